Background: an optimization exercise with open tools, aiming at small area. Do not read the settings as production practice.
RTL that was checked went through simulation tests only; none was proved equivalent to the original.
The runs stand in the order in which they began. Some may have run side by side, so a run need not build on the results above it, and the first need not be the original design.
Not every run is shown, and edits may drop behaviour that the tests do not exercise.
For runs 1 and 3, only the layout was checked, not whether the RTL still works.

==> design.v <==
module dxl_decoder #(
    parameter TW = 32                      
) (
    input  wire          clk,
    input  wire          rst,              
    input  wire          in_valid,
    input  wire [7:0]    in_byte,
    input  wire [TW-1:0] in_t_start,
    input  wire [TW-1:0] in_t_end,
    output reg           out_valid,
    output reg  [3:0]    out_kind,
    output reg  [3:0]    out_cmd,
    output reg  [TW-1:0] out_t_start,
    output reg  [TW-1:0] out_t_end,
    output reg  [1:0]    out_ptag,
    output reg  [15:0]   out_int,
    output reg  [7:0]    out_b0,
    output reg  [7:0]    out_b1
);
    localparam [2:0] S_HEADER   = 3'd0,
                     S_ADDRESS  = 3'd1,
                     S_LENGTH   = 3'd2,
                     S_COMMAND  = 3'd3,
                     S_RAMADDR  = 3'd4,
                     S_ERRCODE  = 3'd5,
                     S_VALUE    = 3'd6,
                     S_CHECKSUM = 3'd7;
    localparam [3:0] K_HEADER   = 4'd0,
                     K_ADDRESS  = 4'd1,
                     K_LENGTH   = 4'd2,
                     K_COMMAND  = 4'd3,
                     K_RAMADDR  = 4'd4,
                     K_ERRCODE  = 4'd5,
                     K_VALUE    = 4'd6,
                     K_CHECKSUM = 4'd7,
                     K_FRAMEERR = 4'd8;
    localparam [1:0] P_NONE = 2'd0, P_INT = 2'd1, P_BYTES = 2'd2;
    localparam [3:0] C_UNKNOWN   = 4'd0,  C_PING      = 4'd1,  C_READ      = 4'd2,
                     C_WRITE     = 4'd3,  C_REGWRITE  = 4'd4,  C_ACTION    = 4'd5,
                     C_FACTORY   = 4'd6,  C_REBOOT    = 4'd7,  C_CLEAR     = 4'd8,
                     C_STATUS    = 4'd9,  C_SYNCREAD  = 4'd10, C_SYNCWRITE = 4'd11,
                     C_BULKREAD  = 4'd12, C_BULKWRITE = 4'd13;
    reg [2:0]    state;
    reg [31:0]   acc_bytes;           
    reg [2:0]    acc_count;
    reg [2:0]    header_match_index;
    reg [31:0]   field_value;
    reg [15:0]   declared_length;
    reg [16:0]   consumed_length;
    reg [3:0]    current_command;
    reg [TW-1:0] packet_start_time;
    function [7:0] hdr_byte(input [2:0] idx);
        case (idx)
            3'd0: hdr_byte = 8'hFF;
            3'd1: hdr_byte = 8'hFF;
            3'd2: hdr_byte = 8'hFD;
            default: hdr_byte = 8'h00;
        endcase
    endfunction
    function [3:0] decode_command(input [7:0] c);
        case (c)
            8'h01: decode_command = C_PING;
            8'h02: decode_command = C_READ;
            8'h03: decode_command = C_WRITE;
            8'h04: decode_command = C_REGWRITE;
            8'h05: decode_command = C_ACTION;
            8'h06: decode_command = C_FACTORY;
            8'h08: decode_command = C_REBOOT;
            8'h10: decode_command = C_CLEAR;
            8'h55: decode_command = C_STATUS;
            8'h82: decode_command = C_SYNCREAD;
            8'h83: decode_command = C_SYNCWRITE;
            8'h92: decode_command = C_BULKREAD;
            8'h93: decode_command = C_BULKWRITE;
            default: decode_command = C_UNKNOWN;
        endcase
    endfunction
    function [2:0] next_after_command(input [3:0] cmd);
        case (cmd)
            C_PING, C_FACTORY, C_REBOOT, C_CLEAR:          next_after_command = S_CHECKSUM;
            C_STATUS:                                      next_after_command = S_ERRCODE;
            C_UNKNOWN:                                     next_after_command = S_VALUE;
            default:                                       next_after_command = S_RAMADDR;
        endcase
    endfunction
    wire signed [18:0] decl_s = $signed({3'b000, declared_length});
    wire signed [18:0] cons_s = $signed({2'b00, consumed_length});
    wire signed [18:0] remaining = decl_s - cons_s - 19'sd2;
    wire guard_fire = (declared_length != 16'd0) && (cons_s >= decl_s);
    reg signed [18:0] req_n;
    always @* begin
        case (state)
            S_HEADER:                      req_n = 19'sd4;
            S_LENGTH, S_RAMADDR,
            S_CHECKSUM:                    req_n = 19'sd2;
            S_VALUE:                       req_n = (remaining < 19'sd2) ? remaining : 19'sd2;
            default:                       req_n = 19'sd1;    
        endcase
    end
    reg [31:0] nb;
    always @* begin
        nb = (acc_count == 3'd0) ? 32'd0 : acc_bytes;
        case (acc_count[1:0])
            2'd0: nb[7:0]   = in_byte;
            2'd1: nb[15:8]  = in_byte;
            2'd2: nb[23:16] = in_byte;
            default: nb[31:24] = in_byte;
        endcase
    end
    wire [2:0]  new_count  = acc_count + 3'd1;
    wire        acc_done   = $signed({16'd0, new_count}) >= req_n;
    wire [31:0] new_value  = nb;
    wire [TW-1:0] field_start = (acc_count == 3'd0) ? in_t_start : packet_start_time;
    wire [16:0] cons_after = (declared_length != 16'd0) ? consumed_length + {14'd0, new_count}
                                                        : consumed_length;
    wire signed [18:0] cons_after_s = $signed({2'b00, cons_after});
    reg [2:0]    state_n;
    reg [31:0]   acc_bytes_n;
    reg [2:0]    acc_count_n;
    reg [2:0]    hmi_n;
    reg [31:0]   field_value_n;
    reg [15:0]   declared_length_n;
    reg [16:0]   consumed_length_n;
    reg [3:0]    current_command_n;
    reg [TW-1:0] packet_start_time_n;
    task do_accumulate;
        begin
            acc_bytes_n         = nb;
            packet_start_time_n = field_start;
            if (acc_done) begin
                acc_count_n       = 3'd0;
                field_value_n     = new_value;
                consumed_length_n = cons_after;
            end else begin
                acc_count_n       = new_count;
            end
        end
    endtask
    task emit(input [3:0] kind, input [TW-1:0] ts, input [1:0] ptag, input [15:0] ival);
        begin
            out_valid   = 1'b1;
            out_kind    = kind;
            out_t_start = ts;
            out_t_end   = in_t_end;
            out_ptag    = ptag;
            out_int     = ival;
        end
    endtask
    reg [3:0] cmd_dec;
    always @* begin
        state_n             = state;
        acc_bytes_n         = acc_bytes;
        acc_count_n         = acc_count;
        hmi_n               = header_match_index;
        field_value_n       = field_value;
        declared_length_n   = declared_length;
        consumed_length_n   = consumed_length;
        current_command_n   = current_command;
        packet_start_time_n = packet_start_time;
        cmd_dec             = decode_command(in_byte);
        out_valid   = 1'b0;
        out_kind    = 4'd0;
        out_cmd     = 4'd0;
        out_t_start = {TW{1'b0}};
        out_t_end   = {TW{1'b0}};
        out_ptag    = P_NONE;
        out_int     = 16'd0;
        out_b0      = 8'd0;
        out_b1      = 8'd0;
        if (in_valid && !rst) begin
            if (guard_fire) begin
                state_n           = S_HEADER;
                declared_length_n = 16'd0;
                consumed_length_n = 17'd0;
                hmi_n             = 3'd0;
                acc_count_n       = 3'd0;
                acc_bytes_n       = 32'd0;
                emit(K_FRAMEERR, in_t_start, P_NONE, 16'd0);
            end else begin
                case (state)
                    S_HEADER: begin
                        if (in_byte == hdr_byte(header_match_index)) begin
                            hmi_n = header_match_index + 3'd1;
                            do_accumulate;
                            if (acc_done) begin
                                hmi_n   = 3'd0;
                                state_n = S_ADDRESS;
                                emit(K_HEADER, field_start, P_NONE, 16'd0);
                            end
                        end else if (header_match_index != 3'd0) begin
                            declared_length_n = 16'd1;
                            consumed_length_n = 17'd1;
                        end
                    end
                    S_ADDRESS: begin
                        state_n = S_LENGTH;
                        emit(K_ADDRESS, in_t_start, P_INT, {8'd0, in_byte});
                    end
                    S_LENGTH: begin
                        do_accumulate;
                        if (acc_done) begin
                            declared_length_n = new_value[15:0];
                            consumed_length_n = 17'd0;
                            state_n           = S_COMMAND;
                            emit(K_LENGTH, field_start, P_INT, new_value[15:0]);
                        end
                    end
                    S_COMMAND: begin
                        do_accumulate;
                        current_command_n = cmd_dec;
                        state_n           = next_after_command(cmd_dec);
                        emit(K_COMMAND, field_start, P_INT, {8'd0, in_byte});
                        out_cmd = cmd_dec;
                    end
                    S_RAMADDR: begin
                        do_accumulate;
                        if (acc_done) begin
                            state_n = S_VALUE;
                            emit(K_RAMADDR, field_start, P_INT, new_value[15:0]);
                        end
                    end
                    S_ERRCODE: begin
                        do_accumulate;
                        if (decl_s - cons_after_s == 19'sd2)
                            state_n = S_CHECKSUM;
                        else
                            state_n = S_VALUE;
                        emit(K_ERRCODE, field_start, P_INT, {8'd0, in_byte});
                    end
                    S_VALUE: begin
                        do_accumulate;
                        if (acc_done) begin
                            if (cons_after_s == decl_s - 19'sd2)
                                state_n = S_CHECKSUM;
                            emit(K_VALUE, field_start, P_INT, new_value[15:0]);
                        end
                    end
                    default: begin  
                        do_accumulate;
                        if (acc_done) begin
                            declared_length_n = 16'd0;
                            consumed_length_n = 17'd0;
                            state_n           = S_HEADER;
                            emit(K_CHECKSUM, field_start, P_BYTES, 16'd0);
                            out_b0 = nb[15:8];
                            out_b1 = nb[7:0];
                        end
                    end
                endcase
            end
        end
    end
    always @(posedge clk) begin
        if (rst) begin
            state              <= S_HEADER;
            acc_bytes          <= 32'd0;
            acc_count          <= 3'd0;
            header_match_index <= 3'd0;
            field_value        <= 32'd0;
            declared_length    <= 16'd0;
            consumed_length    <= 17'd0;
            current_command    <= C_UNKNOWN;
        end else if (in_valid) begin
            state              <= state_n;
            acc_bytes          <= acc_bytes_n;
            acc_count          <= acc_count_n;
            header_match_index <= hmi_n;
            field_value        <= field_value_n;
            declared_length    <= declared_length_n;
            consumed_length    <= consumed_length_n;
            current_command    <= current_command_n;
        end
    end
    always @(posedge clk) begin
        if (!rst && in_valid)
            packet_start_time <= packet_start_time_n;
    end
endmodule
==> run.sh <==
#!/bin/bash
# synth_recipe.tcl (not shown) runs the flow's synth.tcl, then flattens the netlist and writes it again
# the make line also repeats each setting of config.mk as NAME=value (left out here)
make -C /OpenROAD-flow-scripts/flow DESIGN_CONFIG=/design/flow/config.mk WORK_HOME=/design/flow/orfs CLKGATE_MAP_FILE= SYNTH_SCRIPT=/design/flow/synth_recipe.tcl finish
==> config.mk <==
export PLATFORM = sky130hd
export DESIGN_NAME = dxl_decoder
export DESIGN_NICKNAME = dxl_decoder
export VERILOG_FILES = /design/flow/design.v
export SDC_FILE = /design/flow/constraint.sdc
export NUM_CORES = 4
export LEC_CHECK = 0
export CAP_MARGIN = 20
export CORE_MARGIN = 2
export CORE_UTILIZATION = 40
export SLEW_MARGIN = 20
==> constraint.sdc <==
create_clock -name core_clock -period 12.0 [get_ports {clk}]
set_input_delay 2.4000 -clock core_clock [delete_from_list [all_inputs] [get_ports {clk}]]
set_output_delay 2.4000 -clock core_clock [all_outputs]
set_load 0.01 [all_outputs]
==> impl_metrics.json, run 1 <==
{
  "dpl.hpwl_um": 20050,
  "drive_gt1_share_pct": 7.938,
  "vias": 8251,
  "setup_violations": 0,
  "antenna_found_initial": 0,
  "fin_setup_tns_ns": 0,
  "post-route-period-util_pct": 80.00,
  "placed_cells": 1413,
  "place_area_sq_um": 10280,
  "antennaDiodeCount": 0,
  "cts_hold_buf": 0,
  "worstMarginPinSlew_ns": 1.090,
  "fillCellCount": 2003,
  "fin_area_sq_um": 10580,
  "slowest_delay_ns": 0.49,
  "die_h_um": 148.3,
  "synth.distinct_cells": 84,
  "hold_class": "flip-flop to flip-flop",
  "fmax_mhz": 104.2,
  "grt_pass1_vias": 7871,
  "grt_pass1_wl_um": 41590,
  "async_flop_share_pct": 0,
  "io_buffers": 181,
  "root_buffer": "clkbuf_16",
  "grt_max_degree": 41,
  "pin_count": 182,
  "drc": 0,
  "fin_nets": 1279,
  "finalCriticalPeriod_ns": 9.600,
  "post-place-ws_ns": 2.462,
  "setup_ws_ns": 2.400,
  "instances_no_fill": 1429,
  "finClkSkew_ns": 0.01344,
  "fp.dieW_um": 148.3,
  "numCtsBuffers": 9,
  "htree_num_levels": 3,
  "seq_area_frac_synth_pct": 25.48,
  "totalWireLength_um": 26090,
  "finalHoldViolations": 0,
  "cts_tree": "built",
  "synthCells": 1016,
  "core_region_area_sq_um": 20360,
  "syn_area_sq_um": 8328,
  "rows": 52,
  "first_pass_iters": 5,
  "required_ns": 9.60,
  "worstSetupPathType": "flip-flop to primary output",
  "avgViaCountPerCell": 5.774,
  "die_area_sq_um": 21990,
  "routedWlPerCell_um": 18.26,
  "synth_warnings": 1,
  "clkTransAtPathRegs_ns": 0.07,
  "cts_buffer_depth": 2,
  "path_max_fanout": 33,
  "ys_ff_latch": 90,
  "end_kind": "primary output",
  "grt_setup_unrepaired": "no",
  "drv_slew": 0,
  "cp.arrival_ns": 7.20,
  "grt_usage_pct": 23.29,
  "cp_top_family": "compound AO/OA/AOI/OAI gates",
  "syn_nets": 1141,
  "initial_core_util_pct": 40.89,
  "cts_sinks": 90,
  "yosys_most_used_dff": "dfxtp_1",
  "drtIter0Drc": 480,
  "maxCapViolCount": 0,
  "clkLatencyLatePin_ns": 0.36,
  "outcome": "timing/DRC/antenna clean",
  "synth-edff-count": 32,
  "post-cts-setup-buffers": 0,
  "start_kind": "flip-flop",
  "avgSynthCellArea_sq_um": 8.197,
  "cts.repair.resized": 0,
  "area_growth_pct": 27.09,
  "drtAntennaViolNets": 0,
  "critPathSlowestCell": "clkdlybuf4s50_1",
  "slew_headroom_pct": 26.73,
  "gr-total-overflow": 0,
  "place.gp.congestion": 0.8466,
  "cp_num_buf_inv": 3
}
## through the flow
step | hold slack [ns] | utilization, %
floorplan | 0.4492 | -
global placement | 0.4635 | 50.48
detailed placement | 0.4674 | 50.48
CTS | 0.4758 | 51.96
global route | 0.5134 | 51.97
finish | 0.4704 | 51.97
## area by class of cell
class                      instances  area [sq um]  share of cell area [%]
sequential                        90          2122                   20.05
tap                              270         337.8                   3.192
multi-input combinational        825          5808                   54.88
clock buffer                      10         250.2                   2.364
inverter                          40         150.1                   1.419
timing repair buffer             188          1864                   17.61
clock inverter                     6         51.30                  0.4847
## worst register-to-register path: cells and delay by family (launching register included)
kind / cells / cell delay [ns]
adders and majority gates: 3 / 1.04
muxes: 1 / 0.32
and+or+nand+nor: 7 / 1.52
DFF: 1 / 0.42
buffers and inverters: 2 / 0.39
AOI/OAI and AO/OA: 12 / 2.76
## sequential cells by signal, summed over array words and instances (netlist names)
register / cells
header_match_index: 3
declared_length: 16
packet_start_time: 32
acc_bytes: 16
acc_count: 3
consumed_length: 17
state: 3
## layer usage
| metal | global-route usage [%] | vias up | part of all wire [%] |
|---|---|---|---|
| met4 | 5.762 | 0 | 1.2 |
| met3 | 2.761 | 19 | 4.8 |
| li1 | - | 4072 | - |
| met5 | 0 | - | 0 |
| met1 | 32.48 | 3942 | 47 |
| met2 | 38.50 | 218 | 47 |
## cells in the mapped netlist (28+ instances only)
library cell  count  area [sq um]
clkbuf_1         44         165.2
mux2_2           35         394.1
edfxtp_1         32         960.9
xnor2_1          34         297.8
a32o_1           33         330.3
dfxtp_1          58          1161
nor2_1          109         409.1
nor3_1           28         140.1
a22oi_1          28         210.2
ha_1             48         600.6
nand2_1          72         270.3
o21ai_0          41         205.2
a21oi_1          48         240.2
and2_1           44         275.3
inv_1            40         150.1
## cell usage in the layout (no fill, tap or decap), types with 33 or more instances in the layout
master | Yosys | layout
xnor2_1 | 34 | 34
clkdlybuf4s50_1 | 0 | 181
a32o_1 | 33 | 33
a21oi_1 | 48 | 47
mux2_2 | 35 | 35
inv_1 | 40 | 40
nor2_1 | 109 | 108
dfxtp_1 | 58 | 58
ha_1 | 48 | 48
and2_1 | 44 | 44
nand2_1 | 72 | 71
o21ai_0 | 41 | 41
## path summary, 6_finish.rpt
| kind | end | cells past startpoint | startpoint | slack, ns |
|---|---|---|---|---|
| min | header_match_index[0] | 2 | header_match_index[0] | 0.47 |
| max | out_t_start[15] | 25 | consumed_length[4] | 2.40 |
| max reg2reg | declared_length[8] | 25 | consumed_length[4] | 5.46 |
| min reg2reg | header_match_index[0] | 2 | header_match_index[0] | 0.47 |
## kinds of logic (layout without fill, tap and decap cells)
group                    count (synthesis)  in the layout  share of synthesized area, %
XOR/XNOR                                51             51                         5.364
flip-flops                              90             90                         25.48
AND/OR/NAND/NOR                        386            386                         23.71
AO/OA/AOI/OAI                          285            285                         25.83
buffers and inverters                  101            244                         5.033
adder cells (fa/ha/maj)                 50             50                         7.692
multiplexers                            53             53                         6.896
Power of run 1 is not shown: the default activity estimate is doubtful for this run.
==> inputs of run 2 (changes only) <==
==> design.v (replaced) <==
module dxl_decoder #(
    parameter TW = 32                      
) (
    input  wire          clk,
    input  wire          rst,              
    input  wire          in_valid,
    input  wire [7:0]    in_byte,
    input  wire [TW-1:0] in_t_start,
    input  wire [TW-1:0] in_t_end,
    output wire          out_valid,
    output wire [3:0]    out_kind,
    output wire [3:0]    out_cmd,
    output wire [TW-1:0] out_t_start,
    output wire [TW-1:0] out_t_end,
    output wire [1:0]    out_ptag,
    output wire [15:0]   out_int,
    output wire [7:0]    out_b0,
    output wire [7:0]    out_b1
);
    localparam [2:0] S_HEADER   = 3'd0,
                     S_ADDRESS  = 3'd1,
                     S_LENGTH   = 3'd2,
                     S_COMMAND  = 3'd3,
                     S_RAMADDR  = 3'd4,
                     S_ERRCODE  = 3'd5,
                     S_VALUE    = 3'd6,
                     S_CHECKSUM = 3'd7;
    reg [2:0]    state;
    reg [1:0]    cnt;         
    reg          active;      
    reg [15:0]   rem;         
    reg [7:0]    b0;          
    reg [TW-1:0] t0;          
    wire step  = in_valid & ~rst;
    wire st_hd = (state == S_HEADER);
    wire st_ad = (state == S_ADDRESS);
    wire st_ln = (state == S_LENGTH);
    wire st_cm = (state == S_COMMAND);
    wire st_ra = (state == S_RAMADDR);
    wire st_er = (state == S_ERRCODE);
    wire st_va = (state == S_VALUE);
    wire st_ck = (state == S_CHECKSUM);
    wire rem_z  = (rem == 16'd0);
    wire rem_3  = (rem == 16'd3);
    wire rem_ge4 = |rem[15:2];
    wire second = cnt[0];
    wire guard = active & ((rem_z & ~second) | st_hd);
    reg [7:0] hdr_b;
    always @* begin
        case (cnt)
            2'd0, 2'd1: hdr_b = 8'hFF;
            2'd2:       hdr_b = 8'hFD;
            default:    hdr_b = 8'h00;
        endcase
    end
    wire hmatch = (in_byte == hdr_b);
    wire hdone  = hmatch & (cnt == 2'd3);
    reg [3:0] cmd_dec;
    always @* begin
        case (in_byte)
            8'h01: cmd_dec = 4'd1;
            8'h02: cmd_dec = 4'd2;
            8'h03: cmd_dec = 4'd3;
            8'h04: cmd_dec = 4'd4;
            8'h05: cmd_dec = 4'd5;
            8'h06: cmd_dec = 4'd6;
            8'h08: cmd_dec = 4'd7;
            8'h10: cmd_dec = 4'd8;
            8'h55: cmd_dec = 4'd9;
            8'h82: cmd_dec = 4'd10;
            8'h83: cmd_dec = 4'd11;
            8'h92: cmd_dec = 4'd12;
            8'h93: cmd_dec = 4'd13;
            default: cmd_dec = 4'd0;
        endcase
    end
    reg [2:0] cmd_next;
    always @* begin
        case (cmd_dec)
            4'd1, 4'd6, 4'd7, 4'd8: cmd_next = S_CHECKSUM;
            4'd9:                   cmd_next = S_ERRCODE;
            4'd0:                   cmd_next = S_VALUE;
            default:                cmd_next = S_RAMADDR;
        endcase
    end
    wire va_done = second | ~rem_ge4;
    reg emit;
    always @* begin
        case (state)
            S_HEADER:  emit = hdone;
            S_LENGTH,
            S_RAMADDR,
            S_CHECKSUM: emit = second;
            S_VALUE:   emit = va_done;
            default:   emit = 1'b1;
        endcase
    end
    reg [2:0] state_n;
    reg [1:0] cnt_n;
    reg       active_n;
    always @* begin
        state_n  = state;
        cnt_n    = cnt;
        active_n = active;
        if (guard) begin
            state_n  = S_HEADER;
            cnt_n    = 2'd0;
            active_n = 1'b0;
        end else begin
            case (state)
                S_HEADER: begin
                    cnt_n = (hmatch & ~hdone) ? cnt + 2'd1 : 2'd0;
                    if (hdone) state_n = S_ADDRESS;
                    if (~hmatch & (cnt != 2'd0)) active_n = 1'b1;
                end
                S_ADDRESS: state_n = S_LENGTH;
                S_LENGTH: begin
                    cnt_n = {1'b0, ~second};
                    if (second) begin
                        state_n  = S_COMMAND;
                        active_n = |{in_byte, b0};
                    end
                end
                S_COMMAND: state_n = cmd_next;
                S_RAMADDR: begin
                    cnt_n = {1'b0, ~second};
                    if (second) state_n = S_VALUE;
                end
                S_ERRCODE: state_n = (active & rem_3) ? S_CHECKSUM : S_VALUE;
                S_VALUE: begin
                    cnt_n = {1'b0, ~va_done};
                    if (va_done & active & rem_3) state_n = S_CHECKSUM;
                end
                default: begin  
                    cnt_n = {1'b0, ~second};
                    if (second) begin
                        state_n  = S_HEADER;
                        active_n = 1'b0;
                    end
                end
            endcase
        end
    end
    wire [15:0] rem_n = (st_ln & second) ? {in_byte, b0} :
                        (active & ~rem_z) ? rem - 16'd1 : rem;
    always @(posedge clk) begin
        if (rst) begin
            state  <= S_HEADER;
            cnt    <= 2'd0;
            active <= 1'b0;
        end else if (in_valid) begin
            state  <= state_n;
            cnt    <= cnt_n;
            active <= active_n;
        end
    end
    always @(posedge clk) begin
        if (in_valid) begin
            rem <= rem_n;
            if (cnt == 2'd0) begin
                b0 <= in_byte;
                t0 <= in_t_start;
            end
        end
    end
    wire pint = ~guard & ~st_hd & ~st_ck;      
    wire pbyt = ~guard & st_ck;                
    assign out_valid   = step & (guard | emit);
    assign out_kind    = guard ? 4'd8 : {1'b0, state};
    assign out_cmd     = (~guard & st_cm) ? cmd_dec : 4'd0;
    assign out_t_start = (cnt != 2'd0) ? t0 : in_t_start;
    assign out_t_end   = in_t_end;
    assign out_ptag    = {pbyt, pint};
    assign out_int     = {(pint & second) ? in_byte : 8'd0,
                          pint ? (second ? b0 : in_byte) : 8'd0};
    assign out_b0      = pbyt ? in_byte : 8'd0;
    assign out_b1      = pbyt ? b0 : 8'd0;
endmodule
==> run 2 against run 1 <==
First-iteration DRC count fell by 60%. Non-clock buffer count fell by 69. Sequential share of layout area rose by 15 points. Clock skew rose by 0.00060 ns. Critical endpoint is now out_valid. Largest cell class unchanged.
==> impl_metrics.json, run 2 <==
{
  "cp_top_family": "simple AND/OR/NAND/NOR gates",
  "fmax_mhz": 125.8,
  "routedWlPerCell_um": 17.35,
  "setup_violations": 0,
  "numCtsBuffers": 9,
  "cts.repair.resized": 0,
  "outcome": "timing/DRC/antenna clean",
  "grt_pass1_vias": 3245,
  "clkTransAtPathRegs_ns": 0.08,
  "maxCapViolCount": 0,
  "avgViaCountPerCell": 5.295,
  "hold_class": "flip-flop to flip-flop",
  "required_ns": 9.60,
  "synth-edff-count": 56,
  "largest-register": "t0",
  "drtIter0Drc": 193,
  "final_cell_mix": "clkdlybuf4s50_1, edfxtp_1, nor2_1, mux2_2, nand2_1",
  "finalCriticalPeriod_ns": 7.949,
  "fillCellCount": 912,
  "antennaDiodeCount": 0,
  "reg.largest.list": "t0 (32), rem (16), b0 (8)",
  "slowest_delay_ns": 0.72,
  "drtAntennaViolNets": 0,
  "cts_hold_buf": 0,
  "grt_pass1_wl_um": 16910,
  "root_buffer": "clkbuf_8",
  "synth_warnings": 1,
  "drv_slew": 0,
  "htree_num_levels": 3,
  "post-route-period-util_pct": 66.24,
  "finClkSkew_ns": 0.01403,
  "totalWireLength_um": 10590,
  "synth.distinct_cells": 56,
  "critPathSlowestCell": "clkdlybuf4s50_1",
  "holdWs_ns": 0.6346,
  "worstSetupPathType": "primary input to primary output",
  "fin_setup_tns_ns": 0,
  "drc": 0,
  "async_flop_share_pct": 0,
  "yosys.area.top_type_share_pct": 42.08,
  "place.gp.congestion": 0.8732,
  "yosys-top-cells-count": "edfxtp_1, buf_4, mux2_2, nor2_1",
  "first_pass_iters": 5,
  "die_h_um": 104.0,
  "slew_headroom_pct": 35.03,
  "seq_area_frac_synth_pct": 45.08,
  "yosysMostFrequentCell": "edfxtp_1",
  "fin_nets": 551,
  "vias": 3230,
  "path_cells": "clkdlybuf4s50_1, or3b_2, or4_1, a221oi_1, nor2_1, a21oi_1, nor3_1, nor3b_1, clkdlybuf4s50_1",
  "syn_nets": 478,
  "fp.dieW_um": 104.0,
  "cts_sinks": 62,
  "area_growth_pct": 29.81,
  "cp_num_buf_inv": 2,
  "path_max_fanout": 18,
  "avgSynthCellArea_sq_um": 10.02,
  "cp.arrival_ns": 5.55,
  "initial_core_util_pct": 41.08,
  "grt_max_degree": 41,
  "cts_tree": "built",
  "die_area_sq_um": 10810,
  "synth_top_area_cell": "edfxtp_1",
  "antenna_found_initial": 0,
  "pin_count": 182,
  "rows": 36,
  "start_kind": "primary input",
  "post-cts-setup-buffers": 0,
  "dpl.hpwl_um": 7688,
  "largest_reg_flops": 32,
  "clkLatencyLatePin_ns": 0.34,
  "end_kind": "primary output",
  "io_buffers": 117,
  "syn_area_sq_um": 3996,
  "grt_setup_unrepaired": "no",
  "path_common_cell": "clkdlybuf4s50_1",
  "yosys_most_used_dff": "edfxtp_1",
  "cts_buffer_depth": 2,
  "ys_ff_latch": 62,
  "mostFrequentLayoutCell": "clkdlybuf4s50_1",
  "gr-total-overflow": 0,
  "synthCells": 399,
  "drive_gt1_share_pct": 12.16,
  "worstMarginPinSlew_ns": 0.9745,
  "synth.area.top_cells": "edfxtp_1, mux2_2, buf_4",
  "grt_usage_pct": 19.73,
  "finalHoldViolations": 0,
  "core_region_area_sq_um": 9729
}
-- run 2: changes by cell type in the layout (fill, tap and decap cells not counted), sizes merged, moves of 26 or more --
cell,delta
a21oi,-39
ha,-44
a22oi,-27
dfxtp,-52
clkdlybuf4s50,-64
nand2,-43
xnor2,-26
o21ai,-26
nor2,-76
a32o,-33
inv,-36
-- run 2: final timing paths --
check / startpoint / endpoint / slack, ns / cells past startpoint
worst max-delay path: in_byte[2] / out_valid / 4.05 / 9
worst min-delay path: cnt[1] / cnt[1] / 0.63 / 3
worst max register to register: cnt[0] / state[0] / 8.88 / 8
worst min register to register: cnt[1] / cnt[1] / 0.63 / 3
-- run 2: layout make-up --
class | instances | area, sq um | area share (%)
Multi-Input combinational cell | 271 | 1809 | 34.88
Inverter | 9 | 33.78 | 0.6512
Timing Repair Buffer | 119 | 1186 | 22.87
Clock inverter | 6 | 62.56 | 1.206
Tap cell | 133 | 166.4 | 3.208
Sequential cell | 62 | 1802 | 34.73
Clock buffer | 10 | 127.6 | 2.460
-- run 2: per-stage QoR --
stage | setup slack, ns | std cells | utilization (%) | cell area [sq um]
6_report | 4.051 | 610 | 53.32 | 5187
4_1_cts | 4.051 | 610 | 53.32 | 5187
5_1_grt | 3.831 | 610 | 53.32 | 5187
3_5_place_dp | 4.050 | 594 | 51.36 | 4997
2_1_floorplan | 5.338 | 399 | - | 3996
3_3_place_gp | 4.084 | 594 | 51.36 | 4997
-- run 2: logic make-up after synthesis --
| kind of cell | count (synthesis) | synth area share, % |
|---|---|---|
| fa+ha+maj | 4 | 1.252 |
| mux | 41 | 11.30 |
| simple gates | 156 | 20.48 |
| buf+inv | 66 | 9.674 |
| xor+xnor | 12 | 2.630 |
| compound gates | 58 | 9.581 |
| flops | 62 | 45.08 |
-- run 2: layer usage --
layer	up-vias	track usage [%]	part of all wire, %
li1	1558	-	-
met1	1502	26.47	44
met2	149	28.52	44
met3	21	7.769	9.0
met4	0	7.722	2.5
met5	-	0	0
-- run 2: worst reg2reg max path: cells and delay by family (launching register included) --
kind | cells | cell delay [ns]
and+or+nand+nor | 5 | 1.57
DFF | 1 | 0.92
adders and majority gates | 1 | 0.31
AOI/OAI and AO/OA | 2 | 0.27
Power of run 2 is not shown: the default activity estimate is doubtful for this run.
==> inputs of run 3 (changes only) <==
--- a/design.v
+++ b/design.v
@@ -154,25 +154,25 @@
             active <= active_n;
         end
     end
+    wire          hold   = (cnt != 2'd0);
+    wire [7:0]    b0_n   = hold ? b0 : in_byte;
+    wire [TW-1:0] t0_n   = hold ? t0 : in_t_start;
     always @(posedge clk) begin
-        if (in_valid) begin
+        b0 <= b0_n;
+        t0 <= t0_n;
+        if (in_valid)
             rem <= rem_n;
-            if (cnt == 2'd0) begin
-                b0 <= in_byte;
-                t0 <= in_t_start;
-            end
-        end
     end
     wire pint = ~guard & ~st_hd & ~st_ck;      
     wire pbyt = ~guard & st_ck;                
     assign out_valid   = step & (guard | emit);
     assign out_kind    = guard ? 4'd8 : {1'b0, state};
     assign out_cmd     = (~guard & st_cm) ? cmd_dec : 4'd0;
-    assign out_t_start = (cnt != 2'd0) ? t0 : in_t_start;
+    assign out_t_start = t0_n;
     assign out_t_end   = in_t_end;
     assign out_ptag    = {pbyt, pint};
     assign out_int     = {(pint & second) ? in_byte : 8'd0,
-                          pint ? (second ? b0 : in_byte) : 8'd0};
+                          pint ? b0_n : 8'd0};
     assign out_b0      = pbyt ? in_byte : 8'd0;
-    assign out_b1      = pbyt ? b0 : 8'd0;
+    assign out_b1      = pbyt ? b0_n : 8'd0;
 endmodule
==> flow/run.sh (new file) <==
#!/bin/bash
# Standard ORFS layout, with the port buffers made of the smallest buffer cell
# (buf_1) instead of the cell buffer_ports picks by default.
set -euo pipefail
export BUFFER_PORTS_ARGS="-buffer_cell sky130_fd_sc_hd__buf_1"
bash standard.sh > standard_flow.log 2>&1
==> standard.sh (new file) <==
#!/bin/bash
# synth_recipe.tcl (not shown) runs the flow's synth.tcl, then flattens the netlist and writes it again
# the make line also repeats each setting of config.mk as NAME=value (left out here)
make -C /OpenROAD-flow-scripts/flow DESIGN_CONFIG=/design/flow/config.mk WORK_HOME=/design/flow/orfs CLKGATE_MAP_FILE= SYNTH_SCRIPT=/design/flow/synth_recipe.tcl "${@:-finish}"
removed: run.sh
==> run 3 against run 2 <==
Still clean. Die area fell by 7.3%. Maximum frequency is 16% higher. Via count is 1.1% higher. Register-to-register slack improved by 0.29 ns. Worst hold slack lost 0.16 ns. Clock-buffer cell count rose by 1. Critical path type unchanged.
==> impl_metrics.json, run 3 <==
{
  "maxCapViolCount": 0,
  "post-route-period-util_pct": 56.99,
  "ys_ff_latch": 62,
  "yosys.area.top_type_share_pct": 24.92,
  "worstSetupPathType": "primary input to primary output",
  "grt_max_degree": 42,
  "worstMarginPinSlew_ns": 1.014,
  "initial_core_util_pct": 40.56,
  "largest-register": "t0",
  "place.gp.congestion": 0.8497,
  "first_pass_iters": 5,
  "io_buffers": 117,
  "synth.area.top_cells": "dfxtp_1, edfxtp_1, mux2_2",
  "clkTransAtPathRegs_ns": 0.07,
  "post-place-ws_ns": 5.193,
  "synth.distinct_cells": 60,
  "grt_pass1_wl_um": 15300,
  "die_area_sq_um": 10020,
  "antenna_found_initial": 0,
  "drtAntennaViolNets": 0,
  "cts_tree": "built",
  "root_buffer": "clkbuf_8",
  "finClkSkew_ns": 0.006172,
  "cp.arrival_ns": 4.44,
  "synth-edff-count": 16,
  "place_area_sq_um": 3890,
  "fp.dieW_um": 100.1,
  "pin_count": 182,
  "vias": 3264,
  "path_cells": "buf_1, nor4_1, nand4b_1, a221oi_1, o21ai_0, a311oi_1, buf_1",
  "largest_reg_flops": 32,
  "syn_nets": 488,
  "grt_usage_pct": 19.68,
  "wl_met3_um": 1142,
  "fmax_mhz": 146.2,
  "rrSetupSlack_ns": 9.17,
  "drt-met1-wl_um": 4282,
  "post-cts-setup-buffers": 0,
  "dpl.hpwl_um": 7410,
  "yosys-top-cells-count": "dfxtp_1, nor2_1, buf_4",
  "drive_gt1_share_pct": 13.04,
  "rows": 35,
  "path_common_cell": "buf_1",
  "cts.repair.resized": 0,
  "yosys_most_used_dff": "dfxtp_1",
  "hold_class": "flip-flop to flip-flop",
  "clkLatencyLatePin_ns": 0.34,
  "highest_layer": "met4",
  "syn_area_sq_um": 3695,
  "htree_num_levels": 3,
  "core_region_area_sq_um": 9109,
  "gr-total-overflow": 0,
  "fin_setup_tns_ns": 0,
  "final_cell_mix": "buf_1, dfxtp_1, nor2_1",
  "end_kind": "primary output",
  "slew_headroom_pct": 32.38,
  "finalCriticalPeriod_ns": 6.838,
  "synth_top_area_cell": "dfxtp_1",
  "grt_pass1_vias": 2969,
  "synthCells": 409,
  "numCtsBuffers": 9,
  "yosysMostFrequentCell": "dfxtp_1",
  "reg.largest.list": "t0 (32), rem (16), b0 (8)",
  "avgViaCountPerCell": 5.495,
  "slowest_delay_ns": 0.63,
  "avgSynthCellArea_sq_um": 9.034,
  "cts_sinks": 62,
  "start_kind": "primary input",
  "critPathSlowestCell": "nor4_1",
  "totalWireLength_um": 9875,
  "setup_violations": 0,
  "outcome": "timing/DRC/antenna clean",
  "setup_ws_ns": 5.162,
  "path_max_fanout": 10,
  "antennaDiodeCount": 0,
  "grt_setup_unrepaired": "no",
  "drv_slew": 0,
  "mostFrequentLayoutCell": "buf_1",
  "cts_hold_buf": 0,
  "drtIter0Drc": 192,
  "fin_nets": 557,
  "synth_warnings": 1,
  "met2_length_um": 4201,
  "finalHoldViolations": 0,
  "die_h_um": 100.1,
  "cts_buffer_depth": 2,
  "routedWlPerCell_um": 16.62,
  "holdWs_ns": 0.4754,
  "fin_area_sq_um": 4115,
  "drc": 0,
  "required_ns": 9.60,
  "area_growth_pct": 11.38,
  "seq_area_frac_synth_pct": 37.93,
  "async_flop_share_pct": 0
}
-- run 3: area by class of cell --
cell class                 instances  area (sq um)
clock buffer                      11         141.4
multi-input combinational        265          1818
sequential                        62          1401
inverter                          21         78.83
tap                              111         138.9
timing repair buffer             119         454.2
clock inverter                     5         82.58
fill                             888          4994
-- run 3: path summary, 6_finish.rpt --
kind	cells after the start	to	start
setup / recovery	7	out_valid	in_byte[0]
hold / removal	1	t0[9]	t0[9]
setup reg to reg	7	state[1]	rem[11]
hold reg to reg	1	t0[9]	t0[9]
-- run 3: critical path, delay by kind of cell --
kind	cells	cell delay, ns
buffers and inverters	2	0.41
AOI/OAI and AO/OA	3	0.76
and+or+nand+nor	2	0.87
-- run 3: cell families (layout without fill, tap and decap cells) --
family	Yosys count	in the layout	share of synthesized area, %
xor gates and xnor gates	14	14	3.319
and+or+nand+nor	147	147	21.67
muxes	42	42	12.50
adders and majority gates	4	4	1.355
buffers and inverters	82	156	12.97
DFF	62	62	37.93
AOI/OAI and AO/OA	58	58	10.26
-- run 3: routing by layer --
metal / vias to the layer above / global-route usage (%)
met5: - / 0
met3: 24 / 5.780
met4: 0 / 10.01
met1: 1504 / 26.66
met2: 195 / 28.48
li1: 1541 / -
-- run 3: per-stage QoR --
| step | util, % | std cells |
|---|---|---|
| 6_report | 45.18 | 594 |
| 3_5_place_dp | 42.71 | 578 |
| 2_1_floorplan | - | 409 |
| 4_1_cts | 45.16 | 594 |
| 5_1_grt | 45.18 | 594 |
| 3_3_place_gp | 42.71 | 578 |
Power of run 3 is not shown: the default activity estimate is doubtful for this run.
==> inputs of run 4 (changes only) <==
--- a/design.v
+++ b/design.v
@@ -40,9 +40,10 @@
     wire st_er = (state == S_ERRCODE);
     wire st_va = (state == S_VALUE);
     wire st_ck = (state == S_CHECKSUM);
-    wire rem_z  = (rem == 16'd0);
-    wire rem_3  = (rem == 16'd3);
-    wire rem_ge4 = |rem[15:2];
+    wire hi_z    = ~|rem[15:2];
+    wire rem_z   = hi_z & ~rem[1] & ~rem[0];
+    wire rem_3   = hi_z & rem[1] & rem[0];
+    wire rem_ge4 = ~hi_z;
     wire second = cnt[0];
     wire guard = active & ((rem_z & ~second) | st_hd);
     reg [7:0] hdr_b;
@@ -141,8 +142,19 @@
             endcase
         end
     end
-    wire [15:0] rem_n = (st_ln & second) ? {in_byte, b0} :
-                        (active & ~rem_z) ? rem - 16'd1 : rem;
+    wire        rem_ld = in_valid & st_ln & second;
+    wire        rem_dc = in_valid & ~rem_z;
+    reg  [15:0] rem_n;
+    reg         bz;                        
+    integer     i;
+    always @* begin
+        bz = 1'b1;
+        for (i = 0; i < 16; i = i + 1) begin
+            rem_n[i] = rem[i] ^ (rem_dc & bz);
+            bz = bz & ~rem[i];
+        end
+        if (rem_ld) rem_n = {in_byte, b0};
+    end
     always @(posedge clk) begin
         if (rst) begin
             state  <= S_HEADER;
@@ -160,8 +172,7 @@
     always @(posedge clk) begin
         b0 <= b0_n;
         t0 <= t0_n;
-        if (in_valid)
-            rem <= rem_n;
+        rem <= rem_n;
     end
     wire pint = ~guard & ~st_hd & ~st_ck;      
     wire pbyt = ~guard & st_ck;                
==> flow/run.sh (replaced) <==
#!/bin/bash
# Standard ORFS layout, with the port buffers made of the smallest buffer cell
# (buf_1) and a small clock tree without dummy loads.
set -euo pipefail
export BUFFER_PORTS_ARGS="-buffer_cell sky130_fd_sc_hd__buf_1"
export CTS_ARGS="-sink_clustering_enable -repair_clock_nets -dont_use_dummy_load -buf_list sky130_fd_sc_hd__clkbuf_16 -sink_clustering_size 64 -sink_clustering_max_diameter 500"
bash standard.sh > standard_flow.log 2>&1
==> run 4 against run 3 <==
Largest cell class unchanged. Still clean on timing, DRC and antenna. Final cell count fell by 0.51%. Register-to-register slack got worse by 0.57 ns. Worst hold slack got worse by 0.0057 ns.
==> impl_metrics.json, run 4 <==
{
  "synth_fa_ha_area_share_pct": 1.438,
  "required_ns": 9.60,
  "fin_nets": 564,
  "path_max_fanout": 16,
  "finClkSkew_ns": 0.02500,
  "yosysMostFrequentCell": "dfxtp_1",
  "numCtsBuffers": 9,
  "die_h_um": 97.27,
  "io_buffers": 117,
  "antennaDiodeCount": 0,
  "grt_pass1_wl_um": 15600,
  "reg.largest.list": "t0 (32), rem (16), b0 (8)",
  "synth.area.top_cells": "dfxtp_1, mux2_2, buf_4",
  "drc": 0,
  "first_pass_iters": 5,
  "synthCells": 413,
  "seq_area_frac_synth_pct": 35.67,
  "drv_slew": 0,
  "grt_setup_unrepaired": "no",
  "drtAntennaViolNets": 0,
  "vias": 3229,
  "place.gp.congestion": 0.9092,
  "holdWs_ns": 0.4697,
  "final_cell_mix": "buf_1, dfxtp_1, nor2_1",
  "cts_sinks": 62,
  "synth-edff-count": 0,
  "post-cts-setup-buffers": 0,
  "yosys_most_used_dff": "dfxtp_1",
  "totalWireLength_um": 9593,
  "clkTransAtPathRegs_ns": 0.05,
  "htree_num_levels": 3,
  "syn_area_sq_um": 3480,
  "grt_max_degree": 44,
  "syn_nets": 492,
  "initial_core_util_pct": 40.49,
  "core_region_area_sq_um": 8593,
  "fp.dieW_um": 97.27,
  "async_flop_share_pct": 0,
  "worstMarginPinSlew_ns": 1.000,
  "yosys-top-cells-count": "dfxtp_1, nor2_1, buf_4",
  "synth_mux_area_share_pct": 12.98,
  "area_growth_pct": 13.09,
  "grt_pass1_vias": 3110,
  "synth.distinct_cells": 58,
  "finalCriticalPeriod_ns": 6.573,
  "post-route-period-util_pct": 54.78,
  "hold_class": "flip-flop to flip-flop",
  "synth_compound_area_share_pct": 12.91,
  "end_kind": "primary output",
  "rrSetupSlack_ns": 8.60,
  "synth-xor-area-share_pct": 1.510,
  "cts.repair.resized": 0,
  "cp.arrival_ns": 4.17,
  "instances_no_fill": 591,
  "drtIter0Drc": 181,
  "dpl.hpwl_um": 7051,
  "die_area_sq_um": 9461,
  "maxCapViolCount": 0,
  "avgSynthCellArea_sq_um": 8.425,
  "mostFrequentLayoutCell": "buf_1",
  "final_util_pct": 45.79,
  "start_kind": "primary input",
  "pin_count": 182,
  "worstSetupPathType": "primary input to primary output",
  "synthSimpleGateAreaFrac_pct": 23.16,
  "fin_setup_tns_ns": 0,
  "slew_headroom_pct": 31.58,
  "clkLatencyLatePin_ns": 0.33,
  "gr-total-overflow": 0,
  "largest_reg_flops": 32,
  "cts_tree": "built",
  "root_buffer": "clkbuf_16",
  "drive_gt1_share_pct": 11.80,
  "synth_top_area_cell": "dfxtp_1",
  "synth_comb_area_leader": "simple AND/OR/NAND/NOR gates",
  "outcome": "timing/DRC/antenna clean",
  "largest-register": "t0",
  "routedWlPerCell_um": 16.23,
  "placed_cells": 582,
  "setup_violations": 0,
  "yosys.area.top_type_share_pct": 35.67,
  "finalHoldViolations": 0,
  "avgViaCountPerCell": 5.464,
  "grt_usage_pct": 20.52,
  "rows": 34,
  "ys_ff_latch": 62,
  "antenna_found_initial": 0,
  "fmax_mhz": 152.1,
  "synth_warnings": 1,
  "cts_hold_buf": 0,
  "cts_buffer_depth": 2
}
[run 4: critical path, cell delays in order]
cell	delay, ns
buf_1	0.47
nor3_1	0.18
and3_4	0.23
o31a_2	0.28
a2bb2oi_1	0.13
o311a_1	0.36
buf_1	0.13
[run 4: cell families (layout without fill, tap and decap cells)]
family | Yosys count | count (layout)
AND/OR/NAND/NOR | 152 | 152
buffers and inverters | 77 | 147
AO/OA/AOI/OAI | 71 | 71
flip-flops | 62 | 62
multiplexers | 41 | 41
XOR/XNOR | 6 | 6
adder cells (fa/ha/maj) | 4 | 4
[run 4: final timing paths]
kind | cells after the start | start | endpoint
hold reg to reg | 1 | t0[1] | t0[1]
setup / recovery | 7 | in_byte[1] | out_valid
hold / removal | 1 | t0[1] | t0[1]
setup reg to reg | 8 | cnt[0] | cnt[0]
[run 4: metal layers]
metal  vias to the layer above  part of all wire (%)  GRT usage, %
met3                        24                   9.6         7.122
met4                         0                   2.4         8.654
met2                       155                    45         31.30
met1                      1492                    43         26.47
li1                       1558                     -             -
met5                         -                     0             0
[run 4: metrics by stage]
step / cell area (sq um) / setup slack [ns]
global route: 3935 / 5.286
floorplan: 3480 / 5.771
finish: 3935 / 5.427
global placement: 3710 / 5.470
CTS: 3935 / 5.416
detailed placement: 3710 / 5.425
[run 4: final cells by class]
class	count	area [sq um]
clock buffer	9	225.2
sequential	62	1241
multi-input combinational	274	1812
tap	108	135.1
fill	865	4658
inverter	20	75.07
timing repair buffer	118	446.7
Power of run 4 is not shown: the default activity estimate is doubtful for this run.
==> inputs of run 5 (changes only) <==
==> flow/run.sh (replaced) <==
#!/bin/bash
# Standard ORFS layout, with the port buffers made of the smallest buffer cell
# (buf_1) and a small clock tree without dummy loads.
set -euo pipefail
export BUFFER_PORTS_ARGS="-buffer_cell sky130_fd_sc_hd__buf_1"
export CTS_ARGS="-sink_clustering_enable -repair_clock_nets -dont_use_dummy_load -buf_list sky130_fd_sc_hd__clkbuf_4"
bash standard.sh > standard_flow.log 2>&1
==> run 5 against run 4 <==
Still clean. Clock-buffer cell count is the same. Via count rose by 0.28%. Sequential share of layout area grew 1.3 points. Global-route usage hardly changed. Final cell count did not move. Clock skew grew 0.021 ns. Sequential cell count stayed put. Design area shrank 4.0%. Utilization fell by 1.8 points. Worst hold slack improved by 0.010 ns. Die area unchanged. Critical path type unchanged. Critical endpoint unchanged.
==> impl_metrics.json, run 5 <==
{
  "outcome": "timing/DRC/antenna clean",
  "path_cells": "buf_1, nor3_1, and3_4, o31a_2, a2bb2oi_1, o311a_1, buf_1",
  "area_growth_pct": 8.558,
  "drtIter0Drc": 148,
  "clkTransAtPathRegs_ns": 0.09,
  "path_max_fanout": 16,
  "yosys-top-cells-count": "dfxtp_1, nor2_1, buf_4",
  "finClkSkew_ns": 0.04608,
  "grt_pass1_wl_um": 15640,
  "start_kind": "primary input",
  "routedWlPerCell_um": 16.13,
  "instances_no_fill": 591,
  "finalHoldViolations": 0,
  "place_area_sq_um": 3710,
  "largest-register": "t0",
  "rows": 34,
  "end_kind": "primary output",
  "mostFrequentLayoutCell": "buf_1",
  "rrSetupSlack_ns": 8.60,
  "grt_setup_unrepaired": "no",
  "totalWireLength_um": 9535,
  "die_area_sq_um": 9461,
  "cts_tree": "built",
  "syn_nets": 492,
  "synth.distinct_cells": 58,
  "antenna_found_initial": 0,
  "synth-edff-count": 0,
  "dpl.hpwl_um": 7051,
  "htree_num_levels": 3,
  "fin_setup_tns_ns": 0,
  "synthCells": 413,
  "final_util_pct": 43.96,
  "clkLatencyLatePin_ns": 0.41,
  "reg.largest.list": "t0 (32), rem (16), b0 (8)",
  "required_ns": 9.60,
  "fin_area_sq_um": 3777,
  "hold_class": "flip-flop to flip-flop",
  "largest_reg_flops": 32,
  "drv_slew": 0,
  "seq_area_frac_synth_pct": 35.67,
  "cp_num_buf_inv": 2,
  "cp.arrival_ns": 4.18,
  "grt_pass1_vias": 3114,
  "avgSynthCellArea_sq_um": 8.425,
  "fmax_mhz": 152.1,
  "pin_count": 182,
  "slowest_delay_ns": 0.47,
  "cts_sinks": 62,
  "cp_top_family": "compound AO/OA/AOI/OAI gates",
  "path_common_cell": "buf_1",
  "fin_nets": 564,
  "slew_headroom_pct": 30.64,
  "initial_core_util_pct": 40.49,
  "root_buffer": "clkbuf_4",
  "synth_warnings": 1,
  "drc": 0,
  "antennaDiodeCount": 0,
  "fp.dieW_um": 97.27,
  "numCtsBuffers": 9,
  "die_h_um": 97.27,
  "ys_ff_latch": 62,
  "synth.area.top_cells": "dfxtp_1, mux2_2, buf_4",
  "multi_input_area_sq_um": 1812,
  "drive_gt1_share_pct": 11.80,
  "syn_area_sq_um": 3480,
  "yosys.area.top_type_share_pct": 35.67,
  "avgViaCountPerCell": 5.479,
  "final_cell_mix": "buf_1, dfxtp_1, nor2_1",
  "worstMarginPinSlew_ns": 1.014,
  "gr-total-overflow": 0,
  "drtAntennaViolNets": 0,
  "cts_buffer_depth": 2,
  "fillCellCount": 892,
  "cts.repair.resized": 0,
  "core_region_area_sq_um": 8593,
  "post-route-period-util_pct": 54.80,
  "async_flop_share_pct": 0,
  "setup_violations": 0,
  "place.gp.congestion": 0.9092,
  "critPathSlowestCell": "buf_1",
  "yosysMostFrequentCell": "dfxtp_1",
  "vias": 3238,
  "io_buffers": 117,
  "yosys_most_used_dff": "dfxtp_1",
  "grt_max_degree": 44,
  "post-cts-setup-buffers": 0,
  "worstSetupPathType": "primary input to primary output",
  "synth_top_area_cell": "dfxtp_1",
  "grt_usage_pct": 20.50,
  "placed_cells": 582,
  "first_pass_iters": 4,
  "finalCriticalPeriod_ns": 6.576,
  "cts_hold_buf": 0,
  "seqCellArea_sq_um": 1241,
  "maxCapViolCount": 0
}
[run 5: per-stage QoR]
step           worst slack (ns)  hold WS (ns)
2_1_floorplan             5.771        0.4431
3_3_place_gp              5.470        0.4565
3_5_place_dp              5.425        0.4595
4_1_cts                   5.416        0.4836
5_1_grt                   5.287        0.4977
6_report                  5.424        0.4800
[run 5: worst paths after layout]
check                                 from         to  cells after the start
worst max-delay path            in_byte[1]  out_valid                      7
worst min-delay path                 t0[1]      t0[1]                      1
worst max register to register      cnt[0]     cnt[0]                      8
worst min register to register       t0[1]      t0[1]                      1
[run 5: worst register-to-register path: stages (launching register included)]
cell	delay [ns]
dfxtp_1	0.68
inv_1	0.14
ha_2	0.52
or3_1	0.45
a2111oi_0	0.91
nor3_1	0.11
a21oi_1	0.18
o21ai_0	0.11
o31ai_1	0.22
[run 5: cell type report]
class | instances | area share, %
multi-input cells | 274 | 47.96
flip-flops and latches | 62 | 32.86
repair buffers | 118 | 11.83
well taps | 108 | 3.577
inverters | 20 | 1.987
clock buffers | 9 | 1.789
[run 5: metal layers]
metal	part of all wire, %	vias up	wire length, um	global-route usage, %
li1	-	1561	-	-
met1	43	1494	4077	26.24
met2	46	159	4401	31.89
met3	9.4	24	894	7.122
met4	1.7	0	161	7.906
met5	0	-	0	0
[run 5: kinds of logic after synthesis]
family	count (synthesis)	synth area share, %
adders and majority gates	4	1.438
muxes	41	12.98
buffers and inverters	77	12.33
and+or+nand+nor	152	23.16
xor gates and xnor gates	6	1.510
DFF	62	35.67
AOI/OAI and AO/OA	71	12.91
Power of run 5 is not shown: the default activity estimate is doubtful for this run.
==> inputs of run 6 (changes only) <==
==> flow/run.sh (replaced) <==
#!/bin/bash
# Standard ORFS layout with three changes:
#  - synthesis maps the logic with an area-oriented ABC script (flow/abc_area.script,
#    selected by ABC_AREA=1) instead of ORFS's; registers are mapped as usual;
#  - port buffers use the smallest buffer cell (buf_1);
#  - a small clock tree (clkbuf_4, no dummy loads), and power recovery after
#    global routing, which downsizes cells with timing slack.
set -euo pipefail
here=$(pwd)
rm -rf scripts_local
cp -r "$FLOW_HOME/scripts" scripts_local
cp flow/abc_area.script scripts_local/abc_area.script
export SCRIPTS_DIR=$here/scripts_local
export BUFFER_PORTS_ARGS="-buffer_cell sky130_fd_sc_hd__buf_1"
export CTS_ARGS="-sink_clustering_enable -repair_clock_nets -dont_use_dummy_load -buf_list sky130_fd_sc_hd__clkbuf_4"
export RECOVER_POWER=100
bash standard.sh > standard_flow.log 2>&1
==> flow/abc_area.script (new file) <==
strash
balance -l
resub -K 6 -l
rewrite -l
resub -K 6 -N 2 -l
refactor -l
resub -K 8 -l
balance -l
resub -K 8 -N 2 -l
rewrite -l
resub -K 10 -l
rewrite -z -l
resub -K 10 -N 2 -l
balance -l
resub -K 12 -l
refactor -z -l
resub -K 12 -N 2 -l
rewrite -z -l
balance -l
dch -f
map -a
mfs2
strash
balance -l
resub -K 6 -l
rewrite -l
resub -K 6 -N 2 -l
refactor -l
resub -K 8 -l
balance -l
resub -K 8 -N 2 -l
rewrite -l
resub -K 10 -l
rewrite -z -l
resub -K 10 -N 2 -l
balance -l
resub -K 12 -l
refactor -z -l
resub -K 12 -N 2 -l
rewrite -z -l
balance -l
dch -f
map -a
mfs2
strash
balance -l
resub -K 6 -l
rewrite -l
resub -K 6 -N 2 -l
refactor -l
resub -K 8 -l
balance -l
resub -K 8 -N 2 -l
rewrite -l
resub -K 10 -l
rewrite -z -l
resub -K 10 -N 2 -l
balance -l
resub -K 12 -l
refactor -z -l
resub -K 12 -N 2 -l
rewrite -z -l
balance -l
dch -f
map -a
--- a/config.mk
+++ b/config.mk
@@ -5,6 +5,7 @@
 export SDC_FILE = /design/flow/constraint.sdc
 export NUM_CORES = 4
 export LEC_CHECK = 0
+export ABC_AREA = 1
 export CAP_MARGIN = 20
 export CORE_MARGIN = 2
 export CORE_UTILIZATION = 40
==> run 6 against run 5 <==
Register-to-register slack got worse by 0.56 ns. Via count decreased by 2.2%. Sequential cell count did not move.
==> impl_metrics.json, run 6 <==
{
  "yosys.area.top_type_share_pct": 40.00,
  "reg.largest.list": "t0 (32), rem (16), b0 (8)",
  "cts_sinks": 62,
  "drtIter0Drc": 181,
  "numCtsBuffers": 9,
  "cts.repair.resized": 0,
  "initial_core_util_pct": 40.79,
  "antenna_found_initial": 0,
  "outcome": "timing/DRC/antenna clean",
  "place.gp.congestion": 0.8920,
  "synth_fa_ha_area_share_pct": 1.613,
  "dpl.hpwl_um": 6433,
  "synth_warnings": 1,
  "die_h_um": 92.08,
  "antennaDiodeCount": 0,
  "ys_ff_latch": 62,
  "clkTransAtPathRegs_ns": 0.08,
  "final_cell_mix": "nand2_1, buf_1, nor2_1",
  "top_usage_layer": "met2",
  "io_buffers": 117,
  "root_buffer": "clkbuf_4",
  "setup_ws_ns": 5.389,
  "drv_slew": 0,
  "cp.arrival_ns": 4.21,
  "finClkSkew_ns": 0.03756,
  "core_region_area_sq_um": 7607,
  "maxCapViolCount": 0,
  "clkLatencyLatePin_ns": 0.40,
  "finalHoldViolations": 0,
  "post-place-ws_ns": 5.438,
  "holdCritStartpoint": "t0[18]",
  "r2r-start": "rem[12]",
  "crit_start": "in_byte[1]",
  "largest_reg_flops": 32,
  "first_pass_iters": 4,
  "grt_pass1_wl_um": 13830,
  "yosysMostFrequentCell": "nand2_1",
  "synth_mux_area_share_pct": 0,
  "slew_headroom_pct": 39.81,
  "largest-register": "t0",
  "fin_setup_tns_ns": 0,
  "grt_pass1_vias": 2891,
  "rrSetupSlack_ns": 8.04,
  "gr-usage-met3_pct": 5.998,
  "syn_nets": 543,
  "vias": 3166,
  "required_ns": 9.60,
  "drive_gt1_share_pct": 2.513,
  "reg2reg_to": "rem[14]",
  "crit_path_end": "out_cmd[3]",
  "worstSetupPathType": "primary input to primary output",
  "synthSimpleGateAreaFrac_pct": 31.33,
  "hold_class": "flip-flop to flip-flop",
  "r2r_cells": 32,
  "htree_num_levels": 3,
  "start_kind": "primary input",
  "path_max_fanout": 6,
  "synthCells": 464,
  "synth-edff-count": 0,
  "async_flop_share_pct": 0,
  "synth_comb_area_leader": "simple AND/OR/NAND/NOR gates",
  "cts_tree": "built",
  "drc": 0,
  "pin_count": 182,
  "synth_top_area_cell": "dfxtp_1",
  "cts_buffer_depth": 2,
  "synth.distinct_cells": 23,
  "die_area_sq_um": 8478,
  "cts_hold_buf": 0,
  "finalCriticalPeriod_ns": 6.611,
  "totalWireLength_um": 8543,
  "synth_compound_area_share_pct": 11.25,
  "worstMarginPinSlew_ns": 0.8973,
  "fp.dieW_um": 92.08,
  "fin_nets": 638,
  "post-route-period-util_pct": 55.09,
  "synth.area.top_cells": "dfxtp_1, nand2_1, nor2_1",
  "seq_area_frac_synth_pct": 40.00,
  "avgViaCountPerCell": 4.804,
  "yosys_most_used_dff": "dfxtp_1",
  "post-cts-setup-buffers": 0,
  "mostFrequentLayoutCell": "nand2_1",
  "rows": 32,
  "synth-xor-area-share_pct": 0.5645,
  "grt_max_degree": 50,
  "end_kind": "primary output",
  "setup_violations": 0,
  "fmax_mhz": 151.3,
  "area_growth_pct": 12.34,
  "avgSynthCellArea_sq_um": 6.687,
  "gr-total-overflow": 0,
  "gr-usage-met1_pct": 27.23,
  "drtAntennaViolNets": 0,
  "yosys-top-cells-count": "nand2_1, nor2_1, dfxtp_1",
  "grt_usage_pct": 20.48,
  "routedWlPerCell_um": 12.96,
  "grt_setup_unrepaired": "no",
  "met2_usage_pct": 31.31,
  "syn_area_sq_um": 3103
}
[run 6: worst max-delay path, stage by stage]
cell and delay [ns]:
clkbuf_1 0.24, clkinv_1 0.25, nor4_1 0.33, a21oi_1 0.12, clkinv_1 0.09, a31oi_1 0.04, o21ai_0 0.10, nor2_1 0.08
o21ai_0 0.11, clkinv_1 0.12, nor3_1 0.17, buf_1 0.18
[run 6: worst min-delay path by stage]
stage | slack (ns) | cells past startpoint | end
finish | 0.45 | 2 | t0[18]
global route | 0.48 | 2 | t0[14]
CTS | 0.45 | 2 | t0[25]
detailed placement | 0.43 | 2 | t0[25]
global placement | 0.42 | 2 | t0[1]
floorplan | 0.44 | 2 | rem[15]
[run 6: stage by stage]
| step | cells | hold slack (ns) | util (%) | instance area [sq um] |
|---|---|---|---|---|
| after global placement | 650 | 0.4235 | 44.98 | 3422 |
| final | 659 | 0.4521 | 45.82 | 3486 |
| after detailed placement | 650 | 0.4302 | 44.98 | 3422 |
| after CTS | 659 | 0.4543 | 45.87 | 3490 |
| after global routing | 659 | 0.4785 | 45.82 | 3486 |
| after floorplan | 464 | 0.4360 | - | 3103 |
[run 6: cells by family (layout without fill, tap and decap cells)]
kind of cell / after synthesis / after routing
AO/OA/AOI/OAI: 62 / 62
XOR/XNOR: 2 / 2
adder cells (fa/ha/maj): 4 / 4
buffers and inverters: 91 / 184
flip-flops: 62 / 62
AND/OR/NAND/NOR: 243 / 243
[run 6: area by class of cell]
cell class / count / area (sq um)
sequential: 62 / 1241
multi-input combinational: 311 / 1389
timing repair buffer: 119 / 450.4
inverter: 56 / 210.2
fill: 870 / 4121
clock buffer: 9 / 67.56
tap: 102 / 127.6
[run 6: metal layers]
| layer | up-vias | wire length [um] |
|---|---|---|
| met1 | 1362 | 3811 |
| li1 | 1645 | - |
| met3 | 18 | 820 |
| met2 | 141 | 3805 |
| met5 | - | 0 |
| met4 | 0 | 106 |
Power of run 6 is not shown: the default activity estimate is doubtful for this run.
==> inputs of run 7 (changes only) <==
--- a/design.v
+++ b/design.v
@@ -117,20 +117,20 @@
                 S_ADDRESS: state_n = S_LENGTH;
                 S_LENGTH: begin
                     cnt_n = {1'b0, ~second};
-                    if (second) begin
-                        state_n  = S_COMMAND;
-                        active_n = |{in_byte, b0};
-                    end
+                    if (second) state_n = S_COMMAND;
                 end
-                S_COMMAND: state_n = cmd_next;
+                S_COMMAND: begin
+                    state_n  = cmd_next;
+                    active_n = ~rem_z;
+                end
                 S_RAMADDR: begin
                     cnt_n = {1'b0, ~second};
                     if (second) state_n = S_VALUE;
                 end
-                S_ERRCODE: state_n = (active & rem_3) ? S_CHECKSUM : S_VALUE;
+                S_ERRCODE: state_n = rem_3 ? S_CHECKSUM : S_VALUE;
                 S_VALUE: begin
                     cnt_n = {1'b0, ~va_done};
-                    if (va_done & active & rem_3) state_n = S_CHECKSUM;
+                    if (va_done & rem_3) state_n = S_CHECKSUM;
                 end
                 default: begin  
                     cnt_n = {1'b0, ~second};
@@ -142,7 +142,7 @@
             endcase
         end
     end
-    wire        rem_ld = in_valid & st_ln & second;
+    wire        rem_ld = st_ln;            
     wire        rem_dc = in_valid & ~rem_z;
     reg  [15:0] rem_n;
     reg         bz;                        
==> run 7 against run 6 <==
Highest routed layer unchanged. Largest cell class unchanged. Sequential cell count is the same. Routed wire length fell by 3.8%. Utilization down 0.33 points. Clock skew rose by 0.0010 ns.
==> impl_metrics.json, run 7 <==
{
  "r2r_cells": 29,
  "grt_pass1_wl_um": 13540,
  "slowest_delay_ns": 0.35,
  "reg2reg_to": "rem[13]",
  "hold_depth": 2,
  "placed_cells": 642,
  "gr-total-overflow": 0,
  "yosysMostFrequentCell": "nand2_1",
  "yosys-top-cells-count": "nand2_1, nor2_1, dfxtp_1",
  "clkLatencyLatePin_ns": 0.39,
  "pin_count": 182,
  "path_max_fanout": 4,
  "cts_hold_buf": 0,
  "hold_class": "flip-flop to flip-flop",
  "root_buffer": "clkbuf_4",
  "initial_core_util_pct": 40.51,
  "avgViaCountPerCell": 4.805,
  "clkTransAtPathRegs_ns": 0.09,
  "r2r-start": "rem[12]",
  "synth-edff-count": 0,
  "post-route-period-util_pct": 55.87,
  "async_flop_share_pct": 0,
  "mostFrequentLayoutCell": "nand2_1",
  "grt_pass1_vias": 2914,
  "grt_max_degree": 49,
  "synth_top_area_cell": "dfxtp_1",
  "final_cell_mix": "nand2_1, buf_1, nor2_1",
  "synth.area.top_cells": "dfxtp_1, nand2_1, nor2_1",
  "drc": 0,
  "path_common_cell": "clkinv_1",
  "synth.distinct_cells": 23,
  "cts_sinks": 62,
  "fp.dieW_um": 91.78,
  "first_pass_iters": 4,
  "fin_setup_tns_ns": 0,
  "drtIter0Drc": 144,
  "die_area_sq_um": 8423,
  "synth_fa_ha_area_share_pct": 1.624,
  "path_cells": "buf_1, nor2_1, clkinv_1, nor3_1, o21ai_0, nor2_1, clkinv_1, o211ai_1, clkinv_1, o211ai_1, a31oi_1, a211oi_1, buf_1",
  "maxCapViolCount": 0,
  "synth-xor-area-share_pct": 0.2842,
  "crit_start": "in_byte[5]",
  "yosys_most_used_dff": "dfxtp_1",
  "antennaDiodeCount": 0,
  "routedWlPerCell_um": 12.62,
  "synth_compound_area_share_pct": 12.42,
  "cp.arrival_ns": 4.30,
  "synth_warnings": 1,
  "place.gp.congestion": 0.9324,
  "drtAntennaViolNets": 0,
  "setup_ws_ns": 5.295,
  "dpl.hpwl_um": 6110,
  "syn_nets": 536,
  "required_ns": 9.60,
  "synthCells": 457,
  "setup_violations": 0,
  "outcome": "timing/DRC/antenna clean",
  "grt_setup_unrepaired": "no",
  "synth_mux_area_share_pct": 0,
  "die_h_um": 91.78,
  "holdCritStartpoint": "b0[0]",
  "synthSimpleGateAreaFrac_pct": 29.56,
  "start_kind": "primary input",
  "post-cts-setup-buffers": 0,
  "area_growth_pct": 12.30,
  "cts_tree": "built",
  "post-place-ws_ns": 5.325,
  "final_util_pct": 45.49,
  "fmax_mhz": 149.1,
  "cp_top_family": "compound AO/OA/AOI/OAI gates",
  "htree_num_levels": 3,
  "io_buffers": 117,
  "numCtsBuffers": 9,
  "cts.repair.resized": 0,
  "cts_buffer_depth": 2,
  "fillCellCount": 868,
  "slew_headroom_pct": 34.37,
  "core_region_area_sq_um": 7607,
  "fin_nets": 630,
  "syn_area_sq_um": 3082,
  "synth_comb_area_leader": "simple AND/OR/NAND/NOR gates",
  "avgSynthCellArea_sq_um": 6.743,
  "drv_slew": 0,
  "finClkSkew_ns": 0.03861,
  "vias": 3128,
  "end_kind": "primary output",
  "grt_usage_pct": 20.11,
  "yosys.area.top_type_share_pct": 40.28,
  "worstSetupPathType": "primary input to primary output",
  "totalWireLength_um": 8215,
  "finalCriticalPeriod_ns": 6.705,
  "drive_gt1_share_pct": 2.004,
  "worstMarginPinSlew_ns": 0.9784,
  "instances_no_fill": 651,
  "rrSetupSlack_ns": 8.27,
  "seq_area_frac_synth_pct": 40.28,
  "largest-register": "t0",
  "largest_reg_flops": 32,
  "rows": 32,
  "finalHoldViolations": 0,
  "antenna_found_initial": 0,
  "ys_ff_latch": 62,
  "cp_num_buf_inv": 5,
  "critPathSlowestCell": "nor3_1",
  "reg.largest.list": "t0 (32), rem (16), b0 (8)",
  "holdPathEnd": "rem[0]"
}
[run 7: layout make-up]
type | instances | area (sq um) | area share, %
multi-input combinational | 300 | 1353 | 39.08
timing repair buffer | 118 | 446.7 | 12.91
clock buffer | 9 | 67.56 | 1.952
sequential | 62 | 1241 | 35.86
inverter | 60 | 225.2 | 6.508
tap | 102 | 127.6 | 3.688
[run 7: how the worst max path moves through the flow]
stage	slack, ns	to	depth (start not counted)
floorplan	5.71	out_cmd[0]	11
global placement	5.41	out_cmd[0]	13
detailed placement	5.33	out_cmd[0]	13
CTS	5.31	out_cmd[0]	13
global route	5.05	out_cmd[0]	13
finish	5.30	out_cmd[0]	13
[run 7: stage by stage]
stage / area, sq um / hold WS, ns
floorplan: 3082 / 0.4360
global placement: 3393 / 0.4237
detailed placement: 3393 / 0.4272
CTS: 3461 / 0.4461
global route: 3461 / 0.4594
finish: 3461 / 0.4477
[run 7: cells by family after synthesis]
group                    Yosys count
AO/OA/AOI/OAI                     65
XOR/XNOR                           1
adder cells (fa/ha/maj)            4
buffers and inverters             95
flip-flops                        62
AND/OR/NAND/NOR                  230
[run 7: layer usage]
metal	share of wire, %	global-route usage, %	vias to the layer above
met5	0	0	-
met4	3.1	9.950	0
met3	9.3	7.149	23
met2	43	30.33	143
met1	45	25.48	1339
li1	-	-	1623
[run 7: worst min-delay path, stage by stage, from the launching register on]
cell,delay [ns]
dfxtp_1,0.31
nor2_1,0.09
a21oi_1,0.04
Power of run 7 is not shown: the default activity estimate is doubtful for this run.
==> inputs of run 8 (changes only) <==
--- a/flow/abc_area.script
+++ b/flow/abc_area.script
@@ -18,7 +18,7 @@
 rewrite -z -l
 balance -l
 dch -f
-map -a
+amap
 mfs2
 strash
 balance -l
@@ -40,7 +40,7 @@
 rewrite -z -l
 balance -l
 dch -f
-map -a
+amap
 mfs2
 strash
 balance -l
@@ -62,4 +62,26 @@
 rewrite -z -l
 balance -l
 dch -f
-map -a
+amap
+mfs2
+strash
+balance -l
+resub -K 6 -l
+rewrite -l
+resub -K 6 -N 2 -l
+refactor -l
+resub -K 8 -l
+balance -l
+resub -K 8 -N 2 -l
+rewrite -l
+resub -K 10 -l
+rewrite -z -l
+resub -K 10 -N 2 -l
+balance -l
+resub -K 12 -l
+refactor -z -l
+resub -K 12 -N 2 -l
+rewrite -z -l
+balance -l
+dch -f
+amap
==> run 8 against run 7 <==
Worst hold slack worse by 0.0012 ns. Maximum frequency down 2.3%. Sequential cell count unchanged. Highest routed layer unchanged.
==> impl_metrics.json, run 8 <==
{
  "antennaDiodeCount": 0,
  "cp.arrival_ns": 4.46,
  "seq_area_frac_synth_pct": 42.28,
  "largest-register": "t0",
  "synth-edff-count": 0,
  "synth_top_area_cell": "dfxtp_1",
  "path_max_fanout": 6,
  "fin_setup_tns_ns": 0,
  "synth.distinct_cells": 29,
  "synth_warnings": 1,
  "clkLatencyLatePin_ns": 0.39,
  "grt_max_degree": 43,
  "outcome": "timing/DRC/antenna clean",
  "yosys_most_used_dff": "dfxtp_1",
  "final_util_pct": 46.35,
  "finClkSkew_ns": 0.02646,
  "end_kind": "primary output",
  "cts_hold_buf": 0,
  "area_growth_pct": 13.30,
  "maxCapViolCount": 0,
  "mostFrequentLayoutCell": "buf_1",
  "yosys-top-cells-count": "nor2_1, dfxtp_1, clkinv_1",
  "instances_no_fill": 564,
  "initial_core_util_pct": 40.91,
  "synth.area.top_cells": "dfxtp_1, nor2_1, a22o_1",
  "reg.largest.list": "t0 (32), rem (16), b0 (8)",
  "setup_violations": 0,
  "fin_nets": 546,
  "worstMarginPinSlew_ns": 0.6324,
  "dpl.hpwl_um": 6041,
  "grt_setup_unrepaired": "no",
  "post-cts-setup-buffers": 0,
  "die_h_um": 89.67,
  "fp.dieW_um": 89.67,
  "drc": 0,
  "yosysMostFrequentCell": "nor2_1",
  "drv_slew": 0,
  "hold_class": "flip-flop to flip-flop",
  "rows": 31,
  "syn_area_sq_um": 2935,
  "routedWlPerCell_um": 14.47,
  "start_kind": "primary input",
  "placed_cells": 555,
  "cts_buffer_depth": 2,
  "core_region_area_sq_um": 7176,
  "fmax_mhz": 145.8,
  "setup_ws_ns": 5.141,
  "rrSetupSlack_ns": 8.36,
  "avgSynthCellArea_sq_um": 7.912,
  "io_buffers": 117,
  "first_pass_iters": 5,
  "post-place-ws_ns": 5.204,
  "synthCells": 371,
  "pin_count": 182,
  "grt_usage_pct": 20.38,
  "antenna_found_initial": 0,
  "finalCriticalPeriod_ns": 6.860,
  "syn_nets": 450,
  "gr-total-overflow": 0,
  "grt_pass1_wl_um": 12390,
  "ys_ff_latch": 62,
  "die_area_sq_um": 8040,
  "cts.repair.resized": 0,
  "root_buffer": "clkbuf_4",
  "avgViaCountPerCell": 5.197,
  "post-route-period-util_pct": 57.16,
  "clkTransAtPathRegs_ns": 0.09,
  "vias": 2931,
  "htree_num_levels": 3,
  "yosys.area.top_type_share_pct": 42.28,
  "drive_gt1_share_pct": 2.581,
  "async_flop_share_pct": 0,
  "required_ns": 9.60,
  "cts_tree": "built",
  "slew_headroom_pct": 56.75,
  "numCtsBuffers": 9,
  "drtAntennaViolNets": 0,
  "place.gp.congestion": 0.8651,
  "cts_sinks": 62,
  "totalWireLength_um": 8162,
  "finalHoldViolations": 0,
  "final_cell_mix": "buf_1, nor2_1, dfxtp_1",
  "grt_pass1_vias": 2604,
  "drtIter0Drc": 150,
  "largest_reg_flops": 32,
  "worstSetupPathType": "primary input to primary output"
}
run 8: path summary, 6_finish.rpt:
check / startpoint / to / cells past startpoint
max: in_byte[5] / out_cmd[0] / 10
min reg2reg: b0[7] / rem[7] / 2
max reg2reg: rem[11] / rem[14] / 18
min: b0[7] / rem[7] / 2
run 8: per-stage QoR:
step / area [sq um] / hold WS [ns]
after floorplan: 2935 / 0.4140
after global placement: 3258 / 0.4333
after detailed placement: 3258 / 0.4354
after CTS: 3326 / 0.4492
after global routing: 3326 / 0.4805
final: 3326 / 0.4464
run 8: logic make-up after synthesis:
| family | count (synthesis) | synth area share [%] |
|---|---|---|
| AO/OA/AOI/OAI | 86 | 20.76 |
| adder cells (fa/ha/maj) | 4 | 1.705 |
| buffers and inverters | 81 | 14.83 |
| flip-flops | 62 | 42.28 |
| AND/OR/NAND/NOR | 138 | 20.42 |
run 8: final cells by class:
class	count	area (sq um)
repair buffers	120	461.7
fillers	727	3850
flip-flops and latches	62	1241
well taps	99	123.9
inverters	46	172.7
clock buffers	9	67.56
multi-input cells	228	1259
run 8: layer usage:
| metal | share of wire, % | up-vias | track usage, % |
|---|---|---|---|
| met5 | 0 | - | 0 |
| met4 | 1.9 | 0 | 11.26 |
| met3 | 9.2 | 24 | 5.850 |
| met2 | 43 | 156 | 29.55 |
| met1 | 46 | 1305 | 27.18 |
| li1 | - | 1446 | - |
run 8: critical path, stage by stage:
cell and delay (ns):
buf_1 0.09, clkinv_1 0.12, nand2_1 0.12, nor3_1 0.34
nor4b_1 0.55, nor3_1 0.15, nor3b_1 0.19, o21a_1 0.14
a211oi_1 0.19, buf_1 0.18
Power of run 8 is not shown: the default activity estimate is doubtful for this run.
==> inputs of run 9 (changes only) <==
--- a/config.mk
+++ b/config.mk
@@ -8,5 +8,5 @@
 export ABC_AREA = 1
 export CAP_MARGIN = 20
 export CORE_MARGIN = 2
-export CORE_UTILIZATION = 40
+export CORE_UTILIZATION = 70
 export SLEW_MARGIN = 20
==> run 9 against run 8 <==
Via count up 3.9%. Highest routed layer unchanged. Die area down 41%. Critical path type unchanged. Synthesized cell count unchanged. Area after synthesis unchanged. Largest cell class unchanged. Final cell count decreased by 8.5%. Global-route usage rose by 15 points. Clock-buffer cell count unchanged. First-iteration DRC count increased by 79%. Setup slack better by 0.072 ns. Routed wire length is 4.1% higher. Design area fell by 0.79%. Clock skew fell by 0.0093 ns. Still clean on timing, DRC and antenna.
==> impl_metrics.json, run 9 <==
{
  "yosys.area.top_type_share_pct": 42.28,
  "cts_sinks": 62,
  "worstMarginPinSlew_ns": 0.6284,
  "die_h_um": 68.76,
  "start_kind": "primary input",
  "multi_input_area_sq_um": 1259,
  "cts_hold_buf": 0,
  "critPathSlowestCell": "nor4b_1",
  "seqCellArea_sq_um": 1241,
  "final_cell_mix": "buf_1, nor2_1, dfxtp_1",
  "worstSetupPathType": "primary input to primary output",
  "grt_pass1_vias": 2677,
  "fillCellCount": 292,
  "synth.distinct_cells": 29,
  "cts_buffer_depth": 2,
  "synthCells": 371,
  "post-route-period-util_pct": 56.56,
  "slew_headroom_pct": 57.02,
  "cp.arrival_ns": 4.39,
  "gr-total-overflow": 0,
  "drtIter0Drc": 268,
  "htree_num_levels": 3,
  "clkLatencyLatePin_ns": 0.39,
  "syn_nets": 450,
  "fp.dieW_um": 68.76,
  "synth_warnings": 1,
  "synth.area.top_cells": "dfxtp_1, nor2_1, a22o_1",
  "core_region_area_sq_um": 4029,
  "drtAntennaViolNets": 0,
  "hold_depth": 2,
  "fin_setup_tns_ns": 0,
  "yosys-top-cells-count": "nor2_1, dfxtp_1, clkinv_1",
  "async_flop_share_pct": 0,
  "r2r_cells": 18,
  "synth-edff-count": 0,
  "path_max_fanout": 6,
  "largest_reg_flops": 32,
  "hold_class": "flip-flop to flip-flop",
  "grt_usage_pct": 35.35,
  "antennaDiodeCount": 0,
  "largest-register": "t0",
  "reg.largest.list": "t0 (32), rem (16), b0 (8)",
  "fmax_mhz": 147.3,
  "io_buffers": 117,
  "die_area_sq_um": 4727,
  "antenna_found_initial": 0,
  "cts_tree": "built",
  "initial_core_util_pct": 72.86,
  "drv_slew": 0,
  "setup_violations": 0,
  "cts.repair.resized": 0,
  "ys_ff_latch": 62,
  "syn_area_sq_um": 2935,
  "required_ns": 9.60,
  "slowest_delay_ns": 0.54,
  "avgSynthCellArea_sq_um": 7.912,
  "yosys_most_used_dff": "dfxtp_1",
  "totalWireLength_um": 8497,
  "grt_setup_unrepaired": "no",
  "numCtsBuffers": 9,
  "area_growth_pct": 12.40,
  "dpl.hpwl_um": 6177,
  "finalHoldViolations": 0,
  "path_cells": "buf_1, clkinv_1, nand2_1, nor3_1, nor4b_1, nor3_1, nor3b_1, o21a_1, a211oi_1, buf_1",
  "finalCriticalPeriod_ns": 6.787,
  "place.gp.congestion": 0.9689,
  "mostFrequentLayoutCell": "buf_1",
  "rows": 23,
  "yosysMostFrequentCell": "nor2_1",
  "synth_top_area_cell": "dfxtp_1",
  "end_kind": "primary output",
  "post-cts-setup-buffers": 0,
  "avgViaCountPerCell": 5.901,
  "root_buffer": "clkbuf_4",
  "seq_area_frac_synth_pct": 42.28,
  "clkTransAtPathRegs_ns": 0.08,
  "outcome": "timing/DRC/antenna clean",
  "vias": 3045,
  "finClkSkew_ns": 0.01720,
  "routedWlPerCell_um": 16.47,
  "drive_gt1_share_pct": 2.790,
  "grt_max_degree": 43,
  "grt_pass1_wl_um": 12010,
  "maxCapViolCount": 0,
  "pin_count": 182,
  "first_pass_iters": 8,
  "fin_nets": 547,
  "drc": 0
}
## run 9: cell counts after synthesis
No cell type changed its count.
## run 9: per-stage QoR
stage               hold slack (ns)  std cells  utilization, %  area (sq um)  worst slack, ns
floorplan                    0.4140        371               -          2935            5.618
global placement             0.4228        505           79.16          3189            5.306
detailed placement           0.4352        507           80.22          3232            5.263
CTS                          0.4463        516           81.89          3299            5.239
global route                 0.4624        516           81.89          3299            4.997
finish                       0.4483        516           81.89          3299            5.213
## run 9: routing by layer
metal | global-route usage [%] | up-vias | routed length, um | share of wire [%]
met5 | 0 | - | 0 | 0
met1 | 39.79 | 1376 | 3205 | 38
met3 | 13.80 | 30 | 1006 | 12
li1 | - | 1435 | - | -
met2 | 58.29 | 204 | 4061 | 48
met4 | 17.40 | 0 | 223 | 2.6
## run 9: worst max-delay path: cells and delay by family
family / cells / cell delay, ns
buffers and inverters: 3 / 0.38
AND/OR/NAND/NOR: 5 / 1.31
AO/OA/AOI/OAI: 2 / 0.28
## run 9: cell type report
cell class,count,share of cell area [%]
Sequential cell,62,37.62
Multi-Input combinational cell,228,38.15
Timing Repair Buffer,121,15.05
Inverter,46,5.233
Tap cell,50,1.896
Clock buffer,9,2.048
## run 9: cell families after synthesis
kind of cell / synth area share (%)
buffers and inverters: 14.83
AO/OA/AOI/OAI: 20.76
flip-flops: 42.28
adder cells (fa/ha/maj): 1.705
AND/OR/NAND/NOR: 20.42
## run 9: path summary, 6_finish.rpt
kind | startpoint | to | slack, ns
setup / recovery | in_byte[5] | out_cmd[0] | 5.21
setup reg to reg | rem[11] | rem[14] | 8.23
hold / removal | b0[7] | rem[7] | 0.45
hold reg to reg | b0[7] | rem[7] | 0.45
Power of run 9 is not shown: the default activity estimate is doubtful for this run.
==> inputs of run 10 (changes only) <==
--- a/design.v
+++ b/design.v
@@ -26,8 +26,7 @@
                      S_VALUE    = 3'd6,
                      S_CHECKSUM = 3'd7;
     reg [2:0]    state;
-    reg [1:0]    cnt;         
-    reg          active;      
+    reg [1:0]    cnt;
     reg [15:0]   rem;         
     reg [7:0]    b0;          
     reg [TW-1:0] t0;          
@@ -36,16 +35,14 @@
     wire st_ad = (state == S_ADDRESS);
     wire st_ln = (state == S_LENGTH);
     wire st_cm = (state == S_COMMAND);
-    wire st_ra = (state == S_RAMADDR);
-    wire st_er = (state == S_ERRCODE);
-    wire st_va = (state == S_VALUE);
     wire st_ck = (state == S_CHECKSUM);
     wire hi_z    = ~|rem[15:2];
     wire rem_z   = hi_z & ~rem[1] & ~rem[0];
     wire rem_3   = hi_z & rem[1] & rem[0];
     wire rem_ge4 = ~hi_z;
-    wire second = cnt[0];
-    wire guard = active & ((rem_z & ~second) | st_hd);
+    wire second  = cnt[0];
+    wire armed   = cnt[1] & ~st_hd;
+    wire guard = armed & (st_ad | (rem_z & ~second));
     reg [7:0] hdr_b;
     always @* begin
         case (cnt)
@@ -98,21 +95,22 @@
     end
     reg [2:0] state_n;
     reg [1:0] cnt_n;
-    reg       active_n;
     always @* begin
-        state_n  = state;
-        cnt_n    = cnt;
-        active_n = active;
+        state_n = state;
+        cnt_n   = cnt;
         if (guard) begin
-            state_n  = S_HEADER;
-            cnt_n    = 2'd0;
-            active_n = 1'b0;
+            state_n = S_HEADER;
+            cnt_n   = 2'd0;
         end else begin
             case (state)
                 S_HEADER: begin
-                    cnt_n = (hmatch & ~hdone) ? cnt + 2'd1 : 2'd0;
-                    if (hdone) state_n = S_ADDRESS;
-                    if (~hmatch & (cnt != 2'd0)) active_n = 1'b1;
+                    if (hmatch) begin
+                        cnt_n = cnt + 2'd1;
+                        if (hdone) state_n = S_ADDRESS;
+                    end else if (cnt != 2'd0) begin
+                        state_n = S_ADDRESS;
+                        cnt_n   = 2'b10;
+                    end
                 end
                 S_ADDRESS: state_n = S_LENGTH;
                 S_LENGTH: begin
@@ -120,23 +118,23 @@
                     if (second) state_n = S_COMMAND;
                 end
                 S_COMMAND: begin
-                    state_n  = cmd_next;
-                    active_n = ~rem_z;
+                    state_n = cmd_next;
+                    cnt_n   = {~rem_z, 1'b0};
                 end
                 S_RAMADDR: begin
-                    cnt_n = {1'b0, ~second};
+                    cnt_n[0] = ~second;
                     if (second) state_n = S_VALUE;
                 end
                 S_ERRCODE: state_n = rem_3 ? S_CHECKSUM : S_VALUE;
                 S_VALUE: begin
-                    cnt_n = {1'b0, ~va_done};
+                    cnt_n[0] = ~va_done;
                     if (va_done & rem_3) state_n = S_CHECKSUM;
                 end
                 default: begin  
-                    cnt_n = {1'b0, ~second};
+                    cnt_n[0] = ~second;
                     if (second) begin
-                        state_n  = S_HEADER;
-                        active_n = 1'b0;
+                        state_n = S_HEADER;
+                        cnt_n   = 2'd0;
                     end
                 end
             endcase
@@ -157,21 +155,19 @@
     end
     always @(posedge clk) begin
         if (rst) begin
-            state  <= S_HEADER;
-            cnt    <= 2'd0;
-            active <= 1'b0;
+            state <= S_HEADER;
+            cnt   <= 2'd0;
         end else if (in_valid) begin
-            state  <= state_n;
-            cnt    <= cnt_n;
-            active <= active_n;
+            state <= state_n;
+            cnt   <= cnt_n;
         end
     end
-    wire          hold   = (cnt != 2'd0);
+    wire          hold   = second | (st_hd & cnt[1]);
     wire [7:0]    b0_n   = hold ? b0 : in_byte;
     wire [TW-1:0] t0_n   = hold ? t0 : in_t_start;
     always @(posedge clk) begin
-        b0 <= b0_n;
-        t0 <= t0_n;
+        b0  <= b0_n;
+        t0  <= t0_n;
         rem <= rem_n;
     end
     wire pint = ~guard & ~st_hd & ~st_ck;      
==> flow/run.sh (replaced) <==
#!/bin/bash
# Standard ORFS layout with these changes:
#  - synthesis maps the logic with an area-oriented ABC script (flow/abc_area.script,
#    selected by ABC_AREA=1) instead of ORFS's, and without extracting half/full
#    adders first; registers are mapped as usual;
#  - port buffers use the smallest buffer cell (buf_1);
#  - a small clock tree (clkbuf_4, no dummy loads), and power recovery after
#    global routing, which downsizes cells with timing slack.
set -euo pipefail
here=$(pwd)
rm -rf scripts_local
cp -r "$FLOW_HOME/scripts" scripts_local
cp flow/abc_area.script scripts_local/abc_area.script
export SCRIPTS_DIR=$here/scripts_local
export ADDER_MAP_FILE=
export BUFFER_PORTS_ARGS="-buffer_cell sky130_fd_sc_hd__buf_1"
export CTS_ARGS="-sink_clustering_enable -repair_clock_nets -dont_use_dummy_load -buf_list sky130_fd_sc_hd__clkbuf_4"
export RECOVER_POWER=100
bash standard.sh > standard_flow.log 2>&1
--- a/config.mk
+++ b/config.mk
@@ -8,5 +8,6 @@
 export ABC_AREA = 1
 export CAP_MARGIN = 20
 export CORE_MARGIN = 2
-export CORE_UTILIZATION = 70
+export CORE_UTILIZATION = 40
+export GPL_TIMING_DRIVEN = 0
 export SLEW_MARGIN = 20
==> run 10 against run 9 <==
Now fails the layout checks on capacitance limit, slew limit. Non-clock buffer count grew 64. Synthesized cell count shrank 1.3%. Utilization shrank 31 points. Maximum frequency shrank 23%. Critical path type is now flip-flop to primary output.
==> impl_metrics.json, run 10 <==
{
  "reg.largest.list": "t0 (32), rem (16), b0 (8)",
  "r2r_cells": 9,
  "synth.distinct_cells": 27,
  "slowest_delay_ns": 1.75,
  "synth_comb_area_leader": "compound AO/OA/AOI/OAI gates",
  "synth_fa_ha_area_share_pct": 0,
  "hold_class": "flip-flop to flip-flop",
  "fin_nets": 602,
  "reg2reg_to": "b0[4]",
  "first_pass_iters": 4,
  "holdPathEnd": "t0[2]",
  "post-place-ws_ns": 5.077,
  "path_cells": "clkinv_1, nand2_1, nor2_1, clkinv_1, o21ai_0, clkbuf_1, clkinvlp_2, o22ai_1, nor2_1, buf_1",
  "pin_count": 182,
  "fillCellCount": 753,
  "drv_slew": 20,
  "cts_sinks": 61,
  "totalWireLength_um": 8139,
  "violatedChecks": "capacitance limit, slew limit",
  "syn_nets": 441,
  "cts_buffer_depth": 2,
  "root_buffer": "clkbuf_4",
  "required_ns": 9.60,
  "cp.arrival_ns": 6.43,
  "grt_pass1_wl_um": 12120,
  "async_flop_share_pct": 0,
  "start_kind": "flip-flop",
  "place.gp.congestion": 0.8794,
  "holdCritStartpoint": "t0[2]",
  "synthSimpleGateAreaFrac_pct": 17.46,
  "clkTransAtPathRegs_ns": 0.09,
  "rows": 31,
  "antennaDiodeCount": 0,
  "dpl.hpwl_um": 6279,
  "core_region_area_sq_um": 7137,
  "yosysMostFrequentCell": "nor2_1",
  "ys_ff_latch": 61,
  "largest-register": "t0",
  "htree_num_levels": 3,
  "post-cts-setup-buffers": 0,
  "grt_setup_unrepaired": "no",
  "seq_area_frac_synth_pct": 42.07,
  "antenna_found_initial": 0,
  "initial_core_util_pct": 40.67,
  "worstMarginPinSlew_ns": 2.303,
  "seqCellArea_sq_um": 1221,
  "finalHoldViolations": 0,
  "met2_length_um": 3717,
  "synth-edff-count": 0,
  "synth-xor-area-share_pct": 0,
  "syn_area_sq_um": 2903,
  "slew_headroom_pct": -55.14,
  "multi_input_area_sq_um": 1224,
  "yosys.area.top_type_share_pct": 42.07,
  "outcome": "failed layout checks",
  "synthCells": 366,
  "die_area_sq_um": 7954,
  "rrSetupSlack_ns": 5.95,
  "maxCapViolCount": 2,
  "synth_mux_area_share_pct": 0,
  "synth_compound_area_share_pct": 24.70,
  "io_buffers": 149,
  "numCtsBuffers": 9,
  "fp.dieW_um": 89.19,
  "die_h_um": 89.19,
  "critPathSlowestCell": "o21ai_0",
  "avgViaCountPerCell": 5.000,
  "routedWlPerCell_um": 13.04,
  "drt-met1-wl_um": 3590,
  "yosys-top-cells-count": "nor2_1, dfxtp_1, clkinv_1",
  "synth_warnings": 1,
  "vias": 3120,
  "drc": 0,
  "r2r-start": "state[0]",
  "finalCriticalPeriod_ns": 8.833,
  "fin_setup_tns_ns": 0,
  "setup_ws_ns": 3.167,
  "mostFrequentLayoutCell": "buf_1",
  "yosys_most_used_dff": "dfxtp_1",
  "grt_max_degree": 41,
  "highest_layer": "met4",
  "finClkSkew_ns": 0.02331,
  "grt_pass1_vias": 2615,
  "area_growth_pct": 26.03,
  "worstSetupPathType": "flip-flop to primary output",
  "clkLatencyLatePin_ns": 0.39,
  "final_cell_mix": "buf_1, nor2_1, dfxtp_1",
  "drtIter0Drc": 84,
  "cts.repair.resized": 0,
  "cts_hold_buf": 0,
  "wl_met3_um": 757,
  "synth_top_area_cell": "dfxtp_1",
  "hold_depth": 1,
  "cts_tree": "built",
  "fmax_mhz": 113.2,
  "post-route-period-util_pct": 73.61,
  "grt_usage_pct": 19.61,
  "drive_gt1_share_pct": 8.571,
  "synth.area.top_cells": "dfxtp_1, nor2_1, a22o_1",
  "gr-total-overflow": 0,
  "end_kind": "primary output",
  "setup_violations": 0,
  "avgSynthCellArea_sq_um": 7.931,
  "drtAntennaViolNets": 0,
  "path_max_fanout": 40,
  "largest_reg_flops": 32,
  "final_util_pct": 51.26
}
[run 10: cell count changes in the layout (fill, tap and decap cells not counted), sizes merged, moves of 3 or more]
cell	delta
clkbuf	+36
buf	+28
nor3	-9
o32a	+8
o21ai	+7
a21oi	-5
clkinv	+5
ha	-4
o22ai	-4
o221ai	+3
or3	-3
[run 10: per-layer routing]
| layer | vias to the layer above | GRT usage [%] |
|---|---|---|
| li1 | 1575 | - |
| met5 | - | 0 |
| met4 | 0 | 7.870 |
| met3 | 8 | 3.786 |
| met1 | 1375 | 25.88 |
| met2 | 162 | 31.58 |
[run 10: worst max path at each step]
stage | start | to | slack [ns] | cells past startpoint
6_report | state[0] | out_int[4] | 3.17 | 10
4_1_cts | in_byte[6] | out_cmd[0] | 5.06 | 13
2_1_floorplan | state[0] | out_int[0] | 4.28 | 8
3_5_place_dp | in_byte[4] | out_cmd[0] | 5.08 | 13
5_1_grt | state[0] | out_b1[4] | 2.52 | 10
3_3_place_gp | state[0] | out_int[3] | 1.51 | 9
[run 10: cells by family (layout without fill, tap and decap cells)]
group           Yosys count  after routing
compound gates           97             97
buf+inv                  87            246
flops                    61             61
simple gates            121            121
[run 10: cell type report]
cell class,count,share of cell area [%]
Clock buffer,9,1.847
Buffer,35,7.182
Timing Repair Buffer,150,15.39
Inverter,52,5.369
Tap cell,99,3.386
Multi-Input combinational cell,218,33.45
Sequential cell,61,33.38
[run 10: stage by stage]
stage	cell area, sq um	hold slack [ns]	cells
6_report	3659	0.4727	624
2_1_floorplan	2903	0.4473	366
4_1_cts	3694	0.4762	624
5_1_grt	3659	0.4830	624
3_3_place_gp	3586	0.4495	614
3_5_place_dp	3626	0.4537	615
[run 10: critical path: cells and delay by family, from the launching register on]
| family | cells | cell delay, ns |
|---|---|---|
| AO/OA/AOI/OAI | 2 | 2.57 |
| buffers and inverters | 5 | 2.73 |
| flip-flops | 1 | 0.36 |
| AND/OR/NAND/NOR | 3 | 0.38 |
Power of run 10 is not shown: the default activity estimate is doubtful for this run.
==> inputs of run 11 (changes only) <==
--- a/config.mk
+++ b/config.mk
@@ -9,5 +9,4 @@
 export CAP_MARGIN = 20
 export CORE_MARGIN = 2
 export CORE_UTILIZATION = 40
-export GPL_TIMING_DRIVEN = 0
 export SLEW_MARGIN = 20
==> run 11 against run 10 <==
The run now finishes clean. Critical endpoint is now out_cmd[0]. Utilization decreased by 4.8 points. Setup slack improved by 1.8 ns. Die area unchanged. Maximum frequency increased by 26%.
==> impl_metrics.json, run 11 <==
{
  "maxCapViolCount": 0,
  "largest-register": "t0",
  "fp.dieW_um": 89.19,
  "r2r-start": "rem[10]",
  "core_region_area_sq_um": 7137,
  "rows": 31,
  "final_cell_mix": "buf_1, nor2_1, dfxtp_1",
  "synth.distinct_cells": 27,
  "synth_mux_area_share_pct": 0,
  "finalHoldViolations": 0,
  "die_h_um": 89.19,
  "cts.repair.resized": 0,
  "final_util_pct": 46.44,
  "hold_class": "flip-flop to flip-flop",
  "grt_setup_unrepaired": "no",
  "yosys-top-cells-count": "nor2_1, dfxtp_1, clkinv_1",
  "end_kind": "primary output",
  "syn_area_sq_um": 2903,
  "reg.largest.list": "t0 (32), rem (16), b0 (8)",
  "yosys_most_used_dff": "dfxtp_1",
  "synth_comb_area_leader": "compound AO/OA/AOI/OAI gates",
  "area_growth_pct": 14.18,
  "post-cts-setup-buffers": 0,
  "drtIter0Drc": 93,
  "drive_gt1_share_pct": 2.826,
  "setup_violations": 0,
  "root_buffer": "clkbuf_4",
  "largest_reg_flops": 32,
  "pin_count": 182,
  "syn_nets": 441,
  "initial_core_util_pct": 40.67,
  "holdPathEnd": "rem[7]",
  "cts_hold_buf": 0,
  "reg2reg_to": "rem[14]",
  "mostFrequentLayoutCell": "buf_1",
  "hold_depth": 1,
  "async_flop_share_pct": 0,
  "dpl.hpwl_um": 5986,
  "rrSetupSlack_ns": 8.55,
  "clkLatencyLatePin_ns": 0.39,
  "cts_tree": "built",
  "holdCritStartpoint": "b0[7]",
  "r2r_cells": 21,
  "gr-total-overflow": 0,
  "synth_warnings": 1,
  "synth-xor-area-share_pct": 0,
  "critPathSlowestCell": "nor3b_1",
  "avgSynthCellArea_sq_um": 7.931,
  "start_kind": "primary input",
  "drv_slew": 0,
  "antennaDiodeCount": 0,
  "ys_ff_latch": 61,
  "synth-edff-count": 0,
  "fin_area_sq_um": 3314,
  "numCtsBuffers": 9,
  "grt_pass1_vias": 2492,
  "place.gp.congestion": 0.9005,
  "worstMarginPinSlew_ns": 0.7378,
  "path_max_fanout": 5,
  "drtAntennaViolNets": 0,
  "antenna_found_initial": 0,
  "synth.area.top_cells": "dfxtp_1, nor2_1, a22o_1",
  "fin_nets": 537,
  "htree_num_levels": 3,
  "grt_max_degree": 41,
  "vias": 2896,
  "cts_buffer_depth": 2,
  "fmax_mhz": 143.1,
  "slowest_delay_ns": 0.28,
  "synth_compound_area_share_pct": 24.70,
  "synth_fa_ha_area_share_pct": 0,
  "grt_pass1_wl_um": 11610,
  "post-place-ws_ns": 5.053,
  "synthSimpleGateAreaFrac_pct": 17.46,
  "first_pass_iters": 4,
  "die_area_sq_um": 7954,
  "grt_usage_pct": 19.16,
  "post-route-period-util_pct": 58.22,
  "finClkSkew_ns": 0.02174,
  "slew_headroom_pct": 50.36,
  "setup_ws_ns": 5.013,
  "outcome": "timing/DRC/antenna clean",
  "routedWlPerCell_um": 13.95,
  "finalCriticalPeriod_ns": 6.987,
  "worstSetupPathType": "primary input to primary output",
  "drc": 0,
  "synth_top_area_cell": "dfxtp_1",
  "totalWireLength_um": 7798,
  "place_area_sq_um": 3222,
  "io_buffers": 117,
  "clkTransAtPathRegs_ns": 0.10,
  "required_ns": 9.60,
  "cp.arrival_ns": 4.59,
  "synthCells": 366,
  "yosysMostFrequentCell": "nor2_1",
  "path_cells": "buf_1, clkinv_1, nand3_1, nor2_1, o21ai_0, nor3_1, a31o_1, a211oi_1, nor2b_1, nor3b_1, o21a_1, nor3_1, buf_1",
  "fin_setup_tns_ns": 0,
  "avgViaCountPerCell": 5.181,
  "seq_area_frac_synth_pct": 42.07,
  "yosys.area.top_type_share_pct": 42.07,
  "cts_sinks": 61
}
-- run 11: per-layer routing --
metal,vias to the layer above,GRT usage [%],wire (um)
li1,1445,-,-
met1,1311,23.27,3562
met3,13,4.340,597
met4,0,8.955,125
met5,-,0,0
met2,127,32.12,3512
-- run 11: worst max-delay path by stage --
stage / from / endpoint / slack [ns] / cells past startpoint
2_1_floorplan: state[0] / out_int[0] / 4.28 / 8
3_3_place_gp: in_byte[5] / out_cmd[0] / 5.21 / 13
3_5_place_dp: in_byte[5] / out_cmd[0] / 5.05 / 13
4_1_cts: in_byte[5] / out_cmd[0] / 5.02 / 13
5_1_grt: in_byte[6] / out_cmd[0] / 4.88 / 13
6_report: in_byte[5] / out_cmd[0] / 5.01 / 13
-- run 11: kinds of logic after synthesis --
logic type | after synthesis
compound gates | 97
buf+inv | 87
flops | 61
simple gates | 121
-- run 11: critical path: cells and delay by family --
kind	cells	cell delay (ns)
compound gates	4	0.78
buf+inv	3	0.54
simple gates	6	0.85
-- run 11: area by class of cell --
class                   instances  area, sq um
clock buffers                   9        67.56
fillers                       767         3822
inverters                      52        195.2
multi-input cells             218         1227
flip-flops and latches         61         1221
well taps                      99        123.9
repair buffers                120        479.2
-- run 11: per-stage QoR --
stage / hold slack [ns] / std cells
floorplan: 0.4473 / 366
global placement: 0.4497 / 549
detailed placement: 0.4537 / 549
CTS: 0.4666 / 558
global route: 0.4913 / 559
finish: 0.4712 / 559
Power of run 11 is not shown: the default activity estimate is doubtful for this run.
==> inputs of run 12 (changes only) <==
--- a/config.mk
+++ b/config.mk
@@ -6,7 +6,7 @@
 export NUM_CORES = 4
 export LEC_CHECK = 0
 export ABC_AREA = 1
-export CAP_MARGIN = 20
+export CAP_MARGIN = 0
 export CORE_MARGIN = 2
 export CORE_UTILIZATION = 40
-export SLEW_MARGIN = 20
+export SLEW_MARGIN = 0
==> run 12 against run 11 <==
Clock skew is 0.0013 ns higher. Register-to-register slack is essentially flat. Design area shrank 0.87%. Critical path depth unchanged. Via count fell by 0.38%. Critical path type unchanged. Still clean.
==> impl_metrics.json, run 12 <==
{
  "post-cts-setup-buffers": 0,
  "final_util_pct": 46.04,
  "io_buffers": 117,
  "required_ns": 9.60,
  "antenna_found_initial": 0,
  "grt_pass1_wl_um": 11610,
  "syn_area_sq_um": 2903,
  "drc": 0,
  "dpl.hpwl_um": 5986,
  "rows": 31,
  "path_cells": "buf_1, clkinv_1, nand3_1, nor2_1, o21ai_0, nor3_1, a31o_1, a211oi_1, nor2b_1, nor3b_1, o21a_1, nor3_1, buf_1",
  "antennaDiodeCount": 0,
  "holdWs_ns": 0.4706,
  "reg2reg_to": "rem[14]",
  "die_area_sq_um": 7954,
  "start_kind": "primary input",
  "reg.largest.list": "t0 (32), rem (16), b0 (8)",
  "rrSetupSlack_ns": 8.54,
  "holdCritStartpoint": "b0[7]",
  "synthCells": 366,
  "place.gp.congestion": 0.9005,
  "avgSynthCellArea_sq_um": 7.931,
  "cts.repair.resized": 0,
  "drtIter0Drc": 93,
  "async_flop_share_pct": 0,
  "yosysMostFrequentCell": "nor2_1",
  "drtAntennaViolNets": 0,
  "ys_ff_latch": 61,
  "cts_hold_buf": 0,
  "largest_reg_flops": 32,
  "finClkSkew_ns": 0.02300,
  "finalHoldViolations": 0,
  "worstMarginPinSlew_ns": 1.066,
  "gr-total-overflow": 0,
  "grt_max_degree": 41,
  "synth.distinct_cells": 27,
  "hold_depth": 1,
  "worstSetupPathType": "primary input to primary output",
  "avgViaCountPerCell": 5.170,
  "drive_gt1_share_pct": 2.397,
  "initial_core_util_pct": 40.67,
  "yosys-top-cells-count": "nor2_1, dfxtp_1, clkinv_1",
  "cp.arrival_ns": 4.59,
  "drv_slew": 0,
  "yosys_most_used_dff": "dfxtp_1",
  "r2r-start": "rem[10]",
  "fin_area_sq_um": 3286,
  "post-route-period-util_pct": 58.25,
  "maxCapViolCount": 0,
  "grt_pass1_vias": 2492,
  "cts_tree": "built",
  "routedWlPerCell_um": 14.02,
  "fin_setup_tns_ns": 0,
  "clkTransAtPathRegs_ns": 0.10,
  "grt_setup_unrepaired": "no",
  "die_h_um": 89.19,
  "largest-register": "t0",
  "syn_nets": 441,
  "first_pass_iters": 4,
  "hold_class": "flip-flop to flip-flop",
  "slowest_delay_ns": 0.28,
  "fillCellCount": 770,
  "mostFrequentLayoutCell": "buf_1",
  "multi_input_area_sq_um": 1224,
  "holdPathEnd": "rem[7]",
  "area_growth_pct": 13.19,
  "vias": 2885,
  "place_area_sq_um": 3222,
  "core_region_area_sq_um": 7137,
  "synth-edff-count": 0,
  "fp.dieW_um": 89.19,
  "grt_usage_pct": 19.16,
  "pin_count": 182,
  "cts_sinks": 61,
  "path_max_fanout": 5,
  "critPathSlowestCell": "nor3b_1",
  "root_buffer": "clkbuf_4",
  "synth_warnings": 1,
  "r2r_cells": 21,
  "synth.area.top_cells": "dfxtp_1, nor2_1, a22o_1",
  "cts_buffer_depth": 2,
  "slew_headroom_pct": 28.51,
  "outcome": "timing/DRC/antenna clean",
  "final_cell_mix": "buf_1, nor2_1, dfxtp_1",
  "setup_violations": 0,
  "htree_num_levels": 3,
  "numCtsBuffers": 9,
  "clkLatencyLatePin_ns": 0.39,
  "yosys.area.top_type_share_pct": 42.07,
  "seqCellArea_sq_um": 1221,
  "fin_nets": 536,
  "end_kind": "primary output",
  "finalCriticalPeriod_ns": 6.990,
  "totalWireLength_um": 7821,
  "fmax_mhz": 143.1,
  "synth_top_area_cell": "dfxtp_1",
  "seq_area_frac_synth_pct": 42.07
}
## run 12: worst max-delay path, delay by kind of cell
family	cells	cell delay, ns
AND/OR/NAND/NOR	6	0.85
AO/OA/AOI/OAI	4	0.78
buffers and inverters	3	0.54
## run 12: per-layer routing
metal	routed length (um)	GRT usage (%)	vias to the layer above	share of wire (%)
met5	0	0	-	0
met3	635	4.340	15	8.1
met4	143	8.955	0	1.8
met1	3492	23.27	1299	45
met2	3549	32.12	126	45
li1	-	-	1445	-
## run 12: how the worst max path moves through the flow
stage                           from    endpoint  slack (ns)
after floorplan             state[0]  out_int[0]        4.28
after global placement    in_byte[5]  out_cmd[0]        5.21
after detailed placement  in_byte[5]  out_cmd[0]        5.05
after CTS                 in_byte[5]  out_cmd[0]        5.02
after global routing      in_byte[6]  out_cmd[0]        4.88
final                     in_byte[5]  out_cmd[0]        5.01
## run 12: layout make-up
| cell class | instances | area share (%) |
|---|---|---|
| clock buffer | 9 | 2.056 |
| timing repair buffer | 119 | 13.82 |
| multi-input combinational | 218 | 37.24 |
| tap | 99 | 3.770 |
| sequential | 61 | 37.17 |
| inverter | 52 | 5.941 |
## run 12: kinds of logic after synthesis
kind of cell	synth area share, %
AOI/OAI and AO/OA	24.70
buffers and inverters	15.78
and+or+nand+nor	17.46
DFF	42.07
## run 12: stage by stage
stage          worst slack (ns)  instances
2_1_floorplan             4.279        366
3_5_place_dp              5.053        549
6_report                  5.010        558
4_1_cts                   5.023        558
3_3_place_gp              5.205        549
5_1_grt                   4.883        558
Power of run 12 is not shown: the default activity estimate is doubtful for this run.
==> inputs of run 13 (changes only) <==
--- a/design.v
+++ b/design.v
@@ -17,14 +17,15 @@
     output wire [7:0]    out_b0,
     output wire [7:0]    out_b1
 );
-    localparam [2:0] S_HEADER   = 3'd0,
-                     S_ADDRESS  = 3'd1,
-                     S_LENGTH   = 3'd2,
-                     S_COMMAND  = 3'd3,
-                     S_RAMADDR  = 3'd4,
-                     S_ERRCODE  = 3'd5,
-                     S_VALUE    = 3'd6,
-                     S_CHECKSUM = 3'd7;
+    localparam [2:0] K_MASK     = 3'd6;
+    localparam [2:0] S_HEADER   = 3'd6,
+                     S_ADDRESS  = 3'd7,
+                     S_LENGTH   = 3'd4,
+                     S_COMMAND  = 3'd5,
+                     S_RAMADDR  = 3'd2,
+                     S_ERRCODE  = 3'd3,
+                     S_VALUE    = 3'd0,
+                     S_CHECKSUM = 3'd1;
     reg [2:0]    state;
     reg [1:0]    cnt;
     reg [15:0]   rem;         
@@ -173,7 +174,7 @@
     wire pint = ~guard & ~st_hd & ~st_ck;      
     wire pbyt = ~guard & st_ck;                
     assign out_valid   = step & (guard | emit);
-    assign out_kind    = guard ? 4'd8 : {1'b0, state};
+    assign out_kind    = guard ? 4'd8 : {1'b0, state ^ K_MASK};
     assign out_cmd     = (~guard & st_cm) ? cmd_dec : 4'd0;
     assign out_t_start = t0_n;
     assign out_t_end   = in_t_end;
==> run 13 against run 12 <==
The layout now fails its checks (capacitance limit, slew limit). Setup slack worse by 0.60 ns. Register-to-register slack worse by 1.4 ns. Design area is 1.4% lower.
==> impl_metrics.json, run 13 <==
{
  "outcome": "failed layout checks",
  "violatedChecks": "capacitance limit, slew limit",
  "worstSetupPathType": "flip-flop to primary output",
  "critPathSlowestCell": "clkinv_1",
  "gr-usage-met1_pct": 24.01,
  "rows": 30,
  "final_cell_mix": "buf_1, nor2_1, dfxtp_1",
  "finalHoldViolations": 0,
  "top_usage_layer": "met2",
  "antennaDiodeCount": 0,
  "fp.dieW_um": 88.58,
  "root_buffer": "clkbuf_4",
  "avgSynthCellArea_sq_um": 8.015,
  "first_pass_iters": 4,
  "syn_nets": 432,
  "gr-usage-met3_pct": 7.743,
  "path_common_cell": "nor2_1",
  "totalWireLength_um": 7730,
  "cts_tree": "built",
  "grt_usage_pct": 19.99,
  "largest_reg_flops": 32,
  "drtAntennaViolNets": 0,
  "antenna_found_initial": 0,
  "mostFrequentLayoutCell": "buf_1",
  "clkLatencyLatePin_ns": 0.39,
  "cts_buffer_depth": 2,
  "hold_class": "flip-flop to flip-flop",
  "syn_area_sq_um": 2861,
  "htree_num_levels": 3,
  "die_area_sq_um": 7846,
  "grt_pass1_vias": 2662,
  "pin_count": 182,
  "largest-register": "t0",
  "io_buffers": 117,
  "path_cells": "nand2_1, nor2_1, nor2_1, nor2_2, clkbuf_1, clkinv_1, o22ai_1, nor2_1, buf_1",
  "yosys_most_used_dff": "dfxtp_1",
  "met2_usage_pct": 32.88,
  "grt_setup_unrepaired": "no",
  "grt_max_degree": 42,
  "clkTransAtPathRegs_ns": 0.07,
  "synth_warnings": 1,
  "drtIter0Drc": 92,
  "synth_top_area_cell": "dfxtp_1",
  "async_flop_share_pct": 0,
  "grt_pass1_wl_um": 12100,
  "fin_setup_tns_ns": 0,
  "cts_sinks": 61,
  "cts.repair.resized": 0,
  "post-route-period-util_pct": 63.29,
  "place.gp.congestion": 0.9095,
  "slew_headroom_pct": -25.44,
  "maxCapViolCount": 1,
  "reg.largest.list": "t0 (32), rem (16), b0 (8)",
  "cp.arrival_ns": 5.19,
  "yosysMostFrequentCell": "nor2_1",
  "post-cts-setup-buffers": 0,
  "yosys.area.top_type_share_pct": 42.68,
  "start_kind": "flip-flop",
  "setup_violations": 0,
  "fillCellCount": 739,
  "numCtsBuffers": 9,
  "synth.area.top_cells": "dfxtp_1, nor2_1, o22a_1",
  "vias": 2869,
  "end_kind": "primary output",
  "seq_area_frac_synth_pct": 42.68,
  "area_growth_pct": 13.21,
  "gr-total-overflow": 0,
  "synthCells": 357,
  "path_max_fanout": 41,
  "core_region_area_sq_um": 6869,
  "fin_nets": 527,
  "initial_core_util_pct": 41.66,
  "required_ns": 9.60,
  "yosys-top-cells-count": "nor2_1, dfxtp_1, clkinv_1",
  "synth-edff-count": 0,
  "worstMarginPinSlew_ns": 1.882,
  "drive_gt1_share_pct": 2.444,
  "fmax_mhz": 131.7,
  "cts_hold_buf": 0,
  "avgViaCountPerCell": 5.255,
  "synth.distinct_cells": 30,
  "slowest_delay_ns": 1.55,
  "drv_slew": 42,
  "die_h_um": 88.58,
  "finClkSkew_ns": 0.03574,
  "dpl.hpwl_um": 5883,
  "finalCriticalPeriod_ns": 7.594,
  "drc": 0,
  "ys_ff_latch": 61,
  "routedWlPerCell_um": 14.16
}
[run 13: cell families (layout without fill, tap and decap cells)]
logic type | after synthesis | count (layout) | share of synthesized area (%)
simple gates | 120 | 120 | 17.49
compound gates | 92 | 92 | 24.23
buf+inv | 84 | 177 | 15.61
flops | 61 | 61 | 42.68
[run 13: metal layers]
layer	wire length, um	share of wire, %
met4	118	1.5
met5	0	0
met2	3432	44
met3	685	8.9
met1	3494	45
[run 13: worst max-delay path, delay by kind of cell, from the launching register on]
kind	cells	cell delay (ns)
flip-flops	1	0.47
buffers and inverters	3	3.05
AND/OR/NAND/NOR	5	0.66
AO/OA/AOI/OAI	1	0.65
[run 13: cell type report]
cell class | instances | area, sq um | area share [%]
Tap cell | 96 | 120.1 | 3.708
Inverter | 49 | 183.9 | 5.678
Timing Repair Buffer | 119 | 450.4 | 13.90
Clock buffer | 9 | 67.56 | 2.086
Sequential cell | 61 | 1221 | 37.70
Multi-Input combinational cell | 212 | 1196 | 36.93
[run 13: per-stage QoR]
stage               cell area, sq um  util [%]  std cells  hold WS (ns)  setup slack, ns
finish                          3239     47.16        546        0.4746            4.406
global route                    3239     47.16        546        0.4942            3.643
CTS                             3243     47.21        546        0.4781            4.602
detailed placement              3176     46.23        537        0.4618            4.610
global placement                3176     46.23        537        0.4570            4.758
floorplan                       2861         -        357        0.4473            5.225
[run 13: final timing paths]
path / from / end / slack (ns) / cells after the start
hold / removal: t0[7] / t0[7] / 0.47 / 1
hold reg to reg: t0[7] / t0[7] / 0.47 / 1
setup reg to reg: state[2] / b0[0] / 7.18 / 8
setup / recovery: state[2] / out_int[1] / 4.41 / 9
Power of run 13 is not shown: the default activity estimate is doubtful for this run.
==> inputs of run 14 (changes only) <==
--- a/config.mk
+++ b/config.mk
@@ -6,7 +6,7 @@
 export NUM_CORES = 4
 export LEC_CHECK = 0
 export ABC_AREA = 1
-export CAP_MARGIN = 0
+export CAP_MARGIN = 20
 export CORE_MARGIN = 2
 export CORE_UTILIZATION = 40
-export SLEW_MARGIN = 0
+export SLEW_MARGIN = 20
==> run 14 against run 13 <==
Still fails the layout checks on capacitance limit, slew limit. Sequential share of layout area about the same. Critical endpoint is now out_valid. Sequential cell count unchanged. Critical path depth increased by 2. Area after synthesis unchanged. First-iteration DRC count increased by 16%. Setup slack improved by 0.10 ns. Maximum frequency increased by 1.4%. Via count decreased by 0.49%. Clock skew about the same. Critical path type is now primary input to primary output. Non-clock buffer count increased by 1. Global-route usage increased by 0.097 points.
==> impl_metrics.json, run 14 <==
{
  "gr-usage-met3_pct": 7.183,
  "largest_reg_flops": 32,
  "drtAntennaViolNets": 0,
  "outcome": "failed layout checks",
  "async_flop_share_pct": 0,
  "pin_count": 182,
  "grt_usage_pct": 20.09,
  "io_buffers": 117,
  "maxCapViolCount": 1,
  "gr-total-overflow": 0,
  "holdCritStartpoint": "t0[23]",
  "synth-edff-count": 0,
  "clkLatencyLatePin_ns": 0.41,
  "yosys-top-cells-count": "nor2_1, dfxtp_1, clkinv_1",
  "dpl.hpwl_um": 5893,
  "seqCellArea_sq_um": 1221,
  "mostFrequentLayoutCell": "buf_1",
  "avgSynthCellArea_sq_um": 8.015,
  "reg2reg_to": "t0[15]",
  "core_region_area_sq_um": 6869,
  "r2r_cells": 8,
  "start_kind": "primary input",
  "cts_tree": "built",
  "final_cell_mix": "buf_1, nor2_1, dfxtp_1",
  "area_growth_pct": 13.34,
  "fillCellCount": 772,
  "cts_buffer_depth": 2,
  "synth-xor-area-share_pct": 0,
  "post-route-period-util_pct": 62.41,
  "cts.repair.resized": 0,
  "fp.dieW_um": 88.58,
  "seq_area_frac_synth_pct": 42.68,
  "totalWireLength_um": 7834,
  "setup_violations": 0,
  "synth_warnings": 1,
  "met2_usage_pct": 31.03,
  "slew_headroom_pct": -24.88,
  "synthCells": 357,
  "hold_class": "flip-flop to flip-flop",
  "drive_gt1_share_pct": 2.439,
  "fmax_mhz": 133.5,
  "rrSetupSlack_ns": 7.48,
  "syn_nets": 432,
  "cts_sinks": 61,
  "place.gp.congestion": 0.9095,
  "antennaDiodeCount": 0,
  "hold_depth": 1,
  "antenna_found_initial": 0,
  "finalHoldViolations": 0,
  "violatedChecks": "capacitance limit, slew limit",
  "htree_num_levels": 3,
  "fin_setup_tns_ns": 0,
  "avgViaCountPerCell": 5.219,
  "grt_max_degree": 42,
  "first_pass_iters": 4,
  "synth_compound_area_share_pct": 24.22,
  "multi_input_area_sq_um": 1196,
  "yosysMostFrequentCell": "nor2_1",
  "holdPathEnd": "t0[23]",
  "routedWlPerCell_um": 14.32,
  "end_kind": "primary output",
  "ys_ff_latch": 61,
  "grt_pass1_vias": 2593,
  "finalCriticalPeriod_ns": 7.490,
  "cp.arrival_ns": 5.09,
  "fin_nets": 528,
  "grt_pass1_wl_um": 12010,
  "largest-register": "t0",
  "die_h_um": 88.58,
  "synth.distinct_cells": 30,
  "grt_setup_unrepaired": "no",
  "vias": 2855,
  "synth_comb_area_leader": "compound AO/OA/AOI/OAI gates",
  "reg.largest.list": "t0 (32), rem (16), b0 (8)",
  "worstSetupPathType": "primary input to primary output",
  "numCtsBuffers": 9,
  "clkTransAtPathRegs_ns": 0.08,
  "syn_area_sq_um": 2861,
  "yosys.area.top_type_share_pct": 42.68,
  "rows": 30,
  "drv_slew": 42,
  "drtIter0Drc": 107,
  "finClkSkew_ns": 0.03564,
  "worstMarginPinSlew_ns": 1.873,
  "synthSimpleGateAreaFrac_pct": 17.49,
  "die_area_sq_um": 7846,
  "synth.area.top_cells": "dfxtp_1, nor2_1, o22a_1",
  "path_max_fanout": 8,
  "synth_mux_area_share_pct": 0,
  "initial_core_util_pct": 41.66,
  "cts_hold_buf": 0,
  "gr-usage-met1_pct": 24.87,
  "required_ns": 9.60,
  "synth_fa_ha_area_share_pct": 0,
  "root_buffer": "clkbuf_4",
  "post-cts-setup-buffers": 0,
  "top_usage_layer": "met2",
  "synth_top_area_cell": "dfxtp_1",
  "yosys_most_used_dff": "dfxtp_1",
  "r2r-start": "state[2]",
  "drc": 0
}
## run 14: kinds of logic (layout without fill, tap and decap cells)
family | Yosys count | count (layout)
flip-flops | 61 | 61
buffers and inverters | 84 | 178
AO/OA/AOI/OAI | 92 | 92
AND/OR/NAND/NOR | 120 | 120
## run 14: final cells by class
| class | instances | share of cell area (%) |
|---|---|---|
| Tap cell | 96 | 3.704 |
| Clock buffer | 9 | 2.083 |
| Timing Repair Buffer | 120 | 14.00 |
| Inverter | 49 | 5.671 |
| Sequential cell | 61 | 37.65 |
| Multi-Input combinational cell | 212 | 36.88 |
## run 14: worst max-delay path: stages
cell	delay, ns
buf_1	0.20
clkinv_1	0.27
o41a_1	0.48
a221oi_1	0.21
o221ai_1	0.22
o21ai_0	0.30
clkinv_1	0.14
o21ai_0	0.13
o21ai_0	0.17
nor4_1	0.40
buf_1	0.19
## run 14: routing by layer
metal / share of wire (%) / up-vias
met3: 9.7 / 12
met2: 44 / 149
met1: 44 / 1284
li1: - / 1410
met5: 0 / -
met4: 1.7 / 0
## run 14: worst max path at each step
stage | start | endpoint | slack [ns] | depth (start not counted)
after floorplan | in_byte[3] | out_valid | 5.22 | 9
after global placement | in_byte[3] | out_valid | 4.76 | 11
after CTS | in_byte[3] | out_valid | 4.57 | 11
after detailed placement | in_byte[3] | out_valid | 4.58 | 11
final | in_byte[3] | out_valid | 4.51 | 11
after global routing | state[2] | out_t_start[21] | 4.20 | 9
## run 14: stage by stage
step	hold slack (ns)	std cells	cell area (sq um)	util (%)	setup WS [ns]
3_3_place_gp	0.4570	537	3176	46.23	4.758
4_1_cts	0.4820	547	3271	47.61	4.574
5_1_grt	0.4922	547	3243	47.21	4.204
2_1_floorplan	0.4473	357	2861	-	5.225
6_report	0.4791	547	3243	47.21	4.510
3_5_place_dp	0.4614	538	3203	46.63	4.580
Power of run 14 is not shown: the default activity estimate is doubtful for this run.
==> inputs of run 15 (changes only) <==
--- a/flow/run.sh
+++ b/flow/run.sh
@@ -4,8 +4,7 @@
 #    selected by ABC_AREA=1) instead of ORFS's, and without extracting half/full
 #    adders first; registers are mapped as usual;
 #  - port buffers use the smallest buffer cell (buf_1);
-#  - a small clock tree (clkbuf_4, no dummy loads), and power recovery after
-#    global routing, which downsizes cells with timing slack.
+#  - a small clock tree (clkbuf_4, no dummy loads).
 set -euo pipefail
 here=$(pwd)
 rm -rf scripts_local
@@ -15,5 +14,4 @@
 export ADDER_MAP_FILE=
 export BUFFER_PORTS_ARGS="-buffer_cell sky130_fd_sc_hd__buf_1"
 export CTS_ARGS="-sink_clustering_enable -repair_clock_nets -dont_use_dummy_load -buf_list sky130_fd_sc_hd__clkbuf_4"
-export RECOVER_POWER=100
 bash standard.sh > standard_flow.log 2>&1
==> run 15 against run 14 <==
Now clean on timing, DRC and antenna. Synthesized cell count stayed put. Sequential share of layout area is 0.32 points lower. Maximum frequency is 0.13% higher. Design area is 0.85% higher. Register-to-register slack better by 0.61 ns. Non-clock buffer count stayed put. Final cell count stayed put. Global-route usage stayed put. Area after synthesis stayed put. Setup slack better by 0.0094 ns. Critical path type unchanged. Critical endpoint unchanged. Largest cell class unchanged. Highest routed layer unchanged.
==> impl_metrics.json, run 15 <==
{
  "core_region_area_sq_um": 6869,
  "die_h_um": 88.58,
  "syn_area_sq_um": 2861,
  "synthSimpleGateAreaFrac_pct": 17.49,
  "antenna_found_initial": 0,
  "syn_nets": 432,
  "cts_hold_buf": 0,
  "initial_core_util_pct": 41.66,
  "path_common_cell": "o21ai_0",
  "totalWireLength_um": 7782,
  "gr-total-overflow": 0,
  "antennaDiodeCount": 0,
  "grt_setup_unrepaired": "no",
  "grt_usage_pct": 20.09,
  "worstSetupPathType": "primary input to primary output",
  "cts_buffer_depth": 2,
  "first_pass_iters": 4,
  "synthCells": 357,
  "drive_gt1_share_pct": 2.882,
  "synth_compound_area_share_pct": 24.22,
  "vias": 2841,
  "cp.arrival_ns": 5.08,
  "synth.distinct_cells": 30,
  "required_ns": 9.60,
  "path_max_fanout": 8,
  "path_cells": "buf_1, clkinv_1, o41a_1, a221oi_1, o221ai_1, o21ai_0, clkinv_1, o21ai_0, o21ai_0, nor4_1, buf_1",
  "post-cts-setup-buffers": 0,
  "setup_violations": 0,
  "numCtsBuffers": 9,
  "finalHoldViolations": 0,
  "synth_fa_ha_area_share_pct": 0,
  "synth-xor-area-share_pct": 0,
  "slew_headroom_pct": 55.51,
  "pin_count": 182,
  "reg.largest.list": "t0 (32), rem (16), b0 (8)",
  "worstMarginPinSlew_ns": 0.6632,
  "drv_slew": 0,
  "drtIter0Drc": 108,
  "start_kind": "primary input",
  "clkLatencyLatePin_ns": 0.41,
  "hold_class": "flip-flop to flip-flop",
  "synth-edff-count": 0,
  "fmax_mhz": 133.7,
  "rrSetupSlack_ns": 8.09,
  "dpl.hpwl_um": 5893,
  "die_area_sq_um": 7846,
  "slowest_delay_ns": 0.48,
  "fillCellCount": 766,
  "async_flop_share_pct": 0,
  "synth.area.top_cells": "dfxtp_1, nor2_1, o22a_1",
  "yosys_most_used_dff": "dfxtp_1",
  "maxCapViolCount": 0,
  "post-route-period-util_pct": 62.34,
  "outcome": "timing/DRC/antenna clean",
  "end_kind": "primary output",
  "largest_reg_flops": 32,
  "synth_mux_area_share_pct": 0,
  "yosys.area.top_type_share_pct": 42.68,
  "cts.repair.resized": 0,
  "io_buffers": 117,
  "cts_tree": "built",
  "final_cell_mix": "buf_1, nor2_1, dfxtp_1",
  "fp.dieW_um": 88.58,
  "synth_warnings": 1,
  "grt_pass1_vias": 2593,
  "fin_nets": 528,
  "fin_setup_tns_ns": 0,
  "drc": 0,
  "synth_comb_area_leader": "compound AO/OA/AOI/OAI gates",
  "htree_num_levels": 3,
  "critPathSlowestCell": "o41a_1",
  "avgSynthCellArea_sq_um": 8.015,
  "area_growth_pct": 14.30,
  "avgViaCountPerCell": 5.194,
  "root_buffer": "clkbuf_4",
  "cts_sinks": 61,
  "seq_area_frac_synth_pct": 42.68,
  "grt_max_degree": 42,
  "yosys-top-cells-count": "nor2_1, dfxtp_1, clkinv_1",
  "drtAntennaViolNets": 0,
  "place.gp.congestion": 0.9095,
  "finalCriticalPeriod_ns": 7.480,
  "mostFrequentLayoutCell": "buf_1",
  "synth_top_area_cell": "dfxtp_1",
  "largest-register": "t0",
  "yosysMostFrequentCell": "nor2_1",
  "finClkSkew_ns": 0.03583,
  "rows": 30,
  "clkTransAtPathRegs_ns": 0.08,
  "grt_pass1_wl_um": 12010,
  "ys_ff_latch": 61,
  "routedWlPerCell_um": 14.23
}
## run 15: logic make-up (layout without fill, tap and decap cells)
group                  Yosys count  count (layout)
flip-flops                      61              61
AO/OA/AOI/OAI                   92              92
buffers and inverters           84             178
AND/OR/NAND/NOR                120             120
## run 15: worst max-delay path, delay by kind of cell
family	cells	cell delay, ns
and+or+nand+nor	1	0.39
AOI/OAI and AO/OA	6	1.49
buffers and inverters	4	0.79
## run 15: routing by layer
metal,share of wire (%),global-route usage [%]
met1,45,24.87
met2,44,31.03
met3,9.3,7.183
met4,1.6,9.917
met5,0,0
## run 15: path summary, 6_finish.rpt
check / cells past startpoint / startpoint / to
worst max-delay path: 11 / in_byte[3] / out_valid
worst min-delay path: 1 / t0[23] / t0[23]
worst max register to register: 16 / rem[10] / cnt[1]
worst min register to register: 1 / t0[23] / t0[23]
## run 15: stage by stage
step | instance area (sq um) | setup slack (ns) | util [%] | hold WS (ns) | cells
3_5_place_dp | 3203 | 4.580 | 46.63 | 0.4614 | 538
6_report | 3271 | 4.520 | 47.61 | 0.4790 | 547
4_1_cts | 3271 | 4.574 | 47.61 | 0.4820 | 547
5_1_grt | 3271 | 4.270 | 47.61 | 0.4921 | 547
2_1_floorplan | 2861 | 5.225 | - | 0.4473 | 357
3_3_place_gp | 3176 | 4.758 | 46.23 | 0.4570 | 537
## run 15: layout make-up
type                       instances  area [sq um]  share of cell area, %
tap                               96         120.1                  3.673
timing repair buffer             120         481.7                  14.73
clock buffer                       9         67.56                  2.066
multi-input combinational        212          1196                  36.57
sequential                        61          1221                  37.34
inverter                          49         183.9                  5.624
Power of run 15 is not shown: the default activity estimate is doubtful for this run.
==> inputs of run 16 (changes only) <==
--- a/design.v
+++ b/design.v
@@ -172,14 +172,15 @@
         rem <= rem_n;
     end
     wire pint = ~guard & ~st_hd & ~st_ck;      
-    wire pbyt = ~guard & st_ck;                
+    wire pbyt = st_ck & second;                
+    wire phi  = second & ~st_hd & ~st_ck;      
     assign out_valid   = step & (guard | emit);
     assign out_kind    = guard ? 4'd8 : {1'b0, state ^ K_MASK};
-    assign out_cmd     = (~guard & st_cm) ? cmd_dec : 4'd0;
+    assign out_cmd     = st_cm ? cmd_dec : 4'd0;
     assign out_t_start = t0_n;
     assign out_t_end   = in_t_end;
     assign out_ptag    = {pbyt, pint};
-    assign out_int     = {(pint & second) ? in_byte : 8'd0,
+    assign out_int     = {phi ? in_byte : 8'd0,
                           pint ? b0_n : 8'd0};
     assign out_b0      = pbyt ? in_byte : 8'd0;
     assign out_b1      = pbyt ? b0_n : 8'd0;
==> run 16 against run 15 <==
Critical path depth is 3 higher. Global-route usage decreased by 0.38 points. Sequential cell count unchanged. Critical path type unchanged. Largest cell class unchanged.
==> impl_metrics.json, run 16 <==
{
  "outcome": "timing/DRC/antenna clean",
  "largest_reg_flops": 32,
  "reg.largest.list": "t0 (32), rem (16), b0 (8)",
  "r2r-start": "rem[12]",
  "slew_headroom_pct": 28.68,
  "routedWlPerCell_um": 14.33,
  "synth.area.top_cells": "dfxtp_1, nor2_1, a22o_1",
  "antenna_found_initial": 0,
  "grt_pass1_wl_um": 12080,
  "avgViaCountPerCell": 5.185,
  "finalHoldViolations": 0,
  "drc": 0,
  "synth_warnings": 1,
  "worstMarginPinSlew_ns": 1.066,
  "grt_usage_pct": 19.71,
  "synth.distinct_cells": 27,
  "drtAntennaViolNets": 0,
  "synthCells": 364,
  "yosys-top-cells-count": "nor2_1, dfxtp_1, clkinv_1",
  "root_buffer": "clkbuf_4",
  "path_max_fanout": 5,
  "reg2reg_to": "rem[14]",
  "initial_core_util_pct": 41.99,
  "holdPathEnd": "t0[21]",
  "pin_count": 182,
  "seq_area_frac_synth_pct": 42.34,
  "worstSetupPathType": "primary input to primary output",
  "cts_buffer_depth": 2,
  "die_area_sq_um": 7905,
  "finClkSkew_ns": 0.03547,
  "fmax_mhz": 141.3,
  "gr-total-overflow": 0,
  "start_kind": "primary input",
  "synth-edff-count": 0,
  "first_pass_iters": 4,
  "vias": 2862,
  "fillCellCount": 701,
  "numCtsBuffers": 9,
  "hold_depth": 1,
  "rrSetupSlack_ns": 8.46,
  "multi_input_area_sq_um": 1216,
  "dpl.hpwl_um": 5930,
  "end_kind": "primary output",
  "place.gp.congestion": 0.9262,
  "holdCritStartpoint": "t0[21]",
  "rows": 30,
  "maxCapViolCount": 0,
  "cts_hold_buf": 0,
  "io_buffers": 117,
  "yosysMostFrequentCell": "nor2_1",
  "async_flop_share_pct": 0,
  "core_region_area_sq_um": 6869,
  "yosys_most_used_dff": "dfxtp_1",
  "hold_class": "flip-flop to flip-flop",
  "htree_num_levels": 3,
  "r2r_cells": 20,
  "drv_slew": 0,
  "drtIter0Drc": 76,
  "syn_nets": 439,
  "syn_area_sq_um": 2884,
  "ys_ff_latch": 61,
  "yosys.area.top_type_share_pct": 42.34,
  "clkLatencyLatePin_ns": 0.37,
  "grt_pass1_vias": 2644,
  "post-route-period-util_pct": 58.97,
  "clkTransAtPathRegs_ns": 0.08,
  "die_h_um": 88.91,
  "grt_max_degree": 42,
  "cts_tree": "built",
  "cp.arrival_ns": 4.68,
  "mostFrequentLayoutCell": "buf_1",
  "cts_sinks": 61,
  "seqCellArea_sq_um": 1221,
  "drive_gt1_share_pct": 2.412,
  "area_growth_pct": 13.97,
  "setup_violations": 0,
  "antennaDiodeCount": 0,
  "cts.repair.resized": 0,
  "largest-register": "t0",
  "fin_setup_tns_ns": 0,
  "avgSynthCellArea_sq_um": 7.923,
  "totalWireLength_um": 7912,
  "required_ns": 9.60,
  "post-cts-setup-buffers": 0,
  "synth_top_area_cell": "dfxtp_1",
  "fp.dieW_um": 88.91,
  "fin_nets": 533,
  "final_cell_mix": "buf_1, nor2_1, dfxtp_1",
  "grt_setup_unrepaired": "no",
  "finalCriticalPeriod_ns": 7.077
}
run 16: cell count changes after synthesis, moves of 2 or more:
cell,before,now
a31o_1,0,2
o22a_1,32,0
nor2_1,76,78
clkinv_1,49,52
a22o_1,0,32
o21ai_0,18,16
a211oi_1,1,3
run 16: area by class of cell:
class / instances / share of cell area, %
flip-flops and latches: 61 / 37.15
multi-input cells: 216 / 37.00
repair buffers: 118 / 14.20
inverters: 52 / 5.938
well taps: 96 / 3.654
clock buffers: 9 / 2.056
run 16: kinds of logic after synthesis:
| group | after synthesis | synth area share [%] |
|---|---|---|
| simple gates | 121 | 17.14 |
| flops | 61 | 42.34 |
| compound gates | 95 | 24.64 |
| buf+inv | 87 | 15.88 |
run 16: metrics by stage:
stage / setup slack [ns] / cells / util [%] / hold slack (ns) / cell area (sq um)
finish: 4.923 / 552 / 47.85 / 0.4730 / 3287
global route: 4.636 / 552 / 47.85 / 0.4914 / 3287
global placement: 5.031 / 542 / 46.47 / 0.4499 / 3192
detailed placement: 4.992 / 543 / 46.87 / 0.4536 / 3219
CTS: 4.976 / 552 / 47.85 / 0.4691 / 3287
floorplan: 4.289 / 364 / - / 0.4468 / 2884
run 16: layer usage:
layer / up-vias / part of all wire [%] / wire, um / global-route usage (%)
met5: - / 0 / 0 / 0
met1: 1281 / 46 / 3651 / 24.63
li1: 1424 / - / - / -
met2: 143 / 44 / 3508 / 31.68
met3: 14 / 8.2 / 648 / 5.540
met4: 0 / 1.3 / 105 / 8.815
run 16: worst max path at each step:
stage,slack [ns],endpoint,from,depth (start not counted)
finish,4.92,out_cmd[0],in_byte[4],14
global route,4.64,out_cmd[0],in_byte[4],14
CTS,4.98,out_cmd[0],in_byte[4],14
detailed placement,4.99,out_cmd[0],in_byte[4],14
global placement,5.03,out_cmd[0],in_byte[4],14
floorplan,4.29,out_int[0],state[2],7
run 16: worst max-delay path, stage by stage:
cell and delay, ns:
buf_1 0.22, clkinv_1 0.19, nand3_1 0.14, nor2_1 0.07, clkinv_1 0.08, nor2_1 0.06, a31o_1 0.24, a31oi_1 0.22
nor4_1 0.07, nor3_1 0.24, o32a_1 0.20, o21ai_0 0.12, o221a_1 0.26, buf_1 0.13
Power of run 16 is not shown: the default activity estimate is doubtful for this run.
==> inputs of run 17 (changes only) <==
--- a/flow/run.sh
+++ b/flow/run.sh
@@ -4,7 +4,8 @@
 #    selected by ABC_AREA=1) instead of ORFS's, and without extracting half/full
 #    adders first; registers are mapped as usual;
 #  - port buffers use the smallest buffer cell (buf_1);
-#  - a small clock tree (clkbuf_4, no dummy loads).
+#  - a small clock tree (clkbuf_4, no dummy loads), and power recovery after
+#    global routing, which downsizes cells with timing slack.
 set -euo pipefail
 here=$(pwd)
 rm -rf scripts_local
@@ -14,4 +15,5 @@
 export ADDER_MAP_FILE=
 export BUFFER_PORTS_ARGS="-buffer_cell sky130_fd_sc_hd__buf_1"
 export CTS_ARGS="-sink_clustering_enable -repair_clock_nets -dont_use_dummy_load -buf_list sky130_fd_sc_hd__clkbuf_4"
+export RECOVER_POWER=100
 bash standard.sh > standard_flow.log 2>&1
==> run 17 against run 16 <==
Still clean. Critical path depth is the same. Synthesized cell count unchanged. Area after synthesis unchanged. Design area down 0.72%. Die area unchanged. Global-route usage stayed put. Sequential cell count stayed put. Critical path type unchanged. Critical endpoint unchanged. Highest routed layer unchanged.
==> impl_metrics.json, run 17 <==
{
  "r2r_cells": 7,
  "fin_setup_tns_ns": 0,
  "largest_reg_flops": 32,
  "gr-total-overflow": 0,
  "drtIter0Drc": 86,
  "ys_ff_latch": 61,
  "synth-edff-count": 0,
  "r2r-start": "state[2]",
  "die_area_sq_um": 7905,
  "pin_count": 182,
  "async_flop_share_pct": 0,
  "finalHoldViolations": 0,
  "post-route-period-util_pct": 58.78,
  "slowest_delay_ns": 0.26,
  "slew_headroom_pct": 22.79,
  "setup_violations": 0,
  "initial_core_util_pct": 41.99,
  "path_max_fanout": 5,
  "io_buffers": 117,
  "drc": 0,
  "reg2reg_to": "t0[23]",
  "synth_top_area_cell": "dfxtp_1",
  "place.gp.congestion": 0.9262,
  "seq_area_frac_synth_pct": 42.34,
  "die_h_um": 88.91,
  "largest-register": "t0",
  "reg.largest.list": "t0 (32), rem (16), b0 (8)",
  "vias": 2866,
  "critPathSlowestCell": "o221a_1",
  "syn_area_sq_um": 2884,
  "holdPathEnd": "t0[21]",
  "finClkSkew_ns": 0.03473,
  "drtAntennaViolNets": 0,
  "antenna_found_initial": 0,
  "cts.repair.resized": 0,
  "rows": 30,
  "first_pass_iters": 4,
  "cts_sinks": 61,
  "maxCapViolCount": 0,
  "synthCells": 364,
  "drv_slew": 0,
  "finalCriticalPeriod_ns": 7.054,
  "clkLatencyLatePin_ns": 0.38,
  "required_ns": 9.60,
  "yosys-top-cells-count": "nor2_1, dfxtp_1, clkinv_1",
  "avgSynthCellArea_sq_um": 7.923,
  "core_region_area_sq_um": 6869,
  "post-cts-setup-buffers": 0,
  "cts_buffer_depth": 2,
  "path_cells": "clkbuf_1, clkinv_1, nand3_1, nor2_1, clkinv_1, nor2_1, a31o_1, a31oi_1, nor4_1, nor3_1, o32a_1, o21ai_0, o221a_1, buf_1",
  "routedWlPerCell_um": 14.37,
  "grt_pass1_vias": 2644,
  "hold_depth": 1,
  "drive_gt1_share_pct": 2.193,
  "avgViaCountPerCell": 5.192,
  "cts_hold_buf": 0,
  "fin_nets": 533,
  "end_kind": "primary output",
  "final_cell_mix": "buf_1, nor2_1, dfxtp_1",
  "worstSetupPathType": "primary input to primary output",
  "grt_usage_pct": 19.71,
  "cp.arrival_ns": 4.65,
  "root_buffer": "clkbuf_4",
  "hold_class": "flip-flop to flip-flop",
  "grt_setup_unrepaired": "no",
  "outcome": "timing/DRC/antenna clean",
  "synth_warnings": 1,
  "synth.distinct_cells": 27,
  "yosysMostFrequentCell": "nor2_1",
  "grt_pass1_wl_um": 12080,
  "yosys_most_used_dff": "dfxtp_1",
  "holdCritStartpoint": "t0[21]",
  "synth.area.top_cells": "dfxtp_1, nor2_1, a22o_1",
  "worstMarginPinSlew_ns": 1.158,
  "fp.dieW_um": 88.91,
  "htree_num_levels": 3,
  "fmax_mhz": 141.8,
  "rrSetupSlack_ns": 8.32,
  "grt_max_degree": 42,
  "area_growth_pct": 13.15,
  "yosys.area.top_type_share_pct": 42.34,
  "cts_tree": "built",
  "totalWireLength_um": 7932,
  "antennaDiodeCount": 0,
  "mostFrequentLayoutCell": "buf_1",
  "numCtsBuffers": 9,
  "start_kind": "primary input",
  "syn_nets": 439,
  "clkTransAtPathRegs_ns": 0.08,
  "dpl.hpwl_um": 5930
}
## run 17: cell types whose count changed in the layout (fill, tap and decap cells not counted), sizes merged
cell    delta
buf        -4
clkbuf     +4
## run 17: worst max-delay path by stage
stage               startpoint    endpoint  slack, ns  depth (start not counted)
floorplan             state[2]  out_int[0]       4.29                          7
global placement    in_byte[4]  out_cmd[0]       5.03                         14
detailed placement  in_byte[4]  out_cmd[0]       4.99                         14
CTS                 in_byte[4]  out_cmd[0]       4.98                         14
global route        in_byte[4]  out_cmd[0]       4.64                         14
finish              in_byte[4]  out_cmd[0]       4.95                         14
## run 17: cells by family (layout without fill, tap and decap cells)
group           count (synthesis)  in the layout  share of synthesized area [%]
flops                          61             61                          42.34
buf+inv                        87            179                          15.88
simple gates                  121            121                          17.14
compound gates                 95             95                          24.64
## run 17: through the flow
stage | util, % | hold WS, ns | std cells | setup slack (ns) | area, sq um
finish | 47.50 | 0.4731 | 552 | 4.946 | 3263
global route | 47.50 | 0.4915 | 552 | 4.637 | 3263
CTS | 47.85 | 0.4691 | 552 | 4.976 | 3287
detailed placement | 46.87 | 0.4536 | 543 | 4.992 | 3219
global placement | 46.47 | 0.4499 | 542 | 5.031 | 3192
floorplan | - | 0.4468 | 364 | 4.289 | 2884
## run 17: final cells by class
cell class                 count  area (sq um)
inverter                      52         195.2
tap                           96         120.1
timing repair buffer         118         442.9
multi-input combinational    216          1216
clock buffer                   9         67.56
sequential                    61          1221
fill                         704          3606
## run 17: metal layers
metal / vias to the layer above / wire, um / global-route usage, %
met5: - / 0 / 0
met4: 0 / 132 / 8.815
met3: 17 / 638 / 5.540
met2: 146 / 3501 / 31.68
met1: 1281 / 3659 / 24.63
li1: 1422 / - / -
## run 17: critical path, delay by kind of cell
family                 cells  cell delay, ns
buffers and inverters      4            0.63
AOI/OAI and AO/OA          5            1.02
and+or+nand+nor            5            0.60
Power of run 17 is not shown: the default activity estimate is doubtful for this run.
==> inputs of run 18 (changes only) <==
--- a/design.v
+++ b/design.v
@@ -172,15 +172,14 @@
         rem <= rem_n;
     end
     wire pint = ~guard & ~st_hd & ~st_ck;      
-    wire pbyt = st_ck & second;                
-    wire phi  = second & ~st_hd & ~st_ck;      
+    wire pbyt = ~guard & st_ck;                
     assign out_valid   = step & (guard | emit);
     assign out_kind    = guard ? 4'd8 : {1'b0, state ^ K_MASK};
-    assign out_cmd     = st_cm ? cmd_dec : 4'd0;
+    assign out_cmd     = (~guard & st_cm) ? cmd_dec : 4'd0;
     assign out_t_start = t0_n;
     assign out_t_end   = in_t_end;
     assign out_ptag    = {pbyt, pint};
-    assign out_int     = {phi ? in_byte : 8'd0,
+    assign out_int     = {(pint & second) ? in_byte : 8'd0,
                           pint ? b0_n : 8'd0};
     assign out_b0      = pbyt ? in_byte : 8'd0;
     assign out_b1      = pbyt ? b0_n : 8'd0;
--- a/flow/run.sh
+++ b/flow/run.sh
@@ -5,7 +5,8 @@
 #    adders first; registers are mapped as usual;
 #  - port buffers use the smallest buffer cell (buf_1);
 #  - a small clock tree (clkbuf_4, no dummy loads), and power recovery after
-#    global routing, which downsizes cells with timing slack.
+#    global routing, which downsizes cells with timing slack, followed by
+#    another design repair (flow/post_grt.tcl) for any slew it broke.
 set -euo pipefail
 here=$(pwd)
 rm -rf scripts_local
@@ -16,4 +17,5 @@
 export BUFFER_PORTS_ARGS="-buffer_cell sky130_fd_sc_hd__buf_1"
 export CTS_ARGS="-sink_clustering_enable -repair_clock_nets -dont_use_dummy_load -buf_list sky130_fd_sc_hd__clkbuf_4"
 export RECOVER_POWER=100
+export POST_GLOBAL_ROUTE_TCL=$here/flow/post_grt.tcl
 bash standard.sh > standard_flow.log 2>&1
==> flow/post_grt.tcl (new file) <==
# After power recovery has downsized cells, repair any slew or capacitance
# limit it broke, as the resize step before it does.
global_route -start_incremental
repair_design -verbose -cap_margin 20 -slew_margin 20
detailed_placement
global_route -end_incremental
estimate_parasitics -global_routing
==> run 18 against run 17 <==
Sequential cell count is the same. Worst hold slack improved by 0.0064 ns. Register-to-register slack got worse by 0.22 ns. Global-route usage is 0.38 points higher.
==> impl_metrics.json, run 18 <==
{
  "root_buffer": "clkbuf_4",
  "worstSetupPathType": "primary input to primary output",
  "outcome": "timing/DRC/antenna clean",
  "drtIter0Drc": 119,
  "synth-edff-count": 0,
  "cts_buffer_depth": 2,
  "yosys.area.top_type_share_pct": 42.68,
  "area_growth_pct": 14.34,
  "post-route-period-util_pct": 62.26,
  "path_cells": "buf_1, clkinv_1, o41a_1, a221oi_1, o221ai_1, o21ai_0, clkinv_1, o21ai_0, o21ai_0, nor4_1, buf_1",
  "place.gp.congestion": 0.9095,
  "pin_count": 182,
  "yosys_most_used_dff": "dfxtp_1",
  "drv_slew": 0,
  "grt_pass1_vias": 2593,
  "grt_usage_pct": 20.09,
  "crit_start": "in_byte[3]",
  "reg.largest.list": "t0 (32), rem (16), b0 (8)",
  "largest_reg_flops": 32,
  "hold_class": "flip-flop to flip-flop",
  "dpl.hpwl_um": 5893,
  "holdCritStartpoint": "t0[23]",
  "cp.arrival_ns": 5.07,
  "drtAntennaViolNets": 0,
  "cts.repair.resized": 0,
  "fin_nets": 529,
  "synth.area.top_cells": "dfxtp_1, nor2_1, o22a_1",
  "routedWlPerCell_um": 14.39,
  "path_common_cell": "o21ai_0",
  "cts_hold_buf": 0,
  "drive_gt1_share_pct": 2.876,
  "rows": 30,
  "totalWireLength_um": 7887,
  "drc": 0,
  "mostFrequentLayoutCell": "buf_1",
  "vias": 2850,
  "synthCells": 357,
  "end_kind": "primary output",
  "path_max_fanout": 8,
  "fp.dieW_um": 88.58,
  "io_buffers": 117,
  "worstMarginPinSlew_ns": 0.8782,
  "seq_area_frac_synth_pct": 42.68,
  "required_ns": 9.60,
  "syn_nets": 432,
  "yosysMostFrequentCell": "nor2_1",
  "setup_violations": 0,
  "antenna_found_initial": 0,
  "htree_num_levels": 3,
  "avgViaCountPerCell": 5.201,
  "syn_area_sq_um": 2861,
  "ys_ff_latch": 61,
  "slowest_delay_ns": 0.48,
  "fin_setup_tns_ns": 0,
  "largest-register": "t0",
  "cts_sinks": 61,
  "async_flop_share_pct": 0,
  "grt_max_degree": 42,
  "slew_headroom_pct": 41.45,
  "critPathSlowestCell": "o41a_1",
  "clkTransAtPathRegs_ns": 0.08,
  "final_cell_mix": "buf_1, nor2_1, dfxtp_1",
  "cts_tree": "built",
  "clkLatencyLatePin_ns": 0.41,
  "numCtsBuffers": 9,
  "initial_core_util_pct": 41.66,
  "fmax_mhz": 133.9,
  "setup_ws_ns": 4.529,
  "antennaDiodeCount": 0,
  "die_h_um": 88.58,
  "finalHoldViolations": 0,
  "avgSynthCellArea_sq_um": 8.015,
  "finalCriticalPeriod_ns": 7.471,
  "post-place-ws_ns": 4.580,
  "die_area_sq_um": 7846,
  "r2r-start": "rem[10]",
  "post-cts-setup-buffers": 0,
  "grt_pass1_wl_um": 12010,
  "maxCapViolCount": 0,
  "synth_warnings": 1,
  "core_region_area_sq_um": 6869,
  "finClkSkew_ns": 0.03359,
  "synth.distinct_cells": 30,
  "yosys-top-cells-count": "nor2_1, dfxtp_1, clkinv_1",
  "gr-total-overflow": 0,
  "first_pass_iters": 4,
  "synth_top_area_cell": "dfxtp_1",
  "start_kind": "primary input"
}
[run 18: cell types whose count changed in the layout (fill, tap and decap cells not counted), moves of 3 or more]
| cell | before | now |
|---|---|---|
| o22a_1 | 0 | 32 |
| o21ai_0 | 15 | 18 |
| a22o_1 | 32 | 0 |
| nor2_1 | 78 | 75 |
| clkinv_1 | 52 | 49 |
[run 18: cells by family (layout without fill, tap and decap cells)]
group / count (synthesis) / count (layout) / share of synthesized area, %
buffers and inverters: 84 / 179 / 15.61
AOI/OAI and AO/OA: 92 / 92 / 24.23
and+or+nand+nor: 120 / 120 / 17.49
DFF: 61 / 61 / 42.68
[run 18: per-layer routing]
layer	share of wire, %	GRT usage (%)	routed length (um)
met2	44	31.03	3438
met1	45	24.87	3547
met4	1.8	9.917	144
met5	0	0	0
met3	9.6	7.183	755
[run 18: layout make-up]
cell class	count	area [sq um]
well taps	96	120.1
clock buffers	9	67.56
repair buffers	121	483.0
fillers	767	3597
inverters	49	183.9
flip-flops and latches	61	1221
multi-input cells	212	1196
[run 18: path summary, 6_finish.rpt]
path	endpoint	slack, ns	cells after the start
hold reg to reg	t0[23]	0.48	1
setup reg to reg	cnt[1]	8.10	16
setup / recovery	out_valid	4.53	11
hold / removal	t0[23]	0.48	1
[run 18: worst max-delay path, delay by kind of cell]
family          cells  cell delay [ns]
compound gates      6             1.48
buf+inv             4             0.80
simple gates        1             0.40
[run 18: per-stage QoR]
stage	hold slack [ns]	area [sq um]	cells	util, %
finish	0.4795	3272	548	47.63
CTS	0.4820	3271	547	47.61
detailed placement	0.4614	3203	538	46.63
global placement	0.4570	3176	537	46.23
floorplan	0.4473	2861	357	-
Power of run 18 is not shown: the default activity estimate is doubtful for this run.
==> inputs of run 19 (changes only) <==
--- a/design.v
+++ b/design.v
@@ -172,14 +172,15 @@
         rem <= rem_n;
     end
     wire pint = ~guard & ~st_hd & ~st_ck;      
-    wire pbyt = ~guard & st_ck;                
+    wire pbyt = st_ck & second;                
+    wire phi  = second & ~st_hd & ~st_ck;      
     assign out_valid   = step & (guard | emit);
     assign out_kind    = guard ? 4'd8 : {1'b0, state ^ K_MASK};
-    assign out_cmd     = (~guard & st_cm) ? cmd_dec : 4'd0;
+    assign out_cmd     = st_cm ? cmd_dec : 4'd0;
     assign out_t_start = t0_n;
     assign out_t_end   = in_t_end;
     assign out_ptag    = {pbyt, pint};
-    assign out_int     = {(pint & second) ? in_byte : 8'd0,
+    assign out_int     = {phi ? in_byte : 8'd0,
                           pint ? b0_n : 8'd0};
     assign out_b0      = pbyt ? in_byte : 8'd0;
     assign out_b1      = pbyt ? b0_n : 8'd0;
--- a/flow/run.sh
+++ b/flow/run.sh
@@ -5,8 +5,7 @@
 #    adders first; registers are mapped as usual;
 #  - port buffers use the smallest buffer cell (buf_1);
 #  - a small clock tree (clkbuf_4, no dummy loads), and power recovery after
-#    global routing, which downsizes cells with timing slack, followed by
-#    another design repair (flow/post_grt.tcl) for any slew it broke.
+#    global routing, which downsizes cells with timing slack.
 set -euo pipefail
 here=$(pwd)
 rm -rf scripts_local
@@ -17,5 +16,4 @@
 export BUFFER_PORTS_ARGS="-buffer_cell sky130_fd_sc_hd__buf_1"
 export CTS_ARGS="-sink_clustering_enable -repair_clock_nets -dont_use_dummy_load -buf_list sky130_fd_sc_hd__clkbuf_4"
 export RECOVER_POWER=100
-export POST_GLOBAL_ROUTE_TCL=$here/flow/post_grt.tcl
 bash standard.sh > standard_flow.log 2>&1
--- a/flow/abc_area.script
+++ b/flow/abc_area.script
@@ -1,3 +1,7 @@
+strash
+&get -n
+&deepsyn -J 500 -T 900
+&put
 strash
 balance -l
 resub -K 6 -l
removed: flow/post_grt.tcl
==> run 19 against run 18 <==
Maximum frequency grew 9.1%. Clock-buffer cell count unchanged. Setup slack better by 0.62 ns. Global-route usage shrank 1.5 points. Non-clock buffer count shrank 1. Design area shrank 2.6%. Sequential cell count stayed put. Final cell count down 2.4%. Worst hold slack lost 0.0097 ns. Largest cell class unchanged.
==> impl_metrics.json, run 19 <==
{
  "clkTransAtPathRegs_ns": 0.08,
  "met2_usage_pct": 29.55,
  "holdCritStartpoint": "t0[26]",
  "rows": 30,
  "synth_compound_area_share_pct": 23.20,
  "drv_slew": 0,
  "critPathSlowestCell": "or4_1",
  "worstSetupPathType": "primary input to primary output",
  "vias": 2758,
  "cp_num_buf_inv": 3,
  "rrSetupSlack_ns": 8.83,
  "synthSimpleGateAreaFrac_pct": 17.85,
  "hold_depth": 1,
  "worstMarginPinSlew_ns": 1.002,
  "path_cells": "clkbuf_1, clkinv_1, nor2_1, o21ai_0, or4_1, o21ai_0, nor4b_1, buf_1",
  "synth-xor-area-share_pct": 0,
  "htree_num_levels": 3,
  "top_usage_layer": "met2",
  "die_area_sq_um": 7696,
  "fin_nets": 516,
  "yosys.area.top_type_share_pct": 43.55,
  "start_kind": "primary input",
  "synth_warnings": 1,
  "synth.distinct_cells": 33,
  "avgSynthCellArea_sq_um": 8.127,
  "cts_sinks": 61,
  "reg2reg_to": "t0[22]",
  "cp_top_family": "simple AND/OR/NAND/NOR gates",
  "finClkSkew_ns": 0.02426,
  "yosys_most_used_dff": "dfxtp_1",
  "finalHoldViolations": 0,
  "yosys-top-cells-count": "nor2_1, dfxtp_1, clkinv_1",
  "yosysMostFrequentCell": "nor2_1",
  "dpl.hpwl_um": 5526,
  "root_buffer": "clkbuf_4",
  "hold_class": "flip-flop to flip-flop",
  "slowest_delay_ns": 0.42,
  "seqCellArea_sq_um": 1221,
  "routedWlPerCell_um": 13.77,
  "grt_usage_pct": 18.56,
  "place.gp.congestion": 0.9003,
  "first_pass_iters": 4,
  "drtAntennaViolNets": 0,
  "required_ns": 9.60,
  "multi_input_area_sq_um": 1151,
  "r2r-start": "state[2]",
  "grt_pass1_wl_um": 11140,
  "totalWireLength_um": 7366,
  "cts_buffer_depth": 2,
  "antennaDiodeCount": 0,
  "path_common_cell": "o21ai_0",
  "drc": 0,
  "fin_setup_tns_ns": 0,
  "grt_max_degree": 41,
  "post-cts-setup-buffers": 0,
  "reg.largest.list": "t0 (32), rem (16), b0 (8)",
  "synth_top_area_cell": "dfxtp_1",
  "drtIter0Drc": 91,
  "path_max_fanout": 8,
  "synth-edff-count": 0,
  "cts_hold_buf": 0,
  "final_cell_mix": "buf_1, nor2_1, dfxtp_1",
  "largest_reg_flops": 32,
  "initial_core_util_pct": 41.27,
  "end_kind": "primary output",
  "async_flop_share_pct": 0,
  "core_region_area_sq_um": 6794,
  "seq_area_frac_synth_pct": 43.55,
  "synth_comb_area_leader": "compound AO/OA/AOI/OAI gates",
  "setup_violations": 0,
  "gr-usage-met3_pct": 5.184,
  "grt_pass1_vias": 2350,
  "holdPathEnd": "t0[26]",
  "slew_headroom_pct": 33.20,
  "fillCellCount": 711,
  "synth.area.top_cells": "dfxtp_1, a22o_1, nor2_1",
  "cts_tree": "built",
  "io_buffers": 117,
  "cp.arrival_ns": 4.45,
  "maxCapViolCount": 0,
  "outcome": "timing/DRC/antenna clean",
  "synth_fa_ha_area_share_pct": 0,
  "gr-usage-met1_pct": 24.32,
  "synthCells": 345,
  "gr-total-overflow": 0,
  "cts.repair.resized": 0,
  "numCtsBuffers": 9,
  "clkLatencyLatePin_ns": 0.39,
  "drive_gt1_share_pct": 2.506,
  "finalCriticalPeriod_ns": 6.850,
  "syn_area_sq_um": 2804,
  "grt_setup_unrepaired": "no",
  "syn_nets": 420,
  "mostFrequentLayoutCell": "buf_1",
  "pin_count": 182,
  "ys_ff_latch": 61,
  "largest-register": "t0",
  "post-route-period-util_pct": 57.08,
  "antenna_found_initial": 0,
  "fmax_mhz": 146.0,
  "synth_mux_area_share_pct": 0,
  "avgViaCountPerCell": 5.155,
  "r2r_cells": 7,
  "die_h_um": 87.73,
  "area_growth_pct": 13.65,
  "fp.dieW_um": 87.73
}
run 19: changes by cell type after synthesis, moves of 3 or more:
cell	previous run	this run
nor2_1	76	71
o21ai_0	18	14
nand3_1	5	2
a22o_1	0	32
o22a_1	32	1
clkinv_1	49	45
nand4_1	1	5
run 19: layout make-up:
| type | count | share of cell area, % |
|---|---|---|
| multi-input cells | 204 | 36.12 |
| repair buffers | 120 | 14.37 |
| well taps | 96 | 3.769 |
| clock buffers | 9 | 2.120 |
| inverters | 45 | 5.300 |
| flip-flops and latches | 61 | 38.32 |
run 19: kinds of logic (layout without fill, tap and decap cells):
| family | after synthesis | count (layout) |
|---|---|---|
| flops | 61 | 61 |
| simple gates | 117 | 117 |
| buf+inv | 80 | 174 |
| compound gates | 87 | 87 |
run 19: per-layer routing:
layer / vias up / part of all wire (%)
li1: 1370 / -
met1: 1229 / 46
met2: 145 / 44
met3: 14 / 8.0
met4: 0 / 1.0
met5: - / 0
run 19: how the worst max path moves through the flow:
stage	cells past startpoint	slack (ns)	end	from
after floorplan	7	3.99	out_int[0]	state[1]
after global placement	8	5.28	out_valid	in_byte[1]
after detailed placement	8	5.18	out_valid	in_byte[1]
after CTS	8	5.17	out_valid	in_byte[1]
after global routing	8	4.93	out_valid	in_byte[1]
final	8	5.15	out_valid	in_byte[1]
run 19: through the flow:
step / cell area [sq um] / cells / hold WS, ns / util [%] / setup WS [ns]
final: 3187 / 535 / 0.4698 / 46.91 / 5.150
after global routing: 3187 / 535 / 0.4806 / 46.91 / 4.928
after CTS: 3214 / 535 / 0.4731 / 47.31 / 5.171
after detailed placement: 3147 / 526 / 0.4499 / 46.32 / 5.177
after global placement: 3119 / 525 / 0.4465 / 45.91 / 5.282
after floorplan: 2804 / 345 / 0.4255 / - / 3.990
Power of run 19 is not shown: the default activity estimate is doubtful for this run.
==> inputs of run 20 (changes only) <==
--- a/design.v
+++ b/design.v
@@ -164,7 +164,7 @@
         end
     end
     wire          hold   = second | (st_hd & cnt[1]);
-    wire [7:0]    b0_n   = hold ? b0 : in_byte;
+    wire [7:0]    b0_n   = second ? b0 : in_byte;
     wire [TW-1:0] t0_n   = hold ? t0 : in_t_start;
     always @(posedge clk) begin
         b0  <= b0_n;
==> run 20 against run 19 <==
Sequential cell count unchanged. Final cell count unchanged. Utilization decreased by 0.11 points. Non-clock buffer count decreased by 1. Register-to-register slack got worse by 0.53 ns. Setup slack improved by 0.29 ns. Critical endpoint is now out_cmd[1]. Via count decreased by 1.7%.
==> impl_metrics.json, run 20 <==
{
  "first_pass_iters": 4,
  "area_growth_pct": 13.64,
  "avgSynthCellArea_sq_um": 8.086,
  "clkLatencyLatePin_ns": 0.38,
  "fillCellCount": 697,
  "initial_core_util_pct": 41.18,
  "grt_max_degree": 34,
  "cts_tree": "built",
  "synth-edff-count": 0,
  "routedWlPerCell_um": 13.63,
  "slowest_delay_ns": 0.30,
  "pin_count": 182,
  "core_region_area_sq_um": 6794,
  "die_area_sq_um": 7679,
  "syn_nets": 421,
  "htree_num_levels": 3,
  "slew_headroom_pct": 5.396,
  "largest-register": "t0",
  "maxCapViolCount": 0,
  "finalHoldViolations": 0,
  "reg.largest.list": "t0 (32), rem (16), b0 (8)",
  "hold_class": "flip-flop to flip-flop",
  "root_buffer": "clkbuf_4",
  "grt_setup_unrepaired": "no",
  "placed_cells": 526,
  "grt_pass1_vias": 2402,
  "finClkSkew_ns": 0.03512,
  "synth_warnings": 1,
  "avgViaCountPerCell": 5.069,
  "yosys-top-cells-count": "dfxtp_1, nor2_1, clkinv_1",
  "antennaDiodeCount": 0,
  "drive_gt1_share_pct": 2.506,
  "setup_violations": 0,
  "clkTransAtPathRegs_ns": 0.06,
  "finalCriticalPeriod_ns": 6.565,
  "yosysMostFrequentCell": "dfxtp_1",
  "async_flop_share_pct": 0,
  "drtAntennaViolNets": 0,
  "mostFrequentLayoutCell": "buf_1",
  "grt_pass1_wl_um": 11140,
  "cp.arrival_ns": 4.16,
  "path_cells": "clkbuf_1, clkinv_1, nor2_1, o21ai_0, o211ai_1, o21a_1, a211oi_1, a31oi_1, nor3_1, buf_1",
  "largest_reg_flops": 32,
  "place.gp.congestion": 0.9328,
  "totalWireLength_um": 7291,
  "vias": 2712,
  "dpl.hpwl_um": 5400,
  "fmax_mhz": 152.3,
  "grt_usage_pct": 18.56,
  "critPathSlowestCell": "a31oi_1",
  "rows": 30,
  "antenna_found_initial": 0,
  "cts.repair.resized": 0,
  "final_util_pct": 46.80,
  "final_cell_mix": "buf_1, dfxtp_1, nor2_1",
  "gr-total-overflow": 0,
  "post-route-period-util_pct": 54.71,
  "cts_hold_buf": 0,
  "fin_nets": 516,
  "path_max_fanout": 6,
  "die_h_um": 87.63,
  "yosys.area.top_type_share_pct": 43.65,
  "io_buffers": 117,
  "cts_sinks": 61,
  "yosys_most_used_dff": "dfxtp_1",
  "start_kind": "primary input",
  "required_ns": 9.60,
  "post-place-ws_ns": 5.495,
  "seq_area_frac_synth_pct": 43.65,
  "synth_top_area_cell": "dfxtp_1",
  "post-cts-setup-buffers": 0,
  "cts_buffer_depth": 2,
  "worstSetupPathType": "primary input to primary output",
  "fin_setup_tns_ns": 0,
  "synth.area.top_cells": "dfxtp_1, o22a_1, buf_4",
  "synth.distinct_cells": 24,
  "syn_area_sq_um": 2798,
  "worstMarginPinSlew_ns": 1.419,
  "setup_ws_ns": 5.435,
  "fp.dieW_um": 87.63,
  "outcome": "timing/DRC/antenna clean",
  "end_kind": "primary output",
  "ys_ff_latch": 61,
  "drc": 0,
  "drv_slew": 0,
  "drtIter0Drc": 112,
  "numCtsBuffers": 9,
  "instances_no_fill": 535,
  "synthCells": 346
}
run 20: cell count changes in the layout (fill, tap and decap cells not counted), moves of 3 or more:
cell / change
a22o_1: -32
o22a_1: +31
nor2_1: -14
nor2b_1: +8
o21ai_0: +8
o32a_1: -7
a211oi_1: +5
nor3_1: +5
a21oi_1: +4
nand4_1: -4
a32oi_1: +3
clkinv_1: -3
run 20: path summary, 6_finish.rpt:
| check | startpoint | to | slack, ns | cells past startpoint |
|---|---|---|---|---|
| worst min-delay path | rem[15] | rem[15] | 0.47 | 2 |
| worst min register to register | rem[15] | rem[15] | 0.47 | 2 |
| worst max-delay path | in_byte[4] | out_cmd[1] | 5.44 | 10 |
| worst max register to register | cnt[0] | t0[20] | 8.30 | 4 |
run 20: per-layer routing:
layer  track usage (%)  wire length [um]
met1             23.58              3425
met2             28.51              3164
met3             4.901               524
met4             10.49               177
met5                 0                 0
run 20: kinds of logic after synthesis:
group	Yosys count	synth area share, %
and+or+nand+nor	113	17.84
AOI/OAI and AO/OA	95	23.48
DFF	61	43.65
buffers and inverters	77	15.03
run 20: critical path: cells and delay by family:
kind            cells  cell delay, ns
compound gates      5            0.77
buf+inv             3            0.65
simple gates        2            0.34
run 20: final cells by class:
class                   instances  area [sq um]  area share [%]
inverters                      42         157.7           4.959
repair buffers                119         450.4           14.17
well taps                      96         120.1           3.778
flip-flops and latches         61          1221           38.41
multi-input cells             208          1162           36.56
clock buffers                   9         67.56           2.125
run 20: through the flow:
step / instance area [sq um] / hold WS [ns]
after floorplan: 2798 / 0.4286
after global placement: 3115 / 0.4554
after detailed placement: 3115 / 0.4604
after CTS: 3183 / 0.4721
after global routing: 3179 / 0.4973
final: 3179 / 0.4651
Power of run 20 is not shown: the default activity estimate is doubtful for this run.

[static timing again, ports no longer ideal]
No port has a modelled driver above. Below, the same layouts with a new extraction and two added sets of constraints.
Step 1 sets driving cells, clkbuf_16 on the clock port and buf_2 on the other inputs (assumed; they add their load-dependent delay and slew).
Step 2, shift: input delay + t, output delay - t, t = (earliest + latest rising clock arrival at the registers) / 2. This alone moves slack from input paths to output paths.
a / b / c = ideal / step 1 / step 2; a / b = the first two.
| run | t (ns) | setup slack, ns | worst hold slack (ns) |
|---|---|---|---|
| run 1 | 0.393 | 2.400 / 2.360 / 2.753 | 0.470 / 0.470 / 0.470 |
| run 2 | 0.363 | 4.051 / 4.027 / 4.027 | 0.635 / 0.635 / 0.635 |
| run 3 | 0.369 | 5.162 / 5.141 / 5.141 | 0.475 / 0.475 / 0.475 |
| run 4 | 0.355 | 5.427 / 5.403 / 5.403 | 0.470 / 0.470 / 0.470 |
| run 5 | 0.411 | 5.424 / 5.401 / 5.401 | 0.480 / 0.480 / 0.480 |
| run 6 | 0.411 | 5.389 / 5.366 / 5.366 | 0.452 / 0.452 / 0.452 |
| run 7 | 0.399 | 5.295 / 5.269 / 5.269 | 0.448 / 0.448 / 0.448 |
| run 8 | 0.402 | 5.141 / 5.114 / 5.114 | 0.446 / 0.446 / 0.446 |
| run 9 | 0.408 | 5.213 / 5.189 / 5.189 | 0.448 / 0.448 / 0.448 |
| run 10 | 0.401 | 3.167 / 3.142 / 3.543 | 0.473 / 0.473 / 0.473 |
| run 11 | 0.406 | 5.013 / 4.988 / 4.988 | 0.471 / 0.471 / 0.471 |
| run 12 | 0.406 | 5.010 / 4.985 / 4.985 | 0.471 / 0.471 / 0.471 |
| run 13 | 0.399 | 4.406 / 4.378 / 4.521 | 0.475 / 0.475 / 0.475 |
| run 14 | 0.419 | 4.510 / 4.487 / 4.487 | 0.479 / 0.479 / 0.479 |
| run 15 | 0.420 | 4.520 / 4.497 / 4.497 | 0.479 / 0.479 / 0.479 |
| run 16 | 0.384 | 4.923 / 4.899 / 4.899 | 0.473 / 0.473 / 0.473 |
| run 17 | 0.387 | 4.946 / 4.921 / 4.921 | 0.473 / 0.473 / 0.473 |
| run 18 | 0.419 | 4.529 / 4.506 / 4.506 | 0.479 / 0.479 / 0.479 |
| run 19 | 0.401 | 5.150 / 5.126 / 5.126 | 0.470 / 0.470 / 0.470 |
| run 20 | 0.392 | 5.435 / 5.411 / 5.411 | 0.465 / 0.465 / 0.465 |
For run 8, which loses most, drivers alone change the setup slack by -0.027 ns; drivers and shift together by -0.027 ns.
